Source: an optimization exercise on an open RTL-to-GDS flow (aim: small area, a short achievable clock period and few clock cycles). Production flows keep margins and buffers that such runs may drop.
Where RTL was checked, it was by simulation tests only, not by an equivalence proof against the original.
The runs stand in the order in which they began. Some may have run side by side, so a run need not build on the results above it, and the first need not be the original design.
Some runs may be left out. An edit can pass the tests and still lose a function that they never use.
The RTL of runs 2 to 5, 9 to 11, 16, 19, 20 and 23 was laid out without a check of its function.

$ cat config.mk
export PLATFORM = sky130hd
export DESIGN_NAME = xxtea_engine
export DESIGN_NICKNAME = xxtea_engine
export VERILOG_FILES = /design/flow/design.v
export SDC_FILE = /design/flow/constraint.sdc
export NUM_CORES = 4
export LEC_CHECK = 0
export CAP_MARGIN = 20
export CORE_MARGIN = 2
export CORE_UTILIZATION = 40
export PLACE_DENSITY = 0.6
export SLEW_MARGIN = 20
$ cat constraint.sdc
create_clock -name core_clock -period 11.0 [get_ports {clk}]
set_input_delay 2.2000 -clock core_clock [delete_from_list [all_inputs] [get_ports {clk}]]
set_output_delay 2.2000 -clock core_clock [all_outputs]
set_load 0.01 [all_outputs]
$ cat design.v
module xxtea_engine (
    input  wire         clk,
    input  wire         rst,       
    input  wire         start,     
    input  wire         decrypt,   
    input  wire [3:0]   nwords,    
    input  wire [127:0] key,       
    input  wire [255:0] din,       
    output wire         ready,
    output reg          done,
    output reg          err,
    output wire [255:0] dout
);
    localparam [31:0] DELTA = 32'h9E3779B9;
    reg [31:0] s [0:7];      
    reg [31:0] k [0:3];      
    reg        busy;
    reg        dec;
    reg [2:0]  last;         
    reg [2:0]  p;            
    reg [5:0]  rleft;        
    reg [31:0] sum;
    integer i;
    reg [5:0]  rounds;
    reg [31:0] sum_dec0;
    always @* begin
        case (nwords)
            4'd2:    begin rounds = 6'd32; sum_dec0 = 32'hC6EF3720; end
            4'd3:    begin rounds = 6'd23; sum_dec0 = 32'h36FBEF9F; end
            4'd4:    begin rounds = 6'd19; sum_dec0 = 32'hBE1E08BB; end
            4'd5:    begin rounds = 6'd16; sum_dec0 = 32'hE3779B90; end
            4'd6:    begin rounds = 6'd14; sum_dec0 = 32'hA708A81E; end
            4'd7:    begin rounds = 6'd13; sum_dec0 = 32'h08D12E65; end
            4'd8:    begin rounds = 6'd12; sum_dec0 = 32'h6A99B4AC; end
            default: begin rounds = 6'd0;  sum_dec0 = 32'h00000000; end
        endcase
    end
    wire [2:0] p_nxt = (p == last) ? 3'd0 : p + 3'd1;
    wire [2:0] p_prv = (p == 3'd0) ? last : p - 3'd1;
    wire [31:0] cur = s[p];
    wire [31:0] y   = s[p_nxt];
    wire [31:0] z   = s[p_prv];
    wire [1:0]  e   = sum[3:2];
    wire [31:0] kw  = k[p[1:0] ^ e];
    wire [31:0] mx  = (((y >> 5) ^ (z << 2)) + ((z >> 3) ^ (y << 4))) ^
                      ((sum ^ z) + (kw ^ y));
    wire [31:0] nv  = dec ? cur - mx : cur + mx;
    wire round_end = dec ? (p == 3'd0) : (p == last);
    assign ready = !busy;
    genvar gi;
    generate
        for (gi = 0; gi < 8; gi = gi + 1) begin : g_out
            assign dout[32*gi +: 32] = s[gi];
        end
    endgenerate
    always @(posedge clk) begin
        if (rst) begin
            busy <= 1'b0;
            done <= 1'b0;
            err  <= 1'b0;
        end else begin
            done <= 1'b0;
            if (!busy) begin
                if (start) begin
                    for (i = 0; i < 8; i = i + 1)
                        s[i] <= din[32*i +: 32];
                    for (i = 0; i < 4; i = i + 1)
                        k[i] <= key[32*i +: 32];
                    dec   <= decrypt;
                    last  <= nwords[2:0] - 3'd1;
                    rleft <= rounds;
                    sum   <= decrypt ? sum_dec0 : DELTA;
                    p     <= decrypt ? nwords[2:0] - 3'd1 : 3'd0;
                    if (nwords == 4'd0 || nwords > 4'd8) begin
                        err  <= 1'b1;
                        done <= 1'b1;
                    end else if (nwords == 4'd1) begin
                        err  <= 1'b0;
                        done <= 1'b1;
                    end else begin
                        err  <= 1'b0;
                        busy <= 1'b1;
                    end
                end
            end else begin
                s[p] <= nv;
                if (round_end) begin
                    p     <= dec ? last : 3'd0;
                    sum   <= dec ? sum - DELTA : sum + DELTA;
                    rleft <= rleft - 6'd1;
                    if (rleft == 6'd1) begin
                        busy <= 1'b0;
                        done <= 1'b1;
                    end
                end else begin
                    p <= dec ? p - 3'd1 : p + 3'd1;
                end
            end
        end
    end
endmodule
$ cat run.sh
#!/bin/bash
# synth_recipe.tcl (not shown) runs the flow's synth.tcl, then flattens the netlist and writes it again
# the make line also repeats each setting of config.mk as NAME=value (left out here)
make -C /OpenROAD-flow-scripts/flow DESIGN_CONFIG=/design/flow/config.mk WORK_HOME=/design/flow/orfs CLKGATE_MAP_FILE= SYNTH_SCRIPT=/design/flow/synth_recipe.tcl finish
==> impl_metrics.ini, run 1 <==
[timing]
period_share = 0.939
slew_violations = 0
grt_setup_unrepaired = false
relSlewSlack = 0.182
fin_crit_ps = 10330
hold_viol_final = 0
tightest_slew_ps = 1230
setup_viol = 0
clock.fmax_mhz = 96.8
setup_tns_ps = 0
finClkSkew_ps = 61.1
hold_ws_ps = 519

[global_routing]
track_usage = 0.360
overflow = 0
antenna_found_initial = 12
grt_pass1_wl_um = 223000
grt_pass1_vias = 30100
grt_max_degree = 79

[floorplan]
die_width_um = 293
die_h_um = 293
dieArea_um2 = 85800
coreArea_um2 = 82400
rows = 105
initial_core_util = 0.405
ios = 651

[synthesis]
ys_ff_latch = 435
synth_async_sr_flop_share = 0
syn_nets = 3893
synth.largest_area_cell = edfxtp_1
synth_edf_count = 429
synth_top_area_share = 0.386
ys.flop_type = edfxtp_1
yosysMostFrequentCell = nand2_1
ys.warnings.count = 2
syn_avg_cell_area_um2 = 9.93
syn_inst = 3361
yosysSeqAreaShare = 0.390
synth_area_um2 = 33400
yosys.cell_types.count = 96
synth.area.top_cells = edfxtp_1 (39%), mux4_2 (11%), nand2_1 (8.4%), ha_1 (5.1%), xnor2_1 (4.6%)
yosys-top-cells-count = nand2_1 (743), edfxtp_1 (429), o21ai_0 (220)

[critical_path]
crit_path_start_kind = flip-flop
crit_start = p[1]$_DFFE_PP_
cp-endpoint = s[3][31]$_DFFE_PP_
cp_num_buf_inv = 6
crit_arrival_ps = 10680
cp_max_fo = 48
worstSetupPathType = flip-flop to flip-flop
crit_cells = 36
reg2reg_slack_ps = 670
reg2reg_from = p[1]$_DFFE_PP_
cpPeakStageDelay_ps = 540
cp.required_ps = 11350
critPathTopFamily = simple AND/OR/NAND/NOR gates
cp-end-kind = flip-flop
cpMostUsedCell = buf_4
rr_endpoint = s[3][31]$_DFFE_PP_
crit_slowest_cell = mux4_2
rr_worst_depth = 36

[run_status]
status = timing/DRC/antenna clean

[worst_hold_path]
hp-class = flip-flop to flip-flop
whs_path_depth = 2

[route]
wl_per_cell_um = 31.2
vias_per_cell = 6.20
postRouteAntennaNets = 0
drt-total-wl_um = 158000
dr.first_iter.drc_count = 3717
drc = 0
first_pass_iters = 7
via_count = 31500

[layout]
synthToLayoutAreaGrowth_pct = 28.5
drive_above_1_share = 0.118
fin_util = 0.520
fin_nets = 4498

[clocking]
htreeDepth = 2
cts-root-buf = clkbuf_16
cts_buffer_depth = 3
insertion_delay_ps = 660
cts_tree = built
cts_made_buffers = 52
path_clk_slew_ps = 60
clock-sinks = 435

[place]
hpwl_um = 121000
gp_congestion = 1.00
portBuffers = 650

[job]
drv_cap = 0
[what timing repair did]
item	CTS	global route
hold buffers	0	0
setup buffers	0	2
endpoints found under the setup margin	0	16
gates resized for setup	0	4
[cells by family (layout without fill, tap and decap cells)]
group	after synthesis	in the layout	synth area share
muxes	266	266	0.141
adders and majority gates	140	140	0.0534
xor gates and xnor gates	273	273	0.0731
and+or+nand+nor	1255	1255	0.168
buffers and inverters	269	914	0.0363
DFF	435	435	0.390
other	0	4	0
AOI/OAI and AO/OA	723	723	0.139
[worst min-delay path by stage]
| stage | from | end | slack [ps] |
|---|---|---|---|
| after global routing | err$_SDFFE_PP0P_ | err$_SDFFE_PP0P_ | 530 |
| after detailed placement | err$_SDFFE_PP0P_ | err$_SDFFE_PP0P_ | 500 |
| after CTS | err$_SDFFE_PP0P_ | err$_SDFFE_PP0P_ | 510 |
| final | err$_SDFFE_PP0P_ | err$_SDFFE_PP0P_ | 520 |
| after floorplan | err$_SDFFE_PP0P_ | err$_SDFFE_PP0P_ | 510 |
| after global placement | err$_SDFFE_PP0P_ | err$_SDFFE_PP0P_ | 500 |
[placed cells by master (no fill, tap or decap), drive strengths merged, types with 17 or more instances in the layout]
master	count
nor3	78
ha	136
nor2	123
nand2b	19
xor2	94
mux2	49
a211oi	27
xnor2	176
clkinv	17
a31oi	40
and3	21
nand3	109
clkdlybuf4s50	650
and2	18
clkbuf	70
inv	74
nand2	743
a221oi	31
a21oi	149
buf	98
mux4	159
o21ai	222
o31ai	18
mux2i	58
or3	59
a21o	46
o211ai	57
o21a	22
edfxtp	429
nor2b	23
[layout make-up]
| cell class | count | area, um^2 |
|---|---|---|
| clock inverter | 24 | 244 |
| clock buffer | 70 | 1370 |
| tap | 1070 | 1340 |
| inverter | 72 | 273 |
| timing repair buffer | 748 | 7270 |
| fill | 7470 | 39500 |
| antenna | 4 | 10.0 |
| multi-input combinational | 2657 | 19400 |
| sequential | 435 | 13000 |
[sequential cells by signal, summed over array words and instances (netlist names), 3 cells and up, named ones only]
| signal | count |
|---|---|
| sum | 32 |
| s | 256 |
| p | 3 |
| last | 3 |
| rleft | 6 |
| k | 128 |
[metrics by stage]
| step | area (um^2) | worst slack (ps) | instances |
|---|---|---|---|
| 6_report | 42900 | 668 | 5080 |
| 5_1_grt | 42900 | 64.3 | 5079 |
| 4_1_cts | 42800 | 278 | 5074 |
| 3_5_place_dp | 41200 | 334 | 4980 |
| 3_3_place_gp | 41200 | 486 | 4980 |
| 2_1_floorplan | 33400 | 486 | 3361 |
[worst reg2reg max path, delay by kind of cell (launching register included)]
| kind | cells | cell delay [ps] |
|---|---|---|
| xor gates and xnor gates | 2 | 380 |
| adders and majority gates | 4 | 1420 |
| and+or+nand+nor | 10 | 2710 |
| DFF | 1 | 370 |
| buffers and inverters | 6 | 1350 |
| AOI/OAI and AO/OA | 11 | 2640 |
| muxes | 3 | 1190 |
[layer usage]
layer  wire length [um]  global-route usage
met3              16000              0.0807
met4               7700               0.151
met2              72300               0.569
met5                 68                   0
met1              62200               0.477
Testbench counts, summed over its fixed seeds: cycles 258,836.
Power of run 1 is not shown: the default activity estimate is doubtful for this run.
==> run 2, diff against run 1 <==
==> design.v (replaced) <==
module xxtea_engine (
    input  wire         clk,
    input  wire         rst,       
    input  wire         start,     
    input  wire         decrypt,   
    input  wire [3:0]   nwords,    
    input  wire [127:0] key,       
    input  wire [255:0] din,       
    output wire         ready,
    output reg          done,
    output reg          err,
    output wire [255:0] dout
);
    localparam [31:0] DELTA = 32'h9E3779B9;
    localparam [1:0] S_IDLE = 2'd0, S_PRE1 = 2'd1, S_PRE2 = 2'd2, S_RUN = 2'd3;
    reg [31:0] s [0:7];      
    reg [31:0] k [0:3];      
    reg [31:0] c, y, z;      
    reg [1:0]  st;
    reg        dec;
    reg        d2;           
    reg [2:0]  last;         
    reg [2:0]  p;            
    reg [2:0]  q;            
    reg [5:0]  rleft;        
    reg [31:0] sum;
    integer i;
    reg [5:0]  rounds;
    reg [31:0] sum_dec0;
    always @* begin
        case (nwords)
            4'd2:    begin rounds = 6'd32; sum_dec0 = 32'hC6EF3720; end
            4'd3:    begin rounds = 6'd23; sum_dec0 = 32'h36FBEF9F; end
            4'd4:    begin rounds = 6'd19; sum_dec0 = 32'hBE1E08BB; end
            4'd5:    begin rounds = 6'd16; sum_dec0 = 32'hE3779B90; end
            4'd6:    begin rounds = 6'd14; sum_dec0 = 32'hA708A81E; end
            4'd7:    begin rounds = 6'd13; sum_dec0 = 32'h08D12E65; end
            4'd8:    begin rounds = 6'd12; sum_dec0 = 32'h6A99B4AC; end
            default: begin rounds = 6'd0;  sum_dec0 = 32'h00000000; end
        endcase
    end
    wire        run = (st == S_RUN);
    wire        idle = (st == S_IDLE);
    wire [31:0] x   = s[q];
    wire [1:0]  e   = sum[3:2];
    wire [31:0] kw  = k[p[1:0] ^ e];
    wire [31:0] mx  = (((y >> 5) ^ (z << 2)) + ((z >> 3) ^ (y << 4))) ^
                      ((sum ^ z) + (kw ^ y));
    wire [31:0] nv  = ((c ^ {32{dec}}) + mx) ^ {32{dec}};
    wire round_end = dec ? (p == 3'd0) : (p == last);
    wire [2:0] p_nxt = (p == last) ? 3'd0 : p + 3'd1;
    wire [2:0] p_prv = (p == 3'd0) ? last : p - 3'd1;
    wire [2:0] q_nxt = (q == last) ? 3'd0 : q + 3'd1;
    wire [2:0] q_prv = (q == 3'd0) ? last : q - 3'd1;
    assign ready = idle;
    genvar gi;
    generate
        for (gi = 0; gi < 8; gi = gi + 1) begin : g_out
            assign dout[32*gi +: 32] = s[gi];
        end
    endgenerate
    always @(posedge clk) begin
        for (i = 0; i < 8; i = i + 1)
            if (idle)
                s[i] <= din[32*i +: 32];
            else if (run && p == i)
                s[i] <= nv;
    end
    always @(posedge clk) begin
        if (idle) begin
            for (i = 0; i < 4; i = i + 1)
                k[i] <= key[32*i +: 32];
            c <= din[31:0];
            y <= decrypt ? din[31:0] : din[63:32];
        end else begin
            if (run) begin
                if (dec) begin
                    c <= z;
                    y <= nv;
                    z <= d2 ? nv : x;
                end else begin
                    c <= y;
                    y <= d2 ? nv : x;
                    z <= nv;
                end
            end else begin
                if (st == S_PRE2) c <= z;
                z <= x;
            end
        end
    end
    always @(posedge clk) begin
        if (rst) begin
            st   <= S_IDLE;
            done <= 1'b0;
            err  <= 1'b0;
        end else begin
            done <= 1'b0;
            case (st)
                S_IDLE: if (start) begin
                    dec   <= decrypt;
                    d2    <= (nwords == 4'd2);
                    last  <= nwords[2:0] - 3'd1;
                    rleft <= rounds;
                    sum   <= decrypt ? sum_dec0 : DELTA;
                    p     <= decrypt ? nwords[2:0] - 3'd1 : 3'd0;
                    q     <= nwords[2:0] - 3'd1;
                    if (nwords == 4'd0 || nwords > 4'd8) begin
                        err  <= 1'b1;
                        done <= 1'b1;
                    end else if (nwords == 4'd1) begin
                        err  <= 1'b0;
                        done <= 1'b1;
                    end else begin
                        err  <= 1'b0;
                        st   <= S_PRE1;
                    end
                end
                S_PRE1: begin
                    if (dec) begin
                        st <= S_PRE2;
                        q  <= q_prv;
                    end else begin
                        st <= S_RUN;
                        q  <= d2 ? 3'd0 : 3'd2;
                    end
                end
                S_PRE2: begin
                    st <= S_RUN;
                    q  <= q_prv;
                end
                default: begin
                    q <= dec ? q_prv : q_nxt;
                    if (round_end) begin
                        p     <= dec ? last : 3'd0;
                        sum   <= dec ? sum - DELTA : sum + DELTA;
                        rleft <= rleft - 6'd1;
                        if (rleft == 6'd1) begin
                            st   <= S_IDLE;
                            done <= 1'b1;
                        end
                    end else begin
                        p <= dec ? p - 3'd1 : p + 3'd1;
                    end
                end
            endcase
        end
    end
endmodule
--- a/config.mk
+++ b/config.mk
@@ -5,6 +5,7 @@
 export SDC_FILE = /design/flow/constraint.sdc
 export NUM_CORES = 4
 export LEC_CHECK = 0
+export ABC_AREA = 1
 export CAP_MARGIN = 20
 export CORE_MARGIN = 2
 export CORE_UTILIZATION = 40
==> impl_metrics.ini, run 2 <==
[synthesis]
syn_inst = 3720
yosysSeqAreaShare = 0.480
yosys-top-cells-count = nand2_1 (1119), edfxtp_1 (529), inv_1 (248)
yosysMostFrequentCell = nand2_1
synth_async_sr_flop_share = 0
ys.warnings.count = 3
syn_nets = 4265
synth_top_area_share = 0.477
synth.largest_area_cell = edfxtp_1
yosys.cell_types.count = 69
ys_ff_latch = 533
synth.area.top_cells = edfxtp_1 (48%), nand2_1 (13%), ha_1 (5.6%), xor2_1 (5.5%), o21ai_0 (2.9%)
ys.flop_type = edfxtp_1
synth_area_um2 = 33300
synth_edf_count = 529
syn_avg_cell_area_um2 = 8.95

[layout]
regArea_um2 = 16000
layout_common_cells = nand2_1 (1118), clkdlybuf4s50_1 (650), edfxtp_1 (529), inv_1 (244), nor2_1 (218)
largest-register = s
fin_util = 0.522
largest_register_ffs = 256
drive_above_1_share = 0.0562
synthToLayoutAreaGrowth_pct = 28.9
fin_nets = 4873
reg_top3 = s (256), k (128)
multi_input_area_um2 = 15800
fill_cells = 7644
final_common_cell = nand2_1

[critical_path]
crit_slowest_cell = nor2_4
reg2reg_slack_ps = 4130
cpPeakStageDelay_ps = 680
critPathTopFamily = simple AND/OR/NAND/NOR gates
cp_max_fo = 33
crit_path_start_kind = flip-flop
cp_num_buf_inv = 4
crit_arrival_ps = 7270
cpMostUsedCell = nand2_1
worstSetupPathType = flip-flop to flip-flop
cp-end-kind = flip-flop
rr_endpoint = s[0][28]$_DFFE_PP_
reg2reg_from = p[0]$_DFFE_PP_
cp.required_ps = 11390
rr_worst_depth = 34

[route]
via_count = 31500
postRouteAntennaNets = 0
dr.first_iter.drc_count = 4114
vias_per_cell = 5.76
drc = 0
wl_per_cell_um = 27.7
first_pass_iters = 8
drt-total-wl_um = 151000

[global_routing]
antenna_found_initial = 19
grt_max_degree = 171
grt_pass1_wl_um = 211000
track_usage = 0.341
grt_pass1_vias = 29600
overflow = 0

[clocking]
clock-sinks = 533
cts_setup_buffers = 0
cts_buffer_depth = 3
cts_hold_buffers = 0
path_clk_slew_ps = 60
insertion_delay_ps = 670
cts_made_buffers = 60
htreeDepth = 2
cts_tree = built
cts_resized = 0
cts-root-buf = clkbuf_16

[worst_hold_path]
hold_start = err$_SDFFE_PP0P_
whs_endpoint = err$_SDFFE_PP0P_
whs_path_depth = 4
hp-class = flip-flop to flip-flop

[place]
gp_congestion = 0.997
hpwl_um = 119000
portBuffers = 650
place_ws_ps = 4280

[timing]
relSlewSlack = 0.268
setup_slack_ps = 4130
setup_viol = 0
setup_tns_ps = 0
finClkSkew_ps = 40.8
hold_viol_final = 0
period_share = 0.625
grt_setup_unrepaired = false
tightest_slew_ps = 1090
clock.fmax_mhz = 145
slew_violations = 0
fin_crit_ps = 6870

[floorplan]
dieArea_um2 = 85600
ios = 651
die_width_um = 293
coreArea_um2 = 82200
initial_core_util = 0.405
die_h_um = 293
rows = 105

[run_status]
status = timing/DRC/antenna clean

[job]
drv_cap = 0
run 2: changes by cell type after synthesis, moves of 49 or more:
cell,change
clkbuf_1,-50
edfxtp_1,+100
inv_1,+177
mux2_2,-49
mux2i_1,-58
mux4_2,-159
nand2_1,+376
nor2_1,+98
nor3_1,-57
xnor2_1,-111
xor2_1,+116
run 2: how the worst max path moves through the flow:
stage / startpoint / end / cells after the start
CTS: p[0]$_DFFE_PP_ / s[0][28]$_DFFE_PP_ / 34
global route: p[0]$_DFFE_PP_ / s[0][28]$_DFFE_PP_ / 34
finish: p[0]$_DFFE_PP_ / s[0][28]$_DFFE_PP_ / 34
floorplan: st[0]$_SDFFE_PP0P_ / s[1][0]$_DFFE_PP_ / 6
global placement: p[0]$_DFFE_PP_ / s[0][28]$_DFFE_PP_ / 34
detailed placement: p[0]$_DFFE_PP_ / s[0][28]$_DFFE_PP_ / 34
run 2: worst min-delay path, delay by kind of cell (launching register included):
| kind | cells | cell delay (ps) |
|---|---|---|
| flops | 1 | 310 |
| compound gates | 2 | 130 |
| buf+inv | 2 | 90 |
run 2: per-stage QoR:
step,hold WS (ps),instances,area (um^2)
5_1_grt,627,5466,42900
2_1_floorplan,511,3720,33300
4_1_cts,574,5448,42800
3_3_place_gp,550,5336,40900
3_5_place_dp,557,5336,40900
6_report,576,5468,42900
run 2: layout make-up:
cell class,count,share of cell area
sequential,533,0.372
multi-input combinational,2782,0.369
timing repair buffer,688,0.159
clock buffer,70,0.0364
tap,1070,0.0312
inverter,263,0.0231
clock inverter,42,0.00863
antenna,20,0.00117
run 2: routing by layer:
metal	track usage	vias to the layer above	part of all wire
met3	0.0600	267	0.10
met4	0.111	2	0.035
li1	-	14200	-
met5	0	-	0.000053
met1	0.473	15200	0.41
met2	0.539	1901	0.46
run 2: cell families after synthesis:
| kind of cell | after synthesis | share of synthesized area |
|---|---|---|
| compound gates | 726 | 0.140 |
| xor+xnor | 275 | 0.0726 |
| fa+ha+maj | 153 | 0.0584 |
| buf+inv | 405 | 0.0483 |
| flops | 533 | 0.480 |
| simple gates | 1628 | 0.201 |
Power of run 2 is left out: the tool's default activity adds up to more than one toggle a clock period on the data nets, which glitch-free logic cannot reach.
==> run 3, diff against run 2 <==
--- a/config.mk
+++ b/config.mk
@@ -10,4 +10,5 @@
 export CORE_MARGIN = 2
 export CORE_UTILIZATION = 40
 export PLACE_DENSITY = 0.6
+export SETUP_SLACK_MARGIN = 5
 export SLEW_MARGIN = 20
==> impl_metrics.ini, run 3 <==
[run_status]
status = timing/DRC/antenna clean

[timing]
slew_violations = 0
period_share = 0.520
hold_ws_ps = 560
tightest_slew_ps = 1100
fin_crit_ps = 5720
hold_viol_final = 0
grt_setup_unrepaired = false
setup_slack_ps = 5280
setup_viol = 0
relSlewSlack = 0.264
clock.fmax_mhz = 175
finClkSkew_ps = 70.4
setup_tns_ps = 0

[route]
via_count = 31500
vias_per_cell = 5.73
dr.first_iter.drc_count = 4107
first_pass_iters = 6
postRouteAntennaNets = 0
drc = 0
wl_per_cell_um = 27.7
drt-total-wl_um = 152000

[critical_path]
cp-end-kind = flip-flop
worstSetupPathType = flip-flop to flip-flop
crit_path_start_kind = flip-flop
reg2reg_from = y[17]$_DFFE_PP_
crit_chain = xor2_1, ha_1, a21o_1, nand2_1, nand2_1, a21oi_1, nand2_1, a21oi_1, o21ai_1, a31oi_1, o21ai_0, xnor2_2, ha_1, nand4_1, inv_1, a211oi_2, nand3_2, inv_1, nand3_1, nand2_1, nand2_1, nand2_2, nand2_4, nand2_1
cpMostUsedCell = nand2_1
cp_max_fo = 8
cpPeakStageDelay_ps = 740
reg2reg_slack_ps = 5280
rr_endpoint = s[4][31]$_DFFE_PP_
cp.required_ps = 11550
rr_worst_depth = 24
cp_num_buf_inv = 2
crit_slowest_cell = edfxtp_1
critPathTopFamily = compound AO/OA/AOI/OAI gates
crit_arrival_ps = 6280

[floorplan]
ios = 651
die_width_um = 293
coreArea_um2 = 82200
dieArea_um2 = 85600
initial_core_util = 0.405
rows = 105
die_h_um = 293

[layout]
final_cells = 5504
drive_above_1_share = 0.0889
largest-register = s
largest_register_ffs = 256
fill_cells = 7612
final_common_cell = nand2_1
reg_top3 = s (256), k (128)
synthToLayoutAreaGrowth_pct = 32.3
layout_common_cells = nand2_1 (1093), clkdlybuf4s50_1 (650), edfxtp_1 (529), inv_1 (241), nor2_1 (206)
fin_nets = 4905

[synthesis]
synth_area_um2 = 33300
synth.largest_area_cell = edfxtp_1
syn_nets = 4265
ys_ff_latch = 533
synth_top_area_share = 0.477
yosysSeqAreaShare = 0.480
synth_edf_count = 529
synth_async_sr_flop_share = 0
yosys.cell_types.count = 69
synth.area.top_cells = edfxtp_1 (48%), nand2_1 (13%), ha_1 (5.6%), xor2_1 (5.5%), o21ai_0 (2.9%)
syn_inst = 3720
yosys-top-cells-count = nand2_1 (1119), edfxtp_1 (529), inv_1 (248)
syn_avg_cell_area_um2 = 8.95
yosysMostFrequentCell = nand2_1
ys.warnings.count = 3
ys.flop_type = edfxtp_1

[job]
drv_cap = 0

[global_routing]
grt_pass1_wl_um = 211000
track_usage = 0.342
antenna_found_initial = 24
grt_max_degree = 151
overflow = 0
grt_pass1_vias = 29600

[worst_hold_path]
whs_path_depth = 4
hold_start = err$_SDFFE_PP0P_
whs_endpoint = err$_SDFFE_PP0P_
hp-class = flip-flop to flip-flop

[clocking]
clock-sinks = 533
cts-root-buf = clkbuf_16
htreeDepth = 2
cts_made_buffers = 61
path_clk_slew_ps = 70
cts_buffer_depth = 3
insertion_delay_ps = 690
cts_tree = built

[place]
place_ws_ps = 4350
hpwl_um = 119000
gp_congestion = 1.00
portBuffers = 650
placedCellCount = 5338
## run 3: cell counts after synthesis
No cell type changed its count.
## run 3: timing repair
item	in CTS	in global routing
setup endpoints to repair	168	201
gates cloned	1	1
gates resized for setup	38	123
hold buffers	0	0
setup buffers	8	19
pin swaps	4	30
hold endpoints to repair	0	0
## run 3: cell type report
class	count	area (um^2)	share of cell area
tap	1070	1340	0.0304
multi-input combinational	2783	16500	0.375
sequential	533	16000	0.363
inverter	263	992	0.0225
clock buffer	67	1550	0.0352
clock inverter	47	543	0.0123
antenna	23	57.6	0.00131
timing repair buffer	718	7090	0.161
## run 3: cells by family (layout without fill, tap and decap cells)
family / count (synthesis) / in the layout / synth area share
other: 0 / 23 / 0
and+or+nand+nor: 1628 / 1629 / 0.201
DFF: 533 / 533 / 0.480
adders and majority gates: 153 / 153 / 0.0584
AOI/OAI and AO/OA: 726 / 726 / 0.140
buffers and inverters: 405 / 1095 / 0.0483
xor gates and xnor gates: 275 / 275 / 0.0726
## run 3: through the flow
stage               instance area, um^2  utilization
floorplan                         33300            -
global placement                  40900        0.498
detailed placement                40900        0.498
CTS                               43300        0.526
global route                      44000        0.535
finish                            44000        0.535
## run 3: how the worst max path moves through the flow
stage | to | startpoint | cells past startpoint
final | s[4][31]$_DFFE_PP_ | y[17]$_DFFE_PP_ | 24
after global routing | s[3][30]$_DFFE_PP_ | sum[2]$_DFFE_PP_ | 35
after CTS | s[0][25]$_DFFE_PP_ | p[0]$_DFFE_PP_ | 41
after detailed placement | s[0][28]$_DFFE_PP_ | p[0]$_DFFE_PP_ | 34
after global placement | s[0][27]$_DFFE_PP_ | p[0]$_DFFE_PP_ | 37
after floorplan | y[30]$_DFFE_PP_ | p[0]$_DFFE_PP_ | 41
## run 3: per-layer routing
layer / up-vias / global-route usage / wire [um]
met2: 1824 / 0.529 / 68300
met4: 0 / 0.121 / 5460
met3: 278 / 0.0731 / 16400
met5: - / 0 / 0
met1: 15200 / 0.473 / 62300
li1: 14200 / - / -
## run 3: worst register-to-register path, stage by stage (launching register included)
cell      delay [ps]
edfxtp_1         740
xor2_1           320
ha_1             330
a21o_1           200
nand2_1           50
nand2_1           60
a21oi_1          120
nand2_1          230
a21oi_1          440
o21ai_1          230
a31oi_1          580
o21ai_0          270
xnor2_2          320
ha_1             340
nand4_1          130
inv_1             60
a211oi_2         240
nand3_2          190
inv_1            120
nand3_1           80
nand2_1          100
nand2_1           90
nand2_2          120
nand2_4          110
nand2_1          130
Power of run 3 is left out for the same reason.
==> run 4, diff against run 3 <==
==> flow/run.sh (new file) <==
#!/bin/bash
set -euo pipefail
export BUFFER_PORTS_ARGS="-buffer_cell sky130_fd_sc_hd__buf_1"
export SETUP_SLACK_MARGIN=7.0
bash standard.sh > standard.log 2>&1
==> standard.sh (new file) <==
#!/bin/bash
# synth_recipe.tcl (not shown) runs the flow's synth.tcl, then flattens the netlist and writes it again
# the make line also repeats each setting of config.mk as NAME=value (left out here)
make -C /OpenROAD-flow-scripts/flow DESIGN_CONFIG=/design/flow/config.mk WORK_HOME=/design/flow/orfs CLKGATE_MAP_FILE= SYNTH_SCRIPT=/design/flow/synth_recipe.tcl "${@:-finish}"
--- a/config.mk
+++ b/config.mk
@@ -10,5 +10,4 @@
 export CORE_MARGIN = 2
 export CORE_UTILIZATION = 40
 export PLACE_DENSITY = 0.6
-export SETUP_SLACK_MARGIN = 5
 export SLEW_MARGIN = 20
removed: run.sh
==> impl_metrics.ini, run 4 <==
[run_status]
status = timing/DRC/antenna clean

[synthesis]
yosys-top-cells-count = nand2_1 (1119), edfxtp_1 (529), inv_1 (248)
ys.warnings.count = 3
synth_top_area_share = 0.477
synth_edf_count = 529
synth_async_sr_flop_share = 0
yosysSeqAreaShare = 0.480
ys.flop_type = edfxtp_1
ys_ff_latch = 533
syn_avg_cell_area_um2 = 8.95
yosys.cell_types.count = 69
synth.largest_area_cell = edfxtp_1
syn_nets = 4265
syn_inst = 3720
synth.area.top_cells = edfxtp_1 (48%), nand2_1 (13%), ha_1 (5.6%), xor2_1 (5.5%), o21ai_0 (2.9%)
yosysMostFrequentCell = nand2_1
synth_area_um2 = 33300

[layout]
multi_input_area_um2 = 19000
synthToLayoutAreaGrowth_pct = 31.2
final_common_cell = nand2_1
fill_cells = 7692
reg_top3 = s (256), k (128)
regArea_um2 = 16000
largest-register = s
fin_nets = 5050
final_cells = 5632
drive_above_1_share = 0.195
largest_register_ffs = 256
layout_common_cells = nand2_1 (930), buf_1 (650), edfxtp_1 (529), inv_1 (217), nor2_1 (191)

[place]
placedCellCount = 5333
gp_congestion = 0.965
hpwl_um = 113000
portBuffers = 650

[floorplan]
dieArea_um2 = 85600
initial_core_util = 0.405
ios = 651
die_h_um = 293
rows = 105
coreArea_um2 = 82200
die_width_um = 293

[critical_path]
cpMostUsedCell = nand2_4
critPathTopFamily = compound AO/OA/AOI/OAI gates
cpPeakStageDelay_ps = 520
cp_max_fo = 4
cp_num_buf_inv = 6
reg2reg_from = sum[2]$_DFFE_PP_
reg2reg_slack_ps = 5340
worstSetupPathType = flip-flop to flip-flop
rr_endpoint = z[30]$_DFFE_PN_
rr_worst_depth = 33
crit_path_start_kind = flip-flop
cp.required_ps = 11370
crit_arrival_ps = 6030
cp-end-kind = flip-flop
crit_slowest_cell = a221oi_4

[clocking]
insertion_delay_ps = 680
htreeDepth = 2
cts_hold_buffers = 0
cts-root-buf = clkbuf_16
cts_tree = built
cts_made_buffers = 59
clock-sinks = 533
cts_buffer_depth = 3
path_clk_slew_ps = 60

[worst_hold_path]
whs_endpoint = err$_SDFFE_PP0P_
whs_path_depth = 4
hold_start = err$_SDFFE_PP0P_
hp-class = flip-flop to flip-flop

[route]
dr_wl_met2_um = 68900
vias_per_cell = 5.75
via_count = 32400
wl_met1_um = 60300
dr_wl_met3_um = 16300
drt-total-wl_um = 152000
wl_per_cell_um = 27.0
postRouteAntennaNets = 0
drc = 0
maxUsedRoutingLayer = met5
first_pass_iters = 5
dr.first_iter.drc_count = 3517

[timing]
slew_violations = 0
clock.fmax_mhz = 177
period_share = 0.514
setup_viol = 0
relSlewSlack = 0.222
hold_viol_final = 0
setup_tns_ps = 0
finClkSkew_ps = 80.5
tightest_slew_ps = 1170
hold_ws_ps = 568
grt_setup_unrepaired = true
fin_crit_ps = 5660

[job]
drv_cap = 0

[global_routing]
grt_pass1_vias = 30500
grt_max_degree = 198
overflow = 0
antenna_found_initial = 11
grt_pass1_wl_um = 210000
track_usage = 0.336
## run 4: cell counts after synthesis
Identical to the previous run, type by type.
## run 4: tightest hold or removal path, stage by stage (launching register included)
cell and delay [ps]:
dfxtp_1 310, inv_1 50, a21oi_1 50, o21ai_0 70, inv_1 40
## run 4: cell families (layout without fill, tap and decap cells)
family,count (synthesis),count (layout),synth area share
adder cells (fa/ha/maj),153,153,0.0584
XOR/XNOR,275,275,0.0726
flip-flops,533,533,0.480
AND/OR/NAND/NOR,1628,1631,0.201
other,0,9,0
buffers and inverters,405,1235,0.0483
AO/OA/AOI/OAI,726,726,0.140
## run 4: through the flow
stage / instance area [um^2] / util / setup slack [ps]
final: 43700 / 0.531 / 5340
after global routing: 43700 / 0.531 / 5190
after CTS: 41400 / 0.503 / 5560
after detailed placement: 37200 / 0.452 / 4650
after global placement: 37200 / 0.452 / 4440
after floorplan: 33700 / - / 6050
## run 4: what timing repair did
item                                    CTS  global route
resized for setup                       282           384
cloned                                    3             3
endpoints found under the setup margin  326           356
pin swaps                               123           217
setup buffers                            92            83
## run 4: worst max-delay path by stage
stage / start / endpoint / slack [ps] / cells after the start
floorplan: p[0]$_DFFE_PP_ / s[0][29]$_DFFE_PP_ / 6050 / 39
global placement: p[0]$_DFFE_PP_ / y[24]$_DFFE_PP_ / 4440 / 33
detailed placement: p[0]$_DFFE_PP_ / s[0][29]$_DFFE_PP_ / 4650 / 35
CTS: p[0]$_DFFE_PP_ / s[0][29]$_DFFE_PP_ / 5560 / 39
global route: sum[2]$_DFFE_PP_ / z[30]$_DFFE_PN_ / 5190 / 32
finish: sum[2]$_DFFE_PP_ / z[30]$_DFFE_PN_ / 5340 / 33
## run 4: cell type report
cell class                      count  area share
Clock inverter                     37     0.00928
Timing Repair inverter              1    0.000258
Timing Repair Buffer              862       0.101
Clock buffer                       72      0.0349
Antenna cell                        9    0.000515
Inverter                          263      0.0237
Tap cell                         1070      0.0306
Sequential cell                   533       0.365
Multi-Input combinational cell   2785       0.434
## run 4: per-layer routing
metal | global-route usage | vias up
met5 | 0 | -
met4 | 0.118 | 4
met3 | 0.0811 | 321
met2 | 0.534 | 1877
met1 | 0.448 | 15700
li1 | - | 14500
Power of run 4 is left out for the same reason.
==> run 5, diff against run 4 <==
==> flow/run.sh (replaced) <==
#!/bin/bash
set -euo pipefail
export BUFFER_PORTS_ARGS="-buffer_cell sky130_fd_sc_hd__buf_1"
export SETUP_SLACK_MARGIN=6.0
bash standard.sh > standard.log 2>&1
==> impl_metrics.ini, run 5 <==
[run_status]
status = timing/DRC/antenna clean

[synthesis]
synth.largest_area_cell = edfxtp_1
yosysSeqAreaShare = 0.480
yosys-top-cells-count = nand2_1 (1119), edfxtp_1 (529), inv_1 (248)
yosys.cell_types.count = 69
synth_area_um2 = 33300
synth.area.top_cells = edfxtp_1 (48%), nand2_1 (13%), ha_1 (5.6%), xor2_1 (5.5%), o21ai_0 (2.9%)
synth_top_area_share = 0.477
ys.warnings.count = 3
syn_inst = 3720
synth_async_sr_flop_share = 0
ys.flop_type = edfxtp_1
synth_edf_count = 529
ys_ff_latch = 533
yosysMostFrequentCell = nand2_1
syn_nets = 4265
syn_avg_cell_area_um2 = 8.95

[floorplan]
coreArea_um2 = 82200
dieArea_um2 = 85600
rows = 105
die_h_um = 293
ios = 651
initial_core_util = 0.405
die_width_um = 293

[route]
drc = 0
dr_wl_met3_um = 15600
via_count = 32400
dr_wl_met2_um = 65800
wl_met1_um = 59500
maxUsedRoutingLayer = met5
dr.first_iter.drc_count = 4129
wl_per_cell_um = 26.4
postRouteAntennaNets = 0
drt-total-wl_um = 148000
vias_per_cell = 5.79
first_pass_iters = 6

[layout]
final_common_cell = nand2_1
layout_common_cells = nand2_1 (993), buf_1 (650), edfxtp_1 (529), inv_1 (222), nor2_1 (199)
fill_cells = 7763
drive_above_1_share = 0.154
largest_register_ffs = 256
synthToLayoutAreaGrowth_pct = 27.2
largest-register = s
fin_nets = 5001
reg_top3 = s (256), k (128)
final_cells = 5589

[clocking]
insertion_delay_ps = 680
path_clk_slew_ps = 60
clock-sinks = 533
cts_tree = built
cts_made_buffers = 60
htreeDepth = 2
cts_buffer_depth = 3
cts-root-buf = clkbuf_16

[global_routing]
grt_max_degree = 155
antenna_found_initial = 19
grt_pass1_vias = 30200
grt_pass1_wl_um = 208000
overflow = 0
track_usage = 0.332

[place]
place_ws_ps = 4450
hpwl_um = 113000
placedCellCount = 5333
portBuffers = 650
gp_congestion = 1.03

[timing]
tightest_slew_ps = 1180
setup_viol = 0
clock.fmax_mhz = 179
fin_crit_ps = 5580
hold_ws_ps = 580
hold_viol_final = 0
relSlewSlack = 0.206
setup_slack_ps = 5420
grt_setup_unrepaired = true
slew_violations = 0
period_share = 0.507
finClkSkew_ps = 57.8
setup_tns_ps = 0

[critical_path]
critPathTopFamily = compound AO/OA/AOI/OAI gates
cpMostUsedCell = nand2_1
crit_start = p[1]$_DFFE_PP_
crit_path_start_kind = flip-flop
crit_slowest_cell = edfxtp_1
cp.required_ps = 11410
reg2reg_from = p[1]$_DFFE_PP_
cp-end-kind = flip-flop
cp_num_buf_inv = 7
cp_max_fo = 7
worstSetupPathType = flip-flop to flip-flop
crit_arrival_ps = 5990
cpPeakStageDelay_ps = 460

[worst_hold_path]
hold_start = err$_SDFFE_PP0P_
hp-class = flip-flop to flip-flop

[job]
drv_cap = 0
## run 5: path summary, 6_finish.rpt
path	to	slack, ps	cells after the start
worst max-delay path	y[28]$_DFFE_PP_	5420	32
worst min-delay path	err$_SDFFE_PP0P_	580	4
worst max register to register	y[28]$_DFFE_PP_	5420	32
worst min register to register	err$_SDFFE_PP0P_	580	4
## run 5: logic make-up (layout without fill, tap and decap cells)
logic type                 count (synthesis)  count (layout)  synth area share
xor gates and xnor gates                 275             275            0.0726
DFF                                      533             533             0.480
buffers and inverters                    405            1186            0.0483
and+or+nand+nor                         1628            1630             0.201
other                                      0              16                 0
adders and majority gates                153             153            0.0584
AOI/OAI and AO/OA                        726             726             0.140
## run 5: area by class of cell
cell class / count / area (um^2) / share of cell area
flip-flops and latches: 533 / 16000 / 0.377
inverters: 263 / 997 / 0.0235
multi-input cells: 2784 / 18100 / 0.427
well taps: 1070 / 1340 / 0.0316
diodes: 16 / 40.0 / 0.000945
clock inverters: 34 / 414 / 0.00978
repair buffers: 814 / 3950 / 0.0932
clock buffers: 75 / 1580 / 0.0373
## run 5: through the flow
stage                      util  area (um^2)
after global placement    0.448        36900
after detailed placement  0.448        36900
after global routing      0.515        42400
after CTS                 0.500        41100
final                     0.515        42400
after floorplan               -        33300
## run 5: timing repair
action / CTS / global route
pin swaps: 82 / 90
endpoints found under the hold margin: 0 / 0
cloned: 6 / 0
setup endpoints to repair: 282 / 266
setup buffers: 92 / 33
hold buffers: 0 / 0
gates resized for setup: 274 / 219
## run 5: tightest hold or removal path, stage by stage (launching register included)
cell	delay, ps
dfxtp_1	310
inv_1	50
a21oi_1	50
o21ai_0	70
inv_1	40
## run 5: layer usage
layer / GRT usage / vias up
met5: 0 / -
li1: - / 14400
met1: 0.463 / 15700
met4: 0.136 / 2
met2: 0.508 / 1950
met3: 0.0629 / 300
Power of run 5 is left out for the same reason.
==> run 6, diff against run 5 <==
--- a/design.v
+++ b/design.v
@@ -24,6 +24,8 @@
     reg [2:0]  q;            
     reg [5:0]  rleft;        
     reg [31:0] sum;
+    reg [2:0]  p_n;          
+    reg [31:0] sum_n;
     integer i;
     reg [5:0]  rounds;
     reg [31:0] sum_dec0;
@@ -42,14 +44,11 @@
     wire        run = (st == S_RUN);
     wire        idle = (st == S_IDLE);
     wire [31:0] x   = s[q];
-    wire [1:0]  e   = sum[3:2];
-    wire [31:0] kw  = k[p[1:0] ^ e];
+    reg  [31:0] kw;          
     wire [31:0] mx  = (((y >> 5) ^ (z << 2)) + ((z >> 3) ^ (y << 4))) ^
                       ((sum ^ z) + (kw ^ y));
     wire [31:0] nv  = ((c ^ {32{dec}}) + mx) ^ {32{dec}};
     wire round_end = dec ? (p == 3'd0) : (p == last);
-    wire [2:0] p_nxt = (p == last) ? 3'd0 : p + 3'd1;
-    wire [2:0] p_prv = (p == 3'd0) ? last : p - 3'd1;
     wire [2:0] q_nxt = (q == last) ? 3'd0 : q + 3'd1;
     wire [2:0] q_prv = (q == 3'd0) ? last : q - 3'd1;
     assign ready = idle;
@@ -66,28 +65,38 @@
             else if (run && p == i)
                 s[i] <= nv;
     end
-    always @(posedge clk) begin
-        if (idle) begin
+    always @(posedge clk)
+        if (idle)
             for (i = 0; i < 4; i = i + 1)
                 k[i] <= key[32*i +: 32];
-            c <= din[31:0];
-            y <= decrypt ? din[31:0] : din[63:32];
-        end else begin
-            if (run) begin
-                if (dec) begin
-                    c <= z;
-                    y <= nv;
-                    z <= d2 ? nv : x;
-                end else begin
-                    c <= y;
-                    y <= d2 ? nv : x;
-                    z <= nv;
-                end
+    wire pre = (st == S_PRE1) || (st == S_PRE2);
+    wire [31:0] c_d = (pre && !dec) ? s[0] : (dec ? z : y);
+    wire [31:0] y_d = pre ? (dec ? s[0] : s[1]) : ((dec || d2) ? nv : x);
+    wire [31:0] z_d = (pre || (dec && !d2)) ? x : nv;
+    always @(posedge clk) begin
+        c <= c_d;
+        y <= y_d;
+        z <= z_d;
+    end
+    always @* begin
+        p_n   = p;
+        sum_n = sum;
+        if (idle) begin
+            p_n   = decrypt ? nwords[2:0] - 3'd1 : 3'd0;
+            sum_n = decrypt ? sum_dec0 : DELTA;
+        end else if (run) begin
+            if (round_end) begin
+                p_n   = dec ? last : 3'd0;
+                sum_n = dec ? sum - DELTA : sum + DELTA;
             end else begin
-                if (st == S_PRE2) c <= z;
-                z <= x;
+                p_n   = dec ? p - 3'd1 : p + 3'd1;
             end
         end
+    end
+    always @(posedge clk) begin
+        p   <= p_n;
+        sum <= sum_n;
+        kw  <= k[p_n[1:0] ^ sum_n[3:2]];
     end
     always @(posedge clk) begin
         if (rst) begin
@@ -102,8 +111,6 @@
                     d2    <= (nwords == 4'd2);
                     last  <= nwords[2:0] - 3'd1;
                     rleft <= rounds;
-                    sum   <= decrypt ? sum_dec0 : DELTA;
-                    p     <= decrypt ? nwords[2:0] - 3'd1 : 3'd0;
                     q     <= nwords[2:0] - 3'd1;
                     if (nwords == 4'd0 || nwords > 4'd8) begin
                         err  <= 1'b1;
@@ -132,15 +139,11 @@
                 default: begin
                     q <= dec ? q_prv : q_nxt;
                     if (round_end) begin
-                        p     <= dec ? last : 3'd0;
-                        sum   <= dec ? sum - DELTA : sum + DELTA;
                         rleft <= rleft - 6'd1;
                         if (rleft == 6'd1) begin
                             st   <= S_IDLE;
                             done <= 1'b1;
                         end
-                    end else begin
-                        p <= dec ? p - 3'd1 : p + 3'd1;
                     end
                 end
             endcase
==> flow/run.sh (replaced) <==
#!/bin/bash
# The standard layout, with buf_1 port buffers and a larger setup repair margin.
set -euo pipefail
export BUFFER_PORTS_ARGS="-buffer_cell sky130_fd_sc_hd__buf_1"
export SETUP_SLACK_MARGIN=5.0
bash standard.sh > standard.log 2>&1
==> impl_metrics.ini, run 6 <==
[run_status]
status = timing/DRC/antenna clean

[clocking]
path_clk_slew_ps = 60
htreeDepth = 3
insertion_delay_ps = 640
cts_made_buffers = 68
clock-sinks = 565
cts_tree = built
cts_hold_buffers = 0
cts_buffer_depth = 3
cts-root-buf = clkbuf_16

[place]
hpwl_um = 128000
portBuffers = 650
gp_congestion = 1.02
postPlaceCellArea_um2 = 36500
placedCellCount = 5478

[layout]
drive_above_1_share = 0.0404
synthToLayoutAreaGrowth_pct = 17.5
reg_top3 = s (256), k (128)
final_common_cell = nand2_1
fin_nets = 5021
layout_common_cells = nand2_1 (1190), buf_1 (650), edfxtp_1 (429), inv_1 (245), nor2_1 (239)
regArea_um2 = 15600
fill_cells = 8181
final_cells = 5609
multi_input_area_um2 = 15800
largest-register = s
design_area_um2 = 38700
largest_register_ffs = 256

[timing]
relSlewSlack = 0.258
grt_setup_unrepaired = false
hold_ws_ps = 448
period_share = 0.516
slew_violations = 0
hold_viol_final = 0
tightest_slew_ps = 1110
clock.fmax_mhz = 176
setup_tns_ps = 0
fin_crit_ps = 5680
finClkSkew_ps = 37.0
setup_viol = 0

[global_routing]
track_usage = 0.366
grt_pass1_wl_um = 222000
antenna_found_initial = 14
overflow = 0
grt_max_degree = 193
grt_pass1_vias = 29600

[critical_path]
crit_chain = xor2_1, ha_1, inv_1, fa_1, o21ai_0, nand2_1, o21ai_0, nand2_1, nand2_1, nand3_1, nand2_1, nand2_1, nand2_1, xnor3_1, ha_1, nand2_1, nor2_1, nand2_1, nor2_1, nor2_1, nand3_1, or2_2, nand2_1, o21ai_0
rr_worst_depth = 24
cp_num_buf_inv = 1
cp_max_fo = 4
cpMostUsedCell = nand2_1
crit_path_start_kind = flip-flop
cp-end-kind = flip-flop
worstSetupPathType = flip-flop to flip-flop
reg2reg_from = sum[0]$_DFFE_PP_
cp.required_ps = 11420
cpPeakStageDelay_ps = 640
crit_slowest_cell = o21ai_0
crit_arrival_ps = 6100
reg2reg_slack_ps = 5320
rr_endpoint = z[26]$_DFF_P_
critPathTopFamily = simple AND/OR/NAND/NOR gates

[synthesis]
synth.largest_area_cell = edfxtp_1
synth_edf_count = 429
syn_avg_cell_area_um2 = 8.52
synth.area.top_cells = edfxtp_1 (39%), nand2_1 (14%), dfxtp_1 (8.3%), xor2_1 (6.0%), ha_1 (5.6%)
yosysMostFrequentCell = nand2_1
ys.warnings.count = 3
yosysSeqAreaShare = 0.474
synth_async_sr_flop_share = 0
ys.flop_type = edfxtp_1
synth_area_um2 = 32900
syn_nets = 4410
synth_top_area_share = 0.391
ys_ff_latch = 565
yosys-top-cells-count = nand2_1 (1195), edfxtp_1 (429), inv_1 (248)
yosys.cell_types.count = 60
syn_inst = 3867

[worst_hold_path]
hold_start = k[2][25]$_DFFE_PP_
hp-class = flip-flop to flip-flop
whs_endpoint = kw[25]$_DFF_P_
whs_path_depth = 2

[route]
vias_per_cell = 5.71
wl_per_cell_um = 28.6
via_count = 32000
drt-total-wl_um = 160000
dr.first_iter.drc_count = 3879
first_pass_iters = 8
drc = 0
postRouteAntennaNets = 0

[floorplan]
die_width_um = 291
initial_core_util = 0.402
die_h_um = 291
dieArea_um2 = 84700
coreArea_um2 = 81800
rows = 105
ios = 651

[job]
drv_cap = 0
[run 6: cell types whose count changed after synthesis, sizes merged, moves of 37 or more]
| cell | delta |
|---|---|
| a221oi | -38 |
| a31oi | -37 |
| a32o | -39 |
| dfxtp | +132 |
| edfxtp | -100 |
| nand2 | +41 |
| nand3 | +85 |
| nor3 | +37 |
[run 6: cell families (layout without fill, tap and decap cells)]
| group | after synthesis | after routing | share of synthesized area |
|---|---|---|---|
| AND/OR/NAND/NOR | 1826 | 1826 | 0.228 |
| AO/OA/AOI/OAI | 630 | 630 | 0.112 |
| flip-flops | 565 | 565 | 0.474 |
| buffers and inverters | 403 | 1067 | 0.0491 |
| XOR/XNOR | 291 | 291 | 0.0782 |
| adder cells (fa/ha/maj) | 151 | 151 | 0.0583 |
| multiplexers | 1 | 1 | 0.000304 |
| other | 0 | 8 | 0 |
[run 6: what timing repair did]
item / 4_1_cts / 5_1_grt
setup buffers: 0 / 0
resized for setup: 0 / 2
endpoints found under the setup margin: 0 / 42
[run 6: tightest hold or removal path, stage by stage, from the launching register on]
cell      delay (ps)
edfxtp_1         320
nand2_1           50
nand4_1           60
[run 6: layout make-up]
class	instances	area share
clock inverter	25	0.00924
clock buffer	98	0.0485
timing repair buffer	687	0.0709
inverter	257	0.0249
sequential	565	0.403
tap	1070	0.0346
antenna	8	0.000517
multi-input combinational	2899	0.408
[run 6: metrics by stage]
step / util / setup slack (ps)
global route: 0.473 / 5040
CTS: 0.473 / 5290
global placement: 0.445 / 5460
finish: 0.473 / 5320
detailed placement: 0.445 / 5310
floorplan: - / 6480
[run 6: worst max-delay path by stage]
stage / start / to / depth (start not counted)
floorplan: st[0]$_SDFFE_PP0P_ / s[1][0]$_DFFE_PP_ / 7
global placement: sum[0]$_DFFE_PP_ / s[5][31]$_DFFE_PP_ / 24
detailed placement: sum[0]$_DFFE_PP_ / s[3][31]$_DFFE_PP_ / 24
CTS: sum[0]$_DFFE_PP_ / s[3][31]$_DFFE_PP_ / 24
global route: sum[0]$_DFFE_PP_ / z[26]$_DFF_P_ / 24
finish: sum[0]$_DFFE_PP_ / z[26]$_DFF_P_ / 24
[run 6: per-layer routing]
| layer | global-route usage | vias up | routed length (um) |
|---|---|---|---|
| met3 | 0.0802 | 275 | 16100 |
| met2 | 0.547 | 1886 | 69100 |
| li1 | - | 14400 | - |
| met5 | 0 | - | 26 |
| met4 | 0.154 | 4 | 7290 |
| met1 | 0.512 | 15400 | 67700 |
Testbench counts for the RTL of run 6, summed over its fixed seeds: cycles 263,646.
Power of run 6 is left out for the same reason.
==> run 7, diff against run 6 <==
==> flow/run.sh (replaced) <==
#!/bin/bash
# The standard layout, with buf_1 port buffers and a larger setup repair margin.
set -euo pipefail
export BUFFER_PORTS_ARGS="-buffer_cell sky130_fd_sc_hd__buf_1"
export SETUP_SLACK_MARGIN=6.0
bash standard.sh > standard.log 2>&1
==> impl_metrics.ini, run 7 <==
[timing]
finClkSkew_ps = 34.9
grt_setup_unrepaired = true
fin_crit_ps = 4860
tightest_slew_ps = 1130
setup_viol = 0
clock.fmax_mhz = 206
slew_violations = 0
hold_viol_final = 0
setup_tns_ps = 0
relSlewSlack = 0.244
period_share = 0.442

[place]
hpwl_um = 128000
gp_congestion = 1.02
portBuffers = 650
postPlaceCellArea_um2 = 36500

[run_status]
status = timing/DRC/antenna clean

[critical_path]
cp-end-kind = flip-flop
rr_worst_depth = 25
reg2reg_from = y[2]$_DFF_P_
cp_max_fo = 4
rr_endpoint = y[26]$_DFF_P_
reg2reg_slack_ps = 6140
crit_path_start_kind = flip-flop
crit_arrival_ps = 5290
cp.required_ps = 11430
worstSetupPathType = flip-flop to flip-flop

[synthesis]
yosys-top-cells-count = nand2_1 (1195), edfxtp_1 (429), inv_1 (248)
syn_nets = 4410
yosysSeqAreaShare = 0.474
syn_inst = 3867
synth_top_area_share = 0.391
synth_edf_count = 429
ys.warnings.count = 3
synth_async_sr_flop_share = 0
yosysMostFrequentCell = nand2_1
synth.largest_area_cell = edfxtp_1
syn_avg_cell_area_um2 = 8.52
synth.area.top_cells = edfxtp_1 (39%), nand2_1 (14%), dfxtp_1 (8.3%), xor2_1 (6.0%), ha_1 (5.6%)
ys_ff_latch = 565
synth_area_um2 = 32900
ys.flop_type = edfxtp_1
yosys.cell_types.count = 60

[floorplan]
rows = 105
ios = 651
dieArea_um2 = 84700
initial_core_util = 0.402
coreArea_um2 = 81800
die_h_um = 291
die_width_um = 291

[clocking]
cts-root-buf = clkbuf_16
path_clk_slew_ps = 60
cts_made_buffers = 68
htreeDepth = 3
cts_hold_buffers = 0
clock-sinks = 565
cts_tree = built
cts_buffer_depth = 3
insertion_delay_ps = 640

[layout]
final_common_cell = nand2_1
largest-register = s
synthToLayoutAreaGrowth_pct = 18.7
fin_nets = 5024
drive_above_1_share = 0.0569
layout_common_cells = nand2_1 (1177), buf_1 (650), edfxtp_1 (429), inv_1 (245), nor2_1 (227)
largest_register_ffs = 256
design_area_um2 = 39100
reg_top3 = s (256), k (128)

[global_routing]
track_usage = 0.367
grt_pass1_vias = 29600
grt_max_degree = 193
grt_pass1_wl_um = 223000
overflow = 0
antenna_found_initial = 14

[job]
drv_cap = 0

[route]
wl_per_cell_um = 28.6
drt-total-wl_um = 161000
postRouteAntennaNets = 0
first_pass_iters = 6
vias_per_cell = 5.72
via_count = 32100
dr.first_iter.drc_count = 3850
drc = 0

[worst_hold_path]
hold_start = k[2][25]$_DFFE_PP_
hp-class = flip-flop to flip-flop
whs_path_depth = 2
whs_endpoint = kw[25]$_DFF_P_
==> run 7: cell counts after synthesis <==
Identical to the previous run, type by type.
==> run 7: per-layer routing <==
metal  GRT usage  up-vias  share of wire  wire (um)
met5           0        -        0.00099        159
met4       0.145       10          0.043       6900
met3      0.0825      290           0.10      16800
met2       0.553     1907           0.43      69700
met1       0.512    15500           0.42      67200
li1            -    14400              -          -
==> run 7: final cells by class <==
class | instances | area [um^2]
clock inverters | 25 | 358
clock buffers | 98 | 1880
inverters | 257 | 965
flip-flops and latches | 565 | 15600
well taps | 1070 | 1340
repair buffers | 689 | 2780
multi-input cells | 2900 | 16100
diodes | 8 | 20.0
fillers | 8158 | 42800
==> run 7: critical path: stages, from the launching register on <==
cell and delay (ps):
dfxtp_1 470, xor2_1 180, ha_1 280, or2_2 320
and2_1 190, nand3_1 90, nand3_2 160, nand2_1 110
nand2_1 110, a21oi_1 180, xor2_1 280, xnor2_1 210
ha_1 380, nand2_2 160, nor2_1 60, nor2_1 130
inv_1 90, a21oi_2 170, nor2_2 100, nor2_4 160
nand3_1 120, or2_2 300, nand2_1 100, nand2_1 60
nand2_1 80, nand2_1 180
==> run 7: stage by stage <==
step           setup slack [ps]  instances  hold WS, ps   util
6_report                   6140       5612          449  0.478
2_1_floorplan              6480       3867          424      -
5_1_grt                    5980       5611          471  0.478
3_5_place_dp               5310       5478          446  0.445
4_1_cts                    5840       5602          445  0.474
3_3_place_gp               5460       5478          435  0.445
==> run 7: worst max path at each step <==
| stage | startpoint | to | slack (ps) | cells after the start |
|---|---|---|---|---|
| final | y[2]$_DFF_P_ | y[26]$_DFF_P_ | 6140 | 25 |
| after global routing | sum[0]$_DFFE_PP_ | s[3][31]$_DFFE_PP_ | 5980 | 26 |
| after CTS | sum[0]$_DFFE_PP_ | s[2][28]$_DFFE_PP_ | 5840 | 24 |
| after detailed placement | sum[0]$_DFFE_PP_ | s[3][31]$_DFFE_PP_ | 5310 | 24 |
| after global placement | sum[0]$_DFFE_PP_ | s[5][31]$_DFFE_PP_ | 5460 | 24 |
| after floorplan | st[0]$_SDFFE_PP0P_ | s[1][0]$_DFFE_PP_ | 6480 | 7 |
==> run 7: kinds of logic after synthesis <==
group / after synthesis / synth area share
AND/OR/NAND/NOR: 1826 / 0.228
flip-flops: 565 / 0.474
multiplexers: 1 / 0.000304
AO/OA/AOI/OAI: 630 / 0.112
XOR/XNOR: 291 / 0.0782
buffers and inverters: 403 / 0.0491
adder cells (fa/ha/maj): 151 / 0.0583
==> run 7: timing repair <==
action | CTS | global route
setup buffers | 1 | 1
pin swaps | 1 | 8
gates resized for setup | 21 | 85
setup endpoints to repair | 165 | 178
gates cloned | 0 | 1
Power of run 7 is left out for the same reason.
==> run 8, diff against run 7 <==
--- a/config.mk
+++ b/config.mk
@@ -9,5 +9,6 @@
 export CAP_MARGIN = 20
 export CORE_MARGIN = 2
 export CORE_UTILIZATION = 40
+export CTS_BUF_LIST = sky130_fd_sc_hd__clkbuf_4 sky130_fd_sc_hd__clkbuf_8
 export PLACE_DENSITY = 0.6
 export SLEW_MARGIN = 20
==> impl_metrics.ini, run 8 <==
[global_routing]
antenna_found_initial = 15
overflow = 0
track_usage = 0.367
grt_max_degree = 193
grt_pass1_wl_um = 223000
grt_pass1_vias = 29800

[floorplan]
die_width_um = 291
die_h_um = 291
initial_core_util = 0.402
coreArea_um2 = 81800
ios = 651
rows = 105
dieArea_um2 = 84700

[synthesis]
synth_top_area_share = 0.391
synth.area.top_cells = edfxtp_1 (39%), nand2_1 (14%), dfxtp_1 (8.3%), xor2_1 (6.0%), ha_1 (5.6%)
yosysSeqAreaShare = 0.474
yosys-top-cells-count = nand2_1 (1195), edfxtp_1 (429), inv_1 (248)
synth_edf_count = 429
synth.largest_area_cell = edfxtp_1
syn_avg_cell_area_um2 = 8.52
syn_inst = 3867
syn_nets = 4410
ys.flop_type = edfxtp_1
synth_area_um2 = 32900
yosys.cell_types.count = 60
yosysMostFrequentCell = nand2_1
ys_ff_latch = 565
synth_async_sr_flop_share = 0
ys.warnings.count = 3

[timing]
finClkSkew_ps = 67.7
clock.fmax_mhz = 203
fin_crit_ps = 4930
grt_setup_unrepaired = true
period_share = 0.448
hold_viol_final = 0
setup_slack_ps = 6070
slew_violations = 0
tightest_slew_ps = 1130
setup_viol = 0
setup_tns_ps = 0
relSlewSlack = 0.249

[critical_path]
crit_chain = xor2_1, ha_1, a21oi_1, o21ai_0, a21oi_1, nand2_1, nor2_1, xnor3_1, ha_1, nand2_1, nor2_2, nand2_1, nor2_2, nor2_4, nand3_1, nand2_1, nand2_1, nand2_1, nand2_1, nand2_1
cp-end-kind = flip-flop
reg2reg_slack_ps = 6070
rr_worst_depth = 20
worstSetupPathType = flip-flop to flip-flop
crit_arrival_ps = 5460
cp-endpoint = y[26]$_DFF_P_
reg2reg_from = y[22]$_DFF_P_
cp.required_ps = 11530
rr_endpoint = y[26]$_DFF_P_
crit_path_start_kind = flip-flop
cp_max_fo = 4
crit_slowest_cell = dfxtp_1
cpMostUsedCell = nand2_1
cpPeakStageDelay_ps = 740
crit_start = y[22]$_DFF_P_

[layout]
final_cells = 5678
largest-register = s
drive_above_1_share = 0.0730
fin_nets = 5061
synthToLayoutAreaGrowth_pct = 18.5
largest_register_ffs = 256
design_area_um2 = 39000
layout_common_cells = nand2_1 (1177), buf_1 (650), edfxtp_1 (429), inv_1 (245), nor2_1 (229)
reg_top3 = s (256), k (128)
final_common_cell = nand2_1

[place]
placedCellCount = 5478
postPlaceCellArea_um2 = 36500
place_ws_ps = 5310
gp_congestion = 1.02
hpwl_um = 128000
portBuffers = 650

[route]
drc = 0
wl_per_cell_um = 28.3
vias_per_cell = 5.70
dr.first_iter.drc_count = 3799
drt-total-wl_um = 161000
first_pass_iters = 7
postRouteAntennaNets = 0
via_count = 32300

[worst_hold_path]
hp-class = flip-flop to flip-flop

[clocking]
cts_buffer_depth = 3
insertion_delay_ps = 750
cts_hold_buffers = 0
path_clk_slew_ps = 60
clock-sinks = 565
htreeDepth = 3
cts-root-buf = clkbuf_8
cts_made_buffers = 102
cts_tree = built

[run_status]
status = timing/DRC/antenna clean

[job]
drv_cap = 0
==> run 8: what timing repair did <==
item,CTS,global route
endpoints found under the setup margin,165,166
resized for setup,29,71
setup buffers,1,4
cloned,0,1
pin swaps,2,9
==> run 8: worst min path at each step <==
stage / depth (start not counted) / from / endpoint
2_1_floorplan: 2 / k[3][0]$_DFFE_PP_ / kw[0]$_DFF_P_
3_3_place_gp: 2 / k[3][3]$_DFFE_PP_ / kw[3]$_DFF_P_
3_5_place_dp: 2 / k[3][21]$_DFFE_PP_ / kw[21]$_DFF_P_
6_report: 2 / k[1][31]$_DFFE_PP_ / kw[31]$_DFF_P_
4_1_cts: 2 / k[1][31]$_DFFE_PP_ / kw[31]$_DFF_P_
5_1_grt: 2 / k[1][31]$_DFFE_PP_ / kw[31]$_DFF_P_
==> run 8: cell type report <==
| type | instances | area, um^2 |
|---|---|---|
| Fill cell | 8225 | 42800 |
| Multi-Input combinational cell | 2900 | 16100 |
| Sequential cell | 565 | 15600 |
| Timing Repair Buffer | 692 | 2820 |
| Clock buffer | 142 | 1770 |
| Tap cell | 1070 | 1340 |
| Inverter | 257 | 965 |
| Clock inverter | 44 | 375 |
| Antenna cell | 8 | 20.0 |
==> run 8: cell families after synthesis <==
kind of cell    count (synthesis)  synth area share
simple gates                 1826             0.228
compound gates                630             0.112
flops                         565             0.474
buf+inv                       403            0.0491
xor+xnor                      291            0.0782
fa+ha+maj                     151            0.0583
mux                             1          0.000304
==> run 8: routing by layer <==
metal  vias to the layer above  part of all wire  track usage  wire, um
li1                      14500                 -            -         -
met1                     15500              0.42        0.507     67200
met2                      1999              0.43        0.557     69900
met3                       281              0.10       0.0850     16700
met4                         8             0.044        0.143      7150
met5                         -           0.00030            0        49
==> run 8: worst max-delay path, delay by kind of cell, from the launching register on <==
kind	cells	cell delay [ps]
flops	1	740
simple gates	13	2040
xor+xnor	2	560
compound gates	3	610
fa+ha+maj	2	750
==> run 8: per-stage QoR <==
stage	hold WS [ps]	util
CTS	426	0.473
global placement	435	0.445
floorplan	424	-
detailed placement	446	0.445
finish	433	0.477
global route	450	0.477
Power of run 8 is left out for the same reason.
==> run 9, diff against run 8 <==
--- a/design.v
+++ b/design.v
@@ -71,8 +71,11 @@
                 k[i] <= key[32*i +: 32];
     wire pre = (st == S_PRE1) || (st == S_PRE2);
     wire [31:0] c_d = (pre && !dec) ? s[0] : (dec ? z : y);
-    wire [31:0] y_d = pre ? (dec ? s[0] : s[1]) : ((dec || d2) ? nv : x);
-    wire [31:0] z_d = (pre || (dec && !d2)) ? x : nv;
+    wire        y_nv = !pre && (dec || d2);
+    wire        z_nv = !pre && !(dec && !d2);
+    wire [31:0] y_o  = pre ? (dec ? s[0] : s[1]) : x;
+    wire [31:0] y_d  = y_nv ? nv : y_o;
+    wire [31:0] z_d  = z_nv ? nv : x;
     always @(posedge clk) begin
         c <= c_d;
         y <= y_d;
@@ -93,10 +96,11 @@
             end
         end
     end
+    wire [1:0] kidx_n = run ? (p_n[1:0] ^ sum_n[3:2]) : (p[1:0] ^ sum[3:2]);
     always @(posedge clk) begin
         p   <= p_n;
         sum <= sum_n;
-        kw  <= k[p_n[1:0] ^ sum_n[3:2]];
+        kw  <= k[kidx_n];
     end
     always @(posedge clk) begin
         if (rst) begin
--- a/config.mk
+++ b/config.mk
@@ -9,6 +9,5 @@
 export CAP_MARGIN = 20
 export CORE_MARGIN = 2
 export CORE_UTILIZATION = 40
-export CTS_BUF_LIST = sky130_fd_sc_hd__clkbuf_4 sky130_fd_sc_hd__clkbuf_8
 export PLACE_DENSITY = 0.6
 export SLEW_MARGIN = 20
==> impl_metrics.ini, run 9 <==
[run_status]
status = timing/DRC/antenna clean

[synthesis]
synth_area_um2 = 33100
yosys-top-cells-count = nand2_1 (1037), edfxtp_1 (429), inv_1 (263)
ys_ff_latch = 565
yosys.cell_types.count = 61
syn_nets = 4337
synth.area.top_cells = edfxtp_1 (39%), nand2_1 (12%), dfxtp_1 (8.2%), xor2_1 (5.9%), ha_1 (5.6%)
synth.largest_area_cell = edfxtp_1
yosysSeqAreaShare = 0.472
synth_async_sr_flop_share = 0
syn_inst = 3794
yosysMostFrequentCell = nand2_1
synth_top_area_share = 0.390
ys.flop_type = edfxtp_1
syn_avg_cell_area_um2 = 8.71
synth_edf_count = 429
ys.warnings.count = 3

[timing]
fin_crit_ps = 4840
relSlewSlack = 0.214
grt_setup_unrepaired = true
finClkSkew_ps = 55.5
setup_viol = 0
slew_violations = 0
tightest_slew_ps = 1180
hold_viol_final = 0
period_share = 0.440
clock.fmax_mhz = 207
setup_tns_ps = 0

[global_routing]
antenna_found_initial = 16
grt_pass1_wl_um = 223000
grt_max_degree = 200
overflow = 0
track_usage = 0.367
grt_pass1_vias = 29700

[route]
drc = 0
drt-total-wl_um = 161000
dr_wl_met3_um = 20200
postRouteAntennaNets = 0
wl_met1_um = 65000
via_count = 31900
dr_wl_met2_um = 70700
maxUsedRoutingLayer = met5
first_pass_iters = 6
wl_per_cell_um = 29.1
dr.first_iter.drc_count = 4744
vias_per_cell = 5.76

[floorplan]
rows = 105
die_width_um = 291
die_h_um = 291
ios = 651
initial_core_util = 0.403
coreArea_um2 = 82000
dieArea_um2 = 84900

[critical_path]
cp-endpoint = s[4][13]$_DFFE_PP_
reg2reg_from = y[0]$_DFF_P_
rr_endpoint = s[4][13]$_DFFE_PP_
reg2reg_slack_ps = 6160
cp.required_ps = 11380
crit_arrival_ps = 5220
cp_max_fo = 8
rr_worst_depth = 19
worstSetupPathType = flip-flop to flip-flop
crit_start = y[0]$_DFF_P_
crit_path_start_kind = flip-flop
cp-end-kind = flip-flop

[clocking]
cts_hold_buffers = 0
cts-root-buf = clkbuf_16
cts_tree = built
clock-sinks = 565
htreeDepth = 3
cts_made_buffers = 67
insertion_delay_ps = 660
cts_buffer_depth = 3
path_clk_slew_ps = 60

[place]
gp_congestion = 1.06
hpwl_um = 127000
portBuffers = 650

[layout]
synthToLayoutAreaGrowth_pct = 19.0
final_common_cell = nand2_1
largest_register_ffs = 256
layout_common_cells = nand2_1 (1032), buf_1 (650), edfxtp_1 (429), inv_1 (263), nor2_1 (230)
reg_top3 = s (256), k (128)
largest-register = s
drive_above_1_share = 0.0622
fin_nets = 4954

[worst_hold_path]
hp-class = flip-flop to flip-flop

[job]
drv_cap = 0
[run 9: cell families (layout without fill, tap and decap cells)]
group / after synthesis / in the layout / synth area share
and+or+nand+nor: 1692 / 1694 / 0.214
adders and majority gates: 151 / 151 / 0.0581
DFF: 565 / 565 / 0.472
muxes: 5 / 5 / 0.00151
buffers and inverters: 422 / 1091 / 0.0530
xor gates and xnor gates: 292 / 292 / 0.0782
other: 0 / 10 / 0
AOI/OAI and AO/OA: 667 / 668 / 0.123
[run 9: per-stage QoR]
| step | worst slack (ps) | utilization | instance area, um^2 | instances | hold WS [ps] |
|---|---|---|---|---|---|
| after floorplan | 6510 | - | 33100 | 3794 | 424 |
| after CTS | 5910 | 0.475 | 38900 | 5527 | 450 |
| after global placement | 5230 | 0.445 | 36500 | 5400 | 431 |
| final | 6160 | 0.480 | 39300 | 5546 | 446 |
| after detailed placement | 5210 | 0.445 | 36500 | 5400 | 435 |
| after global routing | 5960 | 0.480 | 39300 | 5543 | 471 |
[run 9: cell type report]
cell class,instances,area (um^2)
Sequential cell,565,15600
Fill cell,8200,42600
Timing Repair Buffer,693,2790
Multi-Input combinational cell,2810,16200
Clock buffer,96,1950
Clock inverter,28,419
Inverter,274,1030
Tap cell,1070,1340
Antenna cell,10,25.0
[run 9: worst min path at each step]
stage | start | end | cells past startpoint
final | k[3][28]$_DFFE_PP_ | kw[28]$_DFF_P_ | 2
after global routing | k[3][17]$_DFFE_PP_ | kw[17]$_DFF_P_ | 2
after CTS | k[3][12]$_DFFE_PP_ | kw[12]$_DFF_P_ | 2
after detailed placement | k[3][30]$_DFFE_PP_ | kw[30]$_DFF_P_ | 2
after global placement | k[3][17]$_DFFE_PP_ | kw[17]$_DFF_P_ | 2
after floorplan | k[3][0]$_DFFE_PP_ | kw[0]$_DFF_P_ | 2
[run 9: metal layers]
metal | track usage | up-vias
met3 | 0.109 | 246
met5 | 0 | -
met2 | 0.557 | 1865
li1 | - | 14300
met4 | 0.116 | 10
met1 | 0.502 | 15500
[run 9: critical path: stages (launching register included)]
cell and delay (ps):
dfxtp_1 420, xor2_2 180, ha_1 190, inv_1 60, fa_2 410, o21a_4 260
o21ai_4 240, a21oi_2 110, o21ai_2 160, buf_4 150, xor2_1 180, xnor2_1 150
ha_1 310, nand2_1 150, inv_1 50, a21oi_1 400, nand2_1 290, xor2_1 230
nand2_1 500, nand2_1 120
[run 9: repair_timing]
item	in CTS	in global routing
gates cloned	1	2
setup endpoints to repair	139	175
resized for setup	22	73
setup buffers	2	7
pin swaps	3	11
Power of run 9 is left out for the same reason.
==> run 10, diff against run 9 <==
==> flow/run.sh (replaced) <==
#!/bin/bash
# The standard layout, with buf_1 port buffers and a larger setup repair margin.
set -euo pipefail
export BUFFER_PORTS_ARGS="-buffer_cell sky130_fd_sc_hd__buf_1"
export SETUP_SLACK_MARGIN=7.0
bash standard.sh > standard.log 2>&1
==> impl_metrics.ini, run 10 <==
[run_status]
status = timing/DRC/antenna clean

[synthesis]
synth_top_area_share = 0.390
ys.flop_type = edfxtp_1
synth.area.top_cells = edfxtp_1 (39%), nand2_1 (12%), dfxtp_1 (8.2%), xor2_1 (5.9%), ha_1 (5.6%)
ys_ff_latch = 565
synth-simple-area-share = 0.214
yosys-mux-area-fraction = 0.00151
syn_avg_cell_area_um2 = 8.71
ys.warnings.count = 3
syn_inst = 3794
synth.largest_area_cell = edfxtp_1
synth_edf_count = 429
yosys-top-cells-count = nand2_1 (1037), edfxtp_1 (429), inv_1 (263)
synth_async_sr_flop_share = 0
synthAdderAreaFrac = 0.0581
synth_compound_area_frac = 0.123
syn_nets = 4337
synth_comb_area_leader = simple AND/OR/NAND/NOR gates
synth_area_um2 = 33100
yosysSeqAreaShare = 0.472
yosys.cell_types.count = 61
synth_xor_area_frac = 0.0782
yosysMostFrequentCell = nand2_1

[floorplan]
rows = 105
die_h_um = 291
initial_core_util = 0.403
coreArea_um2 = 82000
die_width_um = 291
dieArea_um2 = 84900
ios = 651

[clocking]
cts_made_buffers = 67
insertion_delay_ps = 650
cts_hold_buffers = 0
cts-root-buf = clkbuf_16
htreeDepth = 3
path_clk_slew_ps = 60
cts_buffer_depth = 3
clock-sinks = 565
cts_tree = built

[route]
drc = 0
postRouteAntennaNets = 0
dr_wl_met2_um = 71200
vias_per_cell = 5.84
via_count = 33300
first_pass_iters = 6
dr_wl_met3_um = 20600
wl_per_cell_um = 29.2
dr.first_iter.drc_count = 4333
wl_met1_um = 67200
maxUsedRoutingLayer = met5
drt-total-wl_um = 166000

[critical_path]
crit_slowest_cell = edfxtp_1
cpMostUsedCell = nand2_1
cpPeakStageDelay_ps = 490
cp_max_fo = 8
crit_path_start_kind = flip-flop
crit_chain = xor2_1, ha_2, inv_2, fa_2, o21a_4, o21ai_4, buf_6, a21oi_4, nand3b_1, nand3_1, nand2_2, xnor2_2, ha_4, nand4_1, nor4_1, nand2_1, nand2_1, nand2_1, nand2_2, nand3_4, nand3_4, nand2_1
cp_num_buf_inv = 2
cp.required_ps = 11380
critPathTopFamily = simple AND/OR/NAND/NOR gates
crit_arrival_ps = 4920
worstSetupPathType = flip-flop to flip-flop
cp-end-kind = flip-flop

[job]
drv_cap = 0

[layout]
reg_top3 = s (256), k (128)
largest_register_ffs = 256
drive_above_1_share = 0.174
layout_common_cells = nand2_1 (895), buf_1 (647), edfxtp_1 (429), inv_1 (248), nor2_1 (210)
synthToLayoutAreaGrowth_pct = 30.3
fill_cells = 7797
final_common_cell = nand2_1
fin_util = 0.525
largest-register = s
fin_nets = 5114

[timing]
finClkSkew_ps = 50.0
grt_setup_unrepaired = true
tightest_slew_ps = 1160
setup_slack_ps = 6470
slew_violations = 0
clock.fmax_mhz = 221
setup_viol = 0
fin_crit_ps = 4530
hold_ws_ps = 455
hold_viol_final = 0
relSlewSlack = 0.228
setup_tns_ps = 0
period_share = 0.412

[place]
gp_congestion = 1.06
hpwl_um = 126000
portBuffers = 650
place_ws_ps = 5110

[worst_hold_path]
hp-class = flip-flop to flip-flop

[global_routing]
overflow = 0
track_usage = 0.377
grt_max_degree = 150
antenna_found_initial = 19
grt_pass1_wl_um = 229000
grt_pass1_vias = 31100
[run 10: final cells by class]
type,count,area (um^2),area share
sequential,565,15700,0.364
clock buffer,96,1880,0.0436
tap,1070,1340,0.0311
timing repair buffer,849,4310,0.100
inverter,274,1040,0.0241
clock inverter,25,359,0.00834
multi-input combinational,2814,18500,0.429
antenna,12,30.0,0.000697
[run 10: stage by stage]
stage / area [um^2] / instances
global placement: 36500 / 5401
floorplan: 33100 / 3794
finish: 43100 / 5705
detailed placement: 36500 / 5401
global route: 43100 / 5699
CTS: 41300 / 5630
[run 10: kinds of logic after synthesis]
kind of cell | count (synthesis)
AND/OR/NAND/NOR | 1692
flip-flops | 565
AO/OA/AOI/OAI | 667
multiplexers | 5
buffers and inverters | 422
XOR/XNOR | 292
adder cells (fa/ha/maj) | 151
[run 10: tightest hold or removal path, cell delays in order (launching register included)]
cell	delay [ps]
edfxtp_1	320
nand2_1	50
nand4_1	60
[run 10: final timing paths]
check	startpoint	end	slack, ps	depth (start not counted)
max reg2reg	sum[0]$_DFFE_PP_	s[3][31]$_DFFE_PP_	6470	22
min reg2reg	k[3][11]$_DFFE_PP_	kw[11]$_DFF_P_	460	2
min	k[3][11]$_DFFE_PP_	kw[11]$_DFF_P_	460	2
max	sum[0]$_DFFE_PP_	s[3][31]$_DFFE_PP_	6470	22
[run 10: what timing repair did]
item / 4_1_cts / 5_1_grt
endpoints found under the setup margin: 282 / 283
pin swaps: 120 / 129
resized for setup: 416 / 264
gates cloned: 8 / 1
setup buffers: 100 / 60
[run 10: routing by layer]
metal | track usage | vias up
li1 | - | 14600
met1 | 0.521 | 16200
met2 | 0.552 | 2161
met3 | 0.103 | 320
met4 | 0.162 | 10
met5 | 0 | -
Power of run 10 is left out for the same reason.
==> run 11, diff against run 10 <==
==> flow/run.sh (replaced) <==
#!/bin/bash
# The standard layout, with buf_1 port buffers and a larger setup repair margin.
set -euo pipefail
export BUFFER_PORTS_ARGS="-buffer_cell sky130_fd_sc_hd__buf_1"
export SETUP_SLACK_MARGIN=6.0
bash standard.sh > standard.log 2>&1
--- a/config.mk
+++ b/config.mk
@@ -8,6 +8,8 @@
 export ABC_AREA = 1
 export CAP_MARGIN = 20
 export CORE_MARGIN = 2
-export CORE_UTILIZATION = 40
-export PLACE_DENSITY = 0.6
+export CORE_UTILIZATION = 50
+export CTS_CLUSTER_DIAMETER = 70
+export CTS_CLUSTER_SIZE = 22
+export PLACE_DENSITY = 0.7
 export SLEW_MARGIN = 20
==> impl_metrics.ini, run 11 <==
[floorplan]
dieArea_um2 = 68200
die_h_um = 261
rows = 94
ios = 651
coreArea_um2 = 65600
initial_core_util = 0.504
die_width_um = 261

[worst_hold_path]
whs_path_depth = 2
hold_start = k[3][26]$_DFFE_PP_
hp-class = flip-flop to flip-flop
whs_endpoint = kw[26]$_DFF_P_

[timing]
grt_setup_unrepaired = true
relSlewSlack = -0.0206
fin_crit_ps = 5030
tightest_slew_ps = 1530
setup_viol = 0
finClkSkew_ps = 41.6
slew_violations = 1
period_share = 0.457
clock.fmax_mhz = 199
setup_tns_ps = 0
hold_viol_final = 0

[global_routing]
overflow = 0
grt_pass1_vias = 29100
antenna_found_initial = 15
grt_max_degree = 100
track_usage = 0.425
grt_pass1_wl_um = 207000

[route]
wl_per_cell_um = 28.3
dr.first_iter.drc_count = 5125
drc = 0
via_count = 32300
vias_per_cell = 6.10
drt-total-wl_um = 150000
first_pass_iters = 9
postRouteAntennaNets = 0

[synthesis]
ys.warnings.count = 3
ys_ff_latch = 565
synth.area.top_cells = edfxtp_1 (39%), nand2_1 (12%), dfxtp_1 (8.2%), xor2_1 (5.9%), ha_1 (5.6%)
syn_inst = 3794
yosys-top-cells-count = nand2_1 (1037), edfxtp_1 (429), inv_1 (263)
synth_edf_count = 429
synth_area_um2 = 33100
synth_top_area_share = 0.390
yosys.cell_types.count = 61
syn_avg_cell_area_um2 = 8.71
yosysMostFrequentCell = nand2_1
syn_nets = 4337
synth_async_sr_flop_share = 0
yosysSeqAreaShare = 0.472
synth.largest_area_cell = edfxtp_1
ys.flop_type = edfxtp_1

[clocking]
htreeDepth = 2
cts_made_buffers = 40
cts_hold_buffers = 0
cts_tree = built
clock-sinks = 565
cts-root-buf = clkbuf_16
cts_buffer_depth = 3
insertion_delay_ps = 610
path_clk_slew_ps = 80

[place]
hpwl_um = 118000
gp_congestion = 1.08
portBuffers = 650

[critical_path]
crit_arrival_ps = 5470
rr_worst_depth = 19
reg2reg_slack_ps = 5970
reg2reg_from = sum[0]$_DFFE_PP_
crit_path_start_kind = flip-flop
cp-end-kind = flip-flop
rr_endpoint = s[2][13]$_DFFE_PP_
cp.required_ps = 11440
worstSetupPathType = flip-flop to flip-flop
cp_max_fo = 8

[job]
drv_cap = 0

[run_status]
violatedChecks = slew limit
status = finished with violations

[layout]
layout_common_cells = nand2_1 (1030), buf_1 (650), edfxtp_1 (429), inv_1 (263), nor2_1 (232)
largest_register_ffs = 256
reg_top3 = s (256), k (128)
synthToLayoutAreaGrowth_pct = 14.8
largest-register = s
drive_above_1_share = 0.0515
fin_nets = 4923
final_common_cell = nand2_1
[run 11: logic make-up after synthesis]
family,synth area share
adder cells (fa/ha/maj),0.0581
AND/OR/NAND/NOR,0.214
buffers and inverters,0.0530
XOR/XNOR,0.0782
flip-flops,0.472
AO/OA/AOI/OAI,0.123
multiplexers,0.00151
[run 11: routing by layer]
metal | GRT usage | vias to the layer above | part of all wire
met4 | 0.186 | 12 | 0.052
li1 | - | 14300 | -
met3 | 0.177 | 380 | 0.15
met1 | 0.570 | 15300 | 0.38
met2 | 0.595 | 2361 | 0.41
met5 | 0.0576 | - | 0.0040
[run 11: layout make-up]
type	instances	area, um^2
Clock inverter	24	313
Antenna cell	17	42.5
Inverter	274	1030
Timing Repair Buffer	691	2760
Fill cell	6067	27700
Clock buffer	50	1070
Multi-Input combinational cell	2808	16000
Sequential cell	565	15600
Tap cell	864	1080
[run 11: timing repair]
action	in CTS	in global routing
endpoints found under the setup margin	146	179
gates resized for setup	13	62
setup buffers	0	8
pin swaps	1	6
cloned	1	0
[run 11: metrics by stage]
stage,worst slack (ps),utilization,cell area (um^2),hold WS (ps),std cells
2_1_floorplan,6510,-,33100,424,3794
3_3_place_gp,5410,0.551,36200,429,5193
3_5_place_dp,5510,0.551,36200,438,5193
4_1_cts,5970,0.573,37600,459,5268
5_1_grt,5840,0.578,37900,490,5289
6_report,5970,0.578,38000,453,5293
[run 11: worst max-delay path by stage]
stage	startpoint	end	slack (ps)
6_report	sum[0]$_DFFE_PP_	s[2][13]$_DFFE_PP_	5970
5_1_grt	y[5]$_DFF_P_	s[0][25]$_DFFE_PP_	5840
4_1_cts	y[0]$_DFF_P_	s[5][31]$_DFFE_PP_	5970
3_5_place_dp	sum[1]$_DFFE_PP_	s[3][22]$_DFFE_PP_	5510
3_3_place_gp	sum[1]$_DFFE_PP_	s[6][18]$_DFFE_PP_	5410
2_1_floorplan	st[0]$_SDFFE_PP0P_	s[1][0]$_DFFE_PP_	6510
[run 11: worst max-delay path, cell delays in order, from the launching register on]
cell and delay (ps):
edfxtp_1 470, xor2_1 190, ha_1 180, inv_1 60, fa_1 450, o21a_2 290
o21ai_4 210, buf_4 140, xor2_1 210, xor2_1 250, ha_1 320, a21o_1 170
o21bai_2 240, a21oi_2 230, inv_1 130, nand2_1 80, nand2_1 150, xor2_1 440
nand2_1 470, nand2_1 190
Power of run 11 is left out for the same reason.
==> run 12, diff against run 11 <==
--- a/design.v
+++ b/design.v
@@ -12,16 +12,21 @@
     output wire [255:0] dout
 );
     localparam [31:0] DELTA = 32'h9E3779B9;
-    localparam [1:0] S_IDLE = 2'd0, S_PRE1 = 2'd1, S_PRE2 = 2'd2, S_RUN = 2'd3;
+    localparam [2:0] S_IDLE = 3'd0, S_PRE1 = 3'd1, S_PRE2 = 3'd2, S_RUN = 3'd3,
+                     S_FIN = 3'd4;
     reg [31:0] s [0:7];      
     reg [31:0] k [0:3];      
     reg [31:0] c, y, z;      
-    reg [1:0]  st;
+    reg [31:0] kw;           
+    reg [2:0]  st;
     reg        dec;
     reg        d2;           
+    reg        d3;           
     reg [2:0]  last;         
     reg [2:0]  p;            
     reg [2:0]  q;            
+    reg [2:0]  pw;           
+    reg        wr;           
     reg [5:0]  rleft;        
     reg [31:0] sum;
     reg [2:0]  p_n;          
@@ -41,10 +46,10 @@
             default: begin rounds = 6'd0;  sum_dec0 = 32'h00000000; end
         endcase
     end
-    wire        run = (st == S_RUN);
+    wire        run  = (st == S_RUN);
     wire        idle = (st == S_IDLE);
-    wire [31:0] x   = s[q];
-    reg  [31:0] kw;          
+    wire        pre  = (st == S_PRE1) || (st == S_PRE2);
+    wire [31:0] x    = s[q];
     wire [31:0] mx  = (((y >> 5) ^ (z << 2)) + ((z >> 3) ^ (y << 4))) ^
                       ((sum ^ z) + (kw ^ y));
     wire [31:0] nv  = ((c ^ {32{dec}}) + mx) ^ {32{dec}};
@@ -58,49 +63,51 @@
             assign dout[32*gi +: 32] = s[gi];
         end
     endgenerate
+    wire [31:0] wv = dec ? y : z;
     always @(posedge clk) begin
         for (i = 0; i < 8; i = i + 1)
             if (idle)
                 s[i] <= din[32*i +: 32];
-            else if (run && p == i)
-                s[i] <= nv;
+            else if (wr && pw == i)
+                s[i] <= wv;
     end
     always @(posedge clk)
         if (idle)
             for (i = 0; i < 4; i = i + 1)
                 k[i] <= key[32*i +: 32];
-    wire pre = (st == S_PRE1) || (st == S_PRE2);
-    wire [31:0] c_d = (pre && !dec) ? s[0] : (dec ? z : y);
     wire        y_nv = !pre && (dec || d2);
     wire        z_nv = !pre && !(dec && !d2);
-    wire [31:0] y_o  = pre ? (dec ? s[0] : s[1]) : x;
+    wire [31:0] c_d  = (pre && !dec) ? s[0] : (dec ? z : y);
+    wire [31:0] y_o  = pre ? (dec ? s[0] : s[1]) : (d3 ? z : x);
+    wire [31:0] z_o  = (!pre && d3) ? y : x;
     wire [31:0] y_d  = y_nv ? nv : y_o;
-    wire [31:0] z_d  = z_nv ? nv : x;
+    wire [31:0] z_d  = z_nv ? nv : z_o;
     always @(posedge clk) begin
         c <= c_d;
         y <= y_d;
         z <= z_d;
     end
+    wire [2:0]  p_step   = round_end ? (dec ? last : 3'd0) : (dec ? p - 3'd1 : p + 3'd1);
+    wire [31:0] sum_step = round_end ? (dec ? sum - DELTA : sum + DELTA) : sum;
     always @* begin
-        p_n   = p;
-        sum_n = sum;
         if (idle) begin
             p_n   = decrypt ? nwords[2:0] - 3'd1 : 3'd0;
             sum_n = decrypt ? sum_dec0 : DELTA;
         end else if (run) begin
-            if (round_end) begin
-                p_n   = dec ? last : 3'd0;
-                sum_n = dec ? sum - DELTA : sum + DELTA;
-            end else begin
-                p_n   = dec ? p - 3'd1 : p + 3'd1;
-            end
+            p_n   = p_step;
+            sum_n = sum_step;
+        end else begin
+            p_n   = p;
+            sum_n = sum;
         end
     end
-    wire [1:0] kidx_n = run ? (p_n[1:0] ^ sum_n[3:2]) : (p[1:0] ^ sum[3:2]);
+    wire [1:0] kidx_n = run ? (p_step[1:0] ^ sum_step[3:2]) : (p[1:0] ^ sum[3:2]);
     always @(posedge clk) begin
         p   <= p_n;
         sum <= sum_n;
         kw  <= k[kidx_n];
+        pw  <= p;
+        wr  <= run;
     end
     always @(posedge clk) begin
         if (rst) begin
@@ -113,6 +120,7 @@
                 S_IDLE: if (start) begin
                     dec   <= decrypt;
                     d2    <= (nwords == 4'd2);
+                    d3    <= (nwords == 4'd3);
                     last  <= nwords[2:0] - 3'd1;
                     rleft <= rounds;
                     q     <= nwords[2:0] - 3'd1;
@@ -140,15 +148,17 @@
                     st <= S_RUN;
                     q  <= q_prv;
                 end
-                default: begin
+                S_RUN: begin
                     q <= dec ? q_prv : q_nxt;
                     if (round_end) begin
                         rleft <= rleft - 6'd1;
-                        if (rleft == 6'd1) begin
-                            st   <= S_IDLE;
-                            done <= 1'b1;
-                        end
+                        if (rleft == 6'd1)
+                            st <= S_FIN;
                     end
+                end
+                default: begin
+                    st   <= S_IDLE;
+                    done <= 1'b1;
                 end
             endcase
         end
--- a/config.mk
+++ b/config.mk
@@ -8,8 +8,6 @@
 export ABC_AREA = 1
 export CAP_MARGIN = 20
 export CORE_MARGIN = 2
-export CORE_UTILIZATION = 50
-export CTS_CLUSTER_DIAMETER = 70
-export CTS_CLUSTER_SIZE = 22
-export PLACE_DENSITY = 0.7
+export CORE_UTILIZATION = 40
+export PLACE_DENSITY = 0.6
 export SLEW_MARGIN = 20
==> impl_metrics.ini, run 12 <==
[timing]
period_share = 0.422
hold_viol_final = 0
setup_slack_ps = 6360
fin_crit_ps = 4640
setup_tns_ps = 0
relSlewSlack = 0.257
tightest_slew_ps = 1110
clock.fmax_mhz = 215
slew_violations = 0
setup_viol = 0
finClkSkew_ps = 46.3
grt_setup_unrepaired = false

[clocking]
cts_buffer_depth = 3
insertion_delay_ps = 650
htreeDepth = 3
path_clk_slew_ps = 70
cts_made_buffers = 68
clock-sinks = 571
cts_tree = built
cts_hold_buffers = 0
cts-root-buf = clkbuf_16

[route]
postRouteAntennaNets = 0
drc = 0
vias_per_cell = 5.58
wl_per_cell_um = 25.1
maxUsedRoutingLayer = met5
dr_wl_met3_um = 14800
first_pass_iters = 6
dr_wl_met2_um = 68800
wl_met1_um = 60700
via_count = 33200
dr.first_iter.drc_count = 4176
drt-total-wl_um = 150000

[critical_path]
crit_path_start_kind = flip-flop
worstSetupPathType = flip-flop to flip-flop
cp.required_ps = 11490
crit_cells = 22
reg2reg_slack_ps = 6360
cpMostUsedCell = a21oi_1
reg2reg_from = sum[0]$_DFFE_PP_
critPathTopFamily = compound AO/OA/AOI/OAI gates
rr_endpoint = z[25]$_DFF_P_
cp_num_buf_inv = 2
cp-end-kind = flip-flop
crit_arrival_ps = 5130
cp_max_fo = 5
rr_worst_depth = 22
crit_slowest_cell = edfxtp_1
crit_chain = xor2_1, ha_2, inv_1, fa_1, nand3b_1, nand2_1, a21oi_2, o21ai_2, buf_4, a21oi_1, xor2_1, xnor2_1, ha_1, a21oi_1, o21ai_0, a21oi_1, nor3_1, nor2_1, o21ai_0, or2_2, nand3_1, nand2_1
cpPeakStageDelay_ps = 490

[synthesis]
synth.largest_area_cell = edfxtp_1
ys.warnings.count = 3
synth_comb_area_leader = simple AND/OR/NAND/NOR gates
synthAdderAreaFrac = 0.0524
synth_top_area_share = 0.379
yosys.cell_types.count = 51
syn_inst = 4154
ys_ff_latch = 571
synth_xor_area_frac = 0.0747
yosys-top-cells-count = nand2_1 (1291), edfxtp_1 (434), inv_1 (342)
synth_area_um2 = 34400
yosysMostFrequentCell = nand2_1
synth_compound_area_frac = 0.129
synth.area.top_cells = edfxtp_1 (38%), nand2_1 (14%), dfxtp_1 (8.0%), xor2_1 (5.8%), ha_1 (5.0%)
yosys-mux-area-fraction = 0
syn_avg_cell_area_um2 = 8.27
yosysSeqAreaShare = 0.459
synth_edf_count = 434
ys.flop_type = edfxtp_1
synth_async_sr_flop_share = 0
synth-simple-area-share = 0.223
syn_nets = 4687

[worst_hold_path]
hold_start = k[1][24]$_DFFE_PP_
whs_endpoint = kw[24]$_DFF_P_
whs_path_depth = 2
hp-class = flip-flop to flip-flop

[layout]
drive_above_1_share = 0.0421
largest_register_ffs = 256
reg_top3 = s (256), k (128)
fill_cells = 8630
synthToLayoutAreaGrowth_pct = 17.1
layout_common_cells = nand2_1 (1287), buf_1 (650), edfxtp_1 (434), inv_1 (341), nor2_1 (271)
largest-register = s
fin_util = 0.473
final_common_cell = nand2_1
fin_nets = 5279

[global_routing]
grt_pass1_vias = 31500
grt_max_degree = 93
track_usage = 0.327
antenna_found_initial = 21
grt_pass1_wl_um = 213000
overflow = 0

[floorplan]
rows = 107
die_width_um = 297
ios = 651
initial_core_util = 0.404
die_h_um = 297
dieArea_um2 = 88300
coreArea_um2 = 85100

[job]
drv_cap = 0

[place]
place_ws_ps = 5930
gp_congestion = 0.983
portBuffers = 650
hpwl_um = 118000

[run_status]
status = timing/DRC/antenna clean
[run 12: worst max path at each step]
stage	startpoint	to	slack, ps
after detailed placement	sum[0]$_DFFE_PP_	y[23]$_DFF_P_	5930
after floorplan	st[2]$_SDFFE_PP0P_	ready	6670
after CTS	sum[0]$_DFFE_PP_	y[23]$_DFF_P_	6070
final	sum[0]$_DFFE_PP_	z[25]$_DFF_P_	6360
after global routing	sum[0]$_DFFE_PP_	z[29]$_DFF_P_	6020
after global placement	sum[0]$_DFFE_PP_	y[23]$_DFF_P_	6020
[run 12: kinds of logic after synthesis]
logic type      after synthesis
simple gates               1889
compound gates              734
flops                       571
buf+inv                     526
xor+xnor                    293
fa+ha+maj                   141
[run 12: final cells by class]
class | instances | area (um^2) | area share
Multi-Input combinational cell | 3057 | 16600 | 0.413
Sequential cell | 571 | 15800 | 0.392
Timing Repair Buffer | 695 | 2780 | 0.0691
Clock buffer | 84 | 1830 | 0.0455
Tap cell | 1144 | 1430 | 0.0356
Inverter | 353 | 1330 | 0.0331
Clock inverter | 40 | 440 | 0.0109
Antenna cell | 18 | 45.0 | 0.00112
[run 12: worst reg2reg max path: cells and delay by family (launching register included)]
family	cells	cell delay [ps]
AND/OR/NAND/NOR	7	910
adder cells (fa/ha/maj)	3	1040
AO/OA/AOI/OAI	7	1220
XOR/XNOR	3	610
buffers and inverters	2	230
flip-flops	1	490
[run 12: metrics by stage]
stage               cell area (um^2)  hold slack (ps)  instances
finish                         40200              449       5962
global route                   40200              469       5958
CTS                            40100              453       5940
detailed placement             37900              445       5816
global placement               37900              437       5816
floorplan                      34400              391       4154
[run 12: repair_timing]
action                     in CTS  in global routing
resized for setup               1                  8
setup endpoints to repair       9                 25
hold endpoints to repair        0                  0
pin swaps                       0                  1
setup buffers                   0                  4
[run 12: per-layer routing]
metal	global-route usage	vias up
met5	0	-
li1	-	15300
met1	0.436	15900
met2	0.523	1796
met4	0.121	6
met3	0.0695	286
Testbench counts for the RTL of run 12, summed over its fixed seeds: cycles 266,846.
Power of run 12 is left out for the same reason.
==> run 13, diff against run 12 <==
==> flow/run.sh (replaced) <==
#!/bin/bash
# The standard layout, with buf_1 port buffers and a larger setup repair margin.
set -euo pipefail
export BUFFER_PORTS_ARGS="-buffer_cell sky130_fd_sc_hd__buf_1"
export SETUP_SLACK_MARGIN=6.5
bash standard.sh > standard.log 2>&1
==> impl_metrics.ini, run 13 <==
[layout]
layout_common_cells = nand2_1 (1280), buf_1 (650), edfxtp_1 (434), inv_1 (341), o21ai_0 (266)
fin_nets = 5292
regArea_um2 = 15800
multi_input_area_um2 = 16800
final_common_cell = nand2_1
drive_above_1_share = 0.0596
fin_util = 0.477
fill_cells = 8622
largest-register = s
reg_top3 = s (256), k (128)
synthToLayoutAreaGrowth_pct = 18.1
largest_register_ffs = 256

[floorplan]
die_width_um = 297
initial_core_util = 0.404
coreArea_um2 = 85100
die_h_um = 297
ios = 651
dieArea_um2 = 88300
rows = 107

[synthesis]
ys.flop_type = edfxtp_1
synth_xor_area_frac = 0.0747
synth_compound_area_frac = 0.129
yosysSeqAreaShare = 0.459
yosys.cell_types.count = 51
synth-simple-area-share = 0.223
synth_async_sr_flop_share = 0
synth_top_area_share = 0.379
synth_edf_count = 434
synth.area.top_cells = edfxtp_1 (38%), nand2_1 (14%), dfxtp_1 (8.0%), xor2_1 (5.8%), ha_1 (5.0%)
syn_inst = 4154
yosys-mux-area-fraction = 0
yosys-top-cells-count = nand2_1 (1291), edfxtp_1 (434), inv_1 (342)
syn_avg_cell_area_um2 = 8.27
ys.warnings.count = 3
ys_ff_latch = 571
syn_nets = 4687
yosysMostFrequentCell = nand2_1
synthAdderAreaFrac = 0.0524
synth_area_um2 = 34400
synth.largest_area_cell = edfxtp_1
synth_comb_area_leader = simple AND/OR/NAND/NOR gates

[route]
vias_per_cell = 5.59
postRouteAntennaNets = 0
first_pass_iters = 6
via_count = 33400
dr.first_iter.drc_count = 4020
drc = 0
drt-total-wl_um = 150000
wl_per_cell_um = 25.1

[global_routing]
grt_pass1_vias = 31500
overflow = 0
grt_pass1_wl_um = 213000
track_usage = 0.327
grt_max_degree = 93
antenna_found_initial = 23

[critical_path]
cpPeakStageDelay_ps = 550
rr_worst_depth = 19
reg2reg_slack_ps = 6700
crit_slowest_cell = edfxtp_1
worstSetupPathType = flip-flop to flip-flop
rr_endpoint = y[26]$_DFF_P_
cp.required_ps = 11530
crit_chain = xor2_1, ha_1, nand2_1, o21ai_0, inv_1, o21ai_0, a21oi_1, nand2_1, xor2_1, xnor2_1, ha_1, a21oi_1, o21ai_0, a21oi_1, o21a_1, nand2_1, or2_2, nand3_1, nand3_1
cp_max_fo = 5
crit_arrival_ps = 4830
cp-end-kind = flip-flop
reg2reg_from = sum[20]$_DFFE_PP_
crit_path_start_kind = flip-flop

[worst_hold_path]
whs_endpoint = kw[24]$_DFF_P_
hold_start = k[1][24]$_DFFE_PP_
whs_path_depth = 2
hp-class = flip-flop to flip-flop

[run_status]
status = timing/DRC/antenna clean

[clocking]
cts_buffer_depth = 3
cts-root-buf = clkbuf_16
cts_tree = built
htreeDepth = 3
clock-sinks = 571
cts_made_buffers = 68
insertion_delay_ps = 650
path_clk_slew_ps = 70

[timing]
setup_viol = 0
period_share = 0.391
slew_violations = 0
setup_tns_ps = 0
fin_crit_ps = 4300
grt_setup_unrepaired = true
relSlewSlack = 0.249
hold_viol_final = 0
clock.fmax_mhz = 232
tightest_slew_ps = 1120
finClkSkew_ps = 44.8

[place]
portBuffers = 650
gp_congestion = 0.983
hpwl_um = 118000

[job]
drv_cap = 0
run 13: cell count changes in the layout (fill, tap and decap cells not counted), moves of 4 or more:
cell	before	now
dfxtp_2	0	30
o21ai_0	270	266
nand2_2	8	15
a21oi_1	186	173
nor2_1	271	265
dfxtp_1	137	106
buf_4	44	55
a21oi_2	1	14
nand2_1	1287	1280
nor2_2	3	9
run 13: per-stage QoR:
step | cell area, um^2 | instances | hold slack, ps | worst slack [ps]
3_3_place_gp | 37900 | 5816 | 437 | 6020
5_1_grt | 40600 | 5971 | 469 | 6480
4_1_cts | 40200 | 5946 | 453 | 6500
2_1_floorplan | 34400 | 4154 | 391 | 6670
6_report | 40600 | 5974 | 450 | 6700
3_5_place_dp | 37900 | 5816 | 445 | 5930
run 13: cell families after synthesis:
family,after synthesis
compound gates,734
buf+inv,526
flops,571
simple gates,1889
xor+xnor,293
fa+ha+maj,141
run 13: cell type report:
cell class              count  area share
multi-input cells        3057       0.414
flip-flops and latches    571       0.390
inverters                 353      0.0328
clock buffers              84      0.0452
diodes                     17     0.00105
well taps                1144      0.0353
clock inverters            40      0.0109
repair buffers            708      0.0711
run 13: worst max path at each step:
stage / startpoint / cells past startpoint / to
after floorplan: st[2]$_SDFFE_PP0P_ / 5 / ready
after global placement: sum[0]$_DFFE_PP_ / 20 / y[23]$_DFF_P_
after detailed placement: sum[0]$_DFFE_PP_ / 20 / y[23]$_DFF_P_
after CTS: sum[0]$_DFFE_PP_ / 21 / z[25]$_DFF_P_
after global routing: sum[0]$_DFFE_PP_ / 27 / z[29]$_DFF_P_
final: sum[20]$_DFFE_PP_ / 19 / y[26]$_DFF_P_
run 13: critical path, delay by kind of cell, from the launching register on:
family / cells / cell delay (ps)
AOI/OAI and AO/OA: 7 / 1340
xor gates and xnor gates: 3 / 630
adders and majority gates: 2 / 770
buffers and inverters: 1 / 80
DFF: 1 / 550
and+or+nand+nor: 6 / 810
run 13: timing repair:
item | 4_1_cts | 5_1_grt
setup buffers | 6 | 11
hold buffers | 0 | 0
pin swaps | 8 | 10
endpoints found under the setup margin | 40 | 41
hold endpoints to repair | 0 | 0
gates resized for setup | 16 | 74
run 13: routing by layer:
layer | up-vias | share of wire | track usage
met2 | 1814 | 0.46 | 0.524
met5 | - | 0.00033 | 0
li1 | 15300 | - | -
met3 | 304 | 0.10 | 0.0698
met1 | 16000 | 0.40 | 0.435
met4 | 8 | 0.038 | 0.121
Power of run 13 is left out for the same reason.
==> run 14, diff against run 13 <==
==> flow/run.sh (replaced) <==
#!/bin/bash
# The standard layout, with buf_1 port buffers and a larger setup repair margin.
set -euo pipefail
export BUFFER_PORTS_ARGS="-buffer_cell sky130_fd_sc_hd__buf_1"
export SETUP_SLACK_MARGIN=7.5
bash standard.sh > standard.log 2>&1
==> impl_metrics.ini, run 14 <==
[synthesis]
syn_avg_cell_area_um2 = 8.27
synth_xor_area_frac = 0.0747
synth.largest_area_cell = edfxtp_1
synth.area.top_cells = edfxtp_1 (38%), nand2_1 (14%), dfxtp_1 (8.0%), xor2_1 (5.8%), ha_1 (5.0%)
ys.flop_type = edfxtp_1
synth_compound_area_frac = 0.129
syn_nets = 4687
synth_async_sr_flop_share = 0
synth_top_area_share = 0.379
yosysMostFrequentCell = nand2_1
yosysSeqAreaShare = 0.459
yosys-mux-area-fraction = 0
ys.warnings.count = 3
yosys-top-cells-count = nand2_1 (1291), edfxtp_1 (434), inv_1 (342)
syn_inst = 4154
synth_area_um2 = 34400
synth_comb_area_leader = simple AND/OR/NAND/NOR gates
synthAdderAreaFrac = 0.0524
yosys.cell_types.count = 51
synth_edf_count = 434
ys_ff_latch = 571
synth-simple-area-share = 0.223

[place]
gp_congestion = 0.996
postPlaceCellArea_um2 = 37900
hpwl_um = 117000
place_ws_ps = 6430
placedCellCount = 5812
portBuffers = 650

[critical_path]
critPathTopFamily = compound AO/OA/AOI/OAI gates
worstSetupPathType = flip-flop to flip-flop
rr_endpoint = y[23]$_DFF_P_
crit_arrival_ps = 4650
cp_max_fo = 4
rr_worst_depth = 22
cpPeakStageDelay_ps = 400
cp-end-kind = flip-flop
cp.required_ps = 11560
cp_num_buf_inv = 3
crit_slowest_cell = edfxtp_1
crit_path_start_kind = flip-flop
crit_chain = xor2_1, ha_2, inv_2, fa_2, nand3b_1, nand2_2, a21oi_4, o21ai_4, buf_6, buf_6, xor2_2, xor2_2, ha_4, a21o_1, nand2_1, nand2_2, a21oi_4, nand2_4, a21oi_4, xor2_2, nor2_1, a21oi_1
reg2reg_slack_ps = 6910
reg2reg_from = sum[0]$_DFFE_PP_

[global_routing]
antenna_found_initial = 22
overflow = 0
track_usage = 0.333
grt_max_degree = 115
grt_pass1_vias = 32300
grt_pass1_wl_um = 217000

[route]
dr.first_iter.drc_count = 4081
first_pass_iters = 7
postRouteAntennaNets = 0
drt-total-wl_um = 154000
via_count = 34200
vias_per_cell = 5.61
wl_per_cell_um = 25.2
drc = 0

[floorplan]
die_width_um = 297
initial_core_util = 0.404
ios = 651
coreArea_um2 = 85100
die_h_um = 297
rows = 107
dieArea_um2 = 88300

[job]
drv_cap = 0

[layout]
multi_input_area_um2 = 18100
largest-register = s
final_cells = 6099
layout_common_cells = nand2_1 (1224), buf_1 (579), edfxtp_1 (434), inv_1 (334), nor2_1 (239)
fin_nets = 5414
final_common_cell = nand2_1
design_area_um2 = 43300
fill_cells = 8445
synthToLayoutAreaGrowth_pct = 25.9
drive_above_1_share = 0.143
largest_register_ffs = 256
reg_top3 = s (256), k (128)
regArea_um2 = 15900

[clocking]
cts_made_buffers = 68
cts_hold_buffers = 0
path_clk_slew_ps = 60
insertion_delay_ps = 670
clock-sinks = 571
htreeDepth = 3
cts_buffer_depth = 3
cts_tree = built
cts-root-buf = clkbuf_16

[worst_hold_path]
whs_endpoint = pw[2]$_DFF_P_
whs_path_depth = 0
hold_start = p[2]$_DFFE_PP_
hp-class = flip-flop to flip-flop

[timing]
relSlewSlack = 0.277
setup_slack_ps = 6910
clock.fmax_mhz = 245
setup_tns_ps = 0
tightest_slew_ps = 1080
finClkSkew_ps = 62.3
fin_crit_ps = 4090
period_share = 0.372
slew_violations = 0
grt_setup_unrepaired = true
hold_viol_final = 0
setup_viol = 0

[run_status]
status = timing/DRC/antenna clean
## run 14: changes by cell type in the layout (fill, tap and decap cells not counted), moves of 23 or more
cell / previous run / this run
a21oi_2: 14 / 37
o21ai_1: 4 / 27
xor2_1: 227 / 204
o21ai_0: 266 / 233
nor2_1: 265 / 239
buf_2: 0 / 23
buf_6: 3 / 44
clkbuf_2: 0 / 25
buf_4: 55 / 149
nand2_1: 1280 / 1224
a21oi_1: 173 / 145
nand2_2: 15 / 54
buf_1: 650 / 579
## run 14: layout make-up
class                   count  area share
clock buffers              87      0.0422
flip-flops and latches    571       0.367
clock inverters            36      0.0103
repair buffers            827      0.0969
multi-input cells        3058       0.418
diodes                     21     0.00121
inverters                 353      0.0311
well taps                1144      0.0331
repair inverters            2    0.000405
## run 14: worst register-to-register path, cell delays in order, from the launching register on
cell and delay (ps):
edfxtp_1 400, xor2_1 190, ha_2 220, inv_2 40
fa_2 340, nand3b_1 170, nand2_2 120, a21oi_4 100
o21ai_4 250, buf_6 130, buf_6 90, xor2_2 170
xor2_2 280, ha_4 260, a21o_1 200, nand2_1 90
nand2_2 80, a21oi_4 180, nand2_4 120, a21oi_4 190
xor2_2 190, nor2_1 60, a21oi_1 150
## run 14: routing by layer
layer / up-vias / track usage / wire length (um)
met3: 327 / 0.0781 / 16700
li1: 15500 / - / -
met4: 4 / 0.143 / 6650
met5: - / 0 / 27
met1: 16400 / 0.437 / 60800
met2: 1908 / 0.525 / 69800
## run 14: how the worst max path moves through the flow
stage	from	to	slack, ps	depth (start not counted)
floorplan	st[2]$_SDFFE_PP0P_	ready	7230	5
global placement	dec$_DFFE_PP_	kw[0]$_DFF_P_	6420	14
detailed placement	dec$_DFFE_PP_	kw[0]$_DFF_P_	6430	14
CTS	sum[0]$_DFFE_PP_	y[23]$_DFF_P_	7090	21
global route	sum[0]$_DFFE_PP_	z[31]$_DFF_P_	6750	24
finish	sum[0]$_DFFE_PP_	y[23]$_DFF_P_	6910	22
## run 14: cells by family after synthesis
logic type                 after synthesis
and+or+nand+nor                       1889
AOI/OAI and AO/OA                      734
DFF                                    571
buffers and inverters                  526
xor gates and xnor gates               293
adders and majority gates              141
## run 14: timing repair
item	4_1_cts	5_1_grt
gates cloned	4	2
pin swaps	74	69
endpoints found under the setup margin	287	232
gates resized for setup	368	178
setup buffers	91	46
hold endpoints to repair	0	0
## run 14: metrics by stage
stage | utilization | hold slack (ps)
floorplan | - | 391
global placement | 0.446 | 417
detailed placement | 0.446 | 418
CTS | 0.496 | 433
global route | 0.508 | 439
finish | 0.508 | 426
Power of run 14 is left out for the same reason.
==> run 15, diff against run 14 <==
==> flow/run.sh (replaced) <==
#!/bin/bash
# The standard layout, with buf_1 port buffers and a larger setup repair margin.
set -euo pipefail
export BUFFER_PORTS_ARGS="-buffer_cell sky130_fd_sc_hd__buf_1"
export SETUP_SLACK_MARGIN=8.0
bash standard.sh > standard.log 2>&1
==> impl_metrics.ini, run 15 <==
[critical_path]
cpPeakStageDelay_ps = 460
crit_path_start_kind = flip-flop
cpMostUsedCell = a21oi_4
cp-end-kind = flip-flop
crit_chain = xor2_2, ha_2, inv_2, fa_2, nand3b_1, nand2_2, a21oi_4, o21ai_4, buf_6, xor2_2, xor2_1, ha_1, a21o_1, nand2_1, nand2_2, a21oi_4, nand2_4, a21oi_4, xor2_1, buf_4, nor2_2, a21oi_2
crit_slowest_cell = edfxtp_1
critPathTopFamily = compound AO/OA/AOI/OAI gates
crit_arrival_ps = 4720
rr_endpoint = y[23]$_DFF_P_
rr_worst_depth = 22
worstSetupPathType = flip-flop to flip-flop
reg2reg_from = sum[0]$_DFFE_PP_
cp_num_buf_inv = 3
reg2reg_slack_ps = 6860
cp_max_fo = 5
cp.required_ps = 11580

[global_routing]
antenna_found_initial = 20
track_usage = 0.338
overflow = 0
grt_pass1_vias = 32300
grt_pass1_wl_um = 220000
grt_max_degree = 90

[timing]
finClkSkew_ps = 53.0
relSlewSlack = 0.285
setup_slack_ps = 6860
hold_viol_final = 0
period_share = 0.376
clock.fmax_mhz = 242
slew_violations = 0
setup_viol = 0
fin_crit_ps = 4140
grt_setup_unrepaired = true
tightest_slew_ps = 1070
setup_tns_ps = 0

[synthesis]
synth_async_sr_flop_share = 0
synth_compound_area_frac = 0.129
synth_top_area_share = 0.379
ys.flop_type = edfxtp_1
yosys-top-cells-count = nand2_1 (1291), edfxtp_1 (434), inv_1 (342)
syn_avg_cell_area_um2 = 8.27
synth.largest_area_cell = edfxtp_1
synth_area_um2 = 34400
synth_xor_area_frac = 0.0747
yosysMostFrequentCell = nand2_1
yosys.cell_types.count = 51
yosys-mux-area-fraction = 0
yosysSeqAreaShare = 0.459
ys.warnings.count = 3
synth-simple-area-share = 0.223
synthAdderAreaFrac = 0.0524
synth_edf_count = 434
synth.area.top_cells = edfxtp_1 (38%), nand2_1 (14%), dfxtp_1 (8.0%), xor2_1 (5.8%), ha_1 (5.0%)
synth_comb_area_leader = simple AND/OR/NAND/NOR gates
syn_nets = 4687
ys_ff_latch = 571
syn_inst = 4154

[clocking]
cts_tree = built
path_clk_slew_ps = 60
cts-root-buf = clkbuf_16
htreeDepth = 3
insertion_delay_ps = 660
clock-sinks = 571
cts_buffer_depth = 3
cts_hold_buffers = 0
cts_made_buffers = 68

[floorplan]
die_h_um = 297
die_width_um = 297
coreArea_um2 = 85100
initial_core_util = 0.404
ios = 651
rows = 107
dieArea_um2 = 88300

[route]
wl_per_cell_um = 25.2
postRouteAntennaNets = 0
first_pass_iters = 6
vias_per_cell = 5.55
drt-total-wl_um = 157000
via_count = 34600
dr.first_iter.drc_count = 4051
drc = 0

[worst_hold_path]
whs_endpoint = pw[2]$_DFF_P_
hold_start = p[2]$_DFFE_PP_
whs_path_depth = 0
hp-class = flip-flop to flip-flop

[layout]
final_common_cell = nand2_1
largest-register = s
layout_common_cells = nand2_1 (1228), edfxtp_1 (434), buf_1 (432), inv_1 (314), buf_4 (281)
fin_util = 0.528
largest_register_ffs = 256
reg_top3 = s (256), k (128)
regArea_um2 = 15900
fill_cells = 8236
drive_above_1_share = 0.200
fin_nets = 5553
multi_input_area_um2 = 18100
synthToLayoutAreaGrowth_pct = 30.9

[job]
drv_cap = 0

[place]
hpwl_um = 118000
gp_congestion = 0.974
place_ws_ps = 6180
portBuffers = 650

[run_status]
status = timing/DRC/antenna clean
## run 15: area by class of cell
class	count	share of cell area
Antenna cell	18	0.00100
Clock buffer	88	0.0411
Clock inverter	35	0.00779
Inverter	353	0.0312
Multi-Input combinational cell	3058	0.403
Sequential cell	571	0.353
Tap cell	1144	0.0318
Timing Repair Buffer	965	0.131
Timing Repair inverter	3	0.000501
## run 15: routing by layer
| layer | GRT usage | vias up | wire, um |
|---|---|---|---|
| met4 | 0.107 | 2 | 5560 |
| met5 | 0 | - | 12 |
| li1 | - | 15800 | - |
| met1 | 0.445 | 16600 | 61900 |
| met3 | 0.0834 | 303 | 17100 |
| met2 | 0.545 | 1872 | 72600 |
## run 15: cells by family (layout without fill, tap and decap cells)
family,Yosys count,count (layout)
AO/OA/AOI/OAI,734,734
XOR/XNOR,293,293
adder cells (fa/ha/maj),141,141
buffers and inverters,526,1444
flip-flops,571,571
other,0,18
AND/OR/NAND/NOR,1889,1890
## run 15: worst register-to-register path, delay by kind of cell, from the launching register on
kind                     cells  cell delay, ps
AND/OR/NAND/NOR              6             600
XOR/XNOR                     4             710
adder cells (fa/ha/maj)      3             910
AO/OA/AOI/OAI                6            1080
buffers and inverters        3             340
flip-flops                   1             460
## run 15: stage by stage
| stage | std cells | hold slack [ps] | area [um^2] |
|---|---|---|---|
| 3_5_place_dp | 5814 | 412 | 38300 |
| 2_1_floorplan | 4154 | 391 | 34800 |
| 3_3_place_gp | 5814 | 412 | 38300 |
| 5_1_grt | 6230 | 444 | 45000 |
| 4_1_cts | 6117 | 426 | 43000 |
| 6_report | 6235 | 433 | 45000 |
## run 15: worst max path at each step
| stage | from | endpoint | slack, ps | cells past startpoint |
|---|---|---|---|---|
| 4_1_cts | sum[0]$_DFFE_PP_ | z[31]$_DFF_P_ | 6900 | 25 |
| 5_1_grt | sum[0]$_DFFE_PP_ | y[23]$_DFF_P_ | 6650 | 22 |
| 3_5_place_dp | st[2]$_SDFFE_PP0P_ | s[2][20]$_DFFE_PP_ | 6180 | 10 |
| 2_1_floorplan | sum[0]$_DFFE_PP_ | z[25]$_DFF_P_ | 7450 | 21 |
| 3_3_place_gp | st[2]$_SDFFE_PP0P_ | s[1][15]$_DFFE_PP_ | 6270 | 10 |
| 6_report | sum[0]$_DFFE_PP_ | y[23]$_DFF_P_ | 6860 | 22 |
## run 15: timing repair
| item | in CTS | in global routing |
|---|---|---|
| pin swaps | 41 | 66 |
| endpoints found under the setup margin | 617 | 424 |
| setup buffers | 174 | 95 |
| gates cloned | 6 | 5 |
| resized for setup | 361 | 357 |
Power of run 15 is left out for the same reason.
==> run 16, diff against run 15 <==
--- a/design.v
+++ b/design.v
@@ -56,7 +56,6 @@
     wire round_end = dec ? (p == 3'd0) : (p == last);
     wire [2:0] q_nxt = (q == last) ? 3'd0 : q + 3'd1;
     wire [2:0] q_prv = (q == 3'd0) ? last : q - 3'd1;
-    assign ready = idle;
     genvar gi;
     generate
         for (gi = 0; gi < 8; gi = gi + 1) begin : g_out
@@ -109,9 +108,27 @@
         pw  <= p;
         wr  <= run;
     end
+    reg [2:0] st_n;
+    always @* begin
+        st_n = st;
+        case (st)
+            S_IDLE:  if (start && nwords >= 4'd2 && nwords <= 4'd8) st_n = S_PRE1;
+            S_PRE1:  st_n = dec ? S_PRE2 : S_RUN;
+            S_PRE2:  st_n = S_RUN;
+            S_RUN:   if (round_end && rleft == 6'd1) st_n = S_FIN;
+            default: st_n = S_IDLE;
+        endcase
+        if (rst)
+            st_n = S_IDLE;
+    end
+    reg rdy;
+    assign ready = rdy;
+    always @(posedge clk) begin
+        st  <= st_n;
+        rdy <= (st_n == S_IDLE);
+    end
     always @(posedge clk) begin
         if (rst) begin
-            st   <= S_IDLE;
             done <= 1'b0;
             err  <= 1'b0;
         end else begin
@@ -132,34 +149,16 @@
                         done <= 1'b1;
                     end else begin
                         err  <= 1'b0;
-                        st   <= S_PRE1;
                     end
                 end
-                S_PRE1: begin
-                    if (dec) begin
-                        st <= S_PRE2;
-                        q  <= q_prv;
-                    end else begin
-                        st <= S_RUN;
-                        q  <= d2 ? 3'd0 : 3'd2;
-                    end
-                end
-                S_PRE2: begin
-                    st <= S_RUN;
-                    q  <= q_prv;
-                end
+                S_PRE1: q <= dec ? q_prv : (d2 ? 3'd0 : 3'd2);
+                S_PRE2: q <= q_prv;
                 S_RUN: begin
                     q <= dec ? q_prv : q_nxt;
-                    if (round_end) begin
+                    if (round_end)
                         rleft <= rleft - 6'd1;
-                        if (rleft == 6'd1)
-                            st <= S_FIN;
-                    end
                 end
-                default: begin
-                    st   <= S_IDLE;
-                    done <= 1'b1;
-                end
+                default: done <= 1'b1;
             endcase
         end
     end
==> flow/run.sh (replaced) <==
#!/bin/bash
# The standard layout, with buf_1 port buffers and a larger setup repair margin.
set -euo pipefail
export BUFFER_PORTS_ARGS="-buffer_cell sky130_fd_sc_hd__buf_1"
export SETUP_SLACK_MARGIN=7.0
bash standard.sh > standard.log 2>&1
==> impl_metrics.ini, run 16 <==
[run_status]
status = timing/DRC/antenna clean

[critical_path]
crit_path_start_kind = flip-flop
rr_endpoint = z[30]$_DFF_P_
crit_arrival_ps = 4550
cp.required_ps = 11560
rr_worst_depth = 23
cp_max_fo = 5
cp-end-kind = flip-flop
reg2reg_from = z[28]$_DFF_P_
reg2reg_slack_ps = 7010
worstSetupPathType = flip-flop to flip-flop

[clocking]
cts_made_buffers = 67
cts_tree = built
cts_buffer_depth = 3
cts-root-buf = clkbuf_16
path_clk_slew_ps = 70
htreeDepth = 3
insertion_delay_ps = 650
clock-sinks = 572

[layout]
fill_cells = 8558
reg_top3 = s (256), k (128)
largest-register = s
synthToLayoutAreaGrowth_pct = 22.3
layout_common_cells = nand2_1 (1272), buf_1 (650), edfxtp_1 (434), inv_1 (310), o21ai_0 (239)
largest_register_ffs = 256
drive_above_1_share = 0.118
fin_nets = 5374
design_area_um2 = 42500
final_common_cell = nand2_1
final_cells = 6076

[timing]
finClkSkew_ps = 35.3
clock.fmax_mhz = 251
tightest_slew_ps = 1050
setup_slack_ps = 7010
setup_tns_ps = 0
hold_viol_final = 0
grt_setup_unrepaired = true
setup_viol = 0
period_share = 0.363
relSlewSlack = 0.298
slew_violations = 0
fin_crit_ps = 3990

[worst_hold_path]
hold_start = k[3][26]$_DFFE_PP_
whs_path_depth = 2
hp-class = flip-flop to flip-flop
whs_endpoint = kw[26]$_DFF_P_

[place]
gp_congestion = 1.02
hpwl_um = 125000
placedCellCount = 5871
postPlaceCellArea_um2 = 38300
portBuffers = 650
place_ws_ps = 6000

[synthesis]
synth_xor_area_frac = 0.0719
syn_nets = 4733
syn_avg_cell_area_um2 = 8.27
yosys-top-cells-count = nand2_1 (1333), edfxtp_1 (434), inv_1 (316)
syn_inst = 4200
yosys.cell_types.count = 58
synth_comb_area_leader = simple AND/OR/NAND/NOR gates
yosysSeqAreaShare = 0.455
synth.largest_area_cell = edfxtp_1
synth_top_area_share = 0.375
ys.warnings.count = 3
synth_compound_area_frac = 0.120
ys.flop_type = edfxtp_1
synth_area_um2 = 34700
synthAdderAreaFrac = 0.0519
synth.area.top_cells = edfxtp_1 (38%), nand2_1 (14%), dfxtp_1 (8.0%), xor2_1 (5.5%), ha_1 (4.9%)
ys_ff_latch = 572
yosys-mux-area-fraction = 0
synth_edf_count = 434
yosysMostFrequentCell = nand2_1
synth_async_sr_flop_share = 0
synth-simple-area-share = 0.243

[route]
postRouteAntennaNets = 0
via_count = 34800
drt-total-wl_um = 161000
maxUsedRoutingLayer = met5
vias_per_cell = 5.72
dr.first_iter.drc_count = 4527
drc = 0
wl_met1_um = 63400
dr_wl_met2_um = 70500
first_pass_iters = 6
dr_wl_met3_um = 20200
wl_per_cell_um = 26.4

[global_routing]
antenna_found_initial = 29
track_usage = 0.347
grt_pass1_wl_um = 226000
grt_pass1_vias = 32500
overflow = 0
grt_max_degree = 156

[job]
drv_cap = 0

[floorplan]
dieArea_um2 = 89200
die_h_um = 299
die_width_um = 299
ios = 651
initial_core_util = 0.402
rows = 108
coreArea_um2 = 86300
## run 16: cell count changes after synthesis, sizes merged, moves of 10 or more
cell	previous run	this run
nor2	276	258
nand3	205	245
nor3	34	44
buf	64	51
inv	349	325
o211ai	82	43
clkbuf	109	124
o311ai	0	19
nand2	1298	1342
nand4	45	69
## run 16: cell families after synthesis
kind of cell / count (synthesis)
simple gates: 2007
compound gates: 692
buf+inv: 503
xor+xnor: 285
flops: 572
fa+ha+maj: 141
## run 16: how the worst max path moves through the flow
stage | start | end | cells past startpoint
finish | z[28]$_DFF_P_ | z[30]$_DFF_P_ | 23
global route | sum[0]$_DFFE_PP_ | z[25]$_DFF_P_ | 22
CTS | sum[0]$_DFFE_PP_ | y[31]$_DFF_P_ | 27
detailed placement | sum[0]$_DFFE_PP_ | y[13]$_DFF_P_ | 20
global placement | sum[0]$_DFFE_PP_ | y[13]$_DFF_P_ | 20
floorplan | dec$_DFFE_PP_ | sum[24]$_DFFE_PP_ | 17
## run 16: through the flow
| stage | util | hold slack, ps |
|---|---|---|
| 2_1_floorplan | - | 411 |
| 3_3_place_gp | 0.443 | 442 |
| 3_5_place_dp | 0.443 | 444 |
| 4_1_cts | 0.476 | 445 |
| 5_1_grt | 0.492 | 463 |
| 6_report | 0.492 | 440 |
## run 16: cell type report
class / count / area [um^2] / share of cell area
multi-input cells: 3125 / 18400 / 0.434
flip-flops and latches: 572 / 15900 / 0.374
repair buffers: 747 / 3270 / 0.0771
clock buffers: 81 / 1780 / 0.0419
well taps: 1155 / 1450 / 0.0340
inverters: 328 / 1250 / 0.0294
clock inverters: 41 / 330 / 0.00778
diodes: 27 / 67.6 / 0.00159
## run 16: routing by layer
layer  GRT usage  vias up
met3      0.0994      368
met4       0.132        6
met2       0.527     2222
met1       0.467    16600
met5           0        -
li1            -    15600
## run 16: critical path: stages, from the launching register on
cell	delay [ps]
dfxtp_1	740
xor2_1	150
ha_1	440
nand2_1	110
nor2_1	90
inv_1	70
nor2_1	110
inv_1	90
nor3_1	200
nand2_2	120
nand2_1	90
nand2_1	70
nand3_1	70
nand2_1	170
ha_4	370
inv_1	100
nor3_1	210
a21oi_1	80
o21ai_0	120
a21oi_1	70
nand2_1	90
xor2_1	180
nand2_1	70
nand2_1	100
## run 16: what timing repair did
action,CTS,global route
hold buffers,0,0
pin swaps,18,62
cloned,2,0
gates resized for setup,171,215
endpoints found under the hold margin,0,0
setup buffers,15,39
endpoints found under the setup margin,49,47
Power of run 16 is left out for the same reason.
==> run 17, diff against run 16 <==
--- a/design.v
+++ b/design.v
@@ -56,6 +56,7 @@
     wire round_end = dec ? (p == 3'd0) : (p == last);
     wire [2:0] q_nxt = (q == last) ? 3'd0 : q + 3'd1;
     wire [2:0] q_prv = (q == 3'd0) ? last : q - 3'd1;
+    assign ready = idle;
     genvar gi;
     generate
         for (gi = 0; gi < 8; gi = gi + 1) begin : g_out
@@ -108,27 +109,9 @@
         pw  <= p;
         wr  <= run;
     end
-    reg [2:0] st_n;
-    always @* begin
-        st_n = st;
-        case (st)
-            S_IDLE:  if (start && nwords >= 4'd2 && nwords <= 4'd8) st_n = S_PRE1;
-            S_PRE1:  st_n = dec ? S_PRE2 : S_RUN;
-            S_PRE2:  st_n = S_RUN;
-            S_RUN:   if (round_end && rleft == 6'd1) st_n = S_FIN;
-            default: st_n = S_IDLE;
-        endcase
-        if (rst)
-            st_n = S_IDLE;
-    end
-    reg rdy;
-    assign ready = rdy;
-    always @(posedge clk) begin
-        st  <= st_n;
-        rdy <= (st_n == S_IDLE);
-    end
     always @(posedge clk) begin
         if (rst) begin
+            st   <= S_IDLE;
             done <= 1'b0;
             err  <= 1'b0;
         end else begin
@@ -149,16 +132,34 @@
                         done <= 1'b1;
                     end else begin
                         err  <= 1'b0;
+                        st   <= S_PRE1;
                     end
                 end
-                S_PRE1: q <= dec ? q_prv : (d2 ? 3'd0 : 3'd2);
-                S_PRE2: q <= q_prv;
+                S_PRE1: begin
+                    if (dec) begin
+                        st <= S_PRE2;
+                        q  <= q_prv;
+                    end else begin
+                        st <= S_RUN;
+                        q  <= d2 ? 3'd0 : 3'd2;
+                    end
+                end
+                S_PRE2: begin
+                    st <= S_RUN;
+                    q  <= q_prv;
+                end
                 S_RUN: begin
                     q <= dec ? q_prv : q_nxt;
-                    if (round_end)
+                    if (round_end) begin
                         rleft <= rleft - 6'd1;
+                        if (rleft == 6'd1)
+                            st <= S_FIN;
+                    end
                 end
-                default: done <= 1'b1;
+                default: begin
+                    st   <= S_IDLE;
+                    done <= 1'b1;
+                end
             endcase
         end
     end
==> impl_metrics.ini, run 17 <==
[run_status]
status = timing/DRC/antenna clean

[clocking]
cts_tree = built
clock-sinks = 571
insertion_delay_ps = 650
cts_hold_buffers = 0
htreeDepth = 3
cts_buffer_depth = 3
path_clk_slew_ps = 60
cts_made_buffers = 68
cts-root-buf = clkbuf_16

[route]
dr_wl_met3_um = 15500
wl_met1_um = 60900
dr.first_iter.drc_count = 4005
vias_per_cell = 5.60
drc = 0
maxUsedRoutingLayer = met5
dr_wl_met2_um = 70600
via_count = 33600
drt-total-wl_um = 154000
first_pass_iters = 8
postRouteAntennaNets = 0
wl_per_cell_um = 25.6

[layout]
largest_register_ffs = 256
final_cells = 5996
largest-register = s
final_common_cell = nand2_1
design_area_um2 = 42000
reg_top3 = s (256), k (128)
multi_input_area_um2 = 17900
fin_nets = 5314
fill_cells = 8577
regArea_um2 = 15900
drive_above_1_share = 0.104
layout_common_cells = nand2_1 (1227), buf_1 (650), edfxtp_1 (434), inv_1 (335), o21ai_0 (244)
synthToLayoutAreaGrowth_pct = 22.2

[place]
gp_congestion = 0.998
hpwl_um = 120000
postPlaceCellArea_um2 = 37900
portBuffers = 650
placedCellCount = 5813

[timing]
period_share = 0.363
grt_setup_unrepaired = true
fin_crit_ps = 4000
hold_viol_final = 0
setup_viol = 0
finClkSkew_ps = 39.6
tightest_slew_ps = 1080
slew_violations = 0
relSlewSlack = 0.278
clock.fmax_mhz = 250
hold_ws_ps = 424
setup_tns_ps = 0

[synthesis]
yosysMostFrequentCell = nand2_1
syn_inst = 4154
synth_async_sr_flop_share = 0
syn_nets = 4687
yosys-top-cells-count = nand2_1 (1291), edfxtp_1 (434), inv_1 (342)
synth_area_um2 = 34400
ys.flop_type = edfxtp_1
synth_top_area_share = 0.379
ys.warnings.count = 3
yosysSeqAreaShare = 0.459
yosys.cell_types.count = 51
synth.area.top_cells = edfxtp_1 (38%), nand2_1 (14%), dfxtp_1 (8.0%), xor2_1 (5.8%), ha_1 (5.0%)
ys_ff_latch = 571
synth.largest_area_cell = edfxtp_1
synth_edf_count = 434
syn_avg_cell_area_um2 = 8.27

[floorplan]
dieArea_um2 = 88300
ios = 651
rows = 107
initial_core_util = 0.404
coreArea_um2 = 85100
die_h_um = 297
die_width_um = 297

[worst_hold_path]
hp-class = flip-flop to flip-flop

[critical_path]
cpMostUsedCell = nand2_2
reg2reg_slack_ps = 7000
cp-end-kind = flip-flop
crit_arrival_ps = 4490
crit_path_start_kind = flip-flop
cp.required_ps = 11490
cp_max_fo = 4
crit_slowest_cell = edfxtp_1
cpPeakStageDelay_ps = 430
worstSetupPathType = flip-flop to flip-flop

[job]
drv_cap = 0

[global_routing]
grt_pass1_vias = 31700
grt_max_degree = 178
grt_pass1_wl_um = 218000
track_usage = 0.335
overflow = 0
antenna_found_initial = 29
## run 17: per-stage QoR
step | setup WS [ps] | utilization
2_1_floorplan | 7050 | -
5_1_grt | 6790 | 0.493
3_5_place_dp | 6180 | 0.445
6_report | 7000 | 0.493
4_1_cts | 6940 | 0.478
3_3_place_gp | 6190 | 0.445
## run 17: timing repair
| action | in CTS | in global routing |
|---|---|---|
| pin swaps | 21 | 79 |
| gates resized for setup | 134 | 257 |
| setup buffers | 22 | 18 |
| cloned | 1 | 0 |
| endpoints found under the hold margin | 0 | 0 |
| endpoints found under the setup margin | 47 | 73 |
## run 17: final timing paths
check / startpoint / end / cells after the start
worst max register to register: sum[0]$_DFFE_PP_ / y[26]$_DFF_P_ / 25
worst max-delay path: sum[0]$_DFFE_PP_ / y[26]$_DFF_P_ / 25
worst min-delay path: p[2]$_DFFE_PP_ / pw[2]$_DFF_P_ / 0
worst min register to register: p[2]$_DFFE_PP_ / pw[2]$_DFF_P_ / 0
## run 17: final cells by class
cell class / count / area share
multi-input combinational: 3057 / 0.427
sequential: 571 / 0.378
timing repair buffer: 729 / 0.0742
clock buffer: 92 / 0.0444
tap: 1144 / 0.0341
inverter: 353 / 0.0320
clock inverter: 30 / 0.00885
antenna: 19 / 0.00113
timing repair inverter: 1 / 0.000209
## run 17: routing by layer
| layer | vias to the layer above | global-route usage |
|---|---|---|
| met2 | 1819 | 0.533 |
| met1 | 16100 | 0.436 |
| met5 | - | 0 |
| met4 | 12 | 0.137 |
| met3 | 312 | 0.0813 |
| li1 | 15300 | - |
## run 17: kinds of logic after synthesis
logic type | count (synthesis) | share of synthesized area
xor gates and xnor gates | 293 | 0.0747
adders and majority gates | 141 | 0.0524
DFF | 571 | 0.459
AOI/OAI and AO/OA | 734 | 0.129
and+or+nand+nor | 1889 | 0.223
buffers and inverters | 526 | 0.0615
## run 17: worst max-delay path: cells and delay by family (launching register included)
kind	cells	cell delay, ps
AOI/OAI and AO/OA	6	740
adders and majority gates	3	790
xor gates and xnor gates	1	190
and+or+nand+nor	11	1230
DFF	1	430
buffers and inverters	4	450
Testbench counts for the RTL of run 17, summed over its fixed seeds: cycles 266,846.
Power of run 17 is left out for the same reason.
==> run 18, diff against run 17 <==
--- a/config.mk
+++ b/config.mk
@@ -9,5 +9,7 @@
 export CAP_MARGIN = 20
 export CORE_MARGIN = 2
 export CORE_UTILIZATION = 40
+export CTS_CLUSTER_DIAMETER = 60
+export CTS_CLUSTER_SIZE = 26
 export PLACE_DENSITY = 0.6
 export SLEW_MARGIN = 20
==> impl_metrics.ini, run 18 <==
[clocking]
clock-sinks = 571
cts_tree = built
htreeDepth = 2
insertion_delay_ps = 660
cts_made_buffers = 53
path_clk_slew_ps = 70
cts_buffer_depth = 3
cts-root-buf = clkbuf_16

[layout]
drive_above_1_share = 0.101
final_common_cell = nand2_1
multi_input_area_um2 = 17800
synthToLayoutAreaGrowth_pct = 20.7
reg_top3 = s (256), k (128)
design_area_um2 = 41500
fill_cells = 8655
fin_nets = 5300
fin_util = 0.487
largest_register_ffs = 256
largest-register = s
layout_common_cells = nand2_1 (1235), buf_1 (650), edfxtp_1 (434), inv_1 (336), o21ai_0 (245)
regArea_um2 = 15900

[route]
first_pass_iters = 6
via_count = 33400
wl_per_cell_um = 25.6
vias_per_cell = 5.59
postRouteAntennaNets = 0
dr.first_iter.drc_count = 4044
drc = 0
drt-total-wl_um = 153000

[synthesis]
synth_area_um2 = 34400
synth.largest_area_cell = edfxtp_1
yosys-top-cells-count = nand2_1 (1291), edfxtp_1 (434), inv_1 (342)
syn_avg_cell_area_um2 = 8.27
synth_edf_count = 434
ys_ff_latch = 571
ys.warnings.count = 3
yosysMostFrequentCell = nand2_1
yosysSeqAreaShare = 0.459
synth.area.top_cells = edfxtp_1 (38%), nand2_1 (14%), dfxtp_1 (8.0%), xor2_1 (5.8%), ha_1 (5.0%)
ys.flop_type = edfxtp_1
syn_inst = 4154
synth_top_area_share = 0.379
synth_async_sr_flop_share = 0
syn_nets = 4687
yosys.cell_types.count = 51

[job]
drv_cap = 0

[timing]
setup_viol = 0
relSlewSlack = 0.296
grt_setup_unrepaired = true
finClkSkew_ps = 50.1
hold_viol_final = 0
setup_tns_ps = 0
tightest_slew_ps = 1050
slew_violations = 0
setup_slack_ps = 6900
clock.fmax_mhz = 244
period_share = 0.372
fin_crit_ps = 4100

[place]
postPlaceCellArea_um2 = 37900
gp_congestion = 0.998
place_ws_ps = 6180
portBuffers = 650
hpwl_um = 120000

[worst_hold_path]
hp-class = flip-flop to flip-flop
whs_path_depth = 0

[global_routing]
antenna_found_initial = 22
overflow = 0
track_usage = 0.332
grt_max_degree = 178
grt_pass1_wl_um = 217000
grt_pass1_vias = 31600

[critical_path]
cp_max_fo = 4
rr_worst_depth = 21
worstSetupPathType = flip-flop to flip-flop
cp.required_ps = 11510
crit_path_start_kind = flip-flop
crit_arrival_ps = 4610
reg2reg_slack_ps = 6900
cp-end-kind = flip-flop

[floorplan]
ios = 651
rows = 107
die_h_um = 297
die_width_um = 297
coreArea_um2 = 85100
dieArea_um2 = 88300
initial_core_util = 0.404

[run_status]
status = timing/DRC/antenna clean
[run 18: cell count changes in the layout (fill, tap and decap cells not counted), sizes merged]
cell / previous run / this run
clkbuf: 92 / 60
clkinv: 16 / 19
buf: 729 / 730
diode: 19 / 17
bufinv: 5 / 1
inv: 359 / 370
[run 18: critical path: stages, from the launching register on]
cell and delay (ps):
edfxtp_1 440, xor2_1 190, ha_1 370, a21oi_1 180, nand2_2 100, a21oi_4 270, inv_1 150, nand2_1 110
nand2_2 90, xor2_2 170, xnor2_1 240, ha_1 340, nand2_2 130, inv_1 80, nand2_1 70, nand2_1 100
a21oi_2 190, nand2_4 110, buf_4 160, a21oi_4 130, xor2_2 230, o22ai_1 100
[run 18: metrics by stage]
stage	hold WS, ps	std cells
final	430	5973
after global routing	449	5972
after global placement	411	5813
after CTS	424	5935
after detailed placement	407	5813
after floorplan	391	4154
[run 18: timing repair]
| item | 4_1_cts | 5_1_grt |
|---|---|---|
| gates resized for setup | 146 | 210 |
| setup buffers | 21 | 20 |
| setup endpoints to repair | 47 | 76 |
| cloned | 1 | 0 |
| pin swaps | 24 | 63 |
| hold buffers | 0 | 0 |
[run 18: kinds of logic after synthesis]
family	count (synthesis)	synth area share
AOI/OAI and AO/OA	734	0.129
DFF	571	0.459
buffers and inverters	526	0.0615
adders and majority gates	141	0.0524
and+or+nand+nor	1889	0.223
xor gates and xnor gates	293	0.0747
[run 18: final cells by class]
cell class,count,area share
Sequential cell,571,0.383
Timing Repair inverter,1,0.000211
Timing Repair Buffer,730,0.0751
Clock buffer,60,0.0339
Multi-Input combinational cell,3057,0.428
Tap cell,1144,0.0345
Inverter,353,0.0323
Clock inverter,40,0.0118
Antenna cell,17,0.00103
[run 18: worst paths after layout]
check                   start            end
max          sum[3]$_DFFE_PP_  z[19]$_DFF_P_
min            p[2]$_DFFE_PP_  pw[2]$_DFF_P_
max reg2reg  sum[3]$_DFFE_PP_  z[19]$_DFF_P_
min reg2reg    p[2]$_DFFE_PP_  pw[2]$_DFF_P_
[run 18: routing by layer]
| metal | up-vias | part of all wire | wire length (um) | track usage |
|---|---|---|---|---|
| li1 | 15300 | - | - | - |
| met1 | 16000 | 0.40 | 60400 | 0.433 |
| met2 | 1735 | 0.46 | 69700 | 0.531 |
| met3 | 340 | 0.10 | 15600 | 0.0776 |
| met4 | 4 | 0.046 | 7080 | 0.136 |
| met5 | - | 0.00018 | 27 | 0 |
Power of run 18 is left out for the same reason.
==> run 19, diff against run 18 <==
--- a/design.v
+++ b/design.v
@@ -50,6 +50,7 @@
     wire        idle = (st == S_IDLE);
     wire        pre  = (st == S_PRE1) || (st == S_PRE2);
     wire [31:0] x    = s[q];
+    wire [31:0] wv   = dec ? y : z;    
     wire [31:0] mx  = (((y >> 5) ^ (z << 2)) + ((z >> 3) ^ (y << 4))) ^
                       ((sum ^ z) + (kw ^ y));
     wire [31:0] nv  = ((c ^ {32{dec}}) + mx) ^ {32{dec}};
@@ -63,7 +64,6 @@
             assign dout[32*gi +: 32] = s[gi];
         end
     endgenerate
-    wire [31:0] wv = dec ? y : z;
     always @(posedge clk) begin
         for (i = 0; i < 8; i = i + 1)
             if (idle)
@@ -78,8 +78,9 @@
     wire        y_nv = !pre && (dec || d2);
     wire        z_nv = !pre && !(dec && !d2);
     wire [31:0] c_d  = (pre && !dec) ? s[0] : (dec ? z : y);
-    wire [31:0] y_o  = pre ? (dec ? s[0] : s[1]) : (d3 ? z : x);
-    wire [31:0] z_o  = (!pre && d3) ? y : x;
+    wire [31:0] xf   = (!pre && d3) ? wv : x;
+    wire [31:0] y_o  = pre ? (dec ? s[0] : s[1]) : xf;
+    wire [31:0] z_o  = xf;
     wire [31:0] y_d  = y_nv ? nv : y_o;
     wire [31:0] z_d  = z_nv ? nv : z_o;
     always @(posedge clk) begin
--- a/config.mk
+++ b/config.mk
@@ -9,7 +9,5 @@
 export CAP_MARGIN = 20
 export CORE_MARGIN = 2
 export CORE_UTILIZATION = 40
-export CTS_CLUSTER_DIAMETER = 60
-export CTS_CLUSTER_SIZE = 26
 export PLACE_DENSITY = 0.6
 export SLEW_MARGIN = 20
==> impl_metrics.ini, run 19 <==
[timing]
hold_viol_final = 0
finClkSkew_ps = 57.4
fin_crit_ps = 4040
period_share = 0.367
tightest_slew_ps = 1050
setup_viol = 0
relSlewSlack = 0.300
clock.fmax_mhz = 248
grt_setup_unrepaired = true
setup_tns_ps = 0
slew_violations = 0

[route]
wl_per_cell_um = 25.8
postRouteAntennaNets = 0
dr.first_iter.drc_count = 3720
drt-total-wl_um = 156000
first_pass_iters = 6
via_count = 33800
vias_per_cell = 5.58
drc = 0

[critical_path]
cp-end-kind = flip-flop
crit_slowest_cell = edfxtp_1
cpMostUsedCell = a21oi_4
crit_path_start_kind = flip-flop
cp_num_buf_inv = 4
crit_arrival_ps = 4580
cp.required_ps = 11550
cpPeakStageDelay_ps = 400
crit_chain = xor2_1, ha_2, inv_4, fa_2, inv_2, nand3_2, nand2_2, a21oi_4, o21ai_4, a21o_1, buf_6, xor2_4, xor2_2, ha_4, a21oi_4, o21ai_2, a21oi_2, buf_4, o22ai_2, nor2_2, nand4_1, nand3_1, nand2_1
worstSetupPathType = flip-flop to flip-flop
cp_max_fo = 4
critPathTopFamily = compound AO/OA/AOI/OAI gates

[synthesis]
ys_ff_latch = 571
ys.flop_type = edfxtp_1
syn_inst = 4172
synth_edf_count = 434
yosysSeqAreaShare = 0.463
synth_area_um2 = 34000
yosysMostFrequentCell = nand2_1
synth_top_area_share = 0.383
syn_nets = 4705
synth.largest_area_cell = edfxtp_1
synth.area.top_cells = edfxtp_1 (38%), nand2_1 (17%), dfxtp_1 (8.1%), xor2_1 (5.8%), ha_1 (5.0%)
ys.warnings.count = 3
yosys-top-cells-count = nand2_1 (1525), edfxtp_1 (434), inv_1 (253)
synth_async_sr_flop_share = 0
syn_avg_cell_area_um2 = 8.16
yosys.cell_types.count = 54

[floorplan]
die_h_um = 296
coreArea_um2 = 84000
dieArea_um2 = 87400
die_width_um = 296
initial_core_util = 0.405
rows = 106
ios = 651

[place]
portBuffers = 650
hpwl_um = 121000
gp_congestion = 1.05

[run_status]
status = timing/DRC/antenna clean

[worst_hold_path]
hp-class = flip-flop to flip-flop

[clocking]
path_clk_slew_ps = 60
cts_tree = built
cts-root-buf = clkbuf_16
cts_hold_buffers = 0
cts_made_buffers = 66
clock-sinks = 571
htreeDepth = 3
insertion_delay_ps = 650
cts_buffer_depth = 3

[global_routing]
antenna_found_initial = 34
grt_pass1_wl_um = 218000
grt_pass1_vias = 31600
overflow = 0
track_usage = 0.344
grt_max_degree = 188

[layout]
reg_top3 = s (256), k (128)
largest-register = s
layout_common_cells = nand2_1 (1461), buf_1 (650), edfxtp_1 (434), inv_1 (249), nand3_1 (212)
synthToLayoutAreaGrowth_pct = 23.9
final_common_cell = nand2_1
fin_nets = 5359
drive_above_1_share = 0.112
largest_register_ffs = 256

[job]
drv_cap = 0
==> run 19: per-stage QoR <==
stage / hold WS [ps] / cell area (um^2) / setup WS (ps) / utilization / std cells
finish: 433 / 42200 / 6960 / 0.502 / 6044
global route: 469 / 42100 / 6780 / 0.502 / 6038
CTS: 453 / 40700 / 6980 / 0.485 / 5971
detailed placement: 439 / 37600 / 6160 / 0.447 / 5821
global placement: 435 / 37600 / 6230 / 0.447 / 5821
floorplan: 424 / 34000 / 7060 / - / 4172
==> run 19: final cells by class <==
class                           instances  area [um^2]
Sequential cell                       571        15900
Tap cell                             1134         1420
Timing Repair Buffer                  750         3290
Clock buffer                           85         1820
Inverter                              262         1010
Clock inverter                         33          500
Multi-Input combinational cell       3174        18100
Fill cell                            8181        41800
Timing Repair inverter                  1         11.3
Antenna cell                           34         85.1
==> run 19: worst paths after layout <==
path	startpoint	end	slack, ps	depth (start not counted)
min reg2reg	k[1][26]$_DFFE_PP_	kw[26]$_DFF_P_	430	2
max	sum[0]$_DFFE_PP_	z[27]$_DFF_P_	6960	23
max reg2reg	sum[0]$_DFFE_PP_	z[27]$_DFF_P_	6960	23
min	k[1][26]$_DFFE_PP_	kw[26]$_DFF_P_	430	2
==> run 19: logic make-up after synthesis <==
kind of cell / count (synthesis) / synth area share
and+or+nand+nor: 2147 / 0.260
AOI/OAI and AO/OA: 600 / 0.0997
DFF: 571 / 0.463
buffers and inverters: 428 / 0.0502
xor gates and xnor gates: 285 / 0.0733
adders and majority gates: 141 / 0.0529
==> run 19: repair_timing <==
| action | 4_1_cts | 5_1_grt |
|---|---|---|
| setup buffers | 31 | 37 |
| setup endpoints to repair | 48 | 62 |
| pin swaps | 52 | 101 |
| resized for setup | 165 | 243 |
| gates cloned | 1 | 1 |
==> run 19: worst reg2reg max path: cells and delay by family (launching register included) <==
kind / cells / cell delay [ps]
and+or+nand+nor: 6 / 630
adders and majority gates: 3 / 920
DFF: 1 / 400
xor gates and xnor gates: 3 / 620
buffers and inverters: 4 / 400
AOI/OAI and AO/OA: 7 / 960
==> run 19: layer usage <==
| layer | up-vias | track usage | share of wire |
|---|---|---|---|
| met4 | 0 | 0.159 | 0.047 |
| met2 | 1852 | 0.536 | 0.45 |
| li1 | 15400 | - | - |
| met1 | 16200 | 0.450 | 0.40 |
| met3 | 341 | 0.0855 | 0.11 |
| met5 | - | 0 | 0 |
Power of run 19 is left out for the same reason.
==> run 20, diff against run 19 <==
--- a/config.mk
+++ b/config.mk
@@ -9,5 +9,5 @@
 export CAP_MARGIN = 20
 export CORE_MARGIN = 2
 export CORE_UTILIZATION = 40
-export PLACE_DENSITY = 0.6
+export PLACE_DENSITY = 0.7
 export SLEW_MARGIN = 20
==> impl_metrics.ini, run 20 <==
[floorplan]
die_width_um = 296
die_h_um = 296
dieArea_um2 = 87400
coreArea_um2 = 84000
ios = 651
rows = 106
initial_core_util = 0.405

[synthesis]
ys.warnings.count = 3
yosys-mux-area-fraction = 0
synth_xor_area_frac = 0.0733
synth_area_um2 = 34000
synth_edf_count = 434
synth.area.top_cells = edfxtp_1 (38%), nand2_1 (17%), dfxtp_1 (8.1%), xor2_1 (5.8%), ha_1 (5.0%)
synth-simple-area-share = 0.260
synth_async_sr_flop_share = 0
synth.largest_area_cell = edfxtp_1
ys.flop_type = edfxtp_1
syn_avg_cell_area_um2 = 8.16
yosys.cell_types.count = 54
syn_inst = 4172
synth_top_area_share = 0.383
ys_ff_latch = 571
synth_compound_area_frac = 0.0997
yosys-top-cells-count = nand2_1 (1525), edfxtp_1 (434), inv_1 (253)
synth_comb_area_leader = simple AND/OR/NAND/NOR gates
yosysMostFrequentCell = nand2_1
syn_nets = 4705
yosysSeqAreaShare = 0.463
synthAdderAreaFrac = 0.0529

[critical_path]
crit_arrival_ps = 4470
cp_max_fo = 5
crit_chain = xor2_1, ha_1, a21oi_1, inv_1, a31oi_1, o21ai_0, a21oi_1, xnor2_1, xor2_1, ha_4, a21oi_4, o21ai_4, a21oi_2, nand2_1, buf_4, or2_4, nand3_1, nand2_1
worstSetupPathType = flip-flop to flip-flop
cp_num_buf_inv = 2
critPathTopFamily = compound AO/OA/AOI/OAI gates
crit_start = sum[15]$_DFFE_PP_
reg2reg_from = sum[15]$_DFFE_PP_
cp-end-kind = flip-flop
crit_slowest_cell = edfxtp_1
cpPeakStageDelay_ps = 490
cp.required_ps = 11500
crit_path_start_kind = flip-flop

[route]
first_pass_iters = 6
postRouteAntennaNets = 0
drt-total-wl_um = 157000
via_count = 34300
wl_per_cell_um = 26.0
dr.first_iter.drc_count = 4384
vias_per_cell = 5.67
drc = 0

[timing]
relSlewSlack = 0.245
slew_violations = 0
setup_tns_ps = 0
setup_viol = 0
tightest_slew_ps = 1130
hold_viol_final = 0
fin_crit_ps = 3970
clock.fmax_mhz = 252
grt_setup_unrepaired = true
finClkSkew_ps = 28.6
period_share = 0.361

[clocking]
clock-sinks = 571
cts_hold_buffers = 0
insertion_delay_ps = 640
cts-root-buf = clkbuf_16
cts_buffer_depth = 3
cts_tree = built
path_clk_slew_ps = 60
htreeDepth = 3
cts_made_buffers = 67

[global_routing]
grt_pass1_vias = 31700
grt_pass1_wl_um = 217000
antenna_found_initial = 38
overflow = 0
track_usage = 0.344
grt_max_degree = 203

[layout]
reg_top3 = s (256), k (128)
multi_input_area_um2 = 18000
regArea_um2 = 15900
largest-register = s
synthToLayoutAreaGrowth_pct = 23.3
final_common_cell = nand2_1
fin_nets = 5372
drive_above_1_share = 0.114
layout_common_cells = nand2_1 (1467), buf_1 (650), edfxtp_1 (434), inv_1 (246), nand3_1 (211)
fill_cells = 8195
largest_register_ffs = 256

[run_status]
status = timing/DRC/antenna clean

[job]
drv_cap = 0

[worst_hold_path]
hp-class = flip-flop to flip-flop
hold_start = k[3][29]$_DFFE_PP_

[place]
portBuffers = 650
hpwl_um = 121000
gp_congestion = 1.04
-- run 20: area by class of cell --
type	count	share of cell area
Tap cell	1134	0.0338
Inverter	262	0.0243
Clock buffer	85	0.0438
Multi-Input combinational cell	3175	0.430
Timing Repair Buffer	760	0.0802
Antenna cell	37	0.00221
Timing Repair inverter	2	0.000447
Sequential cell	571	0.378
Clock inverter	33	0.00751
-- run 20: logic make-up (layout without fill, tap and decap cells) --
family                   Yosys count  in the layout
AND/OR/NAND/NOR                 2147           2149
AO/OA/AOI/OAI                    600            600
flip-flops                       571            571
buffers and inverters            428           1142
XOR/XNOR                         285            285
adder cells (fa/ha/maj)          141            141
other                              0             37
-- run 20: worst min-delay path: stages, from the launching register on --
cell      delay (ps)
edfxtp_1         320
nand2_1           50
nand4_1           60
-- run 20: through the flow --
stage | worst slack (ps) | cells | hold WS (ps) | util | instance area [um^2]
final | 7030 | 6059 | 450 | 0.500 | 42000
after global routing | 6840 | 6055 | 472 | 0.500 | 42000
after CTS | 6940 | 5977 | 457 | 0.482 | 40500
after detailed placement | 6160 | 5827 | 439 | 0.448 | 37600
after global placement | 6230 | 5826 | 437 | 0.448 | 37600
after floorplan | 7060 | 4172 | 424 | - | 34000
-- run 20: repair_timing --
action                     CTS  global route
setup buffers               30            43
setup endpoints to repair   76            79
pin swaps                   47            99
gates resized for setup    151           254
cloned                       2             2
-- run 20: metal layers --
metal,vias up,wire (um),GRT usage
li1,15400,-,-
met1,16400,61200,0.460
met2,2111,69300,0.522
met3,417,18600,0.0863
met4,6,8140,0.165
met5,-,41,0
-- run 20: worst paths after layout --
| path | endpoint | slack [ps] | cells after the start |
|---|---|---|---|
| max | z[17]$_DFF_P_ | 7030 | 18 |
| min | kw[29]$_DFF_P_ | 450 | 2 |
| max reg2reg | z[17]$_DFF_P_ | 7030 | 18 |
| min reg2reg | kw[29]$_DFF_P_ | 450 | 2 |
Power of run 20 is left out for the same reason.
==> run 21, diff against run 20 <==
--- a/design.v
+++ b/design.v
@@ -50,7 +50,6 @@
     wire        idle = (st == S_IDLE);
     wire        pre  = (st == S_PRE1) || (st == S_PRE2);
     wire [31:0] x    = s[q];
-    wire [31:0] wv   = dec ? y : z;    
     wire [31:0] mx  = (((y >> 5) ^ (z << 2)) + ((z >> 3) ^ (y << 4))) ^
                       ((sum ^ z) + (kw ^ y));
     wire [31:0] nv  = ((c ^ {32{dec}}) + mx) ^ {32{dec}};
@@ -64,6 +63,7 @@
             assign dout[32*gi +: 32] = s[gi];
         end
     endgenerate
+    wire [31:0] wv = dec ? y : z;
     always @(posedge clk) begin
         for (i = 0; i < 8; i = i + 1)
             if (idle)
@@ -78,9 +78,8 @@
     wire        y_nv = !pre && (dec || d2);
     wire        z_nv = !pre && !(dec && !d2);
     wire [31:0] c_d  = (pre && !dec) ? s[0] : (dec ? z : y);
-    wire [31:0] xf   = (!pre && d3) ? wv : x;
-    wire [31:0] y_o  = pre ? (dec ? s[0] : s[1]) : xf;
-    wire [31:0] z_o  = xf;
+    wire [31:0] y_o  = pre ? (dec ? s[0] : s[1]) : (d3 ? z : x);
+    wire [31:0] z_o  = (!pre && d3) ? y : x;
     wire [31:0] y_d  = y_nv ? nv : y_o;
     wire [31:0] z_d  = z_nv ? nv : z_o;
     always @(posedge clk) begin
--- a/config.mk
+++ b/config.mk
@@ -8,6 +8,6 @@
 export ABC_AREA = 1
 export CAP_MARGIN = 20
 export CORE_MARGIN = 2
-export CORE_UTILIZATION = 40
-export PLACE_DENSITY = 0.7
+export CORE_UTILIZATION = 45
+export PLACE_DENSITY = 0.6
 export SLEW_MARGIN = 20
==> impl_metrics.ini, run 21 <==
[run_status]
status = timing/DRC/antenna clean

[timing]
tightest_slew_ps = 1020
clock.fmax_mhz = 244
finClkSkew_ps = 19.0
fin_crit_ps = 4090
slew_violations = 0
period_share = 0.372
grt_setup_unrepaired = true
setup_tns_ps = 0
hold_viol_final = 0
setup_viol = 0
relSlewSlack = 0.317

[synthesis]
synth_edf_count = 434
yosys.cell_types.count = 51
yosysMostFrequentCell = nand2_1
yosys-top-cells-count = nand2_1 (1291), edfxtp_1 (434), inv_1 (342)
syn_avg_cell_area_um2 = 8.27
synth_top_area_share = 0.379
ys_ff_latch = 571
synth.area.top_cells = edfxtp_1 (38%), nand2_1 (14%), dfxtp_1 (8.0%), xor2_1 (5.8%), ha_1 (5.0%)
ys.flop_type = edfxtp_1
synth.largest_area_cell = edfxtp_1
synth_area_um2 = 34400
synth_async_sr_flop_share = 0
syn_inst = 4154
ys.warnings.count = 3
syn_nets = 4687
yosysSeqAreaShare = 0.459

[floorplan]
die_width_um = 280
die_h_um = 280
ios = 651
initial_core_util = 0.453
coreArea_um2 = 75800
rows = 101
dieArea_um2 = 78600

[layout]
synthToLayoutAreaGrowth_pct = 20.3
fill_cells = 7357
fin_util = 0.545
largest-register = s
regArea_um2 = 15900
fin_nets = 5316
layout_common_cells = nand2_1 (1252), buf_1 (650), edfxtp_1 (434), inv_1 (337), o21ai_0 (251)
drive_above_1_share = 0.0908
reg_top3 = s (256), k (128)
final_common_cell = nand2_1
multi_input_area_um2 = 17500
largest_register_ffs = 256

[clocking]
insertion_delay_ps = 620
path_clk_slew_ps = 60
cts_made_buffers = 67
clock-sinks = 571
htreeDepth = 3
cts_tree = built
cts_buffer_depth = 3
cts-root-buf = clkbuf_16
cts_hold_buffers = 0

[route]
postRouteAntennaNets = 0
drc = 0
dr.first_iter.drc_count = 3767
vias_per_cell = 5.72
wl_per_cell_um = 25.3
via_count = 33400
drt-total-wl_um = 147000
first_pass_iters = 6

[global_routing]
track_usage = 0.364
antenna_found_initial = 22
overflow = 0
grt_pass1_wl_um = 208000
grt_max_degree = 192
grt_pass1_vias = 31100

[place]
gp_congestion = 0.975
portBuffers = 650
hpwl_um = 114000

[critical_path]
cp.required_ps = 11500
cp_max_fo = 5
cp-end-kind = flip-flop
crit_path_start_kind = flip-flop
crit_arrival_ps = 4590
worstSetupPathType = flip-flop to flip-flop

[job]
drv_cap = 0

[worst_hold_path]
hp-class = flip-flop to flip-flop
==> run 21: cell count changes in the layout (fill, tap and decap cells not counted), moves of 21 or more <==
cell	delta
a221oi_1	+35
nand2_1	-215
nor2_1	+54
nand3_1	-22
o211ai_1	+44
nand4_1	-23
buf_4	-23
inv_1	+91
a21oi_2	-21
o21ai_0	+75
==> run 21: worst paths after layout <==
| path | slack [ps] | from | endpoint | cells past startpoint |
|---|---|---|---|---|
| worst min register to register | 450 | k[3][25]$_DFFE_PP_ | kw[25]$_DFF_P_ | 2 |
| worst max-delay path | 6910 | sum[23]$_DFFE_PP_ | z[31]$_DFF_P_ | 23 |
| worst max register to register | 6910 | sum[23]$_DFFE_PP_ | z[31]$_DFF_P_ | 23 |
| worst min-delay path | 450 | k[3][25]$_DFFE_PP_ | kw[25]$_DFF_P_ | 2 |
==> run 21: through the flow <==
| step | hold slack [ps] | cells | worst slack (ps) | instance area (um^2) |
|---|---|---|---|---|
| 6_report | 449 | 5835 | 6910 | 41300 |
| 3_5_place_dp | 442 | 5645 | 6260 | 37700 |
| 4_1_cts | 454 | 5796 | 7000 | 40600 |
| 3_3_place_gp | 443 | 5645 | 6290 | 37700 |
| 2_1_floorplan | 391 | 4154 | 7050 | 34400 |
| 5_1_grt | 470 | 5834 | 6700 | 41300 |
==> run 21: final cells by class <==
type | count | area share
well taps | 978 | 0.0296
diodes | 20 | 0.00121
repair inverters | 2 | 0.000424
multi-input cells | 3057 | 0.424
inverters | 353 | 0.0324
clock inverters | 37 | 0.00938
repair buffers | 731 | 0.0755
clock buffers | 86 | 0.0438
flip-flops and latches | 571 | 0.384
==> run 21: layer usage <==
| layer | wire (um) | share of wire | track usage | vias to the layer above |
|---|---|---|---|---|
| li1 | - | - | - | 15300 |
| met1 | 58700 | 0.40 | 0.479 | 15900 |
| met2 | 67400 | 0.46 | 0.581 | 1836 |
| met3 | 15400 | 0.10 | 0.0850 | 296 |
| met4 | 5980 | 0.041 | 0.136 | 2 |
| met5 | 7 | 0.000047 | 0 | - |
==> run 21: cells by family after synthesis <==
| kind of cell | after synthesis | synth area share |
|---|---|---|
| DFF | 571 | 0.459 |
| buffers and inverters | 526 | 0.0615 |
| adders and majority gates | 141 | 0.0524 |
| AOI/OAI and AO/OA | 734 | 0.129 |
| and+or+nand+nor | 1889 | 0.223 |
| xor gates and xnor gates | 293 | 0.0747 |
==> run 21: worst max-delay path, stage by stage (launching register included) <==
cell and delay (ps):
edfxtp_1 540, xor2_1 210, ha_1 410, nand2_1 120, nor2_1 110, inv_1 70
nor3_2 280, nand3_1 130, nand2_1 200, xor2_1 210, xnor2_1 140, ha_1 390
buf_4 140, nand2_1 70, nor2_2 140, nand2_2 100, nor3_4 160, nand2_4 80
nand2_2 70, nand2_1 60, nand2_1 80, nand3_2 90, nand3_1 90, nand2_1 60
==> run 21: timing repair <==
| item | 4_1_cts | 5_1_grt |
|---|---|---|
| pin swaps | 45 | 54 |
| gates resized for setup | 150 | 135 |
| gates cloned | 3 | 0 |
| setup buffers | 25 | 18 |
| setup endpoints to repair | 93 | 46 |
Testbench counts for the RTL of run 21, summed over its fixed seeds: cycles 266,846.
Power of run 21 is left out for the same reason.
==> run 22, diff against run 21 <==
--- a/config.mk
+++ b/config.mk
@@ -6,8 +6,8 @@
 export NUM_CORES = 4
 export LEC_CHECK = 0
 export ABC_AREA = 1
-export CAP_MARGIN = 20
+export CAP_MARGIN = 0
 export CORE_MARGIN = 2
-export CORE_UTILIZATION = 45
+export CORE_UTILIZATION = 40
 export PLACE_DENSITY = 0.6
-export SLEW_MARGIN = 20
+export SLEW_MARGIN = 0
==> impl_metrics.ini, run 22 <==
[run_status]
status = timing/DRC/antenna clean

[synthesis]
synthAdderAreaFrac = 0.0524
synth.largest_area_cell = edfxtp_1
yosysMostFrequentCell = nand2_1
ys.flop_type = edfxtp_1
syn_nets = 4687
ys.warnings.count = 3
synth_area_um2 = 34400
yosys-mux-area-fraction = 0
synth-simple-area-share = 0.223
ys_ff_latch = 571
yosys-top-cells-count = nand2_1 (1291), edfxtp_1 (434), inv_1 (342)
synth_top_area_share = 0.379
synth_compound_area_frac = 0.129
synth_xor_area_frac = 0.0747
synth.area.top_cells = edfxtp_1 (38%), nand2_1 (14%), dfxtp_1 (8.0%), xor2_1 (5.8%), ha_1 (5.0%)
synth_comb_area_leader = simple AND/OR/NAND/NOR gates
syn_inst = 4154
syn_avg_cell_area_um2 = 8.27
synth_async_sr_flop_share = 0
yosysSeqAreaShare = 0.459
yosys.cell_types.count = 51
synth_edf_count = 434

[route]
postRouteAntennaNets = 0
drc = 0
dr.first_iter.drc_count = 3976
first_pass_iters = 6
wl_per_cell_um = 25.7
via_count = 33500
vias_per_cell = 5.59
drt-total-wl_um = 154000

[timing]
tightest_slew_ps = 1200
setup_slack_ps = 7030
finClkSkew_ps = 40.1
fin_crit_ps = 3970
setup_viol = 0
relSlewSlack = 0.194
clock.fmax_mhz = 252
period_share = 0.361
setup_tns_ps = 0
grt_setup_unrepaired = true
slew_violations = 0
hold_viol_final = 0

[place]
postPlaceCellArea_um2 = 37900
portBuffers = 650
place_ws_ps = 6180
gp_congestion = 0.998
hpwl_um = 120000

[critical_path]
rr_worst_depth = 27
worstSetupPathType = flip-flop to flip-flop
crit_path_start_kind = flip-flop
cp_max_fo = 4
cp-endpoint = z[31]$_DFF_P_
reg2reg_from = sum[0]$_DFFE_PP_
crit_slowest_cell = edfxtp_1
rr_endpoint = z[31]$_DFF_P_
cp.required_ps = 11490
cpMostUsedCell = nand2_2
crit_start = sum[0]$_DFFE_PP_
cpPeakStageDelay_ps = 430
crit_arrival_ps = 4460
reg2reg_slack_ps = 7030
cp-end-kind = flip-flop

[floorplan]
coreArea_um2 = 85100
ios = 651
initial_core_util = 0.404
dieArea_um2 = 88300
die_width_um = 297
die_h_um = 297
rows = 107

[global_routing]
antenna_found_initial = 29
grt_pass1_wl_um = 218000
track_usage = 0.335
busiest_layer = met2
grt_max_degree = 178
use_met3 = 0.0813
overflow = 0
gr-usage-met1 = 0.436
use_met2 = 0.533
grt_pass1_vias = 31700

[worst_hold_path]
hp-class = flip-flop to flip-flop

[layout]
fin_nets = 5311
design_area_um2 = 41900
fill_cells = 8586
layout_common_cells = nand2_1 (1230), buf_1 (650), edfxtp_1 (434), inv_1 (335), o21ai_0 (247)
reg_top3 = s (256), k (128)
final_common_cell = nand2_1
fin_util = 0.493
synthToLayoutAreaGrowth_pct = 22.1
drive_above_1_share = 0.105
largest-register = s
largest_register_ffs = 256

[clocking]
cts_buffer_depth = 3
insertion_delay_ps = 650
cts_hold_buffers = 0
path_clk_slew_ps = 60
cts_made_buffers = 68
cts-root-buf = clkbuf_16
htreeDepth = 3
cts_tree = built
clock-sinks = 571

[job]
drv_cap = 0
run 22: how the worst min path moves through the flow:
stage,start,to,slack [ps],cells past startpoint
after global routing,p[2]$_DFFE_PP_,pw[2]$_DFF_P_,450,0
after CTS,p[2]$_DFFE_PP_,pw[2]$_DFF_P_,420,0
after floorplan,p[2]$_DFFE_PP_,pw[2]$_DFF_P_,390,0
after global placement,p[2]$_DFFE_PP_,pw[2]$_DFF_P_,410,0
after detailed placement,p[2]$_DFFE_PP_,pw[2]$_DFF_P_,410,0
final,p[2]$_DFFE_PP_,pw[2]$_DFF_P_,420,0
run 22: through the flow:
stage	cells	hold slack, ps
2_1_floorplan	4154	391
3_3_place_gp	5813	411
3_5_place_dp	5813	407
4_1_cts	5958	421
5_1_grt	5993	446
6_report	5993	424
run 22: cell type report:
| type | instances | area, um^2 | share of cell area |
|---|---|---|---|
| multi-input cells | 3057 | 17900 | 0.427 |
| flip-flops and latches | 571 | 15900 | 0.378 |
| repair buffers | 726 | 3080 | 0.0735 |
| clock buffers | 92 | 1870 | 0.0445 |
| well taps | 1144 | 1430 | 0.0341 |
| inverters | 353 | 1340 | 0.0320 |
| clock inverters | 30 | 372 | 0.00886 |
| diodes | 19 | 47.5 | 0.00113 |
| repair inverters | 1 | 8.76 | 0.000209 |
run 22: layer usage:
layer	vias up	part of all wire
met3	333	0.10
li1	15300	-
met5	-	0.00055
met1	16100	0.39
met4	12	0.045
met2	1772	0.46
run 22: repair_timing:
item	in CTS	in global routing
cloned	1	0
gates resized for setup	134	254
setup endpoints to repair	47	73
setup buffers	22	16
pin swaps	21	78
run 22: logic make-up after synthesis:
kind of cell	after synthesis
and+or+nand+nor	1889
AOI/OAI and AO/OA	734
DFF	571
buffers and inverters	526
xor gates and xnor gates	293
adders and majority gates	141
run 22: critical path, delay by kind of cell, from the launching register on:
family	cells	cell delay (ps)
AO/OA/AOI/OAI	3	330
adder cells (fa/ha/maj)	3	850
buffers and inverters	4	420
AND/OR/NAND/NOR	16	1560
XOR/XNOR	1	190
flip-flops	1	430
Power of run 22 is left out for the same reason.
==> run 23, diff against run 22 <==
--- a/design.v
+++ b/design.v
@@ -50,6 +50,7 @@
     wire        idle = (st == S_IDLE);
     wire        pre  = (st == S_PRE1) || (st == S_PRE2);
     wire [31:0] x    = s[q];
+    wire [31:0] wv   = dec ? y : z;    
     wire [31:0] mx  = (((y >> 5) ^ (z << 2)) + ((z >> 3) ^ (y << 4))) ^
                       ((sum ^ z) + (kw ^ y));
     wire [31:0] nv  = ((c ^ {32{dec}}) + mx) ^ {32{dec}};
@@ -63,7 +64,6 @@
             assign dout[32*gi +: 32] = s[gi];
         end
     endgenerate
-    wire [31:0] wv = dec ? y : z;
     always @(posedge clk) begin
         for (i = 0; i < 8; i = i + 1)
             if (idle)
@@ -78,8 +78,9 @@
     wire        y_nv = !pre && (dec || d2);
     wire        z_nv = !pre && !(dec && !d2);
     wire [31:0] c_d  = (pre && !dec) ? s[0] : (dec ? z : y);
-    wire [31:0] y_o  = pre ? (dec ? s[0] : s[1]) : (d3 ? z : x);
-    wire [31:0] z_o  = (!pre && d3) ? y : x;
+    wire [31:0] xf   = (!pre && d3) ? wv : x;
+    wire [31:0] y_o  = pre ? (dec ? s[0] : s[1]) : xf;
+    wire [31:0] z_o  = xf;
     wire [31:0] y_d  = y_nv ? nv : y_o;
     wire [31:0] z_d  = z_nv ? nv : z_o;
     always @(posedge clk) begin
==> impl_metrics.ini, run 23 <==
[global_routing]
track_usage = 0.344
grt_pass1_wl_um = 218000
overflow = 0
antenna_found_initial = 34
grt_max_degree = 188
grt_pass1_vias = 31600

[synthesis]
ys_ff_latch = 571
synth_edf_count = 434
synth_top_area_share = 0.383
yosys-top-cells-count = nand2_1 (1525), edfxtp_1 (434), inv_1 (253)
yosys.cell_types.count = 54
syn_inst = 4172
syn_avg_cell_area_um2 = 8.16
synth.area.top_cells = edfxtp_1 (38%), nand2_1 (17%), dfxtp_1 (8.1%), xor2_1 (5.8%), ha_1 (5.0%)
ys.warnings.count = 3
yosysSeqAreaShare = 0.463
synth_async_sr_flop_share = 0
syn_nets = 4705
synth_area_um2 = 34000
ys.flop_type = edfxtp_1
synth.largest_area_cell = edfxtp_1
yosysMostFrequentCell = nand2_1

[layout]
design_area_um2 = 42100
synthToLayoutAreaGrowth_pct = 23.8
final_common_cell = nand2_1
fill_cells = 8186
fin_nets = 5358
regArea_um2 = 15900
reg_top3 = s (256), k (128)
drive_above_1_share = 0.112
largest_register_ffs = 256
multi_input_area_um2 = 18100
largest-register = s
layout_common_cells = nand2_1 (1461), buf_1 (650), edfxtp_1 (434), inv_1 (249), nand3_1 (212)

[clocking]
clock-sinks = 571
cts-root-buf = clkbuf_16
insertion_delay_ps = 650
htreeDepth = 3
cts_tree = built
cts_hold_buffers = 0
cts_buffer_depth = 3
path_clk_slew_ps = 60
cts_made_buffers = 66

[critical_path]
cp.required_ps = 11530
cp_max_fo = 4
critPathTopFamily = simple AND/OR/NAND/NOR gates
rr_worst_depth = 27
cp-end-kind = flip-flop
crit_arrival_ps = 4530
cpMostUsedCell = nand2_1
cp_num_buf_inv = 2
crit_path_start_kind = flip-flop
cpPeakStageDelay_ps = 400
crit_slowest_cell = edfxtp_1
crit_cells = 27
worstSetupPathType = flip-flop to flip-flop

[timing]
fin_crit_ps = 4000
finClkSkew_ps = 60.3
slew_violations = 0
hold_ws_ps = 433
hold_viol_final = 0
relSlewSlack = 0.251
period_share = 0.364
clock.fmax_mhz = 250
grt_setup_unrepaired = true
setup_viol = 0
setup_tns_ps = 0
tightest_slew_ps = 1120

[place]
hpwl_um = 121000
portBuffers = 650
postPlaceCellArea_um2 = 37600
gp_congestion = 1.05

[run_status]
status = timing/DRC/antenna clean

[route]
vias_per_cell = 5.57
via_count = 33700
drt-total-wl_um = 156000
dr_wl_met2_um = 70300
wl_met1_um = 61800
maxUsedRoutingLayer = met4
dr_wl_met3_um = 16600
wl_per_cell_um = 25.8
dr.first_iter.drc_count = 3583
drc = 0
first_pass_iters = 8
postRouteAntennaNets = 0

[floorplan]
dieArea_um2 = 87400
initial_core_util = 0.405
ios = 651
coreArea_um2 = 84000
die_h_um = 296
die_width_um = 296
rows = 106

[worst_hold_path]
hp-class = flip-flop to flip-flop
whs_path_depth = 2

[job]
drv_cap = 0
[run 23: cell families after synthesis]
group                      synth area share
buffers and inverters                0.0502
DFF                                   0.463
and+or+nand+nor                       0.260
adders and majority gates            0.0529
xor gates and xnor gates             0.0733
AOI/OAI and AO/OA                    0.0997
[run 23: final cells by class]
cell class,instances,area share
flip-flops and latches,571,0.377
multi-input cells,3174,0.431
clock buffers,85,0.0433
repair buffers,749,0.0774
clock inverters,33,0.0119
inverters,262,0.0241
well taps,1134,0.0337
diodes,35,0.00208
repair inverters,1,0.000267
[run 23: per-stage QoR]
stage / utilization / worst slack (ps) / instances
finish: 0.502 / 7000 / 6044
global route: 0.502 / 6780 / 6037
CTS: 0.485 / 6980 / 5971
detailed placement: 0.447 / 6160 / 5821
global placement: 0.447 / 6230 / 5821
floorplan: - / 7060 / 4172
[run 23: worst reg2reg max path, stage by stage (launching register included)]
cell and delay [ps]:
edfxtp_1 400, xor2_1 170, ha_2 240, inv_4 50
fa_2 390, inv_2 70, nand3_2 60, nand2_2 100
a21oi_4 90, o21bai_4 170, nand2_2 90, nand2_4 120
a21oi_4 80, or2_4 250, nand3b_1 100, nand2_2 100
ha_4 280, a21o_1 210, a21oi_4 210, a21oi_2 80
nor2_2 160, nand2_1 90, nand2_1 60, nand2_1 50
nand3_1 70, nand2_1 70, nand2_1 60, nand2_1 50
[run 23: timing repair]
action,CTS,global route
endpoints found under the setup margin,48,62
pin swaps,52,101
resized for setup,165,243
cloned,1,1
setup buffers,31,37
[run 23: path summary, 6_finish.rpt]
check	slack [ps]	from	to
setup / recovery	7000	sum[0]$_DFFE_PP_	y[31]$_DFF_P_
hold / removal	430	k[1][26]$_DFFE_PP_	kw[26]$_DFF_P_
hold reg to reg	430	k[1][26]$_DFFE_PP_	kw[26]$_DFF_P_
setup reg to reg	7000	sum[0]$_DFFE_PP_	y[31]$_DFF_P_
[run 23: per-layer routing]
layer  GRT usage  vias to the layer above
met5           0                        -
met4       0.159                        0
met3      0.0855                      342
met2       0.536                     1810
met1       0.450                    16200
li1            -                    15400
Power of run 23 is left out for the same reason.
==> run 24, diff against run 23 <==
--- a/design.v
+++ b/design.v
@@ -50,7 +50,6 @@
     wire        idle = (st == S_IDLE);
     wire        pre  = (st == S_PRE1) || (st == S_PRE2);
     wire [31:0] x    = s[q];
-    wire [31:0] wv   = dec ? y : z;    
     wire [31:0] mx  = (((y >> 5) ^ (z << 2)) + ((z >> 3) ^ (y << 4))) ^
                       ((sum ^ z) + (kw ^ y));
     wire [31:0] nv  = ((c ^ {32{dec}}) + mx) ^ {32{dec}};
@@ -64,6 +63,7 @@
             assign dout[32*gi +: 32] = s[gi];
         end
     endgenerate
+    wire [31:0] wv = dec ? y : z;
     always @(posedge clk) begin
         for (i = 0; i < 8; i = i + 1)
             if (idle)
@@ -78,9 +78,8 @@
     wire        y_nv = !pre && (dec || d2);
     wire        z_nv = !pre && !(dec && !d2);
     wire [31:0] c_d  = (pre && !dec) ? s[0] : (dec ? z : y);
-    wire [31:0] xf   = (!pre && d3) ? wv : x;
-    wire [31:0] y_o  = pre ? (dec ? s[0] : s[1]) : xf;
-    wire [31:0] z_o  = xf;
+    wire [31:0] y_o  = pre ? (dec ? s[0] : s[1]) : (d3 ? z : x);
+    wire [31:0] z_o  = (!pre && d3) ? y : x;
     wire [31:0] y_d  = y_nv ? nv : y_o;
     wire [31:0] z_d  = z_nv ? nv : z_o;
     always @(posedge clk) begin
--- a/config.mk
+++ b/config.mk
@@ -9,5 +9,5 @@
 export CAP_MARGIN = 0
 export CORE_MARGIN = 2
 export CORE_UTILIZATION = 40
-export PLACE_DENSITY = 0.6
+export PLACE_DENSITY = 0.65
 export SLEW_MARGIN = 0
==> impl_metrics.ini, run 24 <==
[route]
drc = 0
vias_per_cell = 5.63
wl_met1_um = 59000
via_count = 33700
postRouteAntennaNets = 0
maxUsedRoutingLayer = met4
wl_per_cell_um = 25.4
first_pass_iters = 6
drt-total-wl_um = 152000
dr.first_iter.drc_count = 4128
dr_wl_met3_um = 17400
dr_wl_met2_um = 69000

[layout]
reg_top3 = s (256), k (128)
fin_nets = 5297
synthToLayoutAreaGrowth_pct = 20.2
drive_above_1_share = 0.0918
design_area_um2 = 41300
largest_register_ffs = 256
largest-register = s
final_cells = 5983
layout_common_cells = nand2_1 (1239), buf_1 (649), edfxtp_1 (434), inv_1 (338), nor2_1 (250)
final_common_cell = nand2_1

[synthesis]
yosysMostFrequentCell = nand2_1
syn_inst = 4154
synth.largest_area_cell = edfxtp_1
ys.warnings.count = 3
ys.flop_type = edfxtp_1
syn_avg_cell_area_um2 = 8.27
synth_async_sr_flop_share = 0
yosys.cell_types.count = 51
yosysSeqAreaShare = 0.459
synth_comb_area_leader = simple AND/OR/NAND/NOR gates
yosys-top-cells-count = nand2_1 (1291), edfxtp_1 (434), inv_1 (342)
synth_area_um2 = 34400
synth.area.top_cells = edfxtp_1 (38%), nand2_1 (14%), dfxtp_1 (8.0%), xor2_1 (5.8%), ha_1 (5.0%)
synth_xor_area_frac = 0.0747
syn_nets = 4687
synth_top_area_share = 0.379
synth_edf_count = 434
yosys-mux-area-fraction = 0
ys_ff_latch = 571
synth_compound_area_frac = 0.129
synthAdderAreaFrac = 0.0524
synth-simple-area-share = 0.223

[timing]
clock.fmax_mhz = 247
setup_slack_ps = 6960
tightest_slew_ps = 1200
finClkSkew_ps = 58.3
hold_viol_final = 0
grt_setup_unrepaired = true
fin_crit_ps = 4040
relSlewSlack = 0.197
slew_violations = 0
setup_tns_ps = 0
period_share = 0.367
setup_viol = 0

[place]
placedCellCount = 5814
portBuffers = 650
postPlaceCellArea_um2 = 37900
gp_congestion = 1.01
hpwl_um = 119000
place_ws_ps = 6250

[critical_path]
crit_path_start_kind = flip-flop
cp.required_ps = 11510
crit_arrival_ps = 4550
cp_max_fo = 6
rr_worst_depth = 23
cp-end-kind = flip-flop
worstSetupPathType = flip-flop to flip-flop

[global_routing]
overflow = 0
grt_pass1_vias = 31300
track_usage = 0.330
antenna_found_initial = 25
grt_pass1_wl_um = 215000
grt_max_degree = 160

[clocking]
clock-sinks = 571
cts_made_buffers = 61
cts-root-buf = clkbuf_16
path_clk_slew_ps = 70
htreeDepth = 2
cts_tree = built
insertion_delay_ps = 670
cts_buffer_depth = 3

[floorplan]
coreArea_um2 = 85100
die_h_um = 297
dieArea_um2 = 88300
die_width_um = 297
initial_core_util = 0.404
rows = 107
ios = 651

[job]
drv_cap = 0

[worst_hold_path]
hp-class = flip-flop to flip-flop
whs_path_depth = 0

[run_status]
status = timing/DRC/antenna clean
## run 24: cell count changes after synthesis, sizes merged, moves of 35 or more
cell and delta:
o211ai +44, a221oi +35, nor2 +53, o21ai +65, inv +90, a21oi -40, nand2 -232
## run 24: area by class of cell
cell class | instances | area [um^2]
multi-input cells | 3057 | 17600
well taps | 1144 | 1430
inverters | 353 | 1350
repair inverters | 2 | 17.5
fillers | 8429 | 43900
flip-flops and latches | 571 | 15900
diodes | 22 | 55.1
clock inverters | 26 | 278
repair buffers | 718 | 2980
clock buffers | 90 | 1690
## run 24: worst paths after layout
| check | from | end | slack [ps] |
|---|---|---|---|
| hold reg to reg | p[2]$_DFFE_PP_ | pw[2]$_DFF_P_ | 440 |
| setup / recovery | y[20]$_DFF_P_ | z[31]$_DFF_P_ | 6960 |
| hold / removal | p[2]$_DFFE_PP_ | pw[2]$_DFF_P_ | 440 |
| setup reg to reg | y[20]$_DFF_P_ | z[31]$_DFF_P_ | 6960 |
## run 24: cells by family (layout without fill, tap and decap cells)
| group | Yosys count | count (layout) |
|---|---|---|
| xor gates and xnor gates | 293 | 293 |
| buffers and inverters | 526 | 1189 |
| DFF | 571 | 571 |
| adders and majority gates | 141 | 141 |
| AOI/OAI and AO/OA | 734 | 734 |
| and+or+nand+nor | 1889 | 1889 |
| other | 0 | 22 |
## run 24: what timing repair did
item,4_1_cts,5_1_grt
pin swaps,19,63
setup buffers,15,14
hold buffers,0,0
resized for setup,128,195
endpoints found under the setup margin,50,48
cloned,2,0
## run 24: per-stage QoR
step,util,hold slack [ps]
2_1_floorplan,-,391
3_3_place_gp,0.445,408
3_5_place_dp,0.445,409
4_1_cts,0.474,424
5_1_grt,0.485,451
6_report,0.485,436
## run 24: layer usage
metal,global-route usage,vias to the layer above
met5,0,-
met4,0.133,0
met3,0.0862,329
met2,0.521,1959
met1,0.431,16100
li1,-,15300
## run 24: critical path: stages, from the launching register on
cell	delay, ps
dfxtp_2	540
xor2_1	120
ha_1	400
nand2_1	110
nor2_1	330
nand4_1	340
nor2_1	310
nor3_1	100
nand3_1	110
nand2_1	60
nand2_1	60
nand2_2	80
ha_4	310
nand2_1	90
nor2_4	120
nand2_2	80
nor3_4	190
nand2_2	100
nand2_2	70
nand2_1	50
nand2_1	70
nand3_2	100
nand3_2	60
nand2_1	60
Testbench counts for the RTL of run 24, summed over its fixed seeds: cycles 266,846.
Power of run 24 is left out for the same reason.
==> run 25, diff against run 24 <==
--- a/config.mk
+++ b/config.mk
@@ -9,5 +9,6 @@
 export CAP_MARGIN = 0
 export CORE_MARGIN = 2
 export CORE_UTILIZATION = 40
-export PLACE_DENSITY = 0.65
+export GPL_ROUTABILITY_DRIVEN = 0
+export PLACE_DENSITY = 0.6
 export SLEW_MARGIN = 0
==> impl_metrics.ini, run 25 <==
[timing]
setup_slack_ps = 6990
clock.fmax_mhz = 250
fin_crit_ps = 4010
setup_viol = 0
relSlewSlack = 0.196
hold_ws_ps = 450
setup_tns_ps = 0
period_share = 0.364
hold_viol_final = 0
slew_violations = 0
grt_setup_unrepaired = true
tightest_slew_ps = 1200
finClkSkew_ps = 32.2

[clocking]
htreeDepth = 3
path_clk_slew_ps = 60
insertion_delay_ps = 630
cts_buffer_depth = 3
cts-root-buf = clkbuf_16
cts_made_buffers = 68
cts_tree = built
clock-sinks = 571

[synthesis]
synth_top_area_share = 0.379
synth_area_um2 = 34400
syn_inst = 4154
yosys-top-cells-count = nand2_1 (1291), edfxtp_1 (434), inv_1 (342)
yosys.cell_types.count = 51
synth.area.top_cells = edfxtp_1 (38%), nand2_1 (14%), dfxtp_1 (8.0%), xor2_1 (5.8%), ha_1 (5.0%)
synth_async_sr_flop_share = 0
ys.warnings.count = 3
syn_avg_cell_area_um2 = 8.27
syn_nets = 4687
ys_ff_latch = 571
yosysSeqAreaShare = 0.459
synth.largest_area_cell = edfxtp_1
synth_edf_count = 434
ys.flop_type = edfxtp_1
yosysMostFrequentCell = nand2_1

[global_routing]
grt_pass1_wl_um = 209000
antenna_found_initial = 28
grt_pass1_vias = 31300
overflow = 0
track_usage = 0.319
grt_max_degree = 211

[critical_path]
cp.required_ps = 11550
reg2reg_slack_ps = 6990
crit_chain = xnor2_2, buf_4, fa_2, nand3b_1, nand2_2, a21oi_4, inv_1, nand2_1, nand2_1, xor2_1, xnor2_1, ha_1, nand2_2, inv_1, nand2_1, nand2_1, a21oi_2, nand2_2, a21oi_4, xor2_2, nor2_1, a21oi_1
reg2reg_from = sum[1]$_DFFE_PP_
crit_path_start_kind = flip-flop
worstSetupPathType = flip-flop to flip-flop
crit_slowest_cell = edfxtp_1
crit_arrival_ps = 4560
cp-end-kind = flip-flop
cpMostUsedCell = nand2_1
cp_max_fo = 4
cpPeakStageDelay_ps = 470
rr_worst_depth = 22
rr_endpoint = y[23]$_DFF_P_

[floorplan]
die_h_um = 297
die_width_um = 297
ios = 651
coreArea_um2 = 85100
initial_core_util = 0.404
dieArea_um2 = 88300
rows = 107

[run_status]
status = timing/DRC/antenna clean

[place]
hpwl_um = 114000
portBuffers = 650
place_ws_ps = 6340

[worst_hold_path]
whs_endpoint = kw[8]$_DFF_P_
hp-class = flip-flop to flip-flop
whs_path_depth = 2
hold_start = k[1][8]$_DFFE_PP_

[route]
drt-total-wl_um = 148000
dr.first_iter.drc_count = 4351
first_pass_iters = 7
drc = 0
postRouteAntennaNets = 0
via_count = 33800
vias_per_cell = 5.63
wl_per_cell_um = 24.7

[job]
drv_cap = 0

[layout]
reg_top3 = s (256), k (128)
layout_common_cells = nand2_1 (1255), buf_1 (650), edfxtp_1 (434), inv_1 (338), nor2_1 (257)
largest_register_ffs = 256
fin_nets = 5314
fill_cells = 8430
largest-register = s
synthToLayoutAreaGrowth_pct = 20.9
final_common_cell = nand2_1
drive_above_1_share = 0.0900
run 25: cell types whose count changed in the layout (fill, tap and decap cells not counted), moves of 5 or more:
cell,before,now
nand2_1,1239,1255
clkbuf_1,25,14
nand2_2,48,38
buf_4,64,73
clkbuf_16,62,71
dfxtp_2,39,30
dfxtp_1,84,92
nor2_1,250,257
o21ai_1,13,19
a21oi_1,146,151
nand2_4,10,5
o21ai_2,10,5
run 25: layout make-up:
type | count | area [um^2] | share of cell area
Inverter | 353 | 1350 | 0.0325
Sequential cell | 571 | 15900 | 0.382
Antenna cell | 24 | 60.1 | 0.00145
Clock inverter | 31 | 393 | 0.00946
Timing Repair Buffer | 727 | 3070 | 0.0740
Tap cell | 1144 | 1430 | 0.0345
Clock buffer | 93 | 1940 | 0.0467
Multi-Input combinational cell | 3058 | 17400 | 0.419
Timing Repair inverter | 2 | 17.5 | 0.000422
run 25: critical path, delay by kind of cell, from the launching register on:
family | cells | cell delay, ps
flip-flops | 1 | 470
AND/OR/NAND/NOR | 9 | 980
AO/OA/AOI/OAI | 4 | 610
adder cells (fa/ha/maj) | 2 | 730
XOR/XNOR | 4 | 830
buffers and inverters | 3 | 300
run 25: logic make-up (layout without fill, tap and decap cells):
family,after synthesis,in the layout,synth area share
fa+ha+maj,141,141,0.0524
flops,571,571,0.459
simple gates,1889,1890,0.223
other cells,0,24,0
compound gates,734,734,0.129
xor+xnor,293,293,0.0747
buf+inv,526,1206,0.0615
run 25: what timing repair did:
| item | in CTS | in global routing |
|---|---|---|
| setup buffers | 18 | 23 |
| hold buffers | 0 | 0 |
| resized for setup | 85 | 185 |
| pin swaps | 14 | 60 |
| endpoints found under the setup margin | 156 | 48 |
| gates cloned | 2 | 1 |
run 25: metal layers:
metal  up-vias  global-route usage  part of all wire
met5         -                   0           0.00035
met1     15900               0.415              0.39
met2      2075               0.496              0.45
li1      15400                   -                 -
met3       406              0.0818              0.11
met4         8               0.151             0.052
run 25: worst max path at each step:
stage,slack (ps),endpoint,cells after the start,from
after floorplan,7050,ready,5,st[2]$_SDFFE_PP0P_
after global placement,6330,y[13]$_DFF_P_,19,sum[0]$_DFFE_PP_
after detailed placement,6340,y[13]$_DFF_P_,19,sum[0]$_DFFE_PP_
after CTS,7010,z[25]$_DFF_P_,22,sum[0]$_DFFE_PP_
after global routing,6840,y[23]$_DFF_P_,20,sum[0]$_DFFE_PP_
final,6990,y[23]$_DFF_P_,22,sum[1]$_DFFE_PP_
run 25: through the flow:
stage          utilization  instances  area [um^2]
6_report             0.488       6003        41500
5_1_grt              0.488       6001        41500
4_1_cts              0.477       5955        40600
3_5_place_dp         0.445       5811        37900
3_3_place_gp         0.445       5811        37900
2_1_floorplan            -       4154        34400
Power of run 25 is left out for the same reason.

[separate check: timing with driven ports]
Ports are ideal in the flow. The routed layouts listed here were re-timed in OpenROAD. Step 1 assumes that a clkbuf_16 drives the clock port and a buf_2 every other input. Step 2 times the ports against the registers' clock, not the clock port: input delays grow and output delays shrink by t, the midpoint of the rising clock arrivals with the driver on. a / b / c = no drivers / after step 1 / after step 2; a / b = the first two.
run	t (ns)	slack for setup (ns)	hold slack, ns	slew at the worst register clock pin (ns)	cell pins on the clock port's net
run 1	0.701	0.668 / 0.668 / 0.668	0.519 / 0.519 / 0.519	0.07 / 0.07	1
run 2	0.710	4.126 / 4.126 / 4.126	0.576 / 0.576 / 0.576	0.07 / 0.07	1
run 3	0.719	5.277 / 5.277 / 5.277	0.560 / 0.560 / 0.560	0.07 / 0.07	1
run 4	0.704	5.342 / 5.342 / 5.342	0.568 / 0.568 / 0.568	0.07 / 0.07	1
run 5	0.711	5.424 / 5.424 / 5.424	0.580 / 0.580 / 0.580	0.07 / 0.07	1
run 6	0.690	5.323 / 5.323 / 5.323	0.448 / 0.448 / 0.448	0.07 / 0.07	1
run 7	0.686	6.137 / 6.085 / 5.552	0.449 / 0.449 / 0.449	0.06 / 0.06	1
run 8	0.786	6.071 / 6.065 / 5.565	0.433 / 0.433 / 0.433	0.07 / 0.07	1
run 9	0.695	6.158 / 6.158 / 5.558	0.446 / 0.446 / 0.446	0.07 / 0.07	1
run 10	0.680	6.467 / 6.467 / 6.225	0.455 / 0.455 / 0.455	0.06 / 0.06	1
run 11	0.647	5.970 / 5.970 / 5.661	0.453 / 0.453 / 0.453	0.10 / 0.10	1
run 12	0.700	6.359 / 6.359 / 6.359	0.449 / 0.449 / 0.449	0.07 / 0.07	1
run 13	0.701	6.697 / 6.697 / 6.566	0.450 / 0.450 / 0.450	0.07 / 0.07	1
run 14	0.712	6.913 / 6.913 / 6.913	0.426 / 0.426 / 0.426	0.06 / 0.06	1
run 15	0.708	6.865 / 6.865 / 6.865	0.433 / 0.433 / 0.433	0.07 / 0.07	1
run 16	0.697	7.010 / 7.010 / 6.614	0.440 / 0.440 / 0.440	0.07 / 0.07	1
run 17	0.701	7.003 / 7.003 / 6.552	0.424 / 0.424 / 0.424	0.07 / 0.07	1
run 18	0.714	6.904 / 6.904 / 6.576	0.430 / 0.430 / 0.430	0.09 / 0.09	1
run 19	0.705	6.961 / 6.961 / 6.597	0.433 / 0.433 / 0.433	0.07 / 0.07	1
run 20	0.689	7.025 / 7.000 / 6.556	0.450 / 0.450 / 0.450	0.07 / 0.07	1
run 21	0.687	6.907 / 6.907 / 6.705	0.449 / 0.449 / 0.449	0.07 / 0.07	1
run 22	0.701	7.027 / 7.012 / 6.563	0.424 / 0.424 / 0.424	0.07 / 0.07	1
run 23	0.700	6.999 / 6.999 / 6.628	0.433 / 0.433 / 0.433	0.07 / 0.07	1
run 24	0.720	6.958 / 6.958 / 6.668	0.436 / 0.436 / 0.436	0.07 / 0.07	1
run 25	0.692	6.994 / 6.994 / 6.594	0.450 / 0.450 / 0.450	0.06 / 0.06	1
The setup slack of run 9, which loses most, moves by 0.000 ns with the drivers and by -0.600 ns with both steps.
